Source: an optimization exercise on an open RTL-to-GDS flow (aim: small area and a short achievable clock period). Production flows keep margins and buffers that such runs may drop. Only simulation tests tie the RTL to the original design; equivalence was not proved. Order is by start time. A run may have started before the one above it ended, and the first run may already hold edits. Some runs may be left out. An edit can pass the tests and still lose a function that they never use. No driver is modelled on the clock port, so clocking that relies on it looks cheaper here than on a real chip. Power and IR drop assume default switching activity.

$ cat run.sh
#!/bin/bash
# synth_recipe.tcl (not shown) runs the flow's synth.tcl, then flattens the netlist and writes it again
# the make line also repeats each setting of config.mk as NAME=value (left out here)
make -C /OpenROAD-flow-scripts/flow DESIGN_CONFIG=/design/flow/config.mk WORK_HOME=/design/flow/orfs CLKGATE_MAP_FILE= SYNTH_SCRIPT=/design/flow/synth_recipe.tcl finish
$ cat config.mk
export PLATFORM = sky130hd
export DESIGN_NAME = jr_core
export DESIGN_NICKNAME = jr_core
export VERILOG_FILES = /design/flow/design.v
export SDC_FILE = /design/flow/constraint.sdc
export NUM_CORES = 4
export LEC_CHECK = 0
export CAP_MARGIN = 20
export CORE_MARGIN = 2
export CORE_UTILIZATION = 40
export SLEW_MARGIN = 20
$ cat constraint.sdc
create_clock -name core_clock -period 40.0 [get_ports {clk}]
set_input_delay 8.0000 -clock core_clock [delete_from_list [all_inputs] [get_ports {clk}]]
set_output_delay 8.0000 -clock core_clock [all_outputs]
set_load 0.01 [all_outputs]
$ cat design.v
module jr_i2f (
    input  wire [63:0] a,
    output reg  [31:0] f
);
    integer      i;
    reg   [6:0]  lz;
    reg   [63:0] n;
    reg   [24:0] m;
    reg          g, s;
    reg   [8:0]  e;
    always @* begin
        lz = 7'd64;
        for (i = 0; i < 64; i = i + 1)
            if (a[i]) lz = 7'd63 - i[6:0];
        n = a << lz[5:0];
        g = n[39];
        s = |n[38:0];
        m = {1'b0, n[63:40]} + {24'd0, g & (s | n[40])};
        e = 9'd127 + 9'd63 - {2'b00, lz};
        if (m[24]) begin
            m = m >> 1;
            e = e + 9'd1;
        end
        if (a == 64'd0)
            f = 32'd0;
        else
            f = {1'b0, e[7:0], m[22:0]};
    end
endmodule
module jr_fmul (
    input  wire [31:0] a,
    input  wire [31:0] b,
    output reg  [31:0] f
);
    reg [23:0] ma, mb;
    reg [47:0] p;
    reg [24:0] m;
    reg        g, s;
    reg [9:0]  e;
    always @* begin
        ma = {1'b1, a[22:0]};
        mb = {1'b1, b[22:0]};
        p  = ma * mb;
        e  = {2'b00, a[30:23]} + {2'b00, b[30:23]} - 10'd127;
        if (p[47]) begin
            m = {1'b0, p[47:24]};
            g = p[23];
            s = |p[22:0];
            e = e + 10'd1;
        end else begin
            m = {1'b0, p[46:23]};
            g = p[22];
            s = |p[21:0];
        end
        m = m + {24'd0, g & (s | m[0])};
        if (m[24]) begin
            m = m >> 1;
            e = e + 10'd1;
        end
        if (a[30:23] == 8'd0 || b[30:23] == 8'd0)
            f = 32'd0;
        else
            f = {1'b0, e[7:0], m[22:0]};
    end
endmodule
module jr_fadd (
    input  wire [31:0] a,
    input  wire [31:0] b,
    output reg  [31:0] f
);
    reg [31:0] op_hi, op_lo;
    reg [7:0]  d;
    reg [50:0] mb, ms, sum;
    reg [24:0] m;
    reg        g, s;
    reg [8:0]  e;
    always @* begin
        if (a[30:0] >= b[30:0]) begin
            op_hi = a; op_lo = b;
        end else begin
            op_hi = b; op_lo = a;
        end
        d  = op_hi[30:23] - op_lo[30:23];
        mb = {3'b001, op_hi[22:0], 25'd0};
        ms = {3'b001, op_lo[22:0], 25'd0};
        if (d > 8'd48)
            ms = {50'd0, 1'b1};
        else
            ms = (ms >> d) | {50'd0, |(ms & ~({51{1'b1}} << d))};
        sum = mb + ms;
        e   = {1'b0, op_hi[30:23]};
        if (sum[49]) begin
            m = {1'b0, sum[49:26]};
            g = sum[25];
            s = |sum[24:0];
            e = e + 9'd1;
        end else begin
            m = {1'b0, sum[48:25]};
            g = sum[24];
            s = |sum[23:0];
        end
        m = m + {24'd0, g & (s | m[0])};
        if (m[24]) begin
            m = m >> 1;
            e = e + 9'd1;
        end
        if (op_lo[30:23] == 8'd0)
            f = op_hi;
        else
            f = {1'b0, e[7:0], m[22:0]};
    end
endmodule
module jr_f2u #(
    parameter W = 16
) (
    input  wire [31:0]  a,
    output reg  [W-1:0] u
);
    reg [7:0]  k;
    reg [23:0] m;
    always @* begin
        m = {1'b1, a[22:0]};
        k = a[30:23] - 8'd127;            
        if (a[30:23] < 8'd127)
            u = {W{1'b0}};
        else if (k >= W)
            u = {W{1'b1}};
        else
            u = m >> (8'd23 - k);
    end
endmodule
module jr_mclock #(
    parameter integer P = 64,
    parameter integer N = 256,
    parameter integer F = 16000000,
    parameter integer CW = $clog2(N)
) (
    input  wire          clk,
    input  wire          rst,
    input  wire          tick,        
    input  wire          start,       
    input  wire          stop,        
    input  wire          clear,       
    input  wire          load,        
    input  wire [63:0]   load_ovf,
    input  wire [CW-1:0] load_cnt,
    output wire [63:0]   elapsed
);
    localparam integer US_PER_TICK = (P * 64'd1000000) / F;
    reg          run;
    reg [63:0]   ovf;
    reg [CW-1:0] cnt;
    always @(posedge clk) begin
        if (rst) begin
            run <= 1'b0;
            ovf <= 64'd0;
            cnt <= {CW{1'b0}};
        end else begin
            if (tick && run) begin
                if (cnt == N - 1) begin
                    cnt <= {CW{1'b0}};
                    ovf <= ovf + 64'd1;
                end else begin
                    cnt <= cnt + 1'b1;
                end
            end
            if (start) run <= 1'b1;
            if (stop)  run <= 1'b0;
            if (load) begin
                ovf <= load_ovf;
                cnt <= load_cnt;
            end
            if (clear) begin
                run <= 1'b0;
                ovf <= 64'd0;
                cnt <= {CW{1'b0}};
            end
        end
    end
    wire [127:0] count = ovf * N + cnt;
    wire [127:0] us    = count * US_PER_TICK;
    assign elapsed = us[63:0];
endmodule
module jr_encoder #(
    parameter [7:0] X_ZERO        = 8'd133,
    parameter [7:0] X_POS_EXT     = 8'd0,
    parameter [7:0] X_NEG_EXT     = 8'd255,
    parameter [7:0] Y_ZERO        = 8'd130,
    parameter [7:0] Y_POS_EXT     = 8'd255,
    parameter [7:0] Y_NEG_EXT     = 8'd0,
    parameter [7:0] Y_ZERO_OFFSET = 8'd8
) (
    input  wire [7:0] x,
    input  wire [7:0] y,
    input  wire       left,       
    input  wire       dir,
    output wire       dir_new,
    output wire [7:0] byte_out
);
    localparam [31:0] ONE        = 32'h3F800000;    
    localparam [31:0] THROTTLE_K = 32'h3F333333;    
    localparam [31:0] STEER_K    = 32'h3E99999A;    
    function [31:0] cal_scale;
        input [7:0] rg;
        reg [63:0] num, q, r, m;
        reg        g, s;
        integer    msb, i;
        begin
            num = 64'd254 << 40;
            q   = num / rg;
            r   = num % rg;
            msb = 0;
            for (i = 0; i < 64; i = i + 1)
                if (q[i]) msb = i;
            m = q >> (msb - 23);
            g = q[msb - 24];
            s = ((q & ((64'd1 << (msb - 24)) - 1)) != 0) || (r != 0);
            m = m + (g & (s | m[0]));
            if (m[24]) begin
                m   = m >> 1;
                msb = msb + 1;
            end
            cal_scale = {1'b0, 8'd127 + msb[7:0] - 8'd40, m[22:0]};
        end
    endfunction
    localparam [7:0]  XP_MIN   = (X_POS_EXT > X_ZERO) ? X_ZERO + 8'd1 : X_ZERO - 8'd1;
    localparam [7:0]  XN_MIN   = (X_NEG_EXT > X_ZERO) ? X_ZERO + 8'd1 : X_ZERO - 8'd1;
    localparam [7:0]  YP_MIN   = (Y_POS_EXT > Y_ZERO) ? Y_ZERO + 8'd1 : Y_ZERO - 8'd1;
    localparam [7:0]  YN_MIN   = (Y_NEG_EXT > Y_ZERO) ? Y_ZERO + 8'd1 : Y_ZERO - 8'd1;
    localparam [7:0]  XP_RANGE = (X_POS_EXT > XP_MIN) ? X_POS_EXT - XP_MIN : XP_MIN - X_POS_EXT;
    localparam [7:0]  XN_RANGE = (X_NEG_EXT > XN_MIN) ? X_NEG_EXT - XN_MIN : XN_MIN - X_NEG_EXT;
    localparam [7:0]  YP_RANGE = (Y_POS_EXT > YP_MIN) ? Y_POS_EXT - YP_MIN : YP_MIN - Y_POS_EXT;
    localparam [7:0]  YN_RANGE = (Y_NEG_EXT > YN_MIN) ? Y_NEG_EXT - YN_MIN : YN_MIN - Y_NEG_EXT;
    localparam [31:0] XP_SCALE = cal_scale(XP_RANGE);
    localparam [31:0] XN_SCALE = cal_scale(XN_RANGE);
    localparam [31:0] YP_SCALE = cal_scale(YP_RANGE);
    localparam [31:0] YN_SCALE = cal_scale(YN_RANGE);
    localparam X_POS_UP = X_POS_EXT > X_ZERO;    
    localparam Y_POS_UP = Y_POS_EXT > Y_ZERO;
    wire x_centre = (x == X_ZERO);
    wire x_pos    = !x_centre && ((x > X_ZERO) == X_POS_UP);
    wire [7:0] y_dev = (y > Y_ZERO) ? y - Y_ZERO : Y_ZERO - y;
    wire y_neutral = (y_dev <= Y_ZERO_OFFSET);
    wire y_pos     = !y_neutral && ((y > Y_ZERO) == Y_POS_UP);
    wire [7:0]  x_min   = x_pos ? XP_MIN : XN_MIN;
    wire [31:0] x_scale = x_pos ? XP_SCALE : XN_SCALE;
    wire [7:0]  x_d     = (x > x_min) ? x - x_min : x_min - x;
    wire [31:0] x_df, x_prod, x_v;
    wire [7:0]  x_int;
    jr_i2f  u_xd   (.a({56'd0, x_d}), .f(x_df));
    jr_fmul u_xmul (.a(x_scale), .b(x_df), .f(x_prod));
    jr_fadd u_xadd (.a(ONE), .b(x_prod), .f(x_v));
    jr_f2u #(.W(8)) u_xint (.a(x_v), .u(x_int));
    wire [7:0] map_x = x_centre ? 8'd0 : {x_int[7:2], 2'b00};
    wire [7:0]  y_min   = y_pos ? YP_MIN : YN_MIN;
    wire [31:0] y_scale = y_pos ? YP_SCALE : YN_SCALE;
    wire [7:0]  y_d     = (y > y_min) ? y - y_min : y_min - y;
    wire [31:0] y_df, y_prod, y_v, y_thr;
    wire [7:0]  y_int;
    jr_i2f  u_yd   (.a({56'd0, y_d}), .f(y_df));
    jr_fmul u_ymul (.a(y_scale), .b(y_df), .f(y_prod));
    jr_fadd u_yadd (.a(ONE), .b(y_prod), .f(y_v));
    jr_fmul u_ythr (.a(y_v), .b(THROTTLE_K), .f(y_thr));
    jr_f2u #(.W(8)) u_yint (.a(y_thr), .u(y_int));
    wire [7:0] map_y = y_neutral ? 8'd0 : {y_int[7:2], 2'b00};
    wire [31:0] mx_f, adj_f;
    wire [7:0]  adj_int;
    jr_i2f  u_mx   (.a({56'd0, map_x}), .f(mx_f));
    jr_fmul u_steer(.a(mx_f), .b(STEER_K), .f(adj_f));
    jr_f2u #(.W(8)) u_adj (.a(adj_f), .u(adj_int));
    wire [7:0] x_adj = {adj_int[7:2], 2'b00};
    wire reduces = left ? (!x_centre && !x_pos) : x_pos;
    wire [8:0] diff = {1'b0, map_y} - {1'b0, x_adj};
    reg  [7:0] mag;
    always @* begin
        if (y_neutral)
            mag = 8'd0;
        else if (reduces)
            mag = diff[8] ? 8'd0 : diff[7:0];
        else
            mag = map_y;
    end
    assign dir_new  = y_neutral ? dir : y_pos;
    assign byte_out = {mag[7:2], dir_new, left};
endmodule
module jr_core #(
    parameter [7:0]  X_ZERO        = 8'd133,
    parameter [7:0]  X_POS_EXT     = 8'd0,
    parameter [7:0]  X_NEG_EXT     = 8'd255,
    parameter [7:0]  Y_ZERO        = 8'd130,
    parameter [7:0]  Y_POS_EXT     = 8'd255,
    parameter [7:0]  Y_NEG_EXT     = 8'd0,
    parameter [7:0]  Y_ZERO_OFFSET = 8'd8,
    parameter [15:0] DIST_LIMIT    = 16'd30,
    parameter signed [17:0] ACC_OFF_X = 18'sd0,
    parameter signed [17:0] ACC_OFF_Y = 18'sd0,
    parameter signed [17:0] ACC_OFF_Z = 18'sd1000,
    parameter [17:0] ACC_THR       = 18'd500,
    parameter integer MC0_P = 64, MC0_N = 256, MC0_F = 16000000,
    parameter integer MC1_P = 64, MC1_N = 256, MC1_F = 16000000,
    parameter integer TRIG_LOW_CYC  = 2,
    parameter integer TRIG_HIGH_CYC = 10
) (
    input  wire        clk,
    input  wire        rst,
    input  wire [7:0]  cmd,
    input  wire        cmd_valid,
    output wire        cmd_ready,
    input  wire [7:0]  opd_x,
    input  wire [7:0]  opd_y,
    input  wire [15:0] opd_d,
    input  wire [15:0] opd_ax,
    input  wire [15:0] opd_ay,
    input  wire [15:0] opd_az,
    output reg  [63:0] res,
    output reg         res_valid,
    input  wire        echo,
    output reg         trig,
    input  wire        tick0,
    input  wire        tick1,
    output reg  [7:0]  tx_data,
    output reg         tx_valid,
    input  wire        tx_ready,
    input  wire        rx_avail,
    input  wire [7:0]  rx_data,
    output wire        rx_take,
    input  wire        confirm,
    output reg  [1:0]  act_dir_L,
    output reg  [1:0]  act_dir_R,
    output reg  [7:0]  act_duty_L,
    output reg  [7:0]  act_duty_R,
    output reg  [1:0]  disp
);
    localparam [3:0] OP_MC_START   = 4'h1;
    localparam [3:0] OP_MC_STOP    = 4'h2;
    localparam [3:0] OP_MC_RESET   = 4'h3;
    localparam [3:0] OP_MC_READ    = 4'h4;
    localparam [3:0] OP_RANGE      = 4'h5;
    localparam [3:0] OP_ENCODE     = 4'h6;
    localparam [3:0] OP_SEND_DRIVE = 4'h7;
    localparam [3:0] OP_FAULT_EVAL = 4'h8;
    localparam [3:0] OP_COLL_EVAL  = 4'h9;
    localparam [3:0] OP_RROBOT     = 4'hA;    
    localparam [3:0] OP_RREMOTE    = 4'hB;    
    localparam [3:0] OP_CONFIRM    = 4'hC;    
    localparam [3:0] OP_MC_LOAD    = 4'hD;
    localparam [1:0] REVERSE = 2'd0, FORWARD = 2'd1, NEUTRAL = 2'd2;
    localparam [1:0] D_CLEAR = 2'd0, D_COLLISION = 2'd1, D_OBSTACLE = 2'd2, D_COMM_ERROR = 2'd3;
    localparam [2:0] K_NONE = 3'd0, K_READ = 3'd1, K_RANGE = 3'd2, K_ENCODE = 3'd3,
                     K_SEND = 3'd4, K_POLL = 3'd5;
    localparam [1:0] R_IDLE = 2'd0, R_LOW = 2'd1, R_HIGH = 2'd2;
    reg        echo_lvl;
    reg        dir;           
    reg        obs;           
    reg        hs;            
    reg        rfsm;          
    reg [1:0]  rng_state;
    reg [3:0]  rng_cnt;
    reg        busy;
    reg [2:0]  kind;
    reg [7:0]  ex_x, ex_y;
    reg        ex_left;
    reg [63:0] ex_e;          
    reg [8:0]  ex_poll;       
    wire [3:0] op  = cmd[7:4];
    wire       ci  = cmd[0];                  
    wire       acc = cmd_valid && cmd_ready;
    assign cmd_ready = !busy && (rng_state == R_IDLE) && !tx_valid;
    wire echo_rise = echo && !echo_lvl;
    wire echo_fall = !echo && echo_lvl;
    wire c_start0 = acc && op == OP_MC_START && !ci;
    wire c_start1 = acc && op == OP_MC_START &&  ci;
    wire c_stop0  = acc && op == OP_MC_STOP  && !ci;
    wire c_stop1  = acc && op == OP_MC_STOP  &&  ci;
    wire c_reset0 = acc && op == OP_MC_RESET && !ci;
    wire c_reset1 = acc && op == OP_MC_RESET &&  ci;
    wire c_load0  = acc && op == OP_MC_LOAD  && !ci;
    wire c_load1  = acc && op == OP_MC_LOAD  &&  ci;
    wire sample = (rng_state == R_HIGH) && (rng_cnt == 4'd0);
    wire [63:0] load_ovf = {opd_d, opd_az, opd_ay, opd_ax};
    wire [63:0] elapsed0, elapsed1;
    jr_mclock #(.P(MC0_P), .N(MC0_N), .F(MC0_F)) u_mc0 (
        .clk(clk), .rst(rst), .tick(tick0),
        .start(c_start0 || (echo_rise && !c_stop0)),
        .stop(c_stop0 || (echo_fall && !c_start0)),
        .clear(c_reset0 || sample),
        .load(c_load0), .load_ovf(load_ovf), .load_cnt(opd_x[$clog2(MC0_N)-1:0]),
        .elapsed(elapsed0)
    );
    jr_mclock #(.P(MC1_P), .N(MC1_N), .F(MC1_F)) u_mc1 (
        .clk(clk), .rst(rst), .tick(tick1),
        .start(c_start1), .stop(c_stop1), .clear(c_reset1),
        .load(c_load1), .load_ovf(load_ovf), .load_cnt(opd_x[$clog2(MC1_N)-1:0]),
        .elapsed(elapsed1)
    );
    wire poll_robot  = acc && op == OP_RROBOT;
    wire poll_remote = acc && op == OP_RREMOTE && !rfsm;
    assign rx_take = (poll_robot || poll_remote) && rx_avail;
    wire signed [17:0] dax = $signed({{2{opd_ax[15]}}, opd_ax}) - ACC_OFF_X;
    wire signed [17:0] day = $signed({{2{opd_ay[15]}}, opd_ay}) - ACC_OFF_Y;
    wire signed [17:0] daz = $signed({{2{opd_az[15]}}, opd_az}) - ACC_OFF_Z;
    wire [17:0] adx = dax[17] ? -dax : dax;
    wire [17:0] ady = day[17] ? -day : day;
    wire [17:0] adz = daz[17] ? -daz : daz;
    wire coll = (adx > ACC_THR) || (ady > ACC_THR) || (adz > ACC_THR);
    wire [7:0] enc_byte;
    wire       enc_dir;
    jr_encoder #(
        .X_ZERO(X_ZERO), .X_POS_EXT(X_POS_EXT), .X_NEG_EXT(X_NEG_EXT),
        .Y_ZERO(Y_ZERO), .Y_POS_EXT(Y_POS_EXT), .Y_NEG_EXT(Y_NEG_EXT),
        .Y_ZERO_OFFSET(Y_ZERO_OFFSET)
    ) u_enc (
        .x(ex_x), .y(ex_y), .left(ex_left), .dir(dir),
        .dir_new(enc_dir), .byte_out(enc_byte)
    );
    localparam [31:0] CM_PER_US = 32'h3C8B4396;
    wire [31:0] e_f, dist_f;
    wire [15:0] dist_cm;
    jr_i2f  u_ef   (.a(ex_e), .f(e_f));
    jr_fmul u_dmul (.a(e_f), .b(CM_PER_US), .f(dist_f));
    jr_f2u #(.W(16)) u_dist (.a(dist_f), .u(dist_cm));
    always @(posedge clk) begin
        if (rst) begin
            echo_lvl   <= 1'b0;
            trig       <= 1'b0;
            dir        <= 1'b0;
            obs        <= 1'b0;
            hs         <= 1'b0;
            rfsm       <= 1'b0;
            disp       <= D_CLEAR;
            act_dir_L  <= NEUTRAL;
            act_dir_R  <= NEUTRAL;
            act_duty_L <= 8'd0;
            act_duty_R <= 8'd0;
            tx_valid   <= 1'b0;
            tx_data    <= 8'd0;
            rng_state  <= R_IDLE;
            rng_cnt    <= 4'd0;
            busy       <= 1'b0;
            kind       <= K_NONE;
            ex_x       <= 8'd0;
            ex_y       <= 8'd0;
            ex_left    <= 1'b0;
            ex_e       <= 64'd0;
            ex_poll    <= 9'd0;
            res        <= 64'd0;
            res_valid  <= 1'b0;
        end else begin
            echo_lvl  <= echo;
            res_valid <= 1'b0;
            if (tx_valid && tx_ready)
                tx_valid <= 1'b0;
            if (acc) begin
                busy <= 1'b1;
                kind <= K_NONE;
                case (op)
                    OP_MC_READ: begin
                        kind <= K_READ;
                        ex_e <= ci ? elapsed1 : elapsed0;
                    end
                    OP_RANGE: begin
                        if (!hs) begin
                            busy      <= 1'b0;
                            rng_state <= R_LOW;
                            rng_cnt   <= TRIG_LOW_CYC - 1;
                        end
                    end
                    OP_ENCODE: begin
                        kind    <= K_ENCODE;
                        ex_x    <= opd_x;
                        ex_y    <= opd_y;
                        ex_left <= cmd[1:0] != 2'b00;
                    end
                    OP_SEND_DRIVE: begin
                        if (!rfsm) begin
                            kind    <= K_SEND;
                            ex_x    <= opd_x;
                            ex_y    <= opd_y;
                            ex_left <= cmd[1:0] != 2'b00;
                        end
                    end
                    OP_FAULT_EVAL: begin
                        if (!hs) begin
                            if (opd_d < DIST_LIMIT && !obs) begin
                                obs      <= 1'b1;
                                tx_valid <= 1'b1;
                                tx_data  <= 8'h32;
                            end else if (opd_d >= DIST_LIMIT && obs) begin
                                obs      <= 1'b0;
                                tx_valid <= 1'b1;
                                tx_data  <= 8'h30;
                            end
                        end
                    end
                    OP_COLL_EVAL: begin
                        if (!hs && coll) begin
                            act_dir_L  <= NEUTRAL;
                            act_dir_R  <= NEUTRAL;
                            act_duty_L <= 8'd0;
                            act_duty_R <= 8'd0;
                            hs         <= 1'b1;
                            tx_valid   <= 1'b1;
                            tx_data    <= 8'h31;
                        end
                    end
                    OP_RROBOT: begin
                        kind    <= K_POLL;
                        ex_poll <= rx_avail ? {1'b1, rx_data} : 9'd0;
                        if (rx_avail) begin
                            if (!hs) begin
                                if (rx_data[0]) begin
                                    act_dir_L  <= rx_data[1] ? FORWARD : REVERSE;
                                    act_duty_L <= {rx_data[7:2], 2'b00};
                                end else begin
                                    act_dir_R  <= rx_data[1] ? FORWARD : REVERSE;
                                    act_duty_R <= {rx_data[7:2], 2'b00};
                                end
                            end else if (rx_data == 8'h31) begin
                                hs <= 1'b0;
                            end
                        end
                    end
                    OP_RREMOTE: begin
                        kind    <= K_POLL;
                        ex_poll <= (rx_avail && !rfsm) ? {1'b1, rx_data} : 9'd0;
                        if (rx_avail && !rfsm) begin
                            case (rx_data)
                                8'h30:   disp <= D_CLEAR;
                                8'h31: begin
                                    disp <= D_COLLISION;
                                    rfsm <= 1'b1;
                                end
                                8'h32:   disp <= D_OBSTACLE;
                                default: disp <= D_COMM_ERROR;
                            endcase
                        end
                    end
                    OP_CONFIRM: begin
                        if (rfsm && confirm) begin
                            disp     <= D_CLEAR;
                            rfsm     <= 1'b0;
                            tx_valid <= 1'b1;
                            tx_data  <= 8'h31;
                        end
                    end
                    default: ;
                endcase
            end
            case (rng_state)
                R_LOW: begin
                    if (rng_cnt == 4'd0) begin
                        rng_state <= R_HIGH;
                        rng_cnt   <= TRIG_HIGH_CYC - 1;
                        trig      <= 1'b1;
                    end else begin
                        rng_cnt <= rng_cnt - 4'd1;
                    end
                end
                R_HIGH: begin
                    if (rng_cnt == 4'd0) begin
                        rng_state <= R_IDLE;
                        trig      <= 1'b0;
                        busy      <= 1'b1;
                        kind      <= K_RANGE;
                        ex_e      <= elapsed0;
                    end else begin
                        rng_cnt <= rng_cnt - 4'd1;
                    end
                end
                default: ;
            endcase
            if (busy) begin
                busy      <= 1'b0;
                res_valid <= 1'b1;
                case (kind)
                    K_READ:   res <= ex_e;
                    K_RANGE:  res <= {48'd0, dist_cm};
                    K_ENCODE: begin
                        res <= {56'd0, enc_byte};
                        dir <= enc_dir;
                    end
                    K_SEND: begin
                        res      <= {56'd0, enc_byte};
                        dir      <= enc_dir;
                        tx_valid <= 1'b1;
                        tx_data  <= enc_byte;
                    end
                    K_POLL:   res <= {55'd0, ex_poll};
                    default:  res <= 64'd0;
                endcase
            end
        end
    end
endmodule
==> results of run 1 <==
-- registers in the layout (all words and copies together), names as in the netlist, 9 cells and up --
signal	flops
u_mc0.ovf	54
ex_poll	9
res	64
ex_e	64
u_mc1.ovf	54
-- critical path: cells and delay by family, from the launching register on --
kind,cells,cell delay [ns]
AOI/OAI and AO/OA,50,11.27
xor gates and xnor gates,4,0.92
adders and majority gates,26,9.96
buffers and inverters,19,2.82
DFF,1,0.39
muxes,6,1.73
and+or+nand+nor,39,9.99
-- synthesized netlist by cell type, drive strengths merged (55+ instances only) --
library cell and count:
a211oi 268, a21oi 695, ha 1351, nand3 358
a22o 61, and3 138, xor2 236, clkbuf 443
nor3 265, nand2b 90, nand4 160, or3 142
nor2b 72, buf 88, a21o 136, o21a 82
nor4 105, o21bai 55, dfxtp 324, or2 65
xnor2 353, inv 2125, fa 1211, and2 127
mux2 70, nor2 1044, o211ai 117, mux2i 254
a22oi 57, a31oi 128, nand2 900, o21ai 613
-- final cells by class --
cell class,instances,area [µm²]
Timing Repair Buffer,441,3820
Inverter,2131,8000
Fill cell,26200,144000
Multi-Input combinational cell,10500,89200
Antenna cell,3,7.51
Clock buffer,50,1080
Clock inverter,18,210
Sequential cell,324,6490
Tap cell,3384,4230
-- cells in the final DEF, fill, tap and decap left out, types with 231 or more instances in the layout --
cell type	count
inv_1	2120
ha_1	1346
fa_1	1211
nor2_1	1029
nand2_1	895
a21oi_1	674
o21ai_0	564
conb_1	504
nand3_1	356
xnor2_1	343
dfxtp_1	323
a211oi_1	260
nor3_1	253
mux2i_1	253
buf_4	241
xor2_1	231
-- worst max-delay path by stage --
stage,to,cells past startpoint
after floorplan,res[5]$_SDFFE_PP0P_,158
after global placement,tx_data[5]$_SDFF_PP0_,160
after detailed placement,tx_data[5]$_SDFF_PP0_,158
after CTS,tx_data[5]$_SDFF_PP0_,158
after global routing,res[5]$_SDFFE_PP0P_,167
final,res[5]$_SDFFE_PP0P_,144
-- logic make-up after synthesis --
group	count (synthesis)	synth area share (%)
and+or+nand+nor	3654	17.2
AOI/OAI and AO/OA	2814	18.3
buffers and inverters	2662	9.76
adders and majority gates	2563	39.8
xor gates and xnor gates	590	5.07
muxes	343	3.65
DFF	324	6.27
other	2	0.00726
-- timing repair --
action | CTS | global route
endpoints found under the hold margin | 0 | 0
setup buffers | 0 | 10
gates resized for setup | 0 | 82
endpoints found under the setup margin | 0 | 12
hold buffers | 0 | 0
-- stage by stage --
stage          setup WS [ns]  cells  TNS (ns)
2_1_floorplan           1.58  13500         0
3_3_place_gp           0.661  16700         0
3_5_place_dp           0.617  16700         0
4_1_cts                0.405  16800         0
5_1_grt              -0.0693  16800    -0.190
6_report                2.67  16800         0
-- layer usage --
| metal | global-route usage, % | up-vias | share of wire [%] |
|---|---|---|---|
| li1 | - | 44800 | - |
| met1 | 32.7 | 44200 | 47 |
| met2 | 38.3 | 2486 | 46 |
| met3 | 1.99 | 342 | 5.4 |
| met4 | 4.89 | 2 | 2.2 |
| met5 | 0 | - | 0.0049 |
==> results.cfg, run 1 <==
[critical_path]
crit_fanout = 33
critPathKind = flip-flop to flip-flop
r2r-end = res[5]$_SDFFE_PP0P_
slowest_stage = or4_1
cp-start-kind = flip-flop
max_stage_delay_ns = 0.68
critPathMostFrequentCell = inv_1
r2r_setup_slack_ns = 2.67
end_kind = flip-flop
r2r-start = ex_x[3]$_SDFFE_PP0P_
crit_start = ex_x[3]$_SDFFE_PP0P_
cp.arrival_ns = 37.78
r2r_cells = 144
worstPathRequired_ns = 40.45

[logic_synthesis]
async_flop_share_pct = 0
synth.avg_cell_area_um2 = 7.99
syn-cell-area_um2 = 103000
synth_cell_type_count = 136
synth_edf_count = 0
yosysTopAreaCell = fa_1
synth_top_area_share_pct = 23.4
synth.area.top_cells = fa_1, ha_1, inv_1
ys_seq_area_share_pct = 6.27
ys_ff_latch = 324
netlist_instances = 13000
yosys_most_used_dff = dfxtp_1
yosys_warnings = 8

[placed_design]
post_dp_cell_area_um2 = 111000
detailed_place_hpwl_um = 254000
port_buffers = 197
gp_congestion = 0.954

[detailed_routing]
antenna_left = 0
wl_per_cell_um = 18.2
via_count = 91800
vias_per_cell = 5.46
wl_um = 306000
dr.pass1.iters = 6
drt_iter0_markers = 7077
drc = 0

[sta]
whs_ns = 0.457
setup_viol = 0
max_clock_freq_ghz = 0.0268
finalMaxSlewViolations = 0
period_needed_ns = 37.33
finalHoldViolCount = 0
clock_skew_ns = 0.0386
timing.slew.headroom_pct = 28.3
tightest_slew_ns = 1.07
finalCritPeriodShare_pct = 93.3

[global_route]
grt_pass1_vias = 90700
grt_max_degree = 90
grt_usage_pct = 23.2
grt_pass1_wl_um = 498000
grt_overflow = 0
antenna_found_initial = 2

[worst_hold_path]
min_path_type = flip-flop to flip-flop
holdCritStartpoint = disp[1]$_SDFFE_PP0P_
min_path_cells = 2
whs_endpoint = disp[1]$_SDFFE_PP0P_

[clock_tree]
clock_sinks = 324
tritoncts = built
h-tree-depth = 2
clkTransAtPathRegs_ns = 0.06
cts-root-buf = clkbuf_16
cts.path.max_buffers = 3
cts_made_buffers = 38
insertion_delay_ns = 0.59

[floorplanning]
dieArea_um2 = 263000
start_util_pct = 40.3
coreArea_um2 = 257000
num_rows = 186
dieHeight_um = 513
io-pin-count = 204
fp.dieW_um = 513

[layout]
final_util_pct = 44.0
syn2layout_area_growth_pct = 9.32
nets = 16100
finalInstanceArea_um2 = 113000
layout-drive-gt1-share_pct = 5.19

[flow_run]
drv_cap = 0

[run_status]
status = timing/DRC/antenna clean
Power of run 1 is left out: the tool's default activity adds up to more than one toggle a clock period on the data nets, which glitch-free logic cannot reach.
==> inputs of run 2 (changes only) <==
==> design.v (replaced) <==
module jr_mclock (
    input  wire        clk,
    input  wire        rst,
    input  wire        tick,
    input  wire        defer,       
    input  wire        run_set,
    input  wire        run_clr,
    input  wire        cnt_sel,     
    input  wire [61:0] load_val,    
    output reg         run,
    output reg  [61:0] c
);
    reg  pend;
    wire t = tick && run;
    wire a = t && !defer;
    wire [1:0] inc = {a && pend, a ^ pend};
    always @(posedge clk) begin
        if (rst) begin
            run  <= 1'b0;
            pend <= 1'b0;
        end else begin
            pend <= t && defer;
            if (run_set)      run <= 1'b1;
            else if (run_clr) run <= 1'b0;
        end
        c <= cnt_sel ? load_val : c + {60'd0, inc};
    end
endmodule
module jr_encoder (
    input  wire [7:0] x,
    input  wire [7:0] y,
    input  wire       left,
    output wire [5:0] mag
);
    function [5:0] mapy6;
        input [7:0] v;
        case (v)
            8'd0: mapy6 = 6'd44;
            8'd1: mapy6 = 6'd44;
            8'd2: mapy6 = 6'd43;
            8'd3: mapy6 = 6'd43;
            8'd4: mapy6 = 6'd43;
            8'd5: mapy6 = 6'd42;
            8'd6: mapy6 = 6'd42;
            8'd7: mapy6 = 6'd42;
            8'd8: mapy6 = 6'd41;
            8'd9: mapy6 = 6'd41;
            8'd10: mapy6 = 6'd41;
            8'd11: mapy6 = 6'd40;
            8'd12: mapy6 = 6'd40;
            8'd13: mapy6 = 6'd40;
            8'd14: mapy6 = 6'd39;
            8'd15: mapy6 = 6'd39;
            8'd16: mapy6 = 6'd39;
            8'd17: mapy6 = 6'd38;
            8'd18: mapy6 = 6'd38;
            8'd19: mapy6 = 6'd38;
            8'd20: mapy6 = 6'd37;
            8'd21: mapy6 = 6'd37;
            8'd22: mapy6 = 6'd37;
            8'd23: mapy6 = 6'd36;
            8'd24: mapy6 = 6'd36;
            8'd25: mapy6 = 6'd36;
            8'd26: mapy6 = 6'd35;
            8'd27: mapy6 = 6'd35;
            8'd28: mapy6 = 6'd34;
            8'd29: mapy6 = 6'd34;
            8'd30: mapy6 = 6'd34;
            8'd31: mapy6 = 6'd33;
            8'd32: mapy6 = 6'd33;
            8'd33: mapy6 = 6'd33;
            8'd34: mapy6 = 6'd32;
            8'd35: mapy6 = 6'd32;
            8'd36: mapy6 = 6'd32;
            8'd37: mapy6 = 6'd31;
            8'd38: mapy6 = 6'd31;
            8'd39: mapy6 = 6'd31;
            8'd40: mapy6 = 6'd30;
            8'd41: mapy6 = 6'd30;
            8'd42: mapy6 = 6'd30;
            8'd43: mapy6 = 6'd29;
            8'd44: mapy6 = 6'd29;
            8'd45: mapy6 = 6'd29;
            8'd46: mapy6 = 6'd28;
            8'd47: mapy6 = 6'd28;
            8'd48: mapy6 = 6'd28;
            8'd49: mapy6 = 6'd27;
            8'd50: mapy6 = 6'd27;
            8'd51: mapy6 = 6'd27;
            8'd52: mapy6 = 6'd26;
            8'd53: mapy6 = 6'd26;
            8'd54: mapy6 = 6'd26;
            8'd55: mapy6 = 6'd25;
            8'd56: mapy6 = 6'd25;
            8'd57: mapy6 = 6'd24;
            8'd58: mapy6 = 6'd24;
            8'd59: mapy6 = 6'd24;
            8'd60: mapy6 = 6'd23;
            8'd61: mapy6 = 6'd23;
            8'd62: mapy6 = 6'd23;
            8'd63: mapy6 = 6'd22;
            8'd64: mapy6 = 6'd22;
            8'd65: mapy6 = 6'd22;
            8'd66: mapy6 = 6'd21;
            8'd67: mapy6 = 6'd21;
            8'd68: mapy6 = 6'd21;
            8'd69: mapy6 = 6'd20;
            8'd70: mapy6 = 6'd20;
            8'd71: mapy6 = 6'd20;
            8'd72: mapy6 = 6'd19;
            8'd73: mapy6 = 6'd19;
            8'd74: mapy6 = 6'd19;
            8'd75: mapy6 = 6'd18;
            8'd76: mapy6 = 6'd18;
            8'd77: mapy6 = 6'd18;
            8'd78: mapy6 = 6'd17;
            8'd79: mapy6 = 6'd17;
            8'd80: mapy6 = 6'd17;
            8'd81: mapy6 = 6'd16;
            8'd82: mapy6 = 6'd16;
            8'd83: mapy6 = 6'd16;
            8'd84: mapy6 = 6'd15;
            8'd85: mapy6 = 6'd15;
            8'd86: mapy6 = 6'd14;
            8'd87: mapy6 = 6'd14;
            8'd88: mapy6 = 6'd14;
            8'd89: mapy6 = 6'd13;
            8'd90: mapy6 = 6'd13;
            8'd91: mapy6 = 6'd13;
            8'd92: mapy6 = 6'd12;
            8'd93: mapy6 = 6'd12;
            8'd94: mapy6 = 6'd12;
            8'd95: mapy6 = 6'd11;
            8'd96: mapy6 = 6'd11;
            8'd97: mapy6 = 6'd11;
            8'd98: mapy6 = 6'd10;
            8'd99: mapy6 = 6'd10;
            8'd100: mapy6 = 6'd10;
            8'd101: mapy6 = 6'd9;
            8'd102: mapy6 = 6'd9;
            8'd103: mapy6 = 6'd9;
            8'd104: mapy6 = 6'd8;
            8'd105: mapy6 = 6'd8;
            8'd106: mapy6 = 6'd8;
            8'd107: mapy6 = 6'd7;
            8'd108: mapy6 = 6'd7;
            8'd109: mapy6 = 6'd7;
            8'd110: mapy6 = 6'd6;
            8'd111: mapy6 = 6'd6;
            8'd112: mapy6 = 6'd6;
            8'd113: mapy6 = 6'd5;
            8'd114: mapy6 = 6'd5;
            8'd115: mapy6 = 6'd4;
            8'd116: mapy6 = 6'd4;
            8'd117: mapy6 = 6'd4;
            8'd118: mapy6 = 6'd3;
            8'd119: mapy6 = 6'd3;
            8'd120: mapy6 = 6'd3;
            8'd121: mapy6 = 6'd2;
            8'd139: mapy6 = 6'd3;
            8'd140: mapy6 = 6'd3;
            8'd141: mapy6 = 6'd3;
            8'd142: mapy6 = 6'd4;
            8'd143: mapy6 = 6'd4;
            8'd144: mapy6 = 6'd4;
            8'd145: mapy6 = 6'd5;
            8'd146: mapy6 = 6'd5;
            8'd147: mapy6 = 6'd5;
            8'd148: mapy6 = 6'd6;
            8'd149: mapy6 = 6'd6;
            8'd150: mapy6 = 6'd6;
            8'd151: mapy6 = 6'd7;
            8'd152: mapy6 = 6'd7;
            8'd153: mapy6 = 6'd8;
            8'd154: mapy6 = 6'd8;
            8'd155: mapy6 = 6'd8;
            8'd156: mapy6 = 6'd9;
            8'd157: mapy6 = 6'd9;
            8'd158: mapy6 = 6'd9;
            8'd159: mapy6 = 6'd10;
            8'd160: mapy6 = 6'd10;
            8'd161: mapy6 = 6'd10;
            8'd162: mapy6 = 6'd11;
            8'd163: mapy6 = 6'd11;
            8'd164: mapy6 = 6'd12;
            8'd165: mapy6 = 6'd12;
            8'd166: mapy6 = 6'd12;
            8'd167: mapy6 = 6'd13;
            8'd168: mapy6 = 6'd13;
            8'd169: mapy6 = 6'd13;
            8'd170: mapy6 = 6'd14;
            8'd171: mapy6 = 6'd14;
            8'd172: mapy6 = 6'd14;
            8'd173: mapy6 = 6'd15;
            8'd174: mapy6 = 6'd15;
            8'd175: mapy6 = 6'd15;
            8'd176: mapy6 = 6'd16;
            8'd177: mapy6 = 6'd16;
            8'd178: mapy6 = 6'd17;
            8'd179: mapy6 = 6'd17;
            8'd180: mapy6 = 6'd17;
            8'd181: mapy6 = 6'd18;
            8'd182: mapy6 = 6'd18;
            8'd183: mapy6 = 6'd18;
            8'd184: mapy6 = 6'd19;
            8'd185: mapy6 = 6'd19;
            8'd186: mapy6 = 6'd19;
            8'd187: mapy6 = 6'd20;
            8'd188: mapy6 = 6'd20;
            8'd189: mapy6 = 6'd20;
            8'd190: mapy6 = 6'd21;
            8'd191: mapy6 = 6'd21;
            8'd192: mapy6 = 6'd22;
            8'd193: mapy6 = 6'd22;
            8'd194: mapy6 = 6'd22;
            8'd195: mapy6 = 6'd23;
            8'd196: mapy6 = 6'd23;
            8'd197: mapy6 = 6'd23;
            8'd198: mapy6 = 6'd24;
            8'd199: mapy6 = 6'd24;
            8'd200: mapy6 = 6'd24;
            8'd201: mapy6 = 6'd25;
            8'd202: mapy6 = 6'd25;
            8'd203: mapy6 = 6'd25;
            8'd204: mapy6 = 6'd26;
            8'd205: mapy6 = 6'd26;
            8'd206: mapy6 = 6'd27;
            8'd207: mapy6 = 6'd27;
            8'd208: mapy6 = 6'd27;
            8'd209: mapy6 = 6'd28;
            8'd210: mapy6 = 6'd28;
            8'd211: mapy6 = 6'd28;
            8'd212: mapy6 = 6'd29;
            8'd213: mapy6 = 6'd29;
            8'd214: mapy6 = 6'd29;
            8'd215: mapy6 = 6'd30;
            8'd216: mapy6 = 6'd30;
            8'd217: mapy6 = 6'd31;
            8'd218: mapy6 = 6'd31;
            8'd219: mapy6 = 6'd31;
            8'd220: mapy6 = 6'd32;
            8'd221: mapy6 = 6'd32;
            8'd222: mapy6 = 6'd32;
            8'd223: mapy6 = 6'd33;
            8'd224: mapy6 = 6'd33;
            8'd225: mapy6 = 6'd33;
            8'd226: mapy6 = 6'd34;
            8'd227: mapy6 = 6'd34;
            8'd228: mapy6 = 6'd34;
            8'd229: mapy6 = 6'd35;
            8'd230: mapy6 = 6'd35;
            8'd231: mapy6 = 6'd36;
            8'd232: mapy6 = 6'd36;
            8'd233: mapy6 = 6'd36;
            8'd234: mapy6 = 6'd37;
            8'd235: mapy6 = 6'd37;
            8'd236: mapy6 = 6'd37;
            8'd237: mapy6 = 6'd38;
            8'd238: mapy6 = 6'd38;
            8'd239: mapy6 = 6'd38;
            8'd240: mapy6 = 6'd39;
            8'd241: mapy6 = 6'd39;
            8'd242: mapy6 = 6'd39;
            8'd243: mapy6 = 6'd40;
            8'd244: mapy6 = 6'd40;
            8'd245: mapy6 = 6'd41;
            8'd246: mapy6 = 6'd41;
            8'd247: mapy6 = 6'd41;
            8'd248: mapy6 = 6'd42;
            8'd249: mapy6 = 6'd42;
            8'd250: mapy6 = 6'd42;
            8'd251: mapy6 = 6'd43;
            8'd252: mapy6 = 6'd43;
            8'd253: mapy6 = 6'd43;
            8'd254: mapy6 = 6'd44;
            8'd255: mapy6 = 6'd44;
            default: mapy6 = 6'd0;
        endcase
    endfunction
    function [4:0] xadj6;
        input [7:0] v;
        case (v)
            8'd0: xadj6 = 5'd18;
            8'd1: xadj6 = 5'd18;
            8'd2: xadj6 = 5'd18;
            8'd3: xadj6 = 5'd18;
            8'd4: xadj6 = 5'd18;
            8'd5: xadj6 = 5'd18;
            8'd6: xadj6 = 5'd18;
            8'd7: xadj6 = 5'd18;
            8'd8: xadj6 = 5'd17;
            8'd9: xadj6 = 5'd17;
            8'd10: xadj6 = 5'd17;
            8'd11: xadj6 = 5'd17;
            8'd12: xadj6 = 5'd17;
            8'd13: xadj6 = 5'd17;
            8'd14: xadj6 = 5'd17;
            8'd15: xadj6 = 5'd16;
            8'd16: xadj6 = 5'd16;
            8'd17: xadj6 = 5'd16;
            8'd18: xadj6 = 5'd16;
            8'd19: xadj6 = 5'd16;
            8'd20: xadj6 = 5'd16;
            8'd21: xadj6 = 5'd15;
            8'd22: xadj6 = 5'd15;
            8'd23: xadj6 = 5'd15;
            8'd24: xadj6 = 5'd15;
            8'd25: xadj6 = 5'd15;
            8'd26: xadj6 = 5'd15;
            8'd27: xadj6 = 5'd15;
            8'd28: xadj6 = 5'd15;
            8'd29: xadj6 = 5'd14;
            8'd30: xadj6 = 5'd14;
            8'd31: xadj6 = 5'd14;
            8'd32: xadj6 = 5'd14;
            8'd33: xadj6 = 5'd14;
            8'd34: xadj6 = 5'd14;
            8'd35: xadj6 = 5'd13;
            8'd36: xadj6 = 5'd13;
            8'd37: xadj6 = 5'd13;
            8'd38: xadj6 = 5'd13;
            8'd39: xadj6 = 5'd13;
            8'd40: xadj6 = 5'd13;
            8'd41: xadj6 = 5'd13;
            8'd42: xadj6 = 5'd12;
            8'd43: xadj6 = 5'd12;
            8'd44: xadj6 = 5'd12;
            8'd45: xadj6 = 5'd12;
            8'd46: xadj6 = 5'd12;
            8'd47: xadj6 = 5'd12;
            8'd48: xadj6 = 5'd12;
            8'd49: xadj6 = 5'd12;
            8'd50: xadj6 = 5'd11;
            8'd51: xadj6 = 5'd11;
            8'd52: xadj6 = 5'd11;
            8'd53: xadj6 = 5'd11;
            8'd54: xadj6 = 5'd11;
            8'd55: xadj6 = 5'd11;
            8'd56: xadj6 = 5'd10;
            8'd57: xadj6 = 5'd10;
            8'd58: xadj6 = 5'd10;
            8'd59: xadj6 = 5'd10;
            8'd60: xadj6 = 5'd10;
            8'd61: xadj6 = 5'd10;
            8'd62: xadj6 = 5'd9;
            8'd63: xadj6 = 5'd9;
            8'd64: xadj6 = 5'd9;
            8'd65: xadj6 = 5'd9;
            8'd66: xadj6 = 5'd9;
            8'd67: xadj6 = 5'd9;
            8'd68: xadj6 = 5'd9;
            8'd69: xadj6 = 5'd9;
            8'd70: xadj6 = 5'd9;
            8'd71: xadj6 = 5'd8;
            8'd72: xadj6 = 5'd8;
            8'd73: xadj6 = 5'd8;
            8'd74: xadj6 = 5'd8;
            8'd75: xadj6 = 5'd8;
            8'd76: xadj6 = 5'd8;
            8'd77: xadj6 = 5'd7;
            8'd78: xadj6 = 5'd7;
            8'd79: xadj6 = 5'd7;
            8'd80: xadj6 = 5'd7;
            8'd81: xadj6 = 5'd7;
            8'd82: xadj6 = 5'd7;
            8'd83: xadj6 = 5'd6;
            8'd84: xadj6 = 5'd6;
            8'd85: xadj6 = 5'd6;
            8'd86: xadj6 = 5'd6;
            8'd87: xadj6 = 5'd6;
            8'd88: xadj6 = 5'd6;
            8'd89: xadj6 = 5'd6;
            8'd90: xadj6 = 5'd6;
            8'd91: xadj6 = 5'd5;
            8'd92: xadj6 = 5'd5;
            8'd93: xadj6 = 5'd5;
            8'd94: xadj6 = 5'd5;
            8'd95: xadj6 = 5'd5;
            8'd96: xadj6 = 5'd5;
            8'd97: xadj6 = 5'd5;
            8'd98: xadj6 = 5'd4;
            8'd99: xadj6 = 5'd4;
            8'd100: xadj6 = 5'd4;
            8'd101: xadj6 = 5'd4;
            8'd102: xadj6 = 5'd4;
            8'd103: xadj6 = 5'd4;
            8'd104: xadj6 = 5'd3;
            8'd105: xadj6 = 5'd3;
            8'd106: xadj6 = 5'd3;
            8'd107: xadj6 = 5'd3;
            8'd108: xadj6 = 5'd3;
            8'd109: xadj6 = 5'd3;
            8'd110: xadj6 = 5'd3;
            8'd111: xadj6 = 5'd3;
            8'd112: xadj6 = 5'd2;
            8'd113: xadj6 = 5'd2;
            8'd114: xadj6 = 5'd2;
            8'd115: xadj6 = 5'd2;
            8'd116: xadj6 = 5'd2;
            8'd117: xadj6 = 5'd2;
            8'd118: xadj6 = 5'd1;
            8'd119: xadj6 = 5'd1;
            8'd120: xadj6 = 5'd1;
            8'd121: xadj6 = 5'd1;
            8'd122: xadj6 = 5'd1;
            8'd123: xadj6 = 5'd1;
            8'd124: xadj6 = 5'd1;
            8'd142: xadj6 = 5'd1;
            8'd143: xadj6 = 5'd1;
            8'd144: xadj6 = 5'd1;
            8'd145: xadj6 = 5'd1;
            8'd146: xadj6 = 5'd1;
            8'd147: xadj6 = 5'd2;
            8'd148: xadj6 = 5'd2;
            8'd149: xadj6 = 5'd2;
            8'd150: xadj6 = 5'd2;
            8'd151: xadj6 = 5'd2;
            8'd152: xadj6 = 5'd2;
            8'd153: xadj6 = 5'd3;
            8'd154: xadj6 = 5'd3;
            8'd155: xadj6 = 5'd3;
            8'd156: xadj6 = 5'd3;
            8'd157: xadj6 = 5'd3;
            8'd158: xadj6 = 5'd3;
            8'd159: xadj6 = 5'd3;
            8'd160: xadj6 = 5'd3;
            8'd161: xadj6 = 5'd4;
            8'd162: xadj6 = 5'd4;
            8'd163: xadj6 = 5'd4;
            8'd164: xadj6 = 5'd4;
            8'd165: xadj6 = 5'd4;
            8'd166: xadj6 = 5'd5;
            8'd167: xadj6 = 5'd5;
            8'd168: xadj6 = 5'd5;
            8'd169: xadj6 = 5'd5;
            8'd170: xadj6 = 5'd5;
            8'd171: xadj6 = 5'd5;
            8'd172: xadj6 = 5'd6;
            8'd173: xadj6 = 5'd6;
            8'd174: xadj6 = 5'd6;
            8'd175: xadj6 = 5'd6;
            8'd176: xadj6 = 5'd6;
            8'd177: xadj6 = 5'd6;
            8'd178: xadj6 = 5'd6;
            8'd179: xadj6 = 5'd6;
            8'd180: xadj6 = 5'd7;
            8'd181: xadj6 = 5'd7;
            8'd182: xadj6 = 5'd7;
            8'd183: xadj6 = 5'd7;
            8'd184: xadj6 = 5'd7;
            8'd185: xadj6 = 5'd8;
            8'd186: xadj6 = 5'd8;
            8'd187: xadj6 = 5'd8;
            8'd188: xadj6 = 5'd8;
            8'd189: xadj6 = 5'd8;
            8'd190: xadj6 = 5'd8;
            8'd191: xadj6 = 5'd9;
            8'd192: xadj6 = 5'd9;
            8'd193: xadj6 = 5'd9;
            8'd194: xadj6 = 5'd9;
            8'd195: xadj6 = 5'd9;
            8'd196: xadj6 = 5'd9;
            8'd197: xadj6 = 5'd9;
            8'd198: xadj6 = 5'd9;
            8'd199: xadj6 = 5'd10;
            8'd200: xadj6 = 5'd10;
            8'd201: xadj6 = 5'd10;
            8'd202: xadj6 = 5'd10;
            8'd203: xadj6 = 5'd10;
            8'd204: xadj6 = 5'd10;
            8'd205: xadj6 = 5'd11;
            8'd206: xadj6 = 5'd11;
            8'd207: xadj6 = 5'd11;
            8'd208: xadj6 = 5'd11;
            8'd209: xadj6 = 5'd11;
            8'd210: xadj6 = 5'd12;
            8'd211: xadj6 = 5'd12;
            8'd212: xadj6 = 5'd12;
            8'd213: xadj6 = 5'd12;
            8'd214: xadj6 = 5'd12;
            8'd215: xadj6 = 5'd12;
            8'd216: xadj6 = 5'd12;
            8'd217: xadj6 = 5'd12;
            8'd218: xadj6 = 5'd13;
            8'd219: xadj6 = 5'd13;
            8'd220: xadj6 = 5'd13;
            8'd221: xadj6 = 5'd13;
            8'd222: xadj6 = 5'd13;
            8'd223: xadj6 = 5'd13;
            8'd224: xadj6 = 5'd14;
            8'd225: xadj6 = 5'd14;
            8'd226: xadj6 = 5'd14;
            8'd227: xadj6 = 5'd14;
            8'd228: xadj6 = 5'd14;
            8'd229: xadj6 = 5'd15;
            8'd230: xadj6 = 5'd15;
            8'd231: xadj6 = 5'd15;
            8'd232: xadj6 = 5'd15;
            8'd233: xadj6 = 5'd15;
            8'd234: xadj6 = 5'd15;
            8'd235: xadj6 = 5'd15;
            8'd236: xadj6 = 5'd15;
            8'd237: xadj6 = 5'd16;
            8'd238: xadj6 = 5'd16;
            8'd239: xadj6 = 5'd16;
            8'd240: xadj6 = 5'd16;
            8'd241: xadj6 = 5'd16;
            8'd242: xadj6 = 5'd16;
            8'd243: xadj6 = 5'd17;
            8'd244: xadj6 = 5'd17;
            8'd245: xadj6 = 5'd17;
            8'd246: xadj6 = 5'd17;
            8'd247: xadj6 = 5'd17;
            8'd248: xadj6 = 5'd18;
            8'd249: xadj6 = 5'd18;
            8'd250: xadj6 = 5'd18;
            8'd251: xadj6 = 5'd18;
            8'd252: xadj6 = 5'd18;
            8'd253: xadj6 = 5'd18;
            8'd254: xadj6 = 5'd18;
            8'd255: xadj6 = 5'd18;
            default: xadj6 = 5'd0;
        endcase
    endfunction
    wire [5:0] my  = mapy6(y);
    wire [4:0] xa  = xadj6(x);
    wire       red = left ? (x > 8'd133) : (x < 8'd133);
    wire [6:0] d   = {1'b0, my} - {2'b00, xa};
    assign mag = !red ? my : (d[6] ? 6'd0 : d[5:0]);
endmodule
module jr_core (
    input  wire        clk,
    input  wire        rst,
    input  wire [7:0]  cmd,
    input  wire        cmd_valid,
    output wire        cmd_ready,
    input  wire [7:0]  opd_x,
    input  wire [7:0]  opd_y,
    input  wire [15:0] opd_d,
    input  wire [15:0] opd_ax,
    input  wire [15:0] opd_ay,
    input  wire [15:0] opd_az,
    output wire [63:0] res,
    output reg         res_valid,
    input  wire        echo,
    output wire        trig,
    input  wire        tick0,
    input  wire        tick1,
    output wire [7:0]  tx_data,
    output reg         tx_valid,
    input  wire        tx_ready,
    input  wire        rx_avail,
    input  wire [7:0]  rx_data,
    output wire        rx_take,
    input  wire        confirm,
    output reg  [1:0]  act_dir_L,
    output reg  [1:0]  act_dir_R,
    output wire [7:0]  act_duty_L,
    output wire [7:0]  act_duty_R,
    output reg  [1:0]  disp
);
    localparam [3:0] OP_MC_START   = 4'h1;
    localparam [3:0] OP_MC_STOP    = 4'h2;
    localparam [3:0] OP_MC_RESET   = 4'h3;
    localparam [3:0] OP_MC_READ    = 4'h4;
    localparam [3:0] OP_RANGE      = 4'h5;
    localparam [3:0] OP_ENCODE     = 4'h6;
    localparam [3:0] OP_SEND_DRIVE = 4'h7;
    localparam [3:0] OP_FAULT_EVAL = 4'h8;
    localparam [3:0] OP_COLL_EVAL  = 4'h9;
    localparam [3:0] OP_RROBOT     = 4'hA;
    localparam [3:0] OP_RREMOTE    = 4'hB;
    localparam [3:0] OP_CONFIRM    = 4'hC;
    localparam [3:0] OP_MC_LOAD    = 4'hD;
    localparam [1:0] REVERSE = 2'd0, FORWARD = 2'd1, NEUTRAL = 2'd2;
    localparam [1:0] D_CLEAR = 2'd0, D_COLLISION = 2'd1, D_OBSTACLE = 2'd2, D_COMM_ERROR = 2'd3;
    localparam [23:0] CM = 24'h8B4396;
    reg        echo_lvl, dir, obs, hs, rfsm;
    reg  [5:0] duty_L, duty_R;
    reg        rdy;
    reg  [5:0] s;             
    reg [44:0] W;             
    reg        satf;          
    reg        rs0, rs1, rw, rp, rd;    
    assign cmd_ready  = rdy;
    assign act_duty_L = {duty_L, 2'b00};
    assign act_duty_R = {duty_R, 2'b00};
    assign tx_data    = W[7:0];
    wire [3:0] op  = cmd[7:4];
    wire       ci  = cmd[0];
    wire       acc = cmd_valid && rdy;
    wire [15:0] is_op = {16{acc}} & (16'd1 << op);
    wire sample = (s == 6'd12);
    wire last   = (s == 6'd32);
    assign trig = (s >= 6'd3) && (s <= 6'd12);
    wire        echo_rise = echo && !echo_lvl;
    wire        echo_fall = !echo && echo_lvl;
    wire        ld_any    = is_op[OP_MC_LOAD] && !rst;
    wire [61:0] load_val  = {opd_d[5:0], opd_az, opd_ay, opd_ax, opd_x} & {62{ld_any}};
    wire        run0, run1;
    wire [61:0] c0, c1;
    wire start0 = is_op[OP_MC_START] && !ci, start1 = is_op[OP_MC_START] && ci;
    wire stop0  = is_op[OP_MC_STOP]  && !ci, stop1  = is_op[OP_MC_STOP]  && ci;
    wire clr0   = is_op[OP_MC_RESET] && !ci, clr1   = is_op[OP_MC_RESET] && ci;
    wire load0  = is_op[OP_MC_LOAD]  && !ci, load1  = is_op[OP_MC_LOAD]  && ci;
    jr_mclock u_mc0 (
        .clk(clk), .rst(rst), .tick(tick0),
        .defer(is_op[OP_MC_READ] && !ci),
        .run_set(!clr0 && !sample && (start0 || (echo_rise && !stop0))),
        .run_clr(clr0 || sample || stop0 || echo_fall),
        .cnt_sel(rst || clr0 || sample || load0), .load_val(load_val),
        .run(run0), .c(c0)
    );
    jr_mclock u_mc1 (
        .clk(clk), .rst(rst), .tick(tick1),
        .defer(is_op[OP_MC_READ] && ci),
        .run_set(start1),
        .run_clr(clr1 || stop1),
        .cnt_sel(rst || clr1 || load1), .load_val(load_val),
        .run(run1), .c(c1)
    );
    wire poll_robot  = is_op[OP_RROBOT];
    wire poll_remote = is_op[OP_RREMOTE] && !rfsm;
    assign rx_take = (poll_robot || poll_remote) && rx_avail;
    wire coll = ($signed(opd_ax) > 16'sd500) || ($signed(opd_ax) < -16'sd500) ||
                ($signed(opd_ay) > 16'sd500) || ($signed(opd_ay) < -16'sd500) ||
                ($signed(opd_az) > 16'sd1500) || ($signed(opd_az) < 16'sd500);
    wire       left    = cmd[1:0] != 2'b00;
    wire       y_pos   = opd_y > 8'd138;
    wire       y_neg   = opd_y < 8'd122;
    wire       dir_new = (y_pos || y_neg) ? y_pos : dir;
    wire [5:0] mag;
    jr_encoder u_enc (.x(opd_x), .y(opd_y), .left(left), .mag(mag));
    wire enc_any  = is_op[OP_ENCODE] || (is_op[OP_SEND_DRIVE] && !rfsm);
    wire fault_tx = is_op[OP_FAULT_EVAL] && !hs &&
                    ((opd_d < 16'd30) ? !obs : obs);
    wire coll_tx  = is_op[OP_COLL_EVAL] && !hs && coll;
    wire conf_tx  = is_op[OP_CONFIRM] && rfsm && confirm;
    wire set_tx   = (is_op[OP_SEND_DRIVE] && !rfsm) || fault_tx || coll_tx || conf_tx;
    wire [7:0] w_load = enc_any ? {mag, dir_new, left} :
                        (poll_robot || poll_remote) ? rx_data :
                        {6'b001100, is_op[OP_FAULT_EVAL] && !obs, !is_op[OP_FAULT_EVAL]};
    wire rng_go = is_op[OP_RANGE] && !hs;
    wire [25:0] sum = {1'b0, W[44:20]} + {2'b00, (W[0] && s <= 6'd32) ? CM : 24'd0};
    wire [44:0] w_step = {sum, W[19:1]};
    wire [44:0] w_smp  = {6'd0, 1'b1, 18'd0, c0[19:0]};
    always @(posedge clk) begin
        if (sample) begin
            W[44:8] <= w_smp[44:8];
            satf    <= |c0[61:20];
        end else begin
            W[44:8] <= w_step[44:8];
        end
        if (acc)
            W[7:0] <= w_load;
        else if (sample)
            W[7:0] <= w_smp[7:0];
        else if (s != 6'd0)
            W[7:0] <= w_step[7:0];
        if (acc) begin
            rs0 <= is_op[OP_MC_READ] && !ci;
            rs1 <= is_op[OP_MC_READ] && ci;
            rw  <= enc_any || rx_take;
            rp  <= rx_take;
            rd  <= rng_go;
        end
    end
    wire        rdsat = rd && (satf || W[44] || W[43]);
    wire [15:0] lo    = ({16{rd}} & W[42:27]) | {16{rdsat}} |
                        {7'd0, rp, {8{rw}} & W[7:0]};
    wire [63:0] rc    = {{62{rs0}} & c0, 2'b00} | {{62{rs1}} & c1, 2'b00};
    assign res = rc | {48'd0, lo};
    wire tx_next = set_tx || (tx_valid && !tx_ready);
    wire [5:0] s_next = rng_go ? 6'd1 : (s == 6'd0 || last) ? 6'd0 : s + 6'd1;
    always @(posedge clk) begin
        if (rst) begin
            echo_lvl  <= 1'b0;
            dir       <= 1'b0;
            obs       <= 1'b0;
            hs        <= 1'b0;
            rfsm      <= 1'b0;
            disp      <= D_CLEAR;
            act_dir_L <= NEUTRAL;
            act_dir_R <= NEUTRAL;
            duty_L    <= 6'd0;
            duty_R    <= 6'd0;
            tx_valid  <= 1'b0;
            res_valid <= 1'b0;
            rdy       <= 1'b0;
            s         <= 6'd0;
        end else begin
            echo_lvl  <= echo;
            tx_valid  <= tx_next;
            res_valid <= (acc && !rng_go) || last;
            rdy       <= !acc && s_next == 6'd0 && !tx_next;
            s         <= s_next;
            if (enc_any)
                dir <= dir_new;
            if (fault_tx)
                obs <= !obs;
            if (coll_tx) begin
                act_dir_L <= NEUTRAL;
                act_dir_R <= NEUTRAL;
                duty_L    <= 6'd0;
                duty_R    <= 6'd0;
                hs        <= 1'b1;
            end
            if (poll_robot && rx_avail) begin
                if (!hs) begin
                    if (rx_data[0]) begin
                        act_dir_L <= rx_data[1] ? FORWARD : REVERSE;
                        duty_L    <= rx_data[7:2];
                    end else begin
                        act_dir_R <= rx_data[1] ? FORWARD : REVERSE;
                        duty_R    <= rx_data[7:2];
                    end
                end else if (rx_data == 8'h31) begin
                    hs <= 1'b0;
                end
            end
            if (poll_remote && rx_avail) begin
                case (rx_data)
                    8'h30:   disp <= D_CLEAR;
                    8'h31: begin
                        disp <= D_COLLISION;
                        rfsm <= 1'b1;
                    end
                    8'h32:   disp <= D_OBSTACLE;
                    default: disp <= D_COMM_ERROR;
                endcase
            end
            if (conf_tx) begin
                disp <= D_CLEAR;
                rfsm <= 1'b0;
            end
        end
    end
endmodule
==> results.cfg, run 2 <==
[logic_synthesis]
netlist_instances = 1779
ys_seq_area_share_pct = 31.6
yosysMostFrequentCell = dfxtp_1
synth_common_cells = dfxtp_1, nand3_1, o21ai_0
yosysTopAreaCell = dfxtp_1
yosys_warnings = 3
async_flop_share_pct = 0
synth.area.top_cells = dfxtp_1, nand3_1, o21ai_0
syn-cell-area_um2 = 13800
synth_top_area_share_pct = 28.5
yosys_most_used_dff = dfxtp_1
ys_ff_latch = 211
synth_cell_type_count = 83
synth.avg_cell_area_um2 = 7.77
synth_edf_count = 14

[floorplanning]
io-pin-count = 204
fp.dieW_um = 190
coreArea_um2 = 34300
start_util_pct = 40.3
dieHeight_um = 190
dieArea_um2 = 36100
num_rows = 68

[run_status]
status = timing/DRC/antenna clean

[layout]
syn2layout_area_growth_pct = 21.2
nets = 2023
final_cell_mix = dfxtp_1, clkdlybuf4s50_1, nand3_1
reg.largest.list = u_mc0.c (62), u_mc1.c (62), W (45)
layout-drive-gt1-share_pct = 4.74

[detailed_routing]
drc = 0
antenna_left = 0
wl_per_cell_um = 18.5
drt_iter0_markers = 1199
via_count = 13800
vias_per_cell = 5.86
dr.pass1.iters = 7
wl_um = 43500

[critical_path]
critPathMostFrequentCell = clkdlybuf4s50_1
crit_fanout = 12
cp-start-kind = input pin
slowest_stage = clkdlybuf4s50_1
critPathKind = input pin to output pin
worstPathRequired_ns = 32.00
cp.arrival_ns = 9.99
r2r-start = rdy$_SDFF_PP0_
r2r_cells = 15
r2r-end = u_mc1.c[42]$_DFF_P_
critical_path.cell_chain = clkdlybuf4s50_1, nand2_1, and4_1, and2_1, clkdlybuf4s50_1
end_kind = output pin
max_stage_delay_ns = 0.64
r2r_setup_slack_ns = 34.69

[sta]
finalMaxSlewViolations = 0
max_clock_freq_ghz = 0.0556
setup_tns_ns = 0
finalCritPeriodShare_pct = 45.0
timing.slew.headroom_pct = 29.0
period_needed_ns = 17.99
setup_viol = 0
final.setup.worst_slack_ns = 22.01
clock_skew_ns = 0.0112
rsz0062_at_grt = no
finalHoldViolCount = 0
tightest_slew_ns = 1.06

[worst_hold_path]
min_path_cells = 2
whs_endpoint = W[18]$_DFF_P_
min_path_type = flip-flop to flip-flop
holdCritStartpoint = W[19]$_DFF_P_

[pwr]
p_clk_share_pct = 32.2
vdd_drop_max_uv = 28.9
swShare_pct = 32.6
pwr-share-comb_pct = 29.5
p_leak_nw = 5.74
internal-power_mw = 0.470
power.switching_mw = 0.227
pwr-share-seq_pct = 38.3
powerDensity_nw_per_um2 = 41.6

[clock_tree]
cts-root-buf = clkbuf_16
insertion_delay_ns = 0.53
h-tree-depth = 1
clock_sinks = 211
clkTransAtPathRegs_ns = 0.06
cts.path.max_buffers = 3
cts_made_buffers = 26
cts_setup_buffers = 0
cts_hold_buffers = 0
cts_resized = 0
tritoncts = built

[global_route]
grt_usage_pct = 23.3
grt_pass1_wl_um = 68900
grt_max_degree = 123
grt_overflow = 0
grt_pass1_vias = 12700
antenna_found_initial = 1

[placed_design]
gp_congestion = 0.916
place_ws_ns = 22.02
port_buffers = 197
detailed_place_hpwl_um = 30500

[flow_run]
drv_cap = 0
==> run 2: per-layer routing <==
layer  global-route usage (%)  wire length, µm  up-vias
met5                        0                0        -
met4                     6.86              988        0
met3                     2.82             2580       64
met2                     37.2            20000      458
met1                     33.0            20000     6569
li1                         -                -     6701
==> run 2: critical path: cells and delay by family <==
family	cells	cell delay, ns
and+or+nand+nor	3	0.78
buffers and inverters	2	1.21
==> run 2: logic make-up after synthesis <==
kind of cell / count (synthesis) / synth area share, %
buffers and inverters: 193 / 5.81
AOI/OAI and AO/OA: 449 / 21.3
and+or+nand+nor: 731 / 27.4
other: 1 / 0.0271
adders and majority gates: 37 / 3.53
muxes: 16 / 1.48
xor gates and xnor gates: 141 / 8.93
DFF: 211 / 31.6
==> run 2: final cells by class <==
type | count | area [µm²]
diodes | 1 | 2.50
multi-input cells | 1378 | 8700
inverters | 51 | 191
clock inverters | 5 | 63.8
clock buffers | 38 | 737
well taps | 455 | 569
repair buffers | 215 | 2130
fillers | 3390 | 17500
flip-flops and latches | 211 | 4360
==> run 2: per-stage QoR <==
step / area [µm²] / utilization [%] / hold slack [ns] / total power, mW / cells
after floorplan: 13800 / - / 0.399 / 0.402 / 1782
after global placement: 15900 / 46.4 / 0.407 / 0.471 / 2309
after global routing: 16800 / 48.9 / 0.452 / 0.737 / 2354
final: 16800 / 48.9 / 0.423 / 0.696 / 2354
after detailed placement: 15900 / 46.4 / 0.413 / 0.474 / 2309
after CTS: 16700 / 48.8 / 0.424 / 0.701 / 2352
==> run 2: worst max path at each step <==
stage	cells past startpoint	slack, ns	end	from
3_3_place_gp	5	22.06	rx_take	cmd[4]
5_1_grt	5	21.91	rx_take	cmd[4]
3_5_place_dp	5	22.02	rx_take	cmd[4]
2_1_floorplan	4	23.17	rx_take	cmd[7]
6_report	5	22.01	rx_take	cmd[4]
4_1_cts	5	22.02	rx_take	cmd[4]
==> run 2: power groups by stage <==
stage / Clock, mW / Combinational [mW] / Sequential, mW
3_5_place_dp: 0 / 0.204 / 0.270
3_3_place_gp: 0 / 0.200 / 0.271
5_1_grt: 0.238 / 0.228 / 0.270
6_report: 0.224 / 0.205 / 0.267
2_1_floorplan: 0 / 0.142 / 0.261
4_1_cts: 0.230 / 0.205 / 0.266
==> inputs of run 3 (changes only) <==
==> flow/run.sh (new file) <==
#!/bin/bash
set -uo pipefail
export BUFFER_PORTS_ARGS="-buffer_cell sky130_fd_sc_hd__buf_1"
bash standard.sh > flow_make.log 2>&1
==> standard.sh (new file) <==
#!/bin/bash
# synth_recipe.tcl (not shown) runs the flow's synth.tcl, then flattens the netlist and writes it again
# the make line also repeats each setting of config.mk as NAME=value (left out here)
make -C /OpenROAD-flow-scripts/flow DESIGN_CONFIG=/design/flow/config.mk WORK_HOME=/design/flow/orfs CLKGATE_MAP_FILE= SYNTH_SCRIPT=/design/flow/synth_recipe.tcl "${@:-finish}"
removed: run.sh
==> results.cfg, run 3 <==
[run_status]
status = timing/DRC/antenna clean

[clock_tree]
cts_setup_buffers = 0
clock_sinks = 211
cts_hold_buffers = 0
cts.path.max_buffers = 3
cts-root-buf = clkbuf_16
tritoncts = built
cts_resized = 0
h-tree-depth = 1
insertion_delay_ns = 0.54
cts_made_buffers = 26
clkTransAtPathRegs_ns = 0.06

[detailed_routing]
vias_per_cell = 5.79
drc = 0
drt_iter0_markers = 1095
dr.pass1.iters = 6
wl_um = 42800
antenna_left = 0
via_count = 13700
wl_per_cell_um = 18.1

[logic_synthesis]
yosys_most_used_dff = dfxtp_1
synth.area.top_cells = dfxtp_1, nand3_1, o21ai_0
ys_seq_area_share_pct = 31.6
syn-cell-area_um2 = 13800
synth_top_area_share_pct = 28.5
yosys_warnings = 3
synth.avg_cell_area_um2 = 7.77
ys_ff_latch = 211
synth_cell_type_count = 83
yosysMostFrequentCell = dfxtp_1
yosysTopAreaCell = dfxtp_1
synth_edf_count = 14
async_flop_share_pct = 0
netlist_instances = 1779
synth_common_cells = dfxtp_1, nand3_1, o21ai_0

[layout]
layout-drive-gt1-share_pct = 5.30
nets = 2027
final_cell_mix = dfxtp_1, buf_1, nand3_1
syn2layout_area_growth_pct = 12.6
reg.largest.list = u_mc0.c (62), u_mc1.c (62), W (45)

[pwr]
p_leak_nw = 5.27
vdd_drop_max_uv = 28.0
powerDensity_nw_per_um2 = 43.6

[global_route]
grt_max_degree = 111
use_met3_pct = 2.97
grt_pass1_wl_um = 67500
use_met2_pct = 36.2
grt_usage_pct = 22.8
grt_pass1_vias = 12300
met1_usage_pct = 32.3
antenna_found_initial = 2
grt_overflow = 0
top_usage_layer = met2

[sta]
finalMaxSlewViolations = 0
rsz0062_at_grt = no
max_clock_freq_ghz = 0.0581
setup_tns_ns = 0
whs_ns = 0.423
setup_viol = 0
finalCritPeriodShare_pct = 43.0
timing.slew.headroom_pct = 27.8
period_needed_ns = 17.20
clock_skew_ns = 0.0231
tightest_slew_ns = 1.08
finalHoldViolCount = 0

[floorplanning]
io-pin-count = 204
dieArea_um2 = 36100
coreArea_um2 = 34300
dieHeight_um = 190
num_rows = 68
fp.dieW_um = 190
start_util_pct = 40.3

[critical_path]
worstPathRequired_ns = 32.00
r2r_setup_slack_ns = 34.69
r2r_cells = 15
cp-start-kind = input pin
cp.arrival_ns = 9.20
crit_fanout = 12
r2r-start = rdy$_SDFF_PP0_
critPathKind = input pin to output pin
r2r-end = u_mc1.c[42]$_DFF_P_
end_kind = output pin

[worst_hold_path]
min_path_cells = 2
min_path_type = flip-flop to flip-flop
whs_endpoint = W[14]$_DFF_P_
holdCritStartpoint = W[15]$_DFF_P_

[placed_design]
detailed_place_hpwl_um = 30200
port_buffers = 197
gp_congestion = 0.909

[flow_run]
drv_cap = 0
run 3: cell count changes in the layout (fill, tap and decap cells not counted), moves of 3 or more:
cell             change
clkbuf_1             -3
clkbuf_8             +6
buf_1              +197
clkdlybuf4s50_1    -197
buf_4                +5
clkinv_2             +3
run 3: power by group:
group | switching [mW] | internal [mW]
Clock | 0.0934 | 0.134
Sequential | 0.0226 | 0.243
Combinational | 0.113 | 0.0728
run 3: metal layers:
layer,share of wire [%],wire length (µm)
met5,0,0
met4,2.7,1170
met3,6.2,2650
met2,45,19400
met1,46,19600
run 3: through the flow:
step / instances / worst slack [ns] / total power [mW] / area, µm² / utilization (%)
detailed placement: 2314 / 22.80 / 0.454 / 14700 / 43.0
global placement: 2314 / 22.83 / 0.450 / 14700 / 43.0
floorplan: 1782 / 23.17 / 0.402 / 13800 / -
global route: 2363 / 22.68 / 0.719 / 15600 / 45.4
CTS: 2361 / 22.80 / 0.682 / 15600 / 45.4
finish: 2363 / 22.80 / 0.679 / 15600 / 45.4
run 3: worst max-delay path by stage:
stage	start	endpoint	slack (ns)
after global routing	cmd[4]	rx_take	22.68
after floorplan	cmd[7]	rx_take	23.17
after detailed placement	cmd[4]	rx_take	22.80
after CTS	cmd[4]	rx_take	22.80
after global placement	cmd[4]	rx_take	22.83
final	cmd[4]	rx_take	22.80
run 3: critical path, cell delays in order:
cell	delay, ns
buf_1	0.36
nand2_1	0.18
and4_1	0.30
and2_1	0.22
buf_1	0.13
run 3: cells by family after synthesis:
kind of cell / count (synthesis) / share of synthesized area (%)
AOI/OAI and AO/OA: 449 / 21.3
xor gates and xnor gates: 141 / 8.93
adders and majority gates: 37 / 3.53
buffers and inverters: 193 / 5.81
DFF: 211 / 31.6
muxes: 16 / 1.48
other: 1 / 0.0271
and+or+nand+nor: 731 / 27.4
run 3: area by class of cell:
class,count,area (µm²)
fill,3479,18700
multi-input combinational,1378,8700
sequential,211,4360
timing repair buffer,219,905
clock buffer,40,783
tap,455,569
inverter,51,191
clock inverter,7,48.8
antenna,2,5.00
==> inputs of run 4 (changes only) <==
==> flow/run.sh (replaced) <==
#!/bin/bash
set -uo pipefail
export BUFFER_PORTS_ARGS="-buffer_cell sky130_fd_sc_hd__buf_1"
export CTS_ARGS="-sink_clustering_enable -repair_clock_nets -buf_list sky130_fd_sc_hd__clkbuf_4 -dont_use_dummy_load"
bash standard.sh > flow_make.log 2>&1
==> results.cfg, run 4 <==
[clock_tree]
clkTransAtPathRegs_ns = 0.05
cts_hold_buffers = 0
insertion_delay_ns = 0.67
cts_resized = 0
cts_setup_buffers = 0
clock_sinks = 211
cts_made_buffers = 66
tritoncts = built
cts-root-buf = clkbuf_4
cts.path.max_buffers = 3
h-tree-depth = 3

[sta]
setup_viol = 0
finalCritPeriodShare_pct = 43.0
max_clock_freq_ghz = 0.0581
period_needed_ns = 17.21
tightest_slew_ns = 1.09
rsz0062_at_grt = no
finalMaxSlewViolations = 0
setup_tns_ns = 0
clock_skew_ns = 0.0706
timing.slew.headroom_pct = 27.0
finalHoldViolCount = 0

[floorplanning]
start_util_pct = 40.3
coreArea_um2 = 34300
fp.dieW_um = 190
num_rows = 68
io-pin-count = 204
dieHeight_um = 190
dieArea_um2 = 36100

[layout]
reg.largest.list = u_mc0.c (62), u_mc1.c (62), W (45)
final_cell_mix = dfxtp_1, buf_1, nand3_1
final_util_pct = 44.4
nets = 2067
layout-drive-gt1-share_pct = 6.55
syn2layout_area_growth_pct = 10.2
fin_cells = 2382
finalInstanceArea_um2 = 15200

[critical_path]
r2r_cells = 15
r2r-end = u_mc1.c[58]$_DFF_P_
r2r_setup_slack_ns = 34.65
worstPathRequired_ns = 32.00
cp.arrival_ns = 9.21
end_kind = output pin
r2r-start = rdy$_SDFF_PP0_
cp-start-kind = input pin
crit_fanout = 12
critPathKind = input pin to output pin

[placed_design]
dp_cells = 2314
gp_congestion = 0.909
post_dp_cell_area_um2 = 14700
port_buffers = 197
detailed_place_hpwl_um = 30200

[logic_synthesis]
synth.avg_cell_area_um2 = 7.77
ys_ff_latch = 211
synth_cell_type_count = 83
yosys_most_used_dff = dfxtp_1
yosysTopAreaCell = dfxtp_1
synth.area.top_cells = dfxtp_1, nand3_1, o21ai_0
synth_top_area_share_pct = 28.5
yosys_warnings = 3
netlist_instances = 1779
async_flop_share_pct = 0
ys_seq_area_share_pct = 31.6
yosysMostFrequentCell = dfxtp_1
syn-cell-area_um2 = 13800
synth_edf_count = 14
synth_common_cells = dfxtp_1, nand3_1, o21ai_0

[worst_hold_path]
min_path_cells = 2
holdCritStartpoint = W[19]$_DFF_P_
whs_endpoint = W[18]$_DFF_P_
min_path_type = flip-flop to flip-flop

[global_route]
grt_pass1_vias = 12600
grt_usage_pct = 23.2
grt_max_degree = 111
grt_pass1_wl_um = 68000
antenna_found_initial = 2
grt_overflow = 0

[pwr]
powerDensity_nw_per_um2 = 40.2
p_leak_nw = 5.16
vdd_drop_max_uv = 19.3

[detailed_routing]
wl_um = 43300
drc = 0
via_count = 13900
wl_per_cell_um = 18.2
vias_per_cell = 5.84
drt_iter0_markers = 1085
dr.pass1.iters = 7
antenna_left = 0

[run_status]
status = timing/DRC/antenna clean

[flow_run]
drv_cap = 0
-- run 4: cell counts after synthesis --
Identical to the previous run, type by type.
-- run 4: worst max-delay path, cell delays in order --
cell     delay, ns
buf_1         0.37
nand2_1       0.18
and4_1        0.31
and2_1        0.22
buf_1         0.13
-- run 4: metal layers --
metal	global-route usage [%]	routed length [µm]	vias to the layer above
met5	0	0	-
met4	8.80	1330	0
met3	4.24	3130	96
met2	36.3	19300	484
met1	31.9	19500	6533
li1	-	-	6789
-- run 4: cells by family (layout without fill, tap and decap cells) --
kind of cell             after synthesis  after routing  share of synthesized area, %
adder cells (fa/ha/maj)               37             37                          3.53
XOR/XNOR                             141            141                          8.93
AND/OR/NAND/NOR                      731            731                          27.4
AO/OA/AOI/OAI                        449            449                          21.3
multiplexers                          16             16                          1.48
other                                  1              6                        0.0271
flip-flops                           211            211                          31.6
buffers and inverters                193            336                          5.81
-- run 4: final cells by class --
| class | count | area, µm² |
|---|---|---|
| multi-input cells | 1378 | 8700 |
| clock buffers | 66 | 495 |
| inverters | 51 | 191 |
| fillers | 3547 | 19100 |
| well taps | 455 | 569 |
| diodes | 2 | 5.00 |
| flip-flops and latches | 211 | 4360 |
| repair buffers | 219 | 905 |
-- run 4: worst max-delay path by stage --
| stage | start | end | slack (ns) | cells past startpoint |
|---|---|---|---|---|
| detailed placement | cmd[4] | rx_take | 22.80 | 5 |
| global placement | cmd[4] | rx_take | 22.83 | 5 |
| finish | cmd[4] | rx_take | 22.79 | 5 |
| floorplan | cmd[7] | rx_take | 23.17 | 4 |
| global route | cmd[4] | rx_take | 22.68 | 5 |
| CTS | cmd[4] | rx_take | 22.80 | 5 |
-- run 4: power breakdown --
part | total [mW] | internal (mW) | switching [mW]
Combinational | 0.186 | 0.0729 | 0.113
Clock | 0.160 | 0.0746 | 0.0849
Sequential | 0.266 | 0.244 | 0.0227
Total | 0.612 | 0.391 | 0.221
-- run 4: metrics by stage --
stage / setup slack (ns) / power [mW] / hold slack (ns)
after floorplan: 23.17 / 0.402 / 0.399
after global placement: 22.83 / 0.450 / 0.405
after detailed placement: 22.80 / 0.454 / 0.410
after CTS: 22.80 / 0.617 / 0.423
after global routing: 22.68 / 0.655 / 0.443
final: 22.79 / 0.612 / 0.417
==> inputs of run 5 (changes only) <==
==> flow/run.sh (replaced) <==
#!/bin/bash
set -uo pipefail
export BUFFER_PORTS_ARGS="-buffer_cell sky130_fd_sc_hd__buf_1"
export CTS_ARGS="-sink_clustering_enable -repair_clock_nets -buf_list sky130_fd_sc_hd__clkbuf_4 -dont_use_dummy_load"
export POST_RESIZE_TCL="$PWD/flow/post_resize.tcl"
bash standard.sh > flow_make.log 2>&1
==> flow/post_resize.tcl (new file) <==
# Size up the cells on the input-to-output paths that set the period:
# repair_timing treats paths with less than the margin of slack as failing.
repair_timing -setup -setup_margin 23.4 -verbose
==> results.cfg, run 5 <==
[clock_tree]
h-tree-depth = 2
cts_made_buffers = 58
insertion_delay_ns = 0.72
tritoncts = built
cts_setup_buffers = 0
cts-root-buf = clkbuf_4
clkTransAtPathRegs_ns = 0.06
cts_hold_buffers = 0
clock_sinks = 211
cts_resized = 0
cts.path.max_buffers = 3

[logic_synthesis]
synth.area.top_cells = dfxtp_1, nand3_1, o21ai_0
async_flop_share_pct = 0
synth_cell_type_count = 83
ys_ff_latch = 211
syn-cell-area_um2 = 13800
yosysTopAreaCell = dfxtp_1
synth_top_area_share_pct = 28.5
yosysMostFrequentCell = dfxtp_1
synth_common_cells = dfxtp_1, nand3_1, o21ai_0
ys_seq_area_share_pct = 31.6
yosys_most_used_dff = dfxtp_1
synth_edf_count = 14
synth.avg_cell_area_um2 = 7.77
netlist_instances = 1779
yosys_warnings = 3

[sta]
tightest_slew_ns = 1.14
finalCritPeriodShare_pct = 42.1
rsz0062_at_grt = no
setup_viol = 0
timing.slew.headroom_pct = 23.9
whs_ns = 0.380
finalHoldViolCount = 0
period_needed_ns = 16.82
finalMaxSlewViolations = 0
max_clock_freq_ghz = 0.0594
clock_skew_ns = 0.0914
final.setup.worst_slack_ns = 23.18
setup_tns_ns = 0

[detailed_routing]
vias_per_cell = 5.84
drt_iter0_markers = 1235
wl_per_cell_um = 18.2
via_count = 13900
antenna_left = 0
wl_um = 43200
drc = 0
dr.pass1.iters = 5

[floorplanning]
io-pin-count = 204
dieHeight_um = 190
start_util_pct = 40.3
coreArea_um2 = 34300
num_rows = 68
fp.dieW_um = 190
dieArea_um2 = 36100

[critical_path]
r2r_setup_slack_ns = 34.58
critical_path.cell_chain = buf_2, nand2_1, and4_4, and2_4, buf_6
slowest_stage = buf_2
end_kind = output pin
crit_family = simple AND/OR/NAND/NOR gates
max_stage_delay_ns = 0.21
crit_cells = 5
crit_buf_inv = 2
worstPathRequired_ns = 32.00
critPathKind = input pin to output pin
r2r_cells = 15
cp.arrival_ns = 8.82
cp-start-kind = input pin
crit_fanout = 12

[global_route]
antenna_found_initial = 2
grt_pass1_vias = 12600
grt_pass1_wl_um = 67700
grt_usage_pct = 23.1
grt_overflow = 0
grt_max_degree = 111

[layout]
nets = 2062
finalInstanceArea_um2 = 15200
syn2layout_area_growth_pct = 10.1
reg.largest.list = u_mc0.c (62), u_mc1.c (62), W (45)
layout-drive-gt1-share_pct = 6.72
final_cell_mix = dfxtp_1, buf_1, nand3_1
fin_cells = 2377
fill_cells = 3576
final_common_cell = dfxtp_1
final_util_pct = 44.4

[placed_design]
detailed_place_hpwl_um = 30200
port_buffers = 197
gp_congestion = 0.909
dp_cells = 2317
post_dp_cell_area_um2 = 14800
place_ws_ns = 23.19

[pwr]
swShare_pct = 36.4
power.switching_mw = 0.219
p_clk_share_pct = 24.8
power_mw = 0.600
p_leak_nw = 5.16
pwr-share-seq_pct = 44.3
vdd_drop_max_uv = 22.7
pwr-share-comb_pct = 30.9
powerDensity_nw_per_um2 = 39.4
internal-power_mw = 0.382

[worst_hold_path]
min_path_type = flip-flop to flip-flop
min_path_cells = 2

[run_status]
status = timing/DRC/antenna clean

[flow_run]
drv_cap = 0
[run 5: worst reg2reg max path, stage by stage (launching register included)]
cell     delay (ns)
dfxtp_1        0.35
nand2_1        0.14
inv_1          0.50
nand2_1        0.31
or2_2          0.36
nor3_1         0.23
a21oi_1        0.15
ha_1           0.31
ha_1           0.17
inv_1          0.06
fa_1           0.48
or4_1          0.65
or3_1          0.86
nor4_1         0.42
xnor2_1        0.16
o21ai_1        0.07
[run 5: path summary, 6_finish.rpt]
| path | start | end |
|---|---|---|
| setup / recovery | cmd[4] | rx_take |
| hold / removal | W[9]$_DFF_P_ | W[8]$_DFF_P_ |
| setup reg to reg | rdy$_SDFF_PP0_ | u_mc1.c[58]$_DFF_P_ |
| hold reg to reg | W[9]$_DFF_P_ | W[8]$_DFF_P_ |
[run 5: kinds of logic after synthesis]
kind of cell | synth area share [%]
simple gates | 27.4
buf+inv | 5.81
mux | 1.48
fa+ha+maj | 3.53
xor+xnor | 8.93
compound gates | 21.3
other cells | 0.0271
flops | 31.6
[run 5: layer usage]
layer  GRT usage (%)  part of all wire (%)  up-vias
li1                -                     -     6774
met1            32.0                    45     6537
met2            36.3                    45      486
met3            3.93                   6.9       80
met4            7.60                   2.6        0
met5               0                     0        -
[run 5: layout make-up]
cell class,count,area [µm²],share of cell area (%)
well taps,455,569,3.74
flip-flops and latches,211,4360,28.7
diodes,2,5.00,0.0329
clock buffers,58,435,2.86
repair buffers,222,950,6.24
multi-input cells,1378,8700,57.2
inverters,51,191,1.26
[run 5: power by group through the flow]
| stage | registers, mW | logic [mW] | clock network [mW] |
|---|---|---|---|
| 3_3_place_gp | 0.270 | 0.181 | 0 |
| 2_1_floorplan | 0.261 | 0.142 | 0 |
| 3_5_place_dp | 0.270 | 0.184 | 0 |
| 6_report | 0.266 | 0.185 | 0.149 |
| 4_1_cts | 0.266 | 0.185 | 0.154 |
| 5_1_grt | 0.270 | 0.208 | 0.164 |
==> inputs of run 6 (changes only) <==
==> flow/run.sh (replaced) <==
#!/bin/bash
set -uo pipefail
export BUFFER_PORTS_ARGS="-buffer_cell sky130_fd_sc_hd__buf_1"
export CTS_ARGS="-sink_clustering_enable -repair_clock_nets -buf_list sky130_fd_sc_hd__clkbuf_4 -dont_use_dummy_load -sink_clustering_size 10 -sink_clustering_max_diameter 50"
export POST_RESIZE_TCL="$PWD/flow/post_resize.tcl"
bash standard.sh > flow_make.log 2>&1
--- a/config.mk
+++ b/config.mk
@@ -7,5 +7,5 @@
 export LEC_CHECK = 0
 export CAP_MARGIN = 20
 export CORE_MARGIN = 2
-export CORE_UTILIZATION = 40
+export CORE_UTILIZATION = 60
 export SLEW_MARGIN = 20
==> results.cfg, run 6 <==
[clock_tree]
h-tree-depth = 1
insertion_delay_ns = 0.70
cts_hold_buffers = 0
tritoncts = built
cts_setup_buffers = 0
clkTransAtPathRegs_ns = 0.12
cts_resized = 0
cts-root-buf = clkbuf_4
clock_sinks = 211
cts_made_buffers = 29
cts.path.max_buffers = 3

[detailed_routing]
wl_per_cell_um = 18.5
vias_per_cell = 6.39
drt_iter0_markers = 1239
antenna_left = 0
via_count = 13900
dr.pass1.iters = 6
wl_um = 40300
drc = 0

[pwr]
pwr-share-seq_pct = 47.7
power_mw = 0.558
internal-power_mw = 0.350
swShare_pct = 37.3
vdd_drop_max_uv = 26.2
power.switching_mw = 0.208
powerDensity_nw_per_um2 = 37.7
p_leak_nw = 5.03
pwr-share-comb_pct = 33.3
p_clk_share_pct = 19.0

[critical_path]
cp-start-kind = input pin
cp.arrival_ns = 8.83
critPathKind = input pin to output pin
worstPathRequired_ns = 32.00
crit_fanout = 10
end_kind = output pin

[global_route]
grt_pass1_vias = 12200
antenna_found_initial = 1
grt_usage_pct = 31.9
grt_overflow = 0
grt_pass1_wl_um = 63700
grt_max_degree = 123

[placed_design]
port_buffers = 197
gp_congestion = 0.947
detailed_place_hpwl_um = 28300

[logic_synthesis]
yosysMostFrequentCell = dfxtp_1
syn-cell-area_um2 = 13800
yosysTopAreaCell = dfxtp_1
ys_ff_latch = 211
synth_common_cells = dfxtp_1, nand3_1, o21ai_0
synth_edf_count = 14
synth_top_area_share_pct = 28.5
synth.area.top_cells = dfxtp_1, nand3_1, o21ai_0
yosys_most_used_dff = dfxtp_1
synth_cell_type_count = 83
ys_seq_area_share_pct = 31.6
netlist_instances = 1779
synth.avg_cell_area_um2 = 7.77
async_flop_share_pct = 0
yosys_warnings = 3

[sta]
tightest_slew_ns = 1.16
clock_skew_ns = 0.0556
finalMaxSlewViolations = 0
setup_viol = 0
max_clock_freq_ghz = 0.0594
finalCritPeriodShare_pct = 42.1
setup_tns_ns = 0
rsz0062_at_grt = no
period_needed_ns = 16.83
timing.slew.headroom_pct = 22.1
finalHoldViolCount = 0

[floorplanning]
fp.dieW_um = 156
io-pin-count = 204
dieHeight_um = 156
num_rows = 55
coreArea_um2 = 22600
start_util_pct = 61.1
dieArea_um2 = 24300

[layout]
reg.largest.list = u_mc0.c (62), u_mc1.c (62), W (45)
layout-drive-gt1-share_pct = 5.19
multi_input_area_um2 = 8700
final_util_pct = 65.4
fill_cells = 2114
syn2layout_area_growth_pct = 7.17
final_cell_mix = dfxtp_1, buf_1, nand3_1
nets = 2032
final_common_cell = dfxtp_1
seqCellArea_um2 = 4360

[worst_hold_path]
min_path_type = flip-flop to flip-flop

[flow_run]
drv_cap = 0

[run_status]
status = timing/DRC/antenna clean
==> run 6: cell count changes in the layout (fill, tap and decap cells not counted) <==
cell and delta:
clkbuf_4 -29, buf_12 +1, buf_2 -1, buf_1 +1, buf_4 -3, buf_16 +1
==> run 6: logic make-up (layout without fill, tap and decap cells) <==
family / after synthesis / count (layout) / share of synthesized area (%)
AOI/OAI and AO/OA: 449 / 449 / 21.3
xor gates and xnor gates: 141 / 141 / 8.93
adders and majority gates: 37 / 37 / 3.53
buffers and inverters: 193 / 301 / 5.81
DFF: 211 / 211 / 31.6
muxes: 16 / 16 / 1.48
other: 1 / 6 / 0.0271
and+or+nand+nor: 731 / 731 / 27.4
==> run 6: through the flow <==
step,std cells,hold slack [ns],setup WS (ns),instance area (µm²)
floorplan,1782,0.399,23.17,13800
global placement,2141,0.404,22.88,14500
detailed placement,2144,0.412,23.17,14500
CTS,2173,0.415,23.17,14800
global route,2177,0.423,23.06,14800
finish,2177,0.405,23.17,14800
==> run 6: final timing paths <==
| kind | slack (ns) | from | depth (start not counted) | to |
|---|---|---|---|---|
| max reg2reg | 34.77 | rdy$_SDFF_PP0_ | 15 | u_mc1.c[42]$_DFF_P_ |
| max | 23.17 | cmd[5] | 4 | rx_take |
| min reg2reg | 0.41 | W[20]$_SDFF_PP0_ | 2 | W[19]$_DFF_P_ |
| min | 0.41 | W[20]$_SDFF_PP0_ | 2 | W[19]$_DFF_P_ |
==> run 6: critical path, stage by stage <==
cell	delay [ns]
buf_1	0.29
and4_4	0.29
and2_4	0.15
buf_6	0.10
==> run 6: final cells by class <==
type                    count  share of cell area [%]
well taps                 285                    2.41
flip-flops and latches    211                    29.5
diodes                      2                  0.0338
repair buffers            221                    6.57
clock buffers              29                    1.47
inverters                  51                    1.29
multi-input cells        1378                    58.8
==> run 6: per-layer routing <==
layer	global-route usage [%]	vias up	part of all wire, %
li1	-	6708	-
met1	45.2	6474	44
met2	50.4	631	45
met3	3.53	92	7.6
met4	11.5	0	3.4
met5	0	-	0
==> run 6: power groups by stage <==
| stage | clock, mW | combinational [mW] | sequential [mW] |
|---|---|---|---|
| after floorplan | 0 | 0.142 | 0.261 |
| after global placement | 0 | 0.177 | 0.271 |
| after detailed placement | 0 | 0.181 | 0.272 |
| after CTS | 0.108 | 0.182 | 0.267 |
| after global routing | 0.117 | 0.208 | 0.270 |
| final | 0.106 | 0.186 | 0.267 |
==> inputs of run 7 (changes only) <==
==> flow/run.sh (replaced) <==
#!/bin/bash
# The standard layout, with these changes:
# - synthesis is the standard synthesis, but ABC maps the combinational
#   logic with flow/abc.script (AIG resynthesis for area); registers are
#   mapped exactly as in the standard synthesis;
# - the port buffers are the smallest buffer (buf_1);
# - the clock tree uses clkbuf_4 in clusters, without dummy loads;
# - after placement, cells on the slowest paths are sized up.
# Each tool's output is in synth_make.log / flow_make.log and orfs/logs/.
set -uo pipefail
HERE=$PWD
rm -rf "$HERE/scripts_abc"
cp -r "$FLOW_HOME/scripts" "$HERE/scripts_abc"
cp "$HERE/flow/abc.script" "$HERE/scripts_abc/abc_speed.script"
SCRIPTS_DIR="$HERE/scripts_abc" bash standard.sh synth > synth_make.log 2>&1 || exit 1
export BUFFER_PORTS_ARGS="-buffer_cell sky130_fd_sc_hd__buf_1"
export CTS_ARGS="-sink_clustering_enable -repair_clock_nets -buf_list sky130_fd_sc_hd__clkbuf_4 -dont_use_dummy_load -sink_clustering_size 8 -sink_clustering_max_diameter 40"
export POST_RESIZE_TCL="$HERE/flow/post_resize.tcl"
bash standard.sh > flow_make.log 2>&1
==> flow/abc.script (new file) <==
strash
&get -n
&fraig -x
&deepsyn -T 300
&put
strash
&get -n
&dch -f
&nf -R 1000
&put
==> results.cfg, run 7 <==
[run_status]
status = timing/DRC/antenna clean

[global_route]
grt_usage_pct = 31.9
grt_pass1_wl_um = 54500
grt_pass1_vias = 11400
grt_overflow = 0
grt_max_degree = 63
antenna_found_initial = 1

[logic_synthesis]
yosysMostFrequentCell = nand2_1
ys_ff_latch = 211
yosys_most_used_dff = dfxtp_1
synth_top_area_share_pct = 33.2
async_flop_share_pct = 0
syn-cell-area_um2 = 11900
synth_common_cells = nand2_1, dfxtp_1, nor2_1
synth_cell_type_count = 58
yosys_warnings = 3
synth.avg_cell_area_um2 = 7.68
netlist_instances = 1547
ys_seq_area_share_pct = 36.7
synth_edf_count = 14
synth.area.top_cells = dfxtp_1, nand2_1, a21oi_1
yosysTopAreaCell = dfxtp_1

[floorplanning]
coreArea_um2 = 19500
start_util_pct = 61.0
fp.dieW_um = 145
num_rows = 51
io-pin-count = 204
dieHeight_um = 145
dieArea_um2 = 20900

[critical_path]
crit_fanout = 7
cp-start-kind = input pin
end_kind = output pin
critPathKind = input pin to output pin
cp.arrival_ns = 8.84
worstPathRequired_ns = 32.00

[layout]
fill_cells = 1706
nets = 1930
syn2layout_area_growth_pct = 12.5
final_common_cell = nand2_1
final_cell_mix = nand2_1, dfxtp_1, buf_1
layout-drive-gt1-share_pct = 3.86
reg.largest.list = u_mc0.c (62), u_mc1.c (62), W (45)

[detailed_routing]
vias_per_cell = 6.20
via_count = 12700
dr.pass1.iters = 5
antenna_left = 0
drt_iter0_markers = 988
wl_um = 34900
wl_per_cell_um = 17.0
drc = 0

[sta]
setup_tns_ns = 0
finalMaxSlewViolations = 0
period_needed_ns = 16.84
rsz0062_at_grt = no
max_clock_freq_ghz = 0.0594
finalCritPeriodShare_pct = 42.1
setup_viol = 0
clock_skew_ns = 0.0749
tightest_slew_ns = 1.05
whs_ns = 0.431
final.setup.worst_slack_ns = 23.16
timing.slew.headroom_pct = 29.8
finalHoldViolCount = 0

[placed_design]
port_buffers = 197
place_ws_ns = 23.18
gp_congestion = 0.941
detailed_place_hpwl_um = 24700

[clock_tree]
cts_hold_buffers = 0
cts-root-buf = clkbuf_4
cts_resized = 0
cts_setup_buffers = 0
h-tree-depth = 2
cts_made_buffers = 36
clkTransAtPathRegs_ns = 0.09
insertion_delay_ns = 0.64
cts.path.max_buffers = 3
tritoncts = built
clock_sinks = 211

[pwr]
powerDensity_nw_per_um2 = 39.6
vdd_drop_max_uv = 19.2
p_leak_nw = 4.95

[worst_hold_path]
min_path_type = flip-flop to flip-flop

[flow_run]
drv_cap = 0
-- run 7: cell count changes in the layout (fill, tap and decap cells not counted), moves of 38 or more --
cell	previous run	this run
o31ai_1	7	66
clkinv_1	2	55
nor2_1	106	144
xor2_1	70	8
and2_0	0	43
nand3_1	173	59
inv_1	49	0
nand2_1	155	251
xnor2_1	71	6
a21oi_1	53	135
-- run 7: critical path, stage by stage --
cell and delay, ns:
buf_1 0.26, nand3_2 0.17, a21oi_4 0.14, and2_4 0.16, buf_6 0.09
-- run 7: where the power goes --
group	switching, mW	total (mW)	internal [mW]
Combinational	0.0946	0.154	0.0595
Clock	0.0743	0.116	0.0415
Sequential	0.0179	0.260	0.242
Total	0.187	0.530	0.343
-- run 7: metrics by stage --
stage,power [mW],instance area [µm²],utilization (%),instances
2_1_floorplan,0.368,11900,-,1550
3_3_place_gp,0.408,13000,66.7,2010
3_5_place_dp,0.416,13100,67.2,2016
4_1_cts,0.530,13300,68.5,2052
5_1_grt,0.561,13400,68.7,2054
6_report,0.530,13400,68.7,2054
-- run 7: kinds of logic (layout without fill, tap and decap cells) --
| family | after synthesis | in the layout | share of synthesized area (%) |
|---|---|---|---|
| compound gates | 521 | 521 | 28.2 |
| xor+xnor | 14 | 14 | 1.03 |
| fa+ha+maj | 36 | 36 | 4.02 |
| buf+inv | 67 | 305 | 2.50 |
| flops | 211 | 211 | 36.7 |
| other cells | 1 | 5 | 0.0316 |
| simple gates | 697 | 697 | 27.5 |
-- run 7: layer usage --
| metal | global-route usage (%) | share of wire, % | routed length, µm |
|---|---|---|---|
| met4 | 12.2 | 2.9 | 1030 |
| met5 | 0 | 0 | 0 |
| met2 | 52.8 | 46 | 16000 |
| met1 | 40.6 | 42 | 14600 |
| met3 | 7.47 | 9.3 | 3260 |
-- run 7: area by class of cell --
type                            count  area, µm²  share of cell area [%]
Sequential cell                   211       4360                    32.6
Clock buffer                       36        270                    2.02
Inverter                           55        206                    1.54
Antenna cell                        1       2.50                  0.0187
Multi-Input combinational cell   1272       7300                    54.6
Timing Repair Buffer              214        896                    6.70
Tap cell                          265        332                    2.48
-- run 7: worst paths after layout --
path             startpoint             endpoint  slack, ns  cells past startpoint
max reg2reg  rdy$_SDFF_PP0_  u_mc0.c[60]$_DFF_P_      30.86                     48
min           W[15]$_DFF_P_        W[14]$_DFF_P_       0.43                      2
max                  cmd[7]              rx_take      23.16                      5
min reg2reg   W[15]$_DFF_P_        W[14]$_DFF_P_       0.43                      2
==> inputs of run 8 (changes only) <==
==> design.v (replaced) <==
module jr_mclock (
    input  wire        clk,
    input  wire        rst,
    input  wire        tick,
    input  wire        defer,       
    input  wire        run_set,
    input  wire        run_clr,
    input  wire        cnt_sel,     
    input  wire [61:0] load_val,    
    output reg         run,
    output reg  [61:0] c
);
    reg  pend;
    wire t = tick && run;
    wire a = t && !defer;
    wire [1:0] inc = {a && pend, a ^ pend};
    always @(posedge clk) begin
        if (rst) begin
            run  <= 1'b0;
            pend <= 1'b0;
        end else begin
            pend <= t && defer;
            if (run_set)      run <= 1'b1;
            else if (run_clr) run <= 1'b0;
        end
        c <= cnt_sel ? load_val : c + {60'd0, inc};
    end
endmodule
module jr_encoder (
    input  wire [7:0] x,
    input  wire [7:0] y,
    input  wire       left,
    output wire [5:0] mag
);
  wire new_n24, new_n25, new_n26, new_n27, new_n28, new_n29, new_n30,
    new_n31, new_n32, new_n33, new_n34, new_n35, new_n36, new_n37, new_n38,
    new_n39, new_n40, new_n41, new_n42, new_n43, new_n44, new_n45, new_n46,
    new_n47, new_n48, new_n49, new_n50, new_n51, new_n52, new_n53, new_n54,
    new_n55, new_n56, new_n57, new_n58, new_n59, new_n60, new_n61, new_n62,
    new_n63, new_n64, new_n65, new_n66, new_n67, new_n68, new_n69, new_n70,
    new_n71, new_n72, new_n73, new_n74, new_n75, new_n76, new_n77, new_n78,
    new_n79, new_n80, new_n81, new_n82, new_n83, new_n84, new_n85, new_n86,
    new_n87, new_n88, new_n89, new_n90, new_n91, new_n92, new_n93, new_n94,
    new_n95, new_n96, new_n97, new_n98, new_n99, new_n100, new_n101,
    new_n102, new_n103, new_n104, new_n105, new_n106, new_n107, new_n108,
    new_n109, new_n110, new_n111, new_n112, new_n113, new_n114, new_n115,
    new_n116, new_n117, new_n118, new_n119, new_n120, new_n121, new_n122,
    new_n123, new_n124, new_n125, new_n126, new_n127, new_n128, new_n129,
    new_n130, new_n131, new_n132, new_n133, new_n134, new_n135, new_n136,
    new_n137, new_n138, new_n139, new_n140, new_n141, new_n142, new_n143,
    new_n144, new_n145, new_n146, new_n147, new_n148, new_n149, new_n150,
    new_n151, new_n152, new_n153, new_n154, new_n155, new_n156, new_n157,
    new_n158, new_n159, new_n160, new_n161, new_n162, new_n163, new_n164,
    new_n165, new_n166, new_n167, new_n168, new_n169, new_n170, new_n171,
    new_n172, new_n173, new_n174, new_n175, new_n176, new_n177, new_n178,
    new_n179, new_n180, new_n181, new_n182, new_n183, new_n184, new_n185,
    new_n186, new_n187, new_n188, new_n189, new_n190, new_n191, new_n192,
    new_n193, new_n194, new_n195, new_n196, new_n197, new_n198, new_n199,
    new_n200, new_n201, new_n202, new_n203, new_n204, new_n205, new_n206,
    new_n207, new_n208, new_n209, new_n210, new_n211, new_n212, new_n213,
    new_n214, new_n215, new_n216, new_n217, new_n218, new_n219, new_n220,
    new_n221, new_n222, new_n223, new_n224, new_n225, new_n226, new_n227,
    new_n228, new_n229, new_n230, new_n231, new_n232, new_n233, new_n234,
    new_n235, new_n236, new_n237, new_n238, new_n239, new_n240, new_n241,
    new_n242, new_n243, new_n244, new_n245, new_n246, new_n247, new_n248,
    new_n249, new_n250, new_n251, new_n252, new_n253, new_n254, new_n255,
    new_n256, new_n257, new_n258, new_n259, new_n260, new_n261, new_n262,
    new_n263, new_n264, new_n265, new_n266, new_n267, new_n268, new_n269,
    new_n270, new_n271, new_n272, new_n273, new_n274, new_n275, new_n276,
    new_n277, new_n278, new_n279, new_n280, new_n281, new_n282, new_n283,
    new_n284, new_n285, new_n286, new_n287, new_n288, new_n289, new_n290,
    new_n291, new_n292, new_n293, new_n294, new_n295, new_n296, new_n297,
    new_n298, new_n299, new_n300, new_n301, new_n302, new_n303, new_n304,
    new_n305, new_n306, new_n307, new_n308, new_n309, new_n310, new_n312,
    new_n313, new_n314, new_n315, new_n316, new_n318, new_n319, new_n320,
    new_n321, new_n322, new_n324, new_n325, new_n326, new_n327, new_n328,
    new_n330, new_n331, new_n332, new_n333;
  assign new_n24 = x[7] & ~left;
  assign new_n25 = ~x[7] & left;
  assign new_n26 = ~new_n24 & ~new_n25;
  assign new_n27 = y[6] & ~y[7];
  assign new_n28 = ~y[6] & y[7];
  assign new_n29 = ~new_n27 & ~new_n28;
  assign new_n30 = ~y[4] & y[5];
  assign new_n31 = ~y[1] & y[5];
  assign new_n32 = ~y[2] & y[4];
  assign new_n33 = y[1] & ~y[5];
  assign new_n34 = ~y[0] & ~new_n33;
  assign new_n35 = ~y[3] & ~new_n34;
  assign new_n36 = new_n32 & ~new_n35;
  assign new_n37 = new_n31 & new_n36;
  assign new_n38 = y[2] & ~y[3];
  assign new_n39 = ~y[4] & new_n38;
  assign new_n40 = ~y[1] & ~y[4];
  assign new_n41 = ~new_n38 & ~new_n40;
  assign new_n42 = ~new_n39 & ~new_n41;
  assign new_n43 = ~new_n31 & new_n42;
  assign new_n44 = ~new_n37 & ~new_n43;
  assign new_n45 = y[0] & y[1];
  assign new_n46 = ~y[3] & y[4];
  assign new_n47 = y[4] & ~y[5];
  assign new_n48 = ~new_n30 & ~new_n47;
  assign new_n49 = ~new_n46 & new_n48;
  assign new_n50 = ~new_n32 & ~new_n39;
  assign new_n51 = ~new_n49 & new_n50;
  assign new_n52 = new_n45 & new_n51;
  assign new_n53 = ~y[2] & y[3];
  assign new_n54 = ~new_n38 & ~new_n53;
  assign new_n55 = y[3] & y[5];
  assign new_n56 = ~y[4] & ~y[5];
  assign new_n57 = ~y[0] & ~y[1];
  assign new_n58 = ~new_n56 & ~new_n57;
  assign new_n59 = ~new_n55 & ~new_n58;
  assign new_n60 = ~new_n54 & ~new_n59;
  assign new_n61 = ~new_n30 & ~new_n53;
  assign new_n62 = ~new_n60 & ~new_n61;
  assign new_n63 = ~new_n52 & ~new_n62;
  assign new_n64 = new_n44 & new_n63;
  assign new_n65 = ~y[7] & new_n64;
  assign new_n66 = y[0] & ~y[4];
  assign new_n67 = new_n38 & ~new_n66;
  assign new_n68 = ~new_n31 & ~new_n40;
  assign new_n69 = ~new_n67 & new_n68;
  assign new_n70 = ~new_n33 & ~new_n42;
  assign new_n71 = ~new_n69 & new_n70;
  assign new_n72 = new_n54 & new_n56;
  assign new_n73 = ~new_n36 & ~new_n72;
  assign new_n74 = ~new_n71 & new_n73;
  assign new_n75 = ~new_n65 & new_n74;
  assign new_n76 = y[2] & y[5];
  assign new_n77 = ~new_n45 & ~new_n76;
  assign new_n78 = y[0] & ~new_n77;
  assign new_n79 = new_n62 & new_n78;
  assign new_n80 = y[1] & ~y[4];
  assign new_n81 = ~y[2] & ~y[5];
  assign new_n82 = ~new_n80 & ~new_n81;
  assign new_n83 = new_n77 & new_n82;
  assign new_n84 = ~y[2] & new_n57;
  assign new_n85 = y[4] & new_n84;
  assign new_n86 = ~new_n83 & ~new_n85;
  assign new_n87 = ~y[3] & ~new_n86;
  assign new_n88 = ~y[3] & new_n47;
  assign new_n89 = new_n86 & ~new_n88;
  assign new_n90 = ~new_n87 & ~new_n89;
  assign new_n91 = new_n46 & new_n57;
  assign new_n92 = ~new_n69 & ~new_n91;
  assign new_n93 = new_n76 & ~new_n92;
  assign new_n94 = ~y[2] & ~new_n55;
  assign new_n95 = y[1] & y[5];
  assign new_n96 = new_n94 & new_n95;
  assign new_n97 = ~new_n93 & ~new_n96;
  assign new_n98 = ~new_n90 & new_n97;
  assign new_n99 = ~new_n79 & new_n98;
  assign new_n100 = ~y[6] & new_n99;
  assign new_n101 = ~new_n59 & new_n99;
  assign new_n102 = y[3] & new_n33;
  assign new_n103 = new_n86 & new_n102;
  assign new_n104 = ~new_n41 & ~new_n53;
  assign new_n105 = y[0] & new_n56;
  assign new_n106 = ~new_n104 & new_n105;
  assign new_n107 = y[6] & ~new_n106;
  assign new_n108 = ~new_n87 & new_n107;
  assign new_n109 = ~new_n103 & new_n108;
  assign new_n110 = ~new_n101 & new_n109;
  assign new_n111 = ~new_n100 & ~new_n110;
  assign new_n112 = y[1] & y[4];
  assign new_n113 = ~new_n111 & new_n112;
  assign new_n114 = ~y[4] & ~new_n104;
  assign new_n115 = ~y[1] & new_n67;
  assign new_n116 = ~new_n91 & ~new_n115;
  assign new_n117 = ~new_n114 & new_n116;
  assign new_n118 = ~new_n113 & new_n117;
  assign new_n119 = y[5] & ~new_n52;
  assign new_n120 = new_n99 & ~new_n119;
  assign new_n121 = ~new_n118 & new_n120;
  assign new_n122 = y[2] & ~y[6];
  assign new_n123 = ~new_n45 & new_n122;
  assign new_n124 = y[3] & y[4];
  assign new_n125 = ~new_n84 & new_n124;
  assign new_n126 = ~new_n123 & new_n125;
  assign new_n127 = y[5] & ~new_n126;
  assign new_n128 = new_n118 & new_n127;
  assign new_n129 = ~new_n121 & ~new_n128;
  assign new_n130 = ~y[7] & ~new_n129;
  assign new_n131 = ~y[7] & ~new_n74;
  assign new_n132 = new_n99 & ~new_n131;
  assign new_n133 = ~new_n130 & new_n132;
  assign new_n134 = ~new_n64 & ~new_n133;
  assign new_n135 = y[0] & y[7];
  assign new_n136 = y[3] & ~new_n135;
  assign new_n137 = ~new_n74 & new_n136;
  assign new_n138 = new_n129 & new_n137;
  assign new_n139 = ~y[6] & ~new_n138;
  assign new_n140 = ~new_n134 & new_n139;
  assign new_n141 = ~new_n75 & ~new_n140;
  assign new_n142 = ~y[3] & ~new_n30;
  assign new_n143 = ~new_n47 & ~new_n94;
  assign new_n144 = ~new_n142 & new_n143;
  assign new_n145 = ~new_n88 & ~new_n144;
  assign new_n146 = new_n141 & ~new_n145;
  assign new_n147 = ~new_n141 & new_n145;
  assign new_n148 = ~new_n146 & ~new_n147;
  assign new_n149 = ~y[7] & new_n148;
  assign new_n150 = new_n30 & ~new_n149;
  assign new_n151 = y[3] & ~new_n141;
  assign new_n152 = ~new_n149 & ~new_n151;
  assign new_n153 = new_n47 & ~new_n152;
  assign new_n154 = ~new_n150 & ~new_n153;
  assign new_n155 = new_n51 & ~new_n111;
  assign new_n156 = y[7] & ~new_n155;
  assign new_n157 = y[6] & new_n74;
  assign new_n158 = ~new_n140 & ~new_n157;
  assign new_n159 = new_n156 & ~new_n158;
  assign new_n160 = y[6] & ~new_n64;
  assign new_n161 = ~new_n156 & ~new_n160;
  assign new_n162 = ~new_n140 & new_n161;
  assign new_n163 = ~new_n159 & ~new_n162;
  assign new_n164 = new_n48 & new_n148;
  assign new_n165 = new_n163 & new_n164;
  assign new_n166 = new_n154 & ~new_n165;
  assign new_n167 = new_n29 & ~new_n166;
  assign new_n168 = ~new_n29 & new_n154;
  assign new_n169 = ~new_n167 & ~new_n168;
  assign new_n170 = ~x[2] & ~x[4];
  assign new_n171 = ~x[1] & new_n170;
  assign new_n172 = ~x[0] & new_n171;
  assign new_n173 = x[5] & ~new_n172;
  assign new_n174 = ~x[6] & ~new_n173;
  assign new_n175 = x[0] & x[1];
  assign new_n176 = x[2] & new_n175;
  assign new_n177 = x[4] & new_n176;
  assign new_n178 = ~x[0] & ~x[1];
  assign new_n179 = ~new_n170 & ~new_n178;
  assign new_n180 = ~x[2] & x[3];
  assign new_n181 = x[3] & x[6];
  assign new_n182 = ~new_n180 & ~new_n181;
  assign new_n183 = ~new_n179 & ~new_n182;
  assign new_n184 = ~new_n177 & ~new_n183;
  assign new_n185 = ~x[2] & ~new_n175;
  assign new_n186 = x[4] & x[6];
  assign new_n187 = ~new_n185 & new_n186;
  assign new_n188 = ~x[1] & ~x[4];
  assign new_n189 = x[0] & x[6];
  assign new_n190 = new_n188 & ~new_n189;
  assign new_n191 = x[2] & ~x[3];
  assign new_n192 = ~new_n190 & new_n191;
  assign new_n193 = ~new_n187 & ~new_n192;
  assign new_n194 = new_n184 & new_n193;
  assign new_n195 = ~new_n174 & new_n194;
  assign new_n196 = ~x[3] & ~new_n185;
  assign new_n197 = new_n178 & new_n180;
  assign new_n198 = ~new_n170 & ~new_n188;
  assign new_n199 = ~new_n197 & new_n198;
  assign new_n200 = ~new_n196 & new_n199;
  assign new_n201 = ~x[5] & ~new_n200;
  assign new_n202 = ~new_n195 & ~new_n201;
  assign new_n203 = x[7] & ~new_n202;
  assign new_n204 = ~x[5] & x[6];
  assign new_n205 = x[1] & x[3];
  assign new_n206 = ~x[1] & ~x[3];
  assign new_n207 = x[4] & ~new_n206;
  assign new_n208 = ~new_n205 & new_n207;
  assign new_n209 = new_n204 & ~new_n208;
  assign new_n210 = new_n203 & ~new_n209;
  assign new_n211 = x[6] & new_n210;
  assign new_n212 = ~x[3] & ~x[6];
  assign new_n213 = x[5] & ~new_n171;
  assign new_n214 = ~new_n176 & ~new_n181;
  assign new_n215 = ~new_n187 & new_n214;
  assign new_n216 = ~new_n213 & new_n215;
  assign new_n217 = ~new_n212 & ~new_n216;
  assign new_n218 = ~x[0] & new_n179;
  assign new_n219 = new_n185 & ~new_n218;
  assign new_n220 = x[2] & x[4];
  assign new_n221 = ~new_n178 & new_n220;
  assign new_n222 = ~x[5] & ~new_n221;
  assign new_n223 = ~new_n219 & ~new_n222;
  assign new_n224 = new_n212 & ~new_n223;
  assign new_n225 = new_n194 & new_n201;
  assign new_n226 = new_n217 & ~new_n225;
  assign new_n227 = ~new_n224 & ~new_n226;
  assign new_n228 = ~x[5] & new_n185;
  assign new_n229 = new_n181 & ~new_n228;
  assign new_n230 = x[1] & new_n220;
  assign new_n231 = ~x[7] & ~new_n230;
  assign new_n232 = ~new_n229 & new_n231;
  assign new_n233 = ~new_n201 & ~new_n232;
  assign new_n234 = ~new_n227 & ~new_n233;
  assign new_n235 = x[2] & x[5];
  assign new_n236 = ~x[6] & ~new_n235;
  assign new_n237 = ~new_n234 & ~new_n236;
  assign new_n238 = ~new_n203 & ~new_n237;
  assign new_n239 = new_n217 & ~new_n238;
  assign new_n240 = ~new_n211 & ~new_n239;
  assign new_n241 = ~x[4] & x[7];
  assign new_n242 = ~new_n240 & ~new_n241;
  assign new_n243 = new_n224 & new_n238;
  assign new_n244 = x[4] & ~x[7];
  assign new_n245 = ~new_n243 & new_n244;
  assign new_n246 = new_n241 & new_n243;
  assign new_n247 = ~new_n245 & ~new_n246;
  assign new_n248 = ~new_n242 & new_n247;
  assign new_n249 = new_n181 & new_n203;
  assign new_n250 = new_n248 & ~new_n249;
  assign new_n251 = x[5] & ~new_n250;
  assign new_n252 = ~x[5] & new_n248;
  assign new_n253 = ~new_n251 & ~new_n252;
  assign new_n254 = ~y[5] & new_n126;
  assign new_n255 = ~y[7] & ~new_n254;
  assign new_n256 = new_n111 & ~new_n255;
  assign new_n257 = ~new_n130 & ~new_n256;
  assign new_n258 = ~x[7] & ~new_n221;
  assign new_n259 = x[5] & ~x[6];
  assign new_n260 = ~new_n204 & ~new_n259;
  assign new_n261 = x[3] & new_n260;
  assign new_n262 = ~new_n258 & new_n261;
  assign new_n263 = ~new_n248 & new_n262;
  assign new_n264 = ~new_n210 & ~new_n234;
  assign new_n265 = ~new_n263 & new_n264;
  assign new_n266 = new_n257 & new_n265;
  assign new_n267 = new_n240 & ~new_n243;
  assign new_n268 = ~x[4] & new_n267;
  assign new_n269 = x[4] & ~new_n267;
  assign new_n270 = ~new_n268 & ~new_n269;
  assign new_n271 = new_n266 & new_n270;
  assign new_n272 = new_n163 & ~new_n271;
  assign new_n273 = ~x[6] & ~x[7];
  assign new_n274 = x[6] & x[7];
  assign new_n275 = ~new_n273 & ~new_n274;
  assign new_n276 = new_n260 & ~new_n275;
  assign new_n277 = ~new_n253 & new_n276;
  assign new_n278 = new_n181 & new_n277;
  assign new_n279 = new_n270 & ~new_n278;
  assign new_n280 = ~new_n266 & ~new_n278;
  assign new_n281 = ~new_n270 & ~new_n280;
  assign new_n282 = ~new_n279 & ~new_n281;
  assign new_n283 = ~new_n272 & ~new_n282;
  assign new_n284 = ~new_n253 & ~new_n283;
  assign new_n285 = new_n253 & new_n283;
  assign new_n286 = new_n148 & ~new_n285;
  assign new_n287 = ~new_n284 & ~new_n286;
  assign new_n288 = new_n253 & ~new_n275;
  assign new_n289 = ~new_n224 & ~new_n260;
  assign new_n290 = ~new_n253 & new_n289;
  assign new_n291 = ~new_n288 & ~new_n290;
  assign new_n292 = ~new_n287 & new_n291;
  assign new_n293 = ~new_n169 & ~new_n292;
  assign new_n294 = new_n287 & ~new_n291;
  assign new_n295 = ~new_n277 & ~new_n294;
  assign new_n296 = ~new_n293 & new_n295;
  assign new_n297 = new_n26 & ~new_n296;
  assign new_n298 = y[5] & ~y[6];
  assign new_n299 = ~y[5] & y[6];
  assign new_n300 = ~new_n298 & ~new_n299;
  assign new_n301 = new_n154 & ~new_n300;
  assign new_n302 = new_n277 & new_n287;
  assign new_n303 = ~new_n169 & new_n302;
  assign new_n304 = new_n301 & ~new_n303;
  assign new_n305 = ~new_n29 & ~new_n304;
  assign new_n306 = new_n297 & new_n305;
  assign new_n307 = new_n26 & new_n265;
  assign new_n308 = ~new_n257 & ~new_n307;
  assign new_n309 = new_n257 & new_n307;
  assign new_n310 = ~new_n308 & ~new_n309;
  assign mag[0] = ~new_n306 & ~new_n310;
  assign new_n312 = new_n26 & ~new_n271;
  assign new_n313 = ~new_n282 & new_n312;
  assign new_n314 = ~new_n163 & ~new_n313;
  assign new_n315 = new_n163 & new_n313;
  assign new_n316 = ~new_n314 & ~new_n315;
  assign mag[1] = ~new_n306 & new_n316;
  assign new_n318 = new_n26 & ~new_n284;
  assign new_n319 = ~new_n285 & new_n318;
  assign new_n320 = new_n148 & ~new_n319;
  assign new_n321 = ~new_n148 & new_n319;
  assign new_n322 = ~new_n320 & ~new_n321;
  assign mag[2] = ~new_n306 & ~new_n322;
  assign new_n324 = new_n26 & ~new_n294;
  assign new_n325 = ~new_n292 & new_n324;
  assign new_n326 = ~new_n169 & ~new_n325;
  assign new_n327 = new_n169 & new_n325;
  assign new_n328 = ~new_n326 & ~new_n327;
  assign mag[3] = ~new_n306 & new_n328;
  assign new_n330 = ~new_n297 & new_n301;
  assign new_n331 = new_n29 & ~new_n301;
  assign new_n332 = ~new_n303 & new_n331;
  assign new_n333 = new_n297 & new_n332;
  assign mag[4] = new_n330 | new_n333;
  assign mag[5] = ~new_n297 & new_n331;
endmodule
module jr_core (
    input  wire        clk,
    input  wire        rst,
    input  wire [7:0]  cmd,
    input  wire        cmd_valid,
    output wire        cmd_ready,
    input  wire [7:0]  opd_x,
    input  wire [7:0]  opd_y,
    input  wire [15:0] opd_d,
    input  wire [15:0] opd_ax,
    input  wire [15:0] opd_ay,
    input  wire [15:0] opd_az,
    output wire [63:0] res,
    output reg         res_valid,
    input  wire        echo,
    output wire        trig,
    input  wire        tick0,
    input  wire        tick1,
    output wire [7:0]  tx_data,
    output reg         tx_valid,
    input  wire        tx_ready,
    input  wire        rx_avail,
    input  wire [7:0]  rx_data,
    output wire        rx_take,
    input  wire        confirm,
    output reg  [1:0]  act_dir_L,
    output reg  [1:0]  act_dir_R,
    output wire [7:0]  act_duty_L,
    output wire [7:0]  act_duty_R,
    output reg  [1:0]  disp
);
    localparam [3:0] OP_MC_START   = 4'h1;
    localparam [3:0] OP_MC_STOP    = 4'h2;
    localparam [3:0] OP_MC_RESET   = 4'h3;
    localparam [3:0] OP_MC_READ    = 4'h4;
    localparam [3:0] OP_RANGE      = 4'h5;
    localparam [3:0] OP_ENCODE     = 4'h6;
    localparam [3:0] OP_SEND_DRIVE = 4'h7;
    localparam [3:0] OP_FAULT_EVAL = 4'h8;
    localparam [3:0] OP_COLL_EVAL  = 4'h9;
    localparam [3:0] OP_RROBOT     = 4'hA;
    localparam [3:0] OP_RREMOTE    = 4'hB;
    localparam [3:0] OP_CONFIRM    = 4'hC;
    localparam [3:0] OP_MC_LOAD    = 4'hD;
    localparam [1:0] REVERSE = 2'd0, FORWARD = 2'd1, NEUTRAL = 2'd2;
    localparam [1:0] D_CLEAR = 2'd0, D_COLLISION = 2'd1, D_OBSTACLE = 2'd2, D_COMM_ERROR = 2'd3;
    localparam [23:0] CM = 24'h8B4396;
    reg        echo_lvl, dir, obs, hs, rfsm;
    reg  [5:0] duty_L, duty_R;
    reg        rdy;
    reg  [5:0] s;             
    reg [44:0] W;             
    reg        satf;          
    reg        rs0, rs1, rw, rp, rd;    
    assign cmd_ready  = rdy;
    assign act_duty_L = {duty_L, 2'b00};
    assign act_duty_R = {duty_R, 2'b00};
    assign tx_data    = W[7:0];
    wire [3:0] op  = cmd[7:4];
    wire       ci  = cmd[0];
    wire       acc = cmd_valid && rdy;
    wire [15:0] is_op = {16{acc}} & (16'd1 << op);
    wire sample = (s == 6'd12);
    wire last   = (s == 6'd32);
    assign trig = (s >= 6'd3) && (s <= 6'd12);
    wire        echo_rise = echo && !echo_lvl;
    wire        echo_fall = !echo && echo_lvl;
    wire        ld_any    = is_op[OP_MC_LOAD] && !rst;
    wire [61:0] load_val  = {opd_d[5:0], opd_az, opd_ay, opd_ax, opd_x} & {62{ld_any}};
    wire        run0, run1;
    wire [61:0] c0, c1;
    wire start0 = is_op[OP_MC_START] && !ci, start1 = is_op[OP_MC_START] && ci;
    wire stop0  = is_op[OP_MC_STOP]  && !ci, stop1  = is_op[OP_MC_STOP]  && ci;
    wire clr0   = is_op[OP_MC_RESET] && !ci, clr1   = is_op[OP_MC_RESET] && ci;
    wire load0  = is_op[OP_MC_LOAD]  && !ci, load1  = is_op[OP_MC_LOAD]  && ci;
    jr_mclock u_mc0 (
        .clk(clk), .rst(rst), .tick(tick0),
        .defer(is_op[OP_MC_READ] && !ci),
        .run_set(!clr0 && !sample && (start0 || (echo_rise && !stop0))),
        .run_clr(clr0 || sample || stop0 || echo_fall),
        .cnt_sel(rst || clr0 || sample || load0), .load_val(load_val),
        .run(run0), .c(c0)
    );
    jr_mclock u_mc1 (
        .clk(clk), .rst(rst), .tick(tick1),
        .defer(is_op[OP_MC_READ] && ci),
        .run_set(start1),
        .run_clr(clr1 || stop1),
        .cnt_sel(rst || clr1 || load1), .load_val(load_val),
        .run(run1), .c(c1)
    );
    wire poll_robot  = is_op[OP_RROBOT];
    wire poll_remote = is_op[OP_RREMOTE] && !rfsm;
    assign rx_take = (poll_robot || poll_remote) && rx_avail;
    wire coll = ($signed(opd_ax) > 16'sd500) || ($signed(opd_ax) < -16'sd500) ||
                ($signed(opd_ay) > 16'sd500) || ($signed(opd_ay) < -16'sd500) ||
                ($signed(opd_az) > 16'sd1500) || ($signed(opd_az) < 16'sd500);
    wire       left    = cmd[1:0] != 2'b00;
    wire       y_pos   = opd_y > 8'd138;
    wire       y_neg   = opd_y < 8'd122;
    wire       dir_new = (y_pos || y_neg) ? y_pos : dir;
    wire [5:0] mag;
    jr_encoder u_enc (.x(opd_x), .y(opd_y), .left(left), .mag(mag));
    wire enc_any  = is_op[OP_ENCODE] || (is_op[OP_SEND_DRIVE] && !rfsm);
    wire fault_tx = is_op[OP_FAULT_EVAL] && !hs &&
                    ((opd_d < 16'd30) ? !obs : obs);
    wire coll_tx  = is_op[OP_COLL_EVAL] && !hs && coll;
    wire conf_tx  = is_op[OP_CONFIRM] && rfsm && confirm;
    wire set_tx   = (is_op[OP_SEND_DRIVE] && !rfsm) || fault_tx || coll_tx || conf_tx;
    wire [7:0] w_load = enc_any ? {mag, dir_new, left} :
                        (poll_robot || poll_remote) ? rx_data :
                        {6'b001100, is_op[OP_FAULT_EVAL] && !obs, !is_op[OP_FAULT_EVAL]};
    wire rng_go = is_op[OP_RANGE] && !hs;
    wire [25:0] sum = {1'b0, W[44:20]} + {2'b00, (W[0] && s <= 6'd32) ? CM : 24'd0};
    wire [44:0] w_step = {sum, W[19:1]};
    wire [44:0] w_smp  = {6'd0, 1'b1, 18'd0, c0[19:0]};
    always @(posedge clk) begin
        if (sample) begin
            W[44:8] <= w_smp[44:8];
            satf    <= |c0[61:20];
        end else begin
            W[44:8] <= w_step[44:8];
        end
        if (acc)
            W[7:0] <= w_load;
        else if (sample)
            W[7:0] <= w_smp[7:0];
        else if (s != 6'd0)
            W[7:0] <= w_step[7:0];
        if (acc) begin
            rs0 <= is_op[OP_MC_READ] && !ci;
            rs1 <= is_op[OP_MC_READ] && ci;
            rw  <= enc_any || rx_take;
            rp  <= rx_take;
            rd  <= rng_go;
        end
    end
    wire        rdsat = rd && (satf || W[44] || W[43]);
    wire [15:0] lo    = ({16{rd}} & W[42:27]) | {16{rdsat}} |
                        {7'd0, rp, {8{rw}} & W[7:0]};
    wire [63:0] rc    = {{62{rs0}} & c0, 2'b00} | {{62{rs1}} & c1, 2'b00};
    assign res = rc | {48'd0, lo};
    wire tx_next = set_tx || (tx_valid && !tx_ready);
    wire [5:0] s_next = rng_go ? 6'd1 : (s == 6'd0 || last) ? 6'd0 : s + 6'd1;
    always @(posedge clk) begin
        if (rst) begin
            echo_lvl  <= 1'b0;
            dir       <= 1'b0;
            obs       <= 1'b0;
            hs        <= 1'b0;
            rfsm      <= 1'b0;
            disp      <= D_CLEAR;
            act_dir_L <= NEUTRAL;
            act_dir_R <= NEUTRAL;
            duty_L    <= 6'd0;
            duty_R    <= 6'd0;
            tx_valid  <= 1'b0;
            res_valid <= 1'b0;
            rdy       <= 1'b0;
            s         <= 6'd0;
        end else begin
            echo_lvl  <= echo;
            tx_valid  <= tx_next;
            res_valid <= (acc && !rng_go) || last;
            rdy       <= !acc && s_next == 6'd0 && !tx_next;
            s         <= s_next;
            if (enc_any)
                dir <= dir_new;
            if (fault_tx)
                obs <= !obs;
            if (coll_tx) begin
                act_dir_L <= NEUTRAL;
                act_dir_R <= NEUTRAL;
                duty_L    <= 6'd0;
                duty_R    <= 6'd0;
                hs        <= 1'b1;
            end
            if (poll_robot && rx_avail) begin
                if (!hs) begin
                    if (rx_data[0]) begin
                        act_dir_L <= rx_data[1] ? FORWARD : REVERSE;
                        duty_L    <= rx_data[7:2];
                    end else begin
                        act_dir_R <= rx_data[1] ? FORWARD : REVERSE;
                        duty_R    <= rx_data[7:2];
                    end
                end else if (rx_data == 8'h31) begin
                    hs <= 1'b0;
                end
            end
            if (poll_remote && rx_avail) begin
                case (rx_data)
                    8'h30:   disp <= D_CLEAR;
                    8'h31: begin
                        disp <= D_COLLISION;
                        rfsm <= 1'b1;
                    end
                    8'h32:   disp <= D_OBSTACLE;
                    default: disp <= D_COMM_ERROR;
                endcase
            end
            if (conf_tx) begin
                disp <= D_CLEAR;
                rfsm <= 1'b0;
            end
        end
    end
endmodule
==> results.cfg, run 8 <==
[floorplanning]
fp.dieW_um = 143
dieHeight_um = 143
num_rows = 50
io-pin-count = 204
coreArea_um2 = 18800
dieArea_um2 = 20300
start_util_pct = 61.4

[layout]
fin_cells = 1949
syn2layout_area_growth_pct = 13.1
final_util_pct = 69.5
final_cell_mix = nand2_1, dfxtp_1, buf_1
reg.largest.list = u_mc0.c (62), u_mc1.c (62), W (45)
finalInstanceArea_um2 = 13000
final_common_cell = nand2_1
layout-drive-gt1-share_pct = 5.02
nets = 1855

[detailed_routing]
antenna_left = 0
drc = 0
wl_per_cell_um = 16.9
drt_iter0_markers = 762
wl_um = 33000
vias_per_cell = 6.15
via_count = 12000
dr.pass1.iters = 6

[critical_path]
crit_family = buffers and inverters
r2r_setup_slack_ns = 30.81
cp.arrival_ns = 8.78
crit_buf_inv = 3
critical_path.cell_chain = clkbuf_4, a21boi_4, and2_4, nand2_2, inv_2, buf_6
slowest_stage = a21boi_4
endpoint = rx_take
crit_cells = 6
r2r_cells = 51
crit_start = cmd[5]
cp-start-kind = input pin
worstPathRequired_ns = 32.00
r2r-end = u_mc0.c[60]$_DFF_P_
max_stage_delay_ns = 0.20
crit_fanout = 8
end_kind = output pin
critPathKind = input pin to output pin
r2r-start = rdy$_SDFF_PP0_

[placed_design]
gp_congestion = 0.910
detailed_place_hpwl_um = 23500
port_buffers = 197
dp_cells = 1912
place_ws_ns = 23.24
post_dp_cell_area_um2 = 12800

[logic_synthesis]
yosys_warnings = 2
synth_top_area_share_pct = 34.2
synth_common_cells = nand2_1, dfxtp_1, a21oi_1
synth_cell_type_count = 55
yosys-mux-area-fraction_pct = 0.185
synth.avg_cell_area_um2 = 7.84
synth_fa_ha_area_share_pct = 4.06
synthSimpleGateAreaFrac_pct = 28.2
synth.area.top_cells = dfxtp_1, nand2_1, a21oi_1
ys_ff_latch = 211
syn-cell-area_um2 = 11500
yosysTopAreaCell = dfxtp_1
async_flop_share_pct = 0
ys_seq_area_share_pct = 37.9
synth_comb_area_leader = simple AND/OR/NAND/NOR gates
synth_edf_count = 14
yosys_most_used_dff = dfxtp_1
synthXorXnorAreaFrac_pct = 1.29
yosysMostFrequentCell = nand2_1
netlist_instances = 1471
synth_compound_area_share_pct = 26.2

[clock_tree]
tritoncts = built
cts-root-buf = clkbuf_4
cts_setup_buffers = 0
cts_resized = 0
h-tree-depth = 2
cts.path.max_buffers = 3
clock_sinks = 211
insertion_delay_ns = 0.63
cts_made_buffers = 36
cts_hold_buffers = 0
clkTransAtPathRegs_ns = 0.08

[global_route]
grt_pass1_vias = 11100
grt_pass1_wl_um = 52900
grt_usage_pct = 31.7
grt_max_degree = 63
antenna_found_initial = 1
grt_overflow = 0

[sta]
finalHoldViolCount = 0
finalMaxSlewViolations = 0
timing.slew.headroom_pct = 37.7
finalCritPeriodShare_pct = 42.0
clock_skew_ns = 0.0850
rsz0062_at_grt = no
setup_viol = 0
tightest_slew_ns = 0.928
setup_tns_ns = 0
whs_ns = 0.426
final.setup.worst_slack_ns = 23.22
max_clock_freq_ghz = 0.0596
period_needed_ns = 16.78

[pwr]
pwr-share-comb_pct = 27.2
vdd_drop_max_uv = 23.3
powerDensity_nw_per_um2 = 39.4
p_clk_share_pct = 22.4
swShare_pct = 34.2
internal-power_mw = 0.338
power.switching_mw = 0.175
power_mw = 0.514
p_leak_nw = 5.09
pwr-share-seq_pct = 50.4

[flow_run]
drv_cap = 0

[run_status]
status = timing/DRC/antenna clean

[worst_hold_path]
min_path_type = flip-flop to flip-flop
min_path_cells = 2
[run 8: worst reg2reg max path: cells and delay by family, from the launching register on]
| kind | cells | cell delay [ns] |
|---|---|---|
| and+or+nand+nor | 45 | 7.57 |
| buffers and inverters | 2 | 0.17 |
| AOI/OAI and AO/OA | 1 | 0.06 |
| adders and majority gates | 3 | 0.85 |
| DFF | 1 | 0.43 |
[run 8: worst min-delay path by stage]
stage / from / endpoint / slack (ns)
6_report: W[16]$_DFF_P_ / W[15]$_DFF_P_ / 0.43
3_3_place_gp: W[17]$_DFF_P_ / W[16]$_DFF_P_ / 0.40
2_1_floorplan: W[20]$_SDFF_PP0_ / W[19]$_DFF_P_ / 0.40
3_5_place_dp: W[17]$_DFF_P_ / W[16]$_DFF_P_ / 0.41
5_1_grt: W[16]$_DFF_P_ / W[15]$_DFF_P_ / 0.44
4_1_cts: W[16]$_DFF_P_ / W[15]$_DFF_P_ / 0.43
[run 8: power by group through the flow]
stage               logic [mW]  clock network [mW]  registers (mW)
finish                   0.140               0.115           0.259
floorplan               0.0965                   0           0.260
CTS                      0.139               0.118           0.258
global placement         0.132                   0           0.262
global route             0.158               0.126           0.262
detailed placement       0.139                   0           0.263
[run 8: layer usage]
metal	GRT usage [%]	share of wire, %	wire (µm)	vias up
met2	54.5	47	15500	452
met3	7.61	9.0	2960	73
met5	0	0	0	-
li1	-	-	-	5906
met4	11.2	2.6	872	0
met1	38.8	41	13600	5565
[run 8: cells by family after synthesis]
| logic type | count (synthesis) |
|---|---|
| AOI/OAI and AO/OA | 467 |
| xor gates and xnor gates | 17 |
| DFF | 211 |
| and+or+nand+nor | 683 |
| muxes | 2 |
| buffers and inverters | 54 |
| other | 1 |
| adders and majority gates | 36 |
[run 8: cell type report]
cell class	instances	area (µm²)
diodes	1	2.50
clock buffers	36	270
fillers	1670	5730
inverters	42	161
multi-input cells	1209	7030
flip-flops and latches	211	4360
well taps	234	293
repair buffers	216	916
==> inputs of run 9 (changes only) <==
--- a/design.v
+++ b/design.v
@@ -3,6 +3,7 @@
     input  wire        rst,
     input  wire        tick,
     input  wire        defer,       
+    input  wire        frz,         
     input  wire        run_set,
     input  wire        run_clr,
     input  wire        cnt_sel,     
@@ -12,7 +13,7 @@
 );
     reg  pend;
     wire t = tick && run;
-    wire a = t && !defer;
+    wire a = t && !defer && !frz;
     wire [1:0] inc = {a && pend, a ^ pend};
     always @(posedge clk) begin
         if (rst) begin
@@ -439,7 +440,8 @@
     reg  [5:0] duty_L, duty_R;
     reg        rdy;
     reg  [5:0] s;             
-    reg [44:0] W;             
+    reg [24:0] W;             
+    reg  [4:0] wcnt;          
     reg        satf;          
     reg        rs0, rs1, rw, rp, rd;    
     assign cmd_ready  = rdy;
@@ -450,30 +452,33 @@
     wire       ci  = cmd[0];
     wire       acc = cmd_valid && rdy;
     wire [15:0] is_op = {16{acc}} & (16'd1 << op);
-    wire sample = (s == 6'd12);
-    wire last   = (s == 6'd32);
-    assign trig = (s >= 6'd3) && (s <= 6'd12);
+    wire sample = (s == 6'd31);               
+    wire step   = s[5];                       
+    wire last   = (s == 6'd51);               
+    assign trig = (s >= 6'd22) && (s <= 6'd31);    
     wire        echo_rise = echo && !echo_lvl;
     wire        echo_fall = !echo && echo_lvl;
     wire        ld_any    = is_op[OP_MC_LOAD] && !rst;
     wire [61:0] load_val  = {opd_d[5:0], opd_az, opd_ay, opd_ax, opd_x} & {62{ld_any}};
     wire        run0, run1;
     wire [61:0] c0, c1;
+    wire [4:0]  wcnt_next = wcnt + {4'd0, tick0 && run0};
+    wire [61:0] load_val0 = load_val | {57'd0, wcnt_next & {5{last && !rst}}};
     wire start0 = is_op[OP_MC_START] && !ci, start1 = is_op[OP_MC_START] && ci;
     wire stop0  = is_op[OP_MC_STOP]  && !ci, stop1  = is_op[OP_MC_STOP]  && ci;
     wire clr0   = is_op[OP_MC_RESET] && !ci, clr1   = is_op[OP_MC_RESET] && ci;
     wire load0  = is_op[OP_MC_LOAD]  && !ci, load1  = is_op[OP_MC_LOAD]  && ci;
     jr_mclock u_mc0 (
         .clk(clk), .rst(rst), .tick(tick0),
-        .defer(is_op[OP_MC_READ] && !ci),
+        .defer(is_op[OP_MC_READ] && !ci), .frz(sample || step),
         .run_set(!clr0 && !sample && (start0 || (echo_rise && !stop0))),
         .run_clr(clr0 || sample || stop0 || echo_fall),
-        .cnt_sel(rst || clr0 || sample || load0), .load_val(load_val),
+        .cnt_sel(rst || clr0 || load0 || last), .load_val(load_val0),
         .run(run0), .c(c0)
     );
     jr_mclock u_mc1 (
         .clk(clk), .rst(rst), .tick(tick1),
-        .defer(is_op[OP_MC_READ] && ci),
+        .defer(is_op[OP_MC_READ] && ci), .frz(1'b0),
         .run_set(start1),
         .run_clr(clr1 || stop1),
         .cnt_sel(rst || clr1 || load1), .load_val(load_val),
@@ -501,22 +506,23 @@
                         (poll_robot || poll_remote) ? rx_data :
                         {6'b001100, is_op[OP_FAULT_EVAL] && !obs, !is_op[OP_FAULT_EVAL]};
     wire rng_go = is_op[OP_RANGE] && !hs;
-    wire [25:0] sum = {1'b0, W[44:20]} + {2'b00, (W[0] && s <= 6'd32) ? CM : 24'd0};
-    wire [44:0] w_step = {sum, W[19:1]};
-    wire [44:0] w_smp  = {6'd0, 1'b1, 18'd0, c0[19:0]};
+    wire [31:0] c0lo = {12'd0, c0[19:0]};
+    wire        mbit = c0lo[s[4:0]];
+    wire [25:0] sum  = {1'b0, W} + {2'b00, (step && mbit) ? CM : 24'd0};
     always @(posedge clk) begin
         if (sample) begin
-            W[44:8] <= w_smp[44:8];
+            W[24:8] <= 17'd1024;              
             satf    <= |c0[61:20];
         end else begin
-            W[44:8] <= w_step[44:8];
+            W[24:8] <= sum[25:9];
         end
         if (acc)
             W[7:0] <= w_load;
         else if (sample)
-            W[7:0] <= w_smp[7:0];
-        else if (s != 6'd0)
-            W[7:0] <= w_step[7:0];
+            W[7:0] <= 8'd0;
+        else if (step)
+            W[7:0] <= sum[8:1];
+        wcnt <= sample ? 5'd0 : wcnt_next;
         if (acc) begin
             rs0 <= is_op[OP_MC_READ] && !ci;
             rs1 <= is_op[OP_MC_READ] && ci;
@@ -525,13 +531,13 @@
             rd  <= rng_go;
         end
     end
-    wire        rdsat = rd && (satf || W[44] || W[43]);
-    wire [15:0] lo    = ({16{rd}} & W[42:27]) | {16{rdsat}} |
+    wire        rdsat = rd && (satf || W[24] || W[23]);
+    wire [15:0] lo    = ({16{rd}} & W[22:7]) | {16{rdsat}} |
                         {7'd0, rp, {8{rw}} & W[7:0]};
     wire [63:0] rc    = {{62{rs0}} & c0, 2'b00} | {{62{rs1}} & c1, 2'b00};
     assign res = rc | {48'd0, lo};
     wire tx_next = set_tx || (tx_valid && !tx_ready);
-    wire [5:0] s_next = rng_go ? 6'd1 : (s == 6'd0 || last) ? 6'd0 : s + 6'd1;
+    wire [5:0] s_next = rng_go ? 6'd20 : (s == 6'd0 || last) ? 6'd0 : s + 6'd1;
     always @(posedge clk) begin
         if (rst) begin
             echo_lvl  <= 1'b0;
==> flow/run.sh (replaced) <==
#!/bin/bash
# The standard layout, with these changes:
# - synthesis is the standard synthesis, but ABC maps the combinational
#   logic with flow/abc.script (AIG resynthesis for area) and pass-through
#   wires get buf_1 instead of buf_4; registers are
#   mapped exactly as in the standard synthesis;
# - the port buffers are the smallest buffer (buf_1);
# - the clock tree uses clkbuf_8 without dummy loads; clock buffers whose
#   flip-flops see a slow clock edge are then sized up (flow/post_cts.tcl);
# - after placement, cells on the slowest paths are sized up.
# Each tool's output is in synth_make.log / flow_make.log and orfs/logs/.
set -uo pipefail
HERE=$PWD
rm -rf "$HERE/scripts_abc"
cp -r "$FLOW_HOME/scripts" "$HERE/scripts_abc"
cp "$HERE/flow/abc.script" "$HERE/scripts_abc/abc_speed.script"
SCRIPTS_DIR="$HERE/scripts_abc" bash standard.sh MIN_BUF_CELL_AND_PORTS="sky130_fd_sc_hd__buf_1 A X" synth > synth_make.log 2>&1 || exit 1
export BUFFER_PORTS_ARGS="-buffer_cell sky130_fd_sc_hd__buf_1"
export CTS_ARGS="-sink_clustering_enable -repair_clock_nets -buf_list sky130_fd_sc_hd__clkbuf_8 -dont_use_dummy_load -sink_clustering_size 8 -sink_clustering_max_diameter 40"
export POST_CTS_TCL="$HERE/flow/post_cts.tcl"
export POST_RESIZE_TCL="$HERE/flow/post_resize.tcl"
bash standard.sh > flow_make.log 2>&1
==> flow/post_cts.tcl (new file) <==
# Size up each clock buffer whose flip-flop clock pins see a slow edge
# (estimated slew above 95 ps): clkbuf_8 -> clkbuf_16. Then legalise the
# placement again.
proc clk_sink_slew { inst } {
  set mx 0
  foreach opin [get_pins -of_objects $inst -filter "direction == output"] {
    foreach p [get_pins -of_objects [get_nets -of_objects $opin] -filter "direction == input"] {
      set s [get_property $p slew_max]
      if { $s > $mx } { set mx $s }
    }
  }
  return $mx
}
for { set round 0 } { $round < 3 } { incr round } {
  estimate_parasitics -placement
  set changed 0
  foreach inst [get_cells *] {
    set ref [get_property $inst ref_name]
    if { ![regexp {^sky130_fd_sc_hd__clkbuf_(4|8)$} $ref -> sz] } { continue }
    if { [clk_sink_slew $inst] > 0.095 } {
      set new [expr { $sz == 4 ? "sky130_fd_sc_hd__clkbuf_8" : "sky130_fd_sc_hd__clkbuf_16" }]
      replace_cell $inst $new
      incr changed
    }
  }
  puts "clock buffer upsizing round $round: $changed resized"
  if { $changed == 0 } { break }
}
detailed_placement
check_placement -verbose
estimate_parasitics -placement
==> results.cfg, run 9 <==
[detailed_routing]
wl_um = 32400
antenna_left = 0
via_count = 11600
drc = 0
drt_iter0_markers = 1095
vias_per_cell = 6.19
dr.pass1.iters = 7
wl_per_cell_um = 17.2

[sta]
clock_skew_ns = 0.0315
finalMaxSlewViolations = 0
final.setup.worst_slack_ns = 23.10
setup_tns_ns = 0
rsz0062_at_grt = no
finalHoldViolCount = 0
finalCritPeriodShare_pct = 42.3
timing.slew.headroom_pct = 37.9
whs_ns = 0.443
max_clock_freq_ghz = 0.0592
setup_viol = 0
period_needed_ns = 16.90
tightest_slew_ns = 0.924

[layout]
nets = 1790
final_common_cell = nand2_1
syn2layout_area_growth_pct = 13.5
final_util_pct = 68.9
reg.largest.list = u_mc0.c (62), u_mc1.c (62), W (25)
final_cell_mix = nand2_1, buf_1, dfxtp_1
layout-drive-gt1-share_pct = 4.13

[floorplanning]
dieArea_um2 = 19900
fp.dieW_um = 141
num_rows = 50
coreArea_um2 = 18600
dieHeight_um = 141
start_util_pct = 60.7
io-pin-count = 204

[pwr]
powerDensity_nw_per_um2 = 28.6
power_mw = 0.366
p_leak_nw = 4.98
vdd_drop_max_uv = 23.6

[critical_path]
crit_fanout = 5
end_kind = output pin
cp.arrival_ns = 8.90
worstPathRequired_ns = 32.00
critPathKind = input pin to output pin
cp-start-kind = input pin
r2r_setup_slack_ns = 30.73

[logic_synthesis]
synth_common_cells = nand2_1, dfxtp_1, a21oi_1
synth_fa_ha_area_share_pct = 4.30
synth_edf_count = 14
synth_compound_area_share_pct = 28.2
yosysMostFrequentCell = nand2_1
netlist_instances = 1427
syn-cell-area_um2 = 11300
synthXorXnorAreaFrac_pct = 1.71
synth_cell_type_count = 61
synth_top_area_share_pct = 32.3
synth.avg_cell_area_um2 = 7.90
async_flop_share_pct = 0
ys_seq_area_share_pct = 36.0
synth.area.top_cells = dfxtp_1, nand2_1, a21oi_1
ys_ff_latch = 196
synth_comb_area_leader = compound AO/OA/AOI/OAI gates
yosys_most_used_dff = dfxtp_1
yosysTopAreaCell = dfxtp_1
yosys_warnings = 2
yosys-mux-area-fraction_pct = 0.466
synthSimpleGateAreaFrac_pct = 27.7

[worst_hold_path]
min_path_type = flip-flop to flip-flop

[run_status]
status = timing/DRC/antenna clean

[global_route]
grt_max_degree = 64
antenna_found_initial = 0
top_usage_layer = met2
grt_pass1_vias = 10700
grt_usage_pct = 31.9
grt_overflow = 0
met1_usage_pct = 43.8
grt_pass1_wl_um = 52400
use_met3_pct = 5.77
use_met2_pct = 52.1

[placed_design]
place_ws_ns = 23.06
gp_congestion = 0.910
port_buffers = 197
detailed_place_hpwl_um = 22800

[clock_tree]
clkTransAtPathRegs_ns = 0.07
insertion_delay_ns = 0.40
clock_sinks = 196
tritoncts = built

[flow_run]
drv_cap = 0
run 9: final timing paths:
path / start / end / cells past startpoint
worst min-delay path: disp[0]$_SDFFE_PP0P_ / disp[0]$_SDFFE_PP0P_ / 2
worst min register to register: disp[0]$_SDFFE_PP0P_ / disp[0]$_SDFFE_PP0P_ / 2
worst max-delay path: cmd[7] / rx_take / 6
worst max register to register: rdy$_SDFF_PP0_ / u_mc1.c[61]$_DFF_P_ / 49
run 9: area by class of cell:
type / instances / area [µm²]
well taps: 234 / 293
inverters: 34 / 131
repair buffers: 211 / 856
diodes: 1 / 2.50
multi-input cells: 1188 / 7170
fillers: 1660 / 5780
clock buffers: 17 / 279
flip-flops and latches: 196 / 4060
run 9: worst max-delay path: stages:
cell and delay (ns):
clkbuf_2 0.17, nor3b_4 0.28, and2_4 0.19, nand2_2 0.06
inv_2 0.09, buf_6 0.11
run 9: cells by family (layout without fill, tap and decap cells):
kind of cell	Yosys count	in the layout
simple gates	636	636
compound gates	485	485
flops	196	196
buf+inv	46	262
fa+ha+maj	37	37
xor+xnor	22	22
mux	4	4
other cells	1	5
run 9: metal layers:
layer,part of all wire [%],vias to the layer above
met4,2.0,0
met1,46,5428
met5,0,-
li1,-,5774
met3,6.9,46
met2,46,400
run 9: metrics by stage:
| step | area [µm²] | cells |
|---|---|---|
| after floorplan | 11300 | 1430 |
| after global routing | 12800 | 1880 |
| final | 12800 | 1881 |
| after detailed placement | 12500 | 1863 |
| after global placement | 12400 | 1858 |
run 9: power by group:
group          switching [mW]  leakage [nW]  internal (mW)
combinational          0.0320          3.23         0.0183
clock                  0.0633         0.143         0.0468
sequential            0.00339          1.60          0.202
total                  0.0987          4.98          0.267
==> inputs of run 10 (changes only) <==
--- a/design.v
+++ b/design.v
@@ -523,13 +523,11 @@
         else if (step)
             W[7:0] <= sum[8:1];
         wcnt <= sample ? 5'd0 : wcnt_next;
-        if (acc) begin
-            rs0 <= is_op[OP_MC_READ] && !ci;
-            rs1 <= is_op[OP_MC_READ] && ci;
-            rw  <= enc_any || rx_take;
-            rp  <= rx_take;
-            rd  <= rng_go;
-        end
+        rs0 <= is_op[OP_MC_READ] && !ci;
+        rs1 <= is_op[OP_MC_READ] && ci;
+        rw  <= enc_any || rx_take;
+        rp  <= rx_take;
+        rd  <= last;
     end
     wire        rdsat = rd && (satf || W[24] || W[23]);
     wire [15:0] lo    = ({16{rd}} & W[22:7]) | {16{rdsat}} |
==> flow/post_resize.tcl (replaced) <==
# Size up the cells on the input-to-output paths that set the period. The
# port buffers of the inputs that rx_take depends on in the same cycle get
# buf_4 first; then repair_timing treats paths with less than the margin of
# slack as failing.
foreach p {cmd[4] cmd[5] cmd[6] cmd[7] cmd_valid rx_avail} {
  foreach pin [get_pins -of_objects [get_nets $p]] {
    set inst [get_cells -of_objects $pin]
    if { [get_property $inst ref_name] == "sky130_fd_sc_hd__buf_1" } {
      replace_cell $inst sky130_fd_sc_hd__buf_4
    }
  }
}
estimate_parasitics -placement
repair_timing -setup -setup_margin 23.5 -verbose
==> results.cfg, run 10 <==
[global_route]
grt_max_degree = 63
grt_pass1_vias = 10800
grt_pass1_wl_um = 53700
antenna_found_initial = 1
grt_overflow = 0
grt_usage_pct = 33.0

[pwr]
powerDensity_nw_per_um2 = 28.3
vdd_drop_max_uv = 24.7
p_leak_nw = 4.75
power_mw = 0.362

[sta]
whs_ns = 0.447
rsz0062_at_grt = no
finalMaxSlewViolations = 0
finalHoldViolCount = 0
setup_viol = 0
clock_skew_ns = 0.0277
final.setup.worst_slack_ns = 23.22
period_needed_ns = 16.78
tightest_slew_ns = 0.990
max_clock_freq_ghz = 0.0596
timing.slew.headroom_pct = 33.5
finalCritPeriodShare_pct = 42.0
setup_tns_ns = 0

[clock_tree]
insertion_delay_ns = 0.40
clkTransAtPathRegs_ns = 0.09
clock_sinks = 196
tritoncts = built

[logic_synthesis]
yosysMostFrequentCell = nand2_1
ys_ff_latch = 196
yosysTopAreaCell = dfxtp_1
synth_edf_count = 9
synth_top_area_share_pct = 33.2
yosys_most_used_dff = dfxtp_1
synth.avg_cell_area_um2 = 7.62
syn-cell-area_um2 = 11300
yosys_warnings = 2
synth_common_cells = nand2_1, dfxtp_1, a21oi_1
synth.area.top_cells = dfxtp_1, nand2_1, a21oi_1
synth_cell_type_count = 56
netlist_instances = 1478
ys_seq_area_share_pct = 35.6
async_flop_share_pct = 0

[critical_path]
worstPathRequired_ns = 32.00
critPathKind = input pin to output pin
end_kind = output pin
cp-start-kind = input pin
cp.arrival_ns = 8.78
crit_fanout = 2

[floorplanning]
num_rows = 50
fp.dieW_um = 141
dieArea_um2 = 19900
io-pin-count = 204
dieHeight_um = 141
coreArea_um2 = 18600
start_util_pct = 60.7

[detailed_routing]
antenna_left = 0
dr.pass1.iters = 6
wl_um = 33300
wl_per_cell_um = 17.2
drt_iter0_markers = 979
drc = 0
via_count = 11900
vias_per_cell = 6.17

[placed_design]
place_ws_ns = 23.20
detailed_place_hpwl_um = 23700
port_buffers = 197
gp_congestion = 0.929

[run_status]
status = timing/DRC/antenna clean

[layout]
syn2layout_area_growth_pct = 13.4
diodes = 0
nets = 1842
reg.largest.list = u_mc0.c (62), u_mc1.c (62), W (25)
final_common_cell = nand2_1
final_cell_mix = nand2_1, buf_1, dfxtp_1
fill_cells = 1691
layout-drive-gt1-share_pct = 3.59

[flow_run]
drv_cap = 0

[worst_hold_path]
min_path_type = flip-flop to flip-flop
[run 10: cell families after synthesis]
| group | count (synthesis) | synth area share, % |
|---|---|---|
| and+or+nand+nor | 660 | 27.7 |
| AOI/OAI and AO/OA | 488 | 27.9 |
| DFF | 196 | 35.6 |
| buffers and inverters | 68 | 2.26 |
| adders and majority gates | 39 | 4.49 |
| xor gates and xnor gates | 23 | 1.79 |
| muxes | 3 | 0.278 |
| other | 1 | 0.0333 |
[run 10: per-stage QoR]
| stage | area, µm² | std cells | util (%) |
|---|---|---|---|
| after detailed placement | 12500 | 1915 | 67.2 |
| after floorplan | 11300 | 1481 | - |
| after global routing | 12800 | 1932 | 68.8 |
| final | 12800 | 1932 | 68.8 |
| after global placement | 12300 | 1909 | 66.5 |
[run 10: routing by layer]
metal | vias to the layer above | share of wire (%) | GRT usage (%)
li1 | 5912 | - | -
met1 | 5492 | 45 | 46.0
met2 | 474 | 45 | 53.1
met3 | 51 | 7.4 | 5.40
met4 | 0 | 1.9 | 9.32
met5 | - | 0 | 0
[run 10: cell type report]
type	instances	area, µm²	area share [%]
clock buffer	17	279	2.18
tap	234	293	2.29
inverter	56	210	1.64
multi-input combinational	1217	7100	55.5
timing repair buffer	212	886	6.93
sequential	196	4020	31.4
[run 10: where the power goes]
| group | leakage [nW] | internal [mW] | switching, mW |
|---|---|---|---|
| Clock | 0.143 | 0.0469 | 0.0637 |
| Sequential | 1.59 | 0.201 | 0.00325 |
| Combinational | 3.02 | 0.0178 | 0.0301 |
| Total | 4.75 | 0.265 | 0.0971 |
[run 10: path summary, 6_finish.rpt]
kind	to	slack (ns)	startpoint	cells after the start
max reg2reg	u_mc0.c[61]$_DFF_P_	30.45	s[0]$_SDFF_PP0_	46
max	rx_take	23.22	cmd_valid	6
min reg2reg	disp[0]$_SDFFE_PP0P_	0.45	disp[0]$_SDFFE_PP0P_	2
min	disp[0]$_SDFFE_PP0P_	0.45	disp[0]$_SDFFE_PP0P_	2
[run 10: worst max-delay path, stage by stage]
cell,delay (ns)
buf_6,0.07
and2_4,0.16
nand2_4,0.06
nor3_4,0.18
and2_4,0.19
buf_6,0.11
==> inputs of run 11 (changes only) <==
--- a/design.v
+++ b/design.v
@@ -439,6 +439,7 @@
     reg        echo_lvl, dir, obs, hs, rfsm;
     reg  [5:0] duty_L, duty_R;
     reg        rdy;
+    reg        rdy_rem;       
     reg  [5:0] s;             
     reg [24:0] W;             
     reg  [4:0] wcnt;          
@@ -486,7 +487,8 @@
     );
     wire poll_robot  = is_op[OP_RROBOT];
     wire poll_remote = is_op[OP_RREMOTE] && !rfsm;
-    assign rx_take = (poll_robot || poll_remote) && rx_avail;
+    assign rx_take = cmd_valid && rx_avail && cmd[7] && !cmd[6] && cmd[5] &&
+                     (cmd[4] ? rdy_rem : rdy);
     wire coll = ($signed(opd_ax) > 16'sd500) || ($signed(opd_ax) < -16'sd500) ||
                 ($signed(opd_ay) > 16'sd500) || ($signed(opd_ay) < -16'sd500) ||
                 ($signed(opd_az) > 16'sd1500) || ($signed(opd_az) < 16'sd500);
@@ -535,7 +537,10 @@
     wire [63:0] rc    = {{62{rs0}} & c0, 2'b00} | {{62{rs1}} & c1, 2'b00};
     assign res = rc | {48'd0, lo};
     wire tx_next = set_tx || (tx_valid && !tx_ready);
+    wire rfsm_next = conf_tx ? 1'b0 :
+                     (poll_remote && rx_avail && rx_data == 8'h31) ? 1'b1 : rfsm;
     wire [5:0] s_next = rng_go ? 6'd20 : (s == 6'd0 || last) ? 6'd0 : s + 6'd1;
+    wire rdy_next = !acc && s_next == 6'd0 && !tx_next;
     always @(posedge clk) begin
         if (rst) begin
             echo_lvl  <= 1'b0;
@@ -551,12 +556,14 @@
             tx_valid  <= 1'b0;
             res_valid <= 1'b0;
             rdy       <= 1'b0;
+            rdy_rem   <= 1'b0;
             s         <= 6'd0;
         end else begin
             echo_lvl  <= echo;
             tx_valid  <= tx_next;
             res_valid <= (acc && !rng_go) || last;
-            rdy       <= !acc && s_next == 6'd0 && !tx_next;
+            rdy       <= rdy_next;
+            rdy_rem   <= rdy_next && !rfsm_next;
             s         <= s_next;
             if (enc_any)
                 dir <= dir_new;
==> results.cfg, run 11 <==
[global_route]
grt_max_degree = 63
grt_pass1_wl_um = 52500
grt_overflow = 0
antenna_found_initial = 1
grt_pass1_vias = 10800
grt_usage_pct = 32.4

[layout]
final_common_cell = nand2_1
diodes = 0
final_cell_mix = nand2_1, buf_1, dfxtp_1
reg.largest.list = u_mc0.c (62), u_mc1.c (62), W (25)
nets = 1810
seqCellArea_um2 = 4040
layout-drive-gt1-share_pct = 4.98
fill_cells = 1652
multi_input_area_um2 = 7160
syn2layout_area_growth_pct = 14.5

[logic_synthesis]
syn-cell-area_um2 = 11200
synth_cell_type_count = 60
synthSimpleGateAreaFrac_pct = 27.4
async_flop_share_pct = 0
yosysTopAreaCell = dfxtp_1
yosys-mux-area-fraction_pct = 0.267
synth.avg_cell_area_um2 = 7.80
synth_fa_ha_area_share_pct = 4.41
netlist_instances = 1441
synth_common_cells = nand2_1, dfxtp_1, a21oi_1
synth.area.top_cells = dfxtp_1, nand2_1, a21oi_1
ys_seq_area_share_pct = 35.9
synth_comb_area_leader = compound AO/OA/AOI/OAI gates
synth_compound_area_share_pct = 28.4
yosys_most_used_dff = dfxtp_1
yosysMostFrequentCell = nand2_1
ys_ff_latch = 197
synthXorXnorAreaFrac_pct = 1.64
synth_top_area_share_pct = 33.5
synth_edf_count = 9
yosys_warnings = 2

[critical_path]
worstPathRequired_ns = 32.00
end_kind = output pin
critPathKind = input pin to output pin
critical_path.cell_chain = buf_8, nand2_8, nor2_4, nand2_2, nor3_4, a41o_1, buf_2
slowest_stage = a41o_1
crit_family = simple AND/OR/NAND/NOR gates
crit_fanout = 4
cp-start-kind = input pin
cp.arrival_ns = 8.93
max_stage_delay_ns = 0.26
crit_buf_inv = 2

[detailed_routing]
dr.pass1.iters = 6
vias_per_cell = 6.27
wl_per_cell_um = 17.3
wl_um = 32800
drt_iter0_markers = 913
antenna_left = 0
via_count = 11900
drc = 0

[sta]
setup_viol = 0
finalMaxSlewViolations = 0
setup_tns_ns = 0
tightest_slew_ns = 1.11
timing.slew.headroom_pct = 26.3
whs_ns = 0.477
max_clock_freq_ghz = 0.0591
finalHoldViolCount = 0
finalCritPeriodShare_pct = 42.3
clock_skew_ns = 0.0256
period_needed_ns = 16.93
rsz0062_at_grt = no

[floorplanning]
start_util_pct = 60.7
coreArea_um2 = 18500
io-pin-count = 204
dieArea_um2 = 19900
fp.dieW_um = 141
num_rows = 50
dieHeight_um = 141

[pwr]
powerDensity_nw_per_um2 = 28.4
p_leak_nw = 4.89
power_mw = 0.365
vdd_drop_max_uv = 28.2

[worst_hold_path]
min_path_type = flip-flop to flip-flop

[clock_tree]
insertion_delay_ns = 0.41
clkTransAtPathRegs_ns = 0.07
tritoncts = built
clock_sinks = 197

[placed_design]
port_buffers = 197
gp_congestion = 0.942
detailed_place_hpwl_um = 23500

[flow_run]
drv_cap = 0

[run_status]
status = timing/DRC/antenna clean
[run 11: worst paths after layout]
check                                       endpoint  cells past startpoint                 start  slack [ns]
worst max register to register   u_mc1.c[60]$_DFF_P_                     50        rdy$_SDFF_PP0_       30.89
worst max-delay path                         rx_take                      7             cmd_valid       23.07
worst min-delay path            duty_L[4]$_SDFF_PP0_                      1  duty_L[4]$_SDFF_PP0_        0.48
worst min register to register  duty_L[4]$_SDFF_PP0_                      1  duty_L[4]$_SDFF_PP0_        0.48
[run 11: logic make-up (layout without fill, tap and decap cells)]
logic type | count (synthesis) | after routing
DFF | 197 | 197
xor gates and xnor gates | 21 | 21
adders and majority gates | 38 | 38
muxes | 3 | 3
AOI/OAI and AO/OA | 492 | 492
and+or+nand+nor | 631 | 631
buffers and inverters | 58 | 280
other | 1 | 4
[run 11: power breakdown]
part | switching (mW) | internal, mW
clock network | 0.0639 | 0.0468
logic | 0.0313 | 0.0180
registers | 0.00350 | 0.202
total | 0.0987 | 0.267
[run 11: layout make-up]
| type | instances | share of cell area [%] |
|---|---|---|
| clock buffers | 17 | 2.17 |
| inverters | 46 | 1.34 |
| multi-input cells | 1189 | 55.7 |
| flip-flops and latches | 197 | 31.4 |
| well taps | 234 | 2.27 |
| repair buffers | 217 | 7.18 |
[run 11: per-layer routing]
layer | up-vias | part of all wire [%] | track usage [%]
met4 | 2 | 2.8 | 11.3
met3 | 80 | 8.1 | 6.28
li1 | 5824 | - | -
met5 | - | 0.034 | 0
met2 | 464 | 45 | 51.9
met1 | 5544 | 44 | 44.0
[run 11: per-stage QoR]
| step | cells | utilization (%) | area [µm²] | setup slack, ns |
|---|---|---|---|---|
| 2_1_floorplan | 1444 | - | 11300 | 23.14 |
| 3_3_place_gp | 1872 | 66.6 | 12300 | 22.47 |
| 3_5_place_dp | 1883 | 68.0 | 12600 | 23.11 |
| 5_1_grt | 1900 | 69.5 | 12900 | 22.85 |
| 6_report | 1900 | 69.5 | 12900 | 23.07 |
==> inputs of run 12 (changes only) <==
--- a/design.v
+++ b/design.v
@@ -2,8 +2,7 @@
     input  wire        clk,
     input  wire        rst,
     input  wire        tick,
-    input  wire        defer,       
-    input  wire        frz,         
+    input  wire        tick_en,
     input  wire        run_set,
     input  wire        run_clr,
     input  wire        cnt_sel,     
@@ -11,20 +10,17 @@
     output reg         run,
     output reg  [61:0] c
 );
-    reg  pend;
-    wire t = tick && run;
-    wire a = t && !defer && !frz;
-    wire [1:0] inc = {a && pend, a ^ pend};
+    reg pend;
     always @(posedge clk) begin
         if (rst) begin
             run  <= 1'b0;
             pend <= 1'b0;
         end else begin
-            pend <= t && defer;
+            pend <= tick && run && tick_en && !cnt_sel;
             if (run_set)      run <= 1'b1;
             else if (run_clr) run <= 1'b0;
         end
-        c <= cnt_sel ? load_val : c + {60'd0, inc};
+        c <= cnt_sel ? load_val : c + {61'd0, pend};
     end
 endmodule
 module jr_encoder (
@@ -439,7 +435,6 @@
     reg        echo_lvl, dir, obs, hs, rfsm;
     reg  [5:0] duty_L, duty_R;
     reg        rdy;
-    reg        rdy_rem;       
     reg  [5:0] s;             
     reg [24:0] W;             
     reg  [4:0] wcnt;          
@@ -471,7 +466,7 @@
     wire load0  = is_op[OP_MC_LOAD]  && !ci, load1  = is_op[OP_MC_LOAD]  && ci;
     jr_mclock u_mc0 (
         .clk(clk), .rst(rst), .tick(tick0),
-        .defer(is_op[OP_MC_READ] && !ci), .frz(sample || step),
+        .tick_en(!sample && !step),
         .run_set(!clr0 && !sample && (start0 || (echo_rise && !stop0))),
         .run_clr(clr0 || sample || stop0 || echo_fall),
         .cnt_sel(rst || clr0 || load0 || last), .load_val(load_val0),
@@ -479,7 +474,7 @@
     );
     jr_mclock u_mc1 (
         .clk(clk), .rst(rst), .tick(tick1),
-        .defer(is_op[OP_MC_READ] && ci), .frz(1'b0),
+        .tick_en(1'b1),
         .run_set(start1),
         .run_clr(clr1 || stop1),
         .cnt_sel(rst || clr1 || load1), .load_val(load_val),
@@ -487,8 +482,7 @@
     );
     wire poll_robot  = is_op[OP_RROBOT];
     wire poll_remote = is_op[OP_RREMOTE] && !rfsm;
-    assign rx_take = cmd_valid && rx_avail && cmd[7] && !cmd[6] && cmd[5] &&
-                     (cmd[4] ? rdy_rem : rdy);
+    assign rx_take = (poll_robot || poll_remote) && rx_avail;
     wire coll = ($signed(opd_ax) > 16'sd500) || ($signed(opd_ax) < -16'sd500) ||
                 ($signed(opd_ay) > 16'sd500) || ($signed(opd_ay) < -16'sd500) ||
                 ($signed(opd_az) > 16'sd1500) || ($signed(opd_az) < 16'sd500);
@@ -512,12 +506,12 @@
     wire        mbit = c0lo[s[4:0]];
     wire [25:0] sum  = {1'b0, W} + {2'b00, (step && mbit) ? CM : 24'd0};
     always @(posedge clk) begin
-        if (sample) begin
+        if (sample)
             W[24:8] <= 17'd1024;              
-            satf    <= |c0[61:20];
-        end else begin
+        else
             W[24:8] <= sum[25:9];
-        end
+        if (step)
+            satf <= |c0[61:20];
         if (acc)
             W[7:0] <= w_load;
         else if (sample)
@@ -537,10 +531,7 @@
     wire [63:0] rc    = {{62{rs0}} & c0, 2'b00} | {{62{rs1}} & c1, 2'b00};
     assign res = rc | {48'd0, lo};
     wire tx_next = set_tx || (tx_valid && !tx_ready);
-    wire rfsm_next = conf_tx ? 1'b0 :
-                     (poll_remote && rx_avail && rx_data == 8'h31) ? 1'b1 : rfsm;
     wire [5:0] s_next = rng_go ? 6'd20 : (s == 6'd0 || last) ? 6'd0 : s + 6'd1;
-    wire rdy_next = !acc && s_next == 6'd0 && !tx_next;
     always @(posedge clk) begin
         if (rst) begin
             echo_lvl  <= 1'b0;
@@ -556,14 +547,12 @@
             tx_valid  <= 1'b0;
             res_valid <= 1'b0;
             rdy       <= 1'b0;
-            rdy_rem   <= 1'b0;
             s         <= 6'd0;
         end else begin
             echo_lvl  <= echo;
             tx_valid  <= tx_next;
             res_valid <= (acc && !rng_go) || last;
-            rdy       <= rdy_next;
-            rdy_rem   <= rdy_next && !rfsm_next;
+            rdy       <= !acc && s_next == 6'd0 && !tx_next;
             s         <= s_next;
             if (enc_any)
                 dir <= dir_new;
--- a/flow/run.sh
+++ b/flow/run.sh
@@ -7,7 +7,9 @@
 # - the port buffers are the smallest buffer (buf_1);
 # - the clock tree uses clkbuf_8 without dummy loads; clock buffers whose
 #   flip-flops see a slow clock edge are then sized up (flow/post_cts.tcl);
-# - after placement, cells on the slowest paths are sized up.
+# - after placement, the rx_take port (the only output that depends on
+#   inputs in the same cycle) gets its own two-level copy of its logic, and
+#   cells on the slowest paths are sized up (flow/post_resize.tcl).
 # Each tool's output is in synth_make.log / flow_make.log and orfs/logs/.
 set -uo pipefail
 HERE=$PWD
==> flow/post_resize.tcl (replaced) <==
# After placement and repair_design: the rx_take port gets its own fast copy
# of its logic (flow/rx_take.tcl); the port buffers of the inputs that
# rx_take depends on in the same cycle get buf_4; then repair_timing sizes up
# the cells on the paths with less than the margin of slack.
source [file join [file dirname [info script]] rx_take.tcl]
foreach p {cmd[4] cmd[5] cmd[6] cmd[7] cmd_valid rx_avail} {
  foreach pin [get_pins -of_objects [get_nets $p]] {
    set inst [get_cells -of_objects $pin]
    if { [get_property $inst ref_name] == "sky130_fd_sc_hd__buf_1" } {
      replace_cell $inst sky130_fd_sc_hd__buf_4
    }
  }
}
estimate_parasitics -placement
repair_timing -setup -setup_margin 23.6 -verbose
==> flow/rx_take.tcl (new file) <==
# rx_take is the one output that depends on inputs in the same cycle, so its
# path sets the period. Give the port rx_take its own two-level NAND/NOR
# copy of the logic (the same function as the synthesised rx_take, which
# stays for the design's own use):
#   rx_take = cmd_valid & rx_avail & cmd[7] & cmd[5] & !cmd[6] & rdy
#             & !(cmd[4] & rfsm)
# Edits the database directly (odb); the new cells are placed at the port's
# output buffer and legalised by the detailed placement that follows.
set rxf_blk [ord::get_db_block]
proc rxf_out_net { inst } {
  foreach it [$inst getITerms] {
    if { [$it isOutputSignal] } { return [$it getNet] }
  }
  error "no output on [$inst getName]"
}
proc rxf_in_net { blk port } {
  set n [[$blk findBTerm $port] getNet]
  foreach it [$n getITerms] {
    if { [$it isInputSignal] } { return [rxf_out_net [$it getInst]] }
  }
  error "no input buffer on $port"
}
proc rxf_q_net { blk pattern } {
  set found {}
  foreach inst [$blk getInsts] {
    if { [string match $pattern [$inst getName]] } { lappend found $inst }
  }
  if { [llength $found] != 1 } { error "$pattern: [llength $found] registers" }
  return [rxf_out_net [lindex $found 0]]
}
set rxf_cv [rxf_in_net $rxf_blk cmd_valid]
set rxf_ra [rxf_in_net $rxf_blk rx_avail]
set rxf_c7 [rxf_in_net $rxf_blk {cmd[7]}]
set rxf_c6 [rxf_in_net $rxf_blk {cmd[6]}]
set rxf_c5 [rxf_in_net $rxf_blk {cmd[5]}]
set rxf_c4 [rxf_in_net $rxf_blk {cmd[4]}]
set rxf_rdy [rxf_q_net $rxf_blk {rdy$*}]
set rxf_rfsm [rxf_q_net $rxf_blk {rfsm$*}]
set rxf_obuf ""
foreach it [[[$rxf_blk findBTerm rx_take] getNet] getITerms] {
  if { [$it isOutputSignal] } { set rxf_obuf [$it getInst] }
}
set rxf_oin [$rxf_obuf findITerm A]
puts "rx_take fast path: output buffer [$rxf_obuf getName], was driven by [[$rxf_oin getNet] getName]"

proc rxf_cell { blk name master } {
  return [odb::dbInst_create $blk [[ord::get_db] findMaster $master] $name]
}
set rxf_n1 [rxf_cell $rxf_blk rxf_n1 sky130_fd_sc_hd__nand4_2]
set rxf_n2 [rxf_cell $rxf_blk rxf_n2 sky130_fd_sc_hd__nand2_2]
set rxf_m  [rxf_cell $rxf_blk rxf_m  sky130_fd_sc_hd__nand3b_2]
set rxf_y  [rxf_cell $rxf_blk rxf_y  sky130_fd_sc_hd__nor2_2]
set rxf_w1 [odb::dbNet_create $rxf_blk rxf_n1_y]
set rxf_w2 [odb::dbNet_create $rxf_blk rxf_n2_y]
set rxf_wm [odb::dbNet_create $rxf_blk rxf_m_y]
set rxf_wy [odb::dbNet_create $rxf_blk rxf_y_y]
[$rxf_n1 findITerm A] connect $rxf_cv
[$rxf_n1 findITerm B] connect $rxf_ra
[$rxf_n1 findITerm C] connect $rxf_c7
[$rxf_n1 findITerm D] connect $rxf_c5
[$rxf_n1 findITerm Y] connect $rxf_w1
[$rxf_n2 findITerm A] connect $rxf_c4
[$rxf_n2 findITerm B] connect $rxf_rfsm
[$rxf_n2 findITerm Y] connect $rxf_w2
[$rxf_m findITerm A_N] connect $rxf_c6
[$rxf_m findITerm B] connect $rxf_rdy
[$rxf_m findITerm C] connect $rxf_w2
[$rxf_m findITerm Y] connect $rxf_wm
[$rxf_y findITerm A] connect $rxf_w1
[$rxf_y findITerm B] connect $rxf_wm
[$rxf_y findITerm Y] connect $rxf_wy
$rxf_oin disconnect
$rxf_oin connect $rxf_wy
set rxf_loc [$rxf_obuf getLocation]
foreach i [list $rxf_n1 $rxf_n2 $rxf_m $rxf_y] {
  $i setLocation [lindex $rxf_loc 0] [lindex $rxf_loc 1]
  $i setPlacementStatus PLACED
}
global_connect
==> results.cfg, run 12 <==
[critical_path]
r2r_setup_slack_ns = 31.88
critPathKind = input pin to output pin
cp-start-kind = input pin
r2r-end = u_mc0.c[61]$_DFF_P_
cp.arrival_ns = 8.46
end_kind = output pin
worstPathRequired_ns = 32.00
crit_fanout = 2
r2r_cells = 40
r2r-start = u_mc0.c[0]$_DFF_P_

[worst_hold_path]
whs_endpoint = dir$_SDFFE_PP0N_
min_path_type = flip-flop to flip-flop
holdCritStartpoint = dir$_SDFFE_PP0N_
min_path_cells = 2

[layout]
fin_cells = 1867
nets = 1777
layout-drive-gt1-share_pct = 2.81
reg.largest.list = u_mc0.c (62), u_mc1.c (62), W (25)
finalInstanceArea_um2 = 12600
final_common_cell = nand2_1
final_cell_mix = nand2_1, buf_1, dfxtp_1
final_util_pct = 69.5
syn2layout_area_growth_pct = 13.2

[placed_design]
port_buffers = 197
gp_congestion = 0.912
dp_cells = 1849
detailed_place_hpwl_um = 23700
place_ws_ns = 23.54
post_dp_cell_area_um2 = 12300

[global_route]
grt_pass1_wl_um = 53500
grt_max_degree = 63
grt_usage_pct = 33.0
grt_overflow = 0
grt_pass1_vias = 10700
antenna_found_initial = 1

[sta]
setup_viol = 0
period_needed_ns = 16.46
setup_tns_ns = 0
finalCritPeriodShare_pct = 41.2
finalHoldViolCount = 0
final.setup.worst_slack_ns = 23.54
clock_skew_ns = 0.0243
tightest_slew_ns = 0.924
max_clock_freq_ghz = 0.0607
finalMaxSlewViolations = 0
rsz0062_at_grt = no
timing.slew.headroom_pct = 38.1
whs_ns = 0.460

[logic_synthesis]
netlist_instances = 1417
synth_common_cells = nand2_1, dfxtp_1, a21oi_1
synth_edf_count = 9
yosys_warnings = 2
synth.avg_cell_area_um2 = 7.84
yosysMostFrequentCell = nand2_1
synth.area.top_cells = dfxtp_1, nand2_1, a21oi_1
yosys_most_used_dff = dfxtp_1
synth_top_area_share_pct = 33.7
synth_cell_type_count = 58
async_flop_share_pct = 0
syn-cell-area_um2 = 11100
ys_ff_latch = 196
ys_seq_area_share_pct = 36.1
yosysTopAreaCell = dfxtp_1

[pwr]
vdd_drop_max_uv = 23.8
p_leak_nw = 4.81
power_mw = 0.359
powerDensity_nw_per_um2 = 28.6

[clock_tree]
insertion_delay_ns = 0.39
tritoncts = built
clkTransAtPathRegs_ns = 0.08
clock_sinks = 196

[detailed_routing]
dr.max_layer_used = met4
drc = 0
dr.pass1.iters = 28
via_count = 11600
wl_per_cell_um = 17.4
wl_met3_um = 2840
wl_met1_um = 14600
drt_iter0_markers = 1165
wl_met2_um = 14300
wl_um = 32500
vias_per_cell = 6.23
antenna_left = 0

[floorplanning]
coreArea_um2 = 18100
start_util_pct = 61.4
dieArea_um2 = 19600
num_rows = 49
io-pin-count = 204
dieHeight_um = 140
fp.dieW_um = 140

[flow_run]
drv_cap = 0

[run_status]
status = timing/DRC/antenna clean
==> run 12: cell types whose count changed after synthesis, sizes merged, moves of 7 or more <==
cell    before  now
nor3        54   43
a21oi      139  129
clkinv      46   38
nor2b       29   22
and2        52   70
==> run 12: worst max path at each step <==
stage / from / end / slack [ns] / depth (start not counted)
after floorplan: cmd_valid / rx_take / 23.11 / 4
after global placement: cmd_valid / rx_take / 22.58 / 6
after detailed placement: cmd[6] / rx_take / 23.54 / 4
after global routing: cmd[6] / rx_take / 23.51 / 4
final: cmd[6] / rx_take / 23.54 / 4
==> run 12: power breakdown <==
group          total, mW  switching (mW)  internal (mW)  leakage, nW
combinational     0.0464          0.0298         0.0166         3.07
sequential         0.204         0.00314          0.200         1.59
clock              0.109          0.0623         0.0468        0.143
==> run 12: cell families (layout without fill, tap and decap cells) <==
family | after synthesis | in the layout | synth area share, %
and+or+nand+nor | 635 | 639 | 28.1
buffers and inverters | 50 | 263 | 1.69
other | 1 | 5 | 0.0338
xor gates and xnor gates | 23 | 23 | 1.81
adders and majority gates | 35 | 35 | 3.97
muxes | 4 | 4 | 0.473
DFF | 196 | 196 | 36.1
AOI/OAI and AO/OA | 473 | 473 | 27.8
==> run 12: area by class of cell, clock buffers not listed <==
type / instances / area [µm²]
Timing Repair Buffer: 208 / 866
Inverter: 38 / 143
Tap cell: 229 / 287
Sequential cell: 196 / 4020
Multi-Input combinational cell: 1178 / 6980
Antenna cell: 1 / 2.50
Fill cell: 1613 / 5510
==> run 12: metal layers <==
metal / up-vias / track usage [%]
li1: 5732 / -
met1: 5319 / 46.1
met2: 526 / 52.3
met3: 50 / 6.43
met4: 0 / 9.62
met5: - / 0
==> run 12: critical path, cell delays in order <==
cell,delay [ns]
buf_8,0.09
nand3b_4,0.14
nor2_2,0.10
buf_2,0.13
==> inputs of run 13 (changes only) <==
--- a/flow/run.sh
+++ b/flow/run.sh
@@ -7,9 +7,7 @@
 # - the port buffers are the smallest buffer (buf_1);
 # - the clock tree uses clkbuf_8 without dummy loads; clock buffers whose
 #   flip-flops see a slow clock edge are then sized up (flow/post_cts.tcl);
-# - after placement, the rx_take port (the only output that depends on
-#   inputs in the same cycle) gets its own two-level copy of its logic, and
-#   cells on the slowest paths are sized up (flow/post_resize.tcl).
+# - after placement, cells on the slowest paths are sized up.
 # Each tool's output is in synth_make.log / flow_make.log and orfs/logs/.
 set -uo pipefail
 HERE=$PWD
==> flow/post_resize.tcl (replaced) <==
# Size up the cells on the input-to-output paths that set the period. The
# port buffers of the inputs that rx_take depends on in the same cycle get
# buf_4 first; then repair_timing treats paths with less than the margin of
# slack as failing.
foreach p {cmd[4] cmd[5] cmd[6] cmd[7] cmd_valid rx_avail} {
  foreach pin [get_pins -of_objects [get_nets $p]] {
    set inst [get_cells -of_objects $pin]
    if { [get_property $inst ref_name] == "sky130_fd_sc_hd__buf_1" } {
      replace_cell $inst sky130_fd_sc_hd__buf_4
    }
  }
}
estimate_parasitics -placement
repair_timing -setup -setup_margin 23.5 -verbose
removed: flow/rx_take.tcl
==> results.cfg, run 13 <==
[layout]
final_util_pct = 69.5
fin_cells = 1865
nets = 1775
seqCellArea_um2 = 4020
reg.largest.list = u_mc0.c (62), u_mc1.c (62), W (25)
fill_cells = 1616
layout-drive-gt1-share_pct = 3.00
final_cell_mix = nand2_1, buf_1, dfxtp_1
multi_input_area_um2 = 6960
syn2layout_area_growth_pct = 13.1
final_common_cell = nand2_1
finalInstanceArea_um2 = 12600

[global_route]
grt_max_degree = 63
grt_overflow = 0
grt_pass1_wl_um = 53600
antenna_found_initial = 2
grt_usage_pct = 32.9
grt_pass1_vias = 10900

[logic_synthesis]
synth_common_cells = nand2_1, dfxtp_1, a21oi_1
synthSimpleGateAreaFrac_pct = 28.1
yosysTopAreaCell = dfxtp_1
synth_top_area_share_pct = 33.7
synth_cell_type_count = 58
yosys_most_used_dff = dfxtp_1
syn-cell-area_um2 = 11100
synth_edf_count = 9
ys_seq_area_share_pct = 36.1
async_flop_share_pct = 0
synth.area.top_cells = dfxtp_1, nand2_1, a21oi_1
synth.avg_cell_area_um2 = 7.84
ys_ff_latch = 196
synth_fa_ha_area_share_pct = 3.97
netlist_instances = 1417
synthXorXnorAreaFrac_pct = 1.81
synth_comb_area_leader = simple AND/OR/NAND/NOR gates
yosys_warnings = 2
yosys-mux-area-fraction_pct = 0.473
synth_compound_area_share_pct = 27.8
yosysMostFrequentCell = nand2_1

[clock_tree]
insertion_delay_ns = 0.40
clock_sinks = 196
tritoncts = built
clkTransAtPathRegs_ns = 0.09

[worst_hold_path]
min_path_cells = 2
min_path_type = flip-flop to flip-flop
whs_endpoint = dir$_SDFFE_PP0N_
holdCritStartpoint = dir$_SDFFE_PP0N_

[pwr]
p_leak_nw = 4.80
vdd_drop_max_uv = 26.1
powerDensity_nw_per_um2 = 28.6
power_mw = 0.360

[floorplanning]
coreArea_um2 = 18100
num_rows = 49
fp.dieW_um = 140
dieArea_um2 = 19600
start_util_pct = 61.4
dieHeight_um = 140
io-pin-count = 204

[placed_design]
dp_cells = 1847
post_dp_cell_area_um2 = 12300
place_ws_ns = 23.31
detailed_place_hpwl_um = 23500
port_buffers = 197
gp_congestion = 0.912

[sta]
finalHoldViolCount = 0
tightest_slew_ns = 0.943
setup_tns_ns = 0
finalCritPeriodShare_pct = 41.7
rsz0062_at_grt = no
period_needed_ns = 16.70
final.setup.worst_slack_ns = 23.30
setup_viol = 0
timing.slew.headroom_pct = 36.8
clock_skew_ns = 0.0292
whs_ns = 0.462
finalMaxSlewViolations = 0
max_clock_freq_ghz = 0.0599

[detailed_routing]
wl_um = 32500
wl_per_cell_um = 17.4
dr.pass1.iters = 25
via_count = 11700
antenna_left = 0
drc = 0
drt_iter0_markers = 1075
vias_per_cell = 6.29

[critical_path]
cp.arrival_ns = 8.70
r2r-start = u_mc0.c[0]$_DFF_P_
r2r-end = u_mc0.c[61]$_DFF_P_
r2r_cells = 40
end_kind = output pin
worstPathRequired_ns = 32.00
cp-start-kind = input pin
r2r_setup_slack_ns = 31.88
critPathKind = input pin to output pin
crit_fanout = 4

[run_status]
status = timing/DRC/antenna clean

[flow_run]
drv_cap = 0
## run 13: cell counts after synthesis
Identical to the previous run, type by type.
## run 13: worst max-delay path, stage by stage
cell     delay, ns
buf_6         0.07
and2_4        0.15
nand2_4       0.06
nor2_4        0.11
and3_4        0.20
buf_6         0.10
## run 13: metal layers
layer | global-route usage [%] | up-vias | wire length [µm]
li1 | - | 5721 | -
met1 | 46.7 | 5452 | 14600
met2 | 51.4 | 491 | 14600
met3 | 5.74 | 57 | 2570
met4 | 10.5 | 2 | 720
met5 | 0 | - | 13
## run 13: kinds of logic after synthesis
logic type | after synthesis
other | 1
and+or+nand+nor | 635
buffers and inverters | 50
muxes | 4
AOI/OAI and AO/OA | 473
DFF | 196
xor gates and xnor gates | 23
adders and majority gates | 35
## run 13: worst max-delay path by stage
| stage | start | to | slack, ns | cells after the start |
|---|---|---|---|---|
| 2_1_floorplan | cmd_valid | rx_take | 23.11 | 4 |
| 3_3_place_gp | cmd_valid | rx_take | 22.58 | 6 |
| 3_5_place_dp | cmd_valid | rx_take | 23.31 | 6 |
| 5_1_grt | cmd_valid | rx_take | 23.27 | 6 |
| 6_report | cmd_valid | rx_take | 23.30 | 6 |
## run 13: final cells by class
cell class              count  area share (%)
repair buffers            210            6.96
well taps                 229            2.28
diodes                      1          0.0199
inverters                  38            1.14
multi-input cells        1174            55.4
flip-flops and latches    196            32.0
clock buffers              17            2.22
## run 13: power by group
part	leakage, nW	switching, mW	internal, mW	total [mW]
clock	0.143	0.0631	0.0469	0.110
combinational	3.07	0.0298	0.0166	0.0465
sequential	1.59	0.00299	0.200	0.203
total	4.80	0.0959	0.264	0.360
==> inputs of run 14 (changes only) <==
--- a/flow/run.sh
+++ b/flow/run.sh
@@ -7,7 +7,9 @@
 # - the port buffers are the smallest buffer (buf_1);
 # - the clock tree uses clkbuf_8 without dummy loads; clock buffers whose
 #   flip-flops see a slow clock edge are then sized up (flow/post_cts.tcl);
-# - after placement, cells on the slowest paths are sized up.
+# - after placement, the rx_take port (the only output that depends on
+#   inputs in the same cycle) gets its own two-level copy of its logic, and
+#   cells on the slowest paths are sized up (flow/post_resize.tcl).
 # Each tool's output is in synth_make.log / flow_make.log and orfs/logs/.
 set -uo pipefail
 HERE=$PWD
==> flow/post_resize.tcl (replaced) <==
# After placement and repair_design: the rx_take port gets its own fast copy
# of its logic (flow/rx_take.tcl); the port buffers of the inputs that
# rx_take depends on in the same cycle get buf_4; then repair_timing sizes up
# the cells on the paths with less than the margin of slack.
source [file join [file dirname [info script]] rx_take.tcl]
foreach p {cmd[4] cmd[5] cmd[6] cmd[7] cmd_valid rx_avail} {
  foreach pin [get_pins -of_objects [get_nets $p]] {
    set inst [get_cells -of_objects $pin]
    if { [get_property $inst ref_name] == "sky130_fd_sc_hd__buf_1" } {
      replace_cell $inst sky130_fd_sc_hd__buf_4
    }
  }
}
estimate_parasitics -placement
repair_timing -setup -setup_margin 23.6 -verbose
==> flow/rx_take.tcl: back to that of run 12 <==
--- a/config.mk
+++ b/config.mk
@@ -7,5 +7,5 @@
 export LEC_CHECK = 0
 export CAP_MARGIN = 20
 export CORE_MARGIN = 2
-export CORE_UTILIZATION = 60
+export CORE_UTILIZATION = 70
 export SLEW_MARGIN = 20
==> results.cfg, run 14 <==
[sta]
rsz0062_at_grt = no
final.setup.worst_slack_ns = 23.50
tightest_slew_ns = 1.11
max_clock_freq_ghz = 0.0606
clock_skew_ns = 0.0272
timing.slew.headroom_pct = 25.7
finalHoldViolCount = 0
setup_tns_ns = 0
setup_viol = 0
finalCritPeriodShare_pct = 41.3
period_needed_ns = 16.50
finalMaxSlewViolations = 0

[placed_design]
place_ws_ns = 23.52
detailed_place_hpwl_um = 23700
gp_congestion = 0.977
dp_cells = 1834
port_buffers = 197

[logic_synthesis]
yosysTopAreaCell = dfxtp_1
yosys_warnings = 2
synth_cell_type_count = 58
synth_top_area_share_pct = 33.7
synth.avg_cell_area_um2 = 7.84
yosys_most_used_dff = dfxtp_1
async_flop_share_pct = 0
synth_edf_count = 9
ys_seq_area_share_pct = 36.1
netlist_instances = 1417
yosysMostFrequentCell = nand2_1
synth.area.top_cells = dfxtp_1, nand2_1, a21oi_1
ys_ff_latch = 196
synth_common_cells = nand2_1, dfxtp_1, a21oi_1
syn-cell-area_um2 = 11100

[layout]
syn2layout_area_growth_pct = 12.9
layout-drive-gt1-share_pct = 2.69
diodes = 0
final_common_cell = nand2_1
final_cell_mix = nand2_1, buf_1, dfxtp_1
nets = 1775
fin_cells = 1851
reg.largest.list = u_mc0.c (62), u_mc1.c (62), W (25)

[clock_tree]
insertion_delay_ns = 0.40
tritoncts = built
clkTransAtPathRegs_ns = 0.07
clock_sinks = 196

[detailed_routing]
wl_um = 33100
via_count = 12000
drt_iter0_markers = 1385
antenna_left = 0
vias_per_cell = 6.50
drc = 0
wl_per_cell_um = 17.9
dr.pass1.iters = 8

[critical_path]
crit_fanout = 14
r2r-start = u_mc1.c[0]$_DFF_P_
r2r-end = u_mc1.c[61]$_DFF_P_
end_kind = output pin
endpoint = rx_take
r2r_setup_slack_ns = 31.69
critPathKind = input pin to output pin
r2r_cells = 40
crit_start = cmd[4]
cp.arrival_ns = 8.50
worstPathRequired_ns = 32.00
cp-start-kind = input pin

[pwr]
p_leak_nw = 4.80
internal-power_mw = 0.264
powerDensity_nw_per_um2 = 28.7
pwr-share-comb_pct = 13.0
power_mw = 0.360
p_clk_share_pct = 30.4
power.switching_mw = 0.0960
swShare_pct = 26.7
pwr-share-seq_pct = 56.6
vdd_drop_max_uv = 24.4

[global_route]
grt_pass1_wl_um = 52400
antenna_found_initial = 1
grt_usage_pct = 38.4
grt_overflow = 0
grt_max_degree = 63
grt_pass1_vias = 10800

[floorplanning]
io-pin-count = 204
num_rows = 46
fp.dieW_um = 130
dieArea_um2 = 16900
start_util_pct = 70.7
coreArea_um2 = 15700
dieHeight_um = 130

[worst_hold_path]
min_path_type = flip-flop to flip-flop

[flow_run]
drv_cap = 0

[run_status]
status = timing/DRC/antenna clean
run 14: cell count changes in the layout (fill, tap and decap cells not counted), sizes merged:
cell	before	now
nand3b	1	2
nand4	15	16
nand2	221	222
buf	210	206
diode	1	0
nor2	104	105
run 14: worst min path at each step:
| stage | from | endpoint | depth (start not counted) |
|---|---|---|---|
| 2_1_floorplan | dir$_SDFFE_PP0N_ | dir$_SDFFE_PP0N_ | 2 |
| 3_3_place_gp | dir$_SDFFE_PP0N_ | dir$_SDFFE_PP0N_ | 2 |
| 3_5_place_dp | duty_L[4]$_SDFF_PP0_ | duty_L[4]$_SDFF_PP0_ | 1 |
| 5_1_grt | W[24]$_SDFF_PP0_ | W[24]$_SDFF_PP0_ | 2 |
| 6_report | W[24]$_SDFF_PP0_ | W[24]$_SDFF_PP0_ | 2 |
run 14: area by class of cell, clock buffers not listed:
| type | count | area [µm²] |
|---|---|---|
| fill | 1182 | 3180 |
| sequential | 196 | 4020 |
| inverter | 38 | 143 |
| multi-input combinational | 1178 | 6980 |
| timing repair buffer | 206 | 851 |
| tap | 216 | 270 |
run 14: through the flow:
| stage | hold WS [ns] | instance area, µm² | util, % |
|---|---|---|---|
| floorplan | 0.431 | 11100 | - |
| global placement | 0.452 | 12200 | 77.4 |
| detailed placement | 0.452 | 12300 | 78.0 |
| global route | 0.490 | 12500 | 79.8 |
| finish | 0.471 | 12500 | 79.8 |
run 14: cells by family after synthesis:
family | share of synthesized area (%)
AND/OR/NAND/NOR | 28.1
AO/OA/AOI/OAI | 27.8
flip-flops | 36.1
buffers and inverters | 1.69
adder cells (fa/ha/maj) | 3.97
XOR/XNOR | 1.81
multiplexers | 0.473
other | 0.0338
run 14: worst max-delay path, stage by stage:
cell and delay, ns:
buf_12 0.13, nand2_4 0.06, nand3b_4 0.08, nor2_2 0.09, buf_2 0.14
run 14: per-layer routing:
metal  wire (µm)  vias to the layer above  global-route usage [%]  share of wire, %
met4         902                        0                    14.7               2.7
met5           0                        -                       0                 0
met3        3220                       73                    9.59               9.7
met1       13800                     5599                    50.9                42
met2       15200                      627                    60.6                46
li1            -                     5734                       -                 -
run 14: power groups by stage:
stage	logic [mW]	registers (mW)	clock network, mW
floorplan	0.0273	0.207	0
global placement	0.0431	0.208	0
detailed placement	0.0452	0.208	0
global route	0.0515	0.204	0.116
finish	0.0467	0.204	0.109

## re-timing with driven ports
The results above use ideal ports. As a check the final layouts listed here were re-extracted and re-timed, cells and wires unchanged.
Step 1: set_driving_cell puts a clkbuf_16 on clk and a buf_2 on each other input, an assumption about the parent block.
Step 2, shift: input delay + t, output delay - t, t = (earliest + latest rising clock arrival at the registers) / 2. This alone moves slack from input paths to output paths.
Three values: no drivers, after step 1, after step 2; two values: the first two.
| run | t (ns) | setup WS [ns] | hold slack, ns | clock arrival spread, ns | worst data-port slew with drivers (ns) |
|---|---|---|---|---|---|
| run 1 | 0.641 | 2.666 / 2.666 / 2.666 | 0.457 / 0.457 / 0.457 | 0.039 / 0.039 | 0.08 |
| run 2 | 0.579 | 22.012 / 21.991 / 21.991 | 0.423 / 0.423 / 0.423 | 0.012 / 0.011 | 0.09 |
| run 3 | 0.579 | 22.799 / 22.772 / 22.772 | 0.423 / 0.423 / 0.423 | 0.023 / 0.023 | 0.09 |
| run 4 | 0.684 | 22.787 / 22.759 / 22.759 | 0.417 / 0.417 / 0.417 | 0.079 / 0.079 | 0.09 |
| run 5 | 0.725 | 23.177 / 23.150 / 23.150 | 0.380 / 0.380 / 0.380 | 0.091 / 0.092 | 0.08 |
| run 6 | 0.718 | 23.169 / 23.137 / 23.137 | 0.405 / 0.405 / 0.405 | 0.055 / 0.056 | 0.06 |
| run 7 | 0.641 | 23.163 / 23.124 / 23.066 | 0.431 / 0.431 / 0.431 | 0.075 / 0.075 | 0.07 |
| run 8 | 0.635 | 23.216 / 23.191 / 23.158 | 0.426 / 0.426 / 0.426 | 0.085 / 0.085 | 0.06 |
| run 9 | 0.431 | 23.099 / 23.070 / 22.983 | 0.443 / 0.443 / 0.443 | 0.032 / 0.031 | 0.08 |
| run 10 | 0.431 | 23.217 / 23.180 / 23.077 | 0.447 / 0.447 / 0.447 | 0.029 / 0.029 | 0.06 |
| run 11 | 0.442 | 23.068 / 23.019 / 23.019 | 0.477 / 0.477 / 0.477 | 0.026 / 0.025 | 0.07 |
| run 12 | 0.434 | 23.539 / 23.495 / 23.495 | 0.460 / 0.460 / 0.460 | 0.024 / 0.025 | 0.07 |
| run 13 | 0.433 | 23.302 / 23.256 / 23.256 | 0.462 / 0.462 / 0.462 | 0.029 / 0.030 | 0.08 |
| run 14 | 0.437 | 23.497 / 23.451 / 23.451 | 0.471 / 0.471 / 0.471 | 0.028 / 0.028 | 0.06 |
After both steps setup and hold are still met in every run listed. For run 10, which loses most, drivers alone change the setup slack by -0.037 ns; drivers and shift together by -0.140 ns.
